This is an optimization exercise on Yosys and OpenROAD, whose aim is small area, not a production implementation.
RTL that was checked went through simulation tests only; none was proved equivalent to the original.
The runs stand in the order in which they began. Some may have run side by side, so a run need not build on the results above it, and the first need not be the original design.
Not every run is shown, and edits may drop behaviour that the tests do not exercise.
For runs 5 to 10, only the layout was checked, not whether the RTL still works.

[run.sh]
#!/bin/bash
# synth_recipe.tcl (not shown) runs the flow's synth.tcl, then flattens the netlist and writes it again
# the make line also repeats each setting of config.mk as NAME=value (left out here)
make -C /OpenROAD-flow-scripts/flow DESIGN_CONFIG=/design/flow/config.mk WORK_HOME=/design/flow/orfs CLKGATE_MAP_FILE= SYNTH_SCRIPT=/design/flow/synth_recipe.tcl finish
[config.mk]
export PLATFORM = sky130hd
export DESIGN_NAME = yay0_dec
export DESIGN_NICKNAME = yay0_dec
export VERILOG_FILES = /design/flow/design.v
export SDC_FILE = /design/flow/constraint.sdc
export NUM_CORES = 4
export LEC_CHECK = 0
export CAP_MARGIN = 20
export CORE_MARGIN = 2
export CORE_UTILIZATION = 40
export SLEW_MARGIN = 20
[constraint.sdc]
create_clock -name core_clock -period 8.0 [get_ports {clk}]
set_input_delay 1.6000 -clock core_clock [delete_from_list [all_inputs] [get_ports {clk}]]
set_output_delay 1.6000 -clock core_clock [all_outputs]
set_load 0.01 [all_outputs]
[design.v]
module yay0_dec (
    input  wire        clk,
    input  wire        rst,         
    input  wire        start,       
    input  wire [31:0] base,        
    input  wire [31:0] in_len,      
    input  wire [31:0] out_cap,     
    output wire        busy,
    output wire        done,        
    output wire [3:0]  err,         
    output wire [31:0] size,        
    output reg         in_re,
    output reg  [31:0] in_addr,
    input  wire [7:0]  in_rdata,
    output reg         out_we,
    output reg  [31:0] out_waddr,
    output reg  [7:0]  out_wdata,
    output reg         out_re,
    output reg  [31:0] out_raddr,
    input  wire [7:0]  out_rdata
);
    localparam [3:0] E_NONE   = 4'd0,
                     E_MAGIC  = 4'd1,
                     E_BOUNDS = 4'd4,
                     E_TRUNC  = 4'd5,
                     E_BADREF = 4'd8;
    localparam [3:0] S_IDLE    = 4'd0,
                     S_FETCH   = 4'd1,
                     S_MAGIC   = 4'd2,
                     S_SIZE    = 4'd3,
                     S_PO      = 4'd4,
                     S_KO      = 4'd5,
                     S_LOOP    = 4'd6,
                     S_BIT     = 4'd7,
                     S_LIT     = 4'd8,
                     S_PAIR    = 4'd9,
                     S_EXT     = 4'd10,
                     S_CHECK   = 4'd11,
                     S_CP_RD   = 4'd12,
                     S_CP_WR   = 4'd13,
                     S_DONE    = 4'd14;
    reg [3:0]  state;
    reg [33:0] r_base;
    reg [33:0] r_len;
    reg [31:0] r_cap;
    reg [31:0] r_size;
    reg [33:0] cp;         
    reg [33:0] pp;         
    reg [33:0] kp;         
    reg [31:0] op;         
    reg [31:0] cw;         
    reg [5:0]  cb;         
    reg [11:0] dfield;       
    reg [8:0]  cnt;        
    reg [3:0]  r_err;
    reg [3:0]  f_ret;
    reg [31:0] f_addr;
    reg [2:0]  f_iss;      
    reg [2:0]  f_rcv;      
    reg        f_pend;     
    reg [31:0] f_data;
    assign busy = (state != S_IDLE) && (state != S_DONE);
    assign done = (state == S_DONE);
    assign err  = r_err;
    assign size = r_size;
    task automatic fetch(input [33:0] a, input [2:0] n, input [3:0] ret);
        begin
            f_addr <= a[31:0];
            f_iss  <= n;
            f_rcv  <= n;
            f_pend <= 1'b0;
            f_ret  <= ret;
            state  <= S_FETCH;
        end
    endtask
    task automatic finish(input [3:0] code);
        begin
            r_err <= code;
            state <= S_DONE;
        end
    endtask
    always @(*) begin
        in_re     = 1'b0;
        in_addr   = f_addr;
        out_we    = 1'b0;
        out_waddr = op;
        out_wdata = f_data[7:0];
        out_re    = 1'b0;
        out_raddr = op - {20'd0, dfield} - 32'd1;
        case (state)
            S_FETCH: in_re = (f_iss != 3'd0);
            S_LIT:   out_we = 1'b1;
            S_CP_RD: out_re = (op < r_size);
            S_CP_WR: begin
                out_we    = 1'b1;
                out_wdata = out_rdata;
            end
            default: ;
        endcase
    end
    always @(posedge clk) begin
        if (rst) begin
            state  <= S_IDLE;
            r_err  <= E_NONE;
            r_size <= 32'd0;
            f_iss  <= 3'd0;
            f_rcv  <= 3'd0;
            f_pend <= 1'b0;
        end else begin
            case (state)
                S_IDLE, S_DONE: begin
                    if (start) begin
                        r_base <= {2'b00, base};
                        r_len  <= {2'b00, in_len};
                        r_cap  <= out_cap;
                        r_err  <= E_NONE;
                        if ({2'b00, base} + 34'd4 > {2'b00, in_len})
                            finish(E_TRUNC);
                        else
                            fetch({2'b00, base}, 3'd4, S_MAGIC);
                    end else begin
                        state <= S_IDLE;
                    end
                end
                S_FETCH: begin
                    if (f_iss != 3'd0) begin
                        f_addr <= f_addr + 32'd1;
                        f_iss  <= f_iss - 3'd1;
                    end
                    f_pend <= (f_iss != 3'd0);
                    if (f_pend) begin
                        f_data <= {f_data[23:0], in_rdata};
                        f_rcv  <= f_rcv - 3'd1;
                        if (f_rcv == 3'd1)
                            state <= f_ret;
                    end
                end
                S_MAGIC: begin
                    if (f_data != 32'h59617930)
                        finish(E_MAGIC);
                    else if (r_base + 34'd16 > r_len)
                        finish(E_TRUNC);
                    else
                        fetch(r_base + 34'd4, 3'd4, S_SIZE);
                end
                S_SIZE: begin
                    r_size <= f_data;
                    fetch(r_base + 34'd8, 3'd4, S_PO);
                end
                S_PO: begin
                    pp <= r_base + {2'b00, f_data};
                    fetch(r_base + 34'd12, 3'd4, S_KO);
                end
                S_KO: begin
                    kp <= r_base + {2'b00, f_data};
                    cp <= r_base + 34'd16;
                    op <= 32'd0;
                    cb <= 6'd0;
                    cw <= 32'd0;
                    if (r_size > r_cap)
                        finish(E_BOUNDS);
                    else
                        state <= S_LOOP;
                end
                S_LOOP: begin
                    if (op >= r_size) begin
                        finish(E_NONE);
                    end else if (cb == 6'd0) begin
                        if (cp + 34'd4 > r_len) begin
                            finish(E_TRUNC);
                        end else begin
                            cp <= cp + 34'd4;
                            fetch(cp, 3'd4, S_BIT);
                        end
                    end else begin
                        state <= S_BIT;
                    end
                end
                S_BIT: begin
                    if (cb == 6'd0) begin
                        cw <= {f_data[30:0], 1'b0};
                        cb <= 6'd31;
                        if (f_data[31]) begin
                            if (kp + 34'd1 > r_len) finish(E_TRUNC);
                            else begin
                                kp <= kp + 34'd1;
                                fetch(kp, 3'd1, S_LIT);
                            end
                        end else begin
                            if (pp + 34'd2 > r_len) finish(E_TRUNC);
                            else begin
                                pp <= pp + 34'd2;
                                fetch(pp, 3'd2, S_PAIR);
                            end
                        end
                    end else begin
                        cw <= {cw[30:0], 1'b0};
                        cb <= cb - 6'd1;
                        if (cw[31]) begin
                            if (kp + 34'd1 > r_len) finish(E_TRUNC);
                            else begin
                                kp <= kp + 34'd1;
                                fetch(kp, 3'd1, S_LIT);
                            end
                        end else begin
                            if (pp + 34'd2 > r_len) finish(E_TRUNC);
                            else begin
                                pp <= pp + 34'd2;
                                fetch(pp, 3'd2, S_PAIR);
                            end
                        end
                    end
                end
                S_LIT: begin
                    op    <= op + 32'd1;
                    state <= S_LOOP;
                end
                S_PAIR: begin
                    dfield <= f_data[11:0];
                    if (f_data[15:12] == 4'd0) begin
                        if (kp + 34'd1 > r_len) finish(E_TRUNC);
                        else begin
                            kp <= kp + 34'd1;
                            fetch(kp, 3'd1, S_EXT);
                        end
                    end else begin
                        cnt   <= {5'd0, f_data[15:12]} + 9'd2;
                        state <= S_CHECK;
                    end
                end
                S_EXT: begin
                    cnt   <= {1'b0, f_data[7:0]} + 9'd18;
                    state <= S_CHECK;
                end
                S_CHECK: begin
                    if ({20'd0, dfield} + 32'd1 > op)
                        finish(E_BADREF);
                    else
                        state <= S_CP_RD;
                end
                S_CP_RD: begin
                    if (op >= r_size)
                        finish(E_BOUNDS);
                    else
                        state <= S_CP_WR;
                end
                S_CP_WR: begin
                    op  <= op + 32'd1;
                    cnt <= cnt - 9'd1;
                    if (cnt == 9'd1)
                        state <= S_LOOP;
                    else
                        state <= S_CP_RD;
                end
                default: state <= S_IDLE;
            endcase
        end
    end
endmodule
==> results of run 1 <==
-- metrics by stage --
stage / std cells / cell area, sq um
final: 4606 / 36200
after global routing: 4606 / 36200
after CTS: 4604 / 36200
after detailed placement: 4511 / 34500
after global placement: 4511 / 34500
after floorplan: 3347 / 30600
-- cell usage after synthesis (61+ instances only) --
| cell | number |
|---|---|
| nand2_1 | 397 |
| nand3_1 | 155 |
| inv_1 | 222 |
| a21o_1 | 61 |
| ha_1 | 300 |
| o21ai_0 | 120 |
| xor2_1 | 111 |
| nor3_1 | 62 |
| edfxtp_1 | 356 |
| nand4_1 | 78 |
| nor2_1 | 289 |
| clkbuf_1 | 102 |
| a21oi_1 | 226 |
| xnor2_1 | 202 |
-- final timing paths --
| kind | slack [ns] | to | start |
|---|---|---|---|
| setup reg to reg | 1.48 | f_addr[30] | r_base[4] |
| hold / removal | 0.48 | f_rcv[1] | f_rcv[1] |
| hold reg to reg | 0.48 | f_rcv[1] | f_rcv[1] |
| setup / recovery | 1.38 | out_raddr[31] | op[1] |
-- final cells by class --
type                       instances  share of cell area [%]
clock inverter                    31                    1.02
inverter                         222                    2.30
timing repair buffer             316                    8.43
tap                              978                    3.38
clock buffer                      62                    3.72
multi-input combinational       2592                    49.0
antenna                            2                  0.0138
sequential                       403                    32.1
-- registers in the layout, summed over array words and instances, names as in the netlist, 4 cells and up --
register	count
pp	34
cp	34
r_base	32
r_size	32
state	4
cb	6
r_len	32
f_ret	4
dfield	12
cw	31
op	32
r_err	4
f_addr	32
f_data	32
kp	34
r_cap	32
cnt	9
-- layer usage --
metal  routed length [um]  vias up  share of wire, %
li1                     -    12700                 -
met1                48600    13300                43
met2                50700     1318                45
met3                 9660      224               8.5
met4                 4240        2               3.7
met5                   13        -             0.011
-- tightest hold or removal path, cell delays in order, from the launching register on --
cell,delay [ns]
dfxtp_1,0.31
o31ai_1,0.06
a21oi_1,0.06
-- cell families (layout without fill, tap and decap cells) --
family,Yosys count,count (layout),synth area share [%]
mux,80,80,2.74
other cells,0,2,0
flops,403,403,38.0
compound gates,706,706,15.1
xor+xnor,313,313,8.95
fa+ha+maj,303,303,12.5
buf+inv,352,631,4.50
simple gates,1190,1190,18.3
==> flow_summary.toml, run 1 <==
[setup_path]
cp.arrival_ns = 5.02
cp_num_cells = 12
critical_path_class = "flop to output port"
cpMaxStageDelayCell = "nor4_1"
setup.worst_path.end_class = "output port"
max_stage_delay_ns = 0.71
crit_required_ns = 6.40
critPathLaunchType = "flop"
path_buf_inv = 1
crit_chain = "ha_1, a21o_1, a21oi_1, o21bai_1, a2111oi_0, o31ai_1, o21a_1, o21a_1, nor4_1, nand2_1, xnor2_1, clkdlybuf4s50_1"
crit_family = "compound AO/OA/AOI/OAI gates"
reg2reg_depth = 18
worst-path-max-fanout = 7
critical_path.most_common_cell = "o21a_1"

[placement]
portBuffers = 259
gp_congestion = 0.992
dp_hpwl_um = 86100
place_ws_ns = 1.06

[timing]
slew_viol_final = 0
fin_skew_ns = 0.0232
holdWs_ns = 0.481
post-route-min-period_ns = 6.62
setup_slack_ns = 1.38
setup_tns_ns = 0
rsz0062_at_grt = "false"
worst_pin_slew_ns = 1.08
fmax_ghz = 0.151
fin_crit_sh_pct = 82.7
setup_viol = 0
hold_viol = 0
slew_headroom_pct = 27.7

[drt]
via_per_inst = 5.98
dr.first_iter.drc_count = 2727
drt-wirelength-per-cell_um = 24.6
drtPass1Iterations = 6
antenna_left = 0
wl_um = 113000
drc_errors = 0
vias = 27500

[global_route]
grt_use_met1_pct = 38.9
grtUsageTotal_pct = 28.1
grt_pass1_wl_um = 168000
gr-total-overflow = 0
grt_pass1_vias = 25800
antenna_found_initial = 4
use_met2_pct = 44.3
grt_max_degree = 65
grt_use_met3_pct = 4.64
top_usage_layer = "met2"

[clock_tree]
cts_resized = 0
postCtsSetupBuffers = 0
cts_made_buffers = 50
cts_root_buffer = "clkbuf_16"
cts_buffer_depth = 3
cts_hold_buf = 0
cts_sinks = 403
path_clk_slew_ns = 0.06
htree_num_levels = 2
cts_tree = "built"
clkLatencyLatePin_ns = 0.62

[logic_synthesis]
ys_top_cells_by_area = "edfxtp_1 35%, ha_1 12%, xnor2_1 5.8%"
ys_seq_area_share_pct = 38.0
synth_area_sq_mm = 0.0306
avgSynthCellArea_sq_um = 9.15
yosys.area.top_type = "edfxtp_1"
async_reset_ff_share_pct = 0
synth-edff-count = 356
ys_seq_elements = 403
yosysUniqueCellTypes = 88
synth_top_area_share_pct = 34.9
ys.warnings.count = 1
synthFlopType = "edfxtp_1"
synth_cells = 3347

[finish]
layout_common_cells = "396 x nand2_1, 356 x edfxtp_1, 300 x ha_1, 285 x nor2_1, 258 x clkdlybuf4s50_1"
layout.nets = 4003
ff_latch_area_sq_mm = 0.0116
post-route-util_pct = 47.8
layout_commonest_cell = "nand2_1"
area_growth_pct = 18.3
multiInputGateArea_sq_mm = 0.0178
drive_gt1_share_pct = 5.60
fillers = 7285

[floorplanning]
die_y_um = 281
core.rowCount = 101
ios = 260
die_w_um = 281
die_area_sq_mm = 0.0788
initial_utilization_pct = 40.4
core_area_sq_mm = 0.0758

[flow_run]
maxCapViolCount = 0

[outcome]
outcome = "finished clean"

[worst_hold_path]
whs_path_depth = 2
hold_path.class = "flop to flop"
Power of run 1 is not shown: the default activity estimate is doubtful for this run.
==> inputs of run 2 (changes only) <==
==> design.v (replaced) <==
module yay0_dec (
    input  wire        clk,
    input  wire        rst,         
    input  wire        start,       
    input  wire [31:0] base,        
    input  wire [31:0] in_len,      
    input  wire [31:0] out_cap,     
    output wire        busy,
    output wire        done,        
    output wire [3:0]  err,         
    output wire [31:0] size,        
    output reg         in_re,
    output wire [31:0] in_addr,
    input  wire [7:0]  in_rdata,
    output reg         out_we,
    output wire [31:0] out_waddr,
    output wire [7:0]  out_wdata,
    output reg         out_re,
    output wire [31:0] out_raddr,
    input  wire [7:0]  out_rdata
);
    localparam [3:0] E_NONE   = 4'd0,
                     E_MAGIC  = 4'd1,
                     E_BOUNDS = 4'd4,
                     E_TRUNC  = 4'd5,
                     E_BADREF = 4'd8;
    localparam [4:0] S_IDLE  = 5'd0,
                     S_DONE  = 5'd1,
                     S_CHK16 = 5'd2,    
                     S_CHK4  = 5'd3,    
                     S_HR    = 5'd4,    
                     S_HA    = 5'd5,    
                     S_CAP   = 5'd6,    
                     S_PADD  = 5'd7,    
                     S_KADD  = 5'd8,    
                     S_CADD  = 5'd9,    
                     S_CLR   = 5'd10,   
                     S_WCHK  = 5'd11,   
                     S_CF    = 5'd12,   
                     S_CR    = 5'd13,   
                     S_KCHK  = 5'd14,   
                     S_LRD   = 5'd15,   
                     S_LWR   = 5'd16,   
                     S_PCHK  = 5'd17,   
                     S_PHI   = 5'd18,   
                     S_PLO   = 5'd19,   
                     S_XCHK  = 5'd20,   
                     S_XRD   = 5'd21,   
                     S_SRC   = 5'd22,   
                     S_C0    = 5'd23,   
                     S_CW    = 5'd24;   
    reg [4:0]  state;
    reg [1:0]  ph;
    wire       ph0  = (ph == 2'd0);
    wire       ph1  = (ph == 2'd1);
    wire       last = (ph == 2'd3);
    reg [31:0] L;       
    reg [31:0] CP;      
    reg [31:0] PP;      
    reg [31:0] KP;      
    reg [31:0] OP;      
    reg [31:0] SZ;      
    reg [31:0] AD;      
    reg        ppov, kpov;    
    reg [7:0]  DATA;          
    reg [3:0]  DH;            
    reg [8:0]  CNT;           
    reg        ext;           
    reg        dz;            
    reg [8:0]  CB;            
    reg [1:0]  WB;            
    reg [3:0]  h;             
    reg        mb;            
    reg        tf;            
    reg [3:0]  r_err;
    reg        c, bw, ac, zacc;
    assign busy      = (state != S_IDLE) && (state != S_DONE);
    assign done      = (state == S_DONE);
    assign err       = r_err;
    assign size      = SZ;
    assign in_addr   = AD;
    assign out_raddr = AD;
    assign out_waddr = OP;
    assign out_wdata = DATA;
    reg        aCP, aPP, aKP, aOP;
    reg        bCP, bnD, bnSZ;
    reg [7:0]  bK;
    reg        cin0;
    reg        wCP, wPP, wKP, wOP;
    reg        adA, adS, adInc;
    always @(*) begin
        aCP = 1'b0; aPP = 1'b0; aKP = 1'b0; aOP = 1'b0;
        bCP = 1'b0; bnD = 1'b0; bnSZ = 1'b0; bK = 8'd0; cin0 = 1'b0;
        wCP = 1'b0; wPP = 1'b0; wKP = 1'b0; wOP = 1'b0;
        adA = 1'b0; adS = 1'b0; adInc = 1'b0;
        case (state)
            S_CHK16: begin aCP = 1'b1; bK = 8'd16; adA = 1'b1; end
            S_CHK4, S_WCHK: begin aCP = 1'b1; bK = 8'd4; end
            S_HA:    begin aCP = 1'b1; bK = {4'd0, h}; cin0 = 1'b1; adS = 1'b1; end
            S_CAP:   begin aOP = 1'b1; bnSZ = 1'b1; cin0 = 1'b1; end
            S_PADD:  begin aPP = 1'b1; bCP = 1'b1; wPP = 1'b1; end
            S_KADD:  begin aKP = 1'b1; bCP = 1'b1; wKP = 1'b1; end
            S_CADD:  begin aCP = 1'b1; bK = 8'd16; wCP = 1'b1; end
            S_CLR:   begin wOP = 1'b1; end
            S_CF:    begin aCP = 1'b1; cin0 = 1'b1; wCP = 1'b1; adA = 1'b1; end
            S_KCHK, S_XCHK: begin aKP = 1'b1; cin0 = 1'b1; wKP = 1'b1; adA = 1'b1; end
            S_PCHK:  begin aPP = 1'b1; bK = 8'd2; wPP = 1'b1; adA = 1'b1; end
            S_PHI:   begin adInc = 1'b1; end
            S_SRC:   begin aOP = 1'b1; bnD = 1'b1; adS = 1'b1; end
            S_C0:    begin adInc = 1'b1; end
            S_LWR:   begin aOP = 1'b1; cin0 = 1'b1; wOP = 1'b1; end
            S_CW:    begin aOP = 1'b1; cin0 = 1'b1; wOP = 1'b1; adInc = 1'b1; end
            default: ;
        endcase
    end
    wire [7:0] nDd = ph0 ? ~DATA : (ph1 ? {4'hF, ~DH} : 8'hFF);
    wire [7:0] da  = ({8{aCP}} & CP[7:0]) | ({8{aPP}} & PP[7:0]) |
                     ({8{aKP}} & KP[7:0]) | ({8{aOP}} & OP[7:0]);
    wire [7:0] db  = (ph0 ? bK : 8'd0) | ({8{bCP}} & CP[7:0]) |
                     ({8{bnD}} & nDd) | ({8{bnSZ}} & ~SZ[7:0]);
    wire       ci  = ph0 ? cin0 : c;
    wire [8:0] sum = {1'b0, da} + {1'b0, db} + {8'd0, ci};
    wire [7:0] s   = sum[7:0];
    wire       cout = sum[8];
    wire       bwi  = ph0 ? 1'b0 : bw;
    wire [8:0] ldif = {1'b0, L[7:0]} - {1'b0, s} - {8'd0, bwi};
    wire       bout = ldif[8];
    wire       trunc = cout | bout | (aPP & ppov) | (aKP & kpov);
    wire [8:0] ainc = {1'b0, AD[7:0]} + {8'd0, ph0 ? 1'b1 : ac};
    wire       ins   = (state == S_HA) && (ph == ~h[1:0]);
    wire       insSZ = ins && (h[3:2] == 2'd1);
    wire       insPP = ins && (h[3:2] == 2'd2);
    wire       insKP = ins && (h[3:2] == 2'd3);
    wire [7:0] op_in = wOP ? s : OP[7:0];
    wire       zd    = (op_in == SZ[7:0]);
    wire       zend  = zacc & zd;           
    reg  [7:0] mexp;
    always @(*) begin
        case (h[1:0])
            2'd0: mexp = 8'h59;
            2'd1: mexp = 8'h61;
            2'd2: mexp = 8'h79;
            default: mexp = 8'h30;
        endcase
    end
    wire       cb_empty = (CB[7:0] == 8'd0);
    wire       cnt_end  = (CNT == (ext ? 9'h1EE : 9'h1FE));
    always @(*) begin
        in_re  = 1'b0;
        out_re = 1'b0;
        out_we = 1'b0;
        if (ph0) begin
            case (state)
                S_HR, S_CR, S_LRD, S_PHI, S_PLO, S_XRD: in_re = 1'b1;
                S_C0: out_re = 1'b1;
                S_LWR: out_we = 1'b1;
                S_CW: begin out_re = 1'b1; out_we = 1'b1; end
                default: ;
            endcase
        end
    end
    wire go = start && !busy;
    always @(posedge clk) begin
        c    <= cout;
        bw   <= bout;
        ac   <= ainc[8];
        zacc <= ph0 ? zd : (zacc & zd);
        L  <= go ? in_len  : {L[7:0], L[31:8]};
        CP <= go ? base    : {(wCP ? s : CP[7:0]), CP[31:8]};
        OP <= go ? out_cap : {op_in, OP[31:8]};
        PP <= {(insPP ? DATA : (wPP ? s : PP[7:0])), PP[31:8]};
        KP <= {(insKP ? DATA : (wKP ? s : KP[7:0])), KP[31:8]};
        SZ <= {(insSZ ? DATA : SZ[7:0]), SZ[31:8]};
        AD <= {(adInc ? ainc[7:0] : adS ? s : adA ? da : AD[7:0]), AD[31:8]};
        if (ph1) begin
            case (state)
                S_HR, S_LRD, S_PLO: DATA <= in_rdata;
                S_C0: DATA <= out_rdata;
                S_CW: if (!dz) DATA <= out_rdata;
                default: ;
            endcase
        end
        if (ph1 && state == S_PHI) begin
            DH  <= in_rdata[3:0];
            CNT <= {5'd0, in_rdata[7:4]};
            ext <= 1'b0;
        end
        if (ph1 && state == S_XRD) begin
            CNT <= {1'b0, in_rdata};
            ext <= 1'b1;
        end
        if (ph0 && state == S_CW)
            CNT <= CNT - 9'd1;
        if (ph0 && state == S_SRC)
            dz <= (DATA == 8'd0) && (DH == 4'd0);
        if (ph0 && state == S_HA && h[3:2] == 2'd0)
            mb <= mb | (DATA != mexp);
        if (last && state == S_CHK16) tf   <= trunc;
        if (last && state == S_PADD)  ppov <= cout;
        if (last && state == S_KADD)  kpov <= cout;
        if (go) begin
            mb <= 1'b0;
            CB <= 9'd0;
            WB <= 2'd0;
            h  <= 4'd0;
        end
        if (ph1 && state == S_CR)
            CB <= {in_rdata, 1'b1};
        if (last && state == S_CF)
            WB <= WB + 2'd1;
        if (last && state == S_HA)
            h <= h + 4'd1;
        if (last && !cb_empty && !zend &&
            (state == S_CLR || state == S_CR || state == S_LWR ||
             (state == S_CW && cnt_end)))
            CB <= {CB[7:0], 1'b0};
    end
    task automatic finish(input [3:0] code);
        begin
            r_err <= code;
            state <= S_DONE;
        end
    endtask
    always @(posedge clk) begin
        if (rst) begin
            state <= S_IDLE;
            ph    <= 2'd0;
        end else if (go) begin
            state <= S_CHK16;
            ph    <= 2'd0;
        end else begin
            ph <= ph + 2'd1;
            if (state == S_DONE)
                state <= S_IDLE;
            else if (last) begin
                case (state)
                    S_CHK16: state <= S_CHK4;
                    S_CHK4:  if (trunc) finish(E_TRUNC); else state <= S_HR;
                    S_HR:    state <= S_HA;
                    S_HA: begin
                        if (h == 4'd3) begin
                            if (mb) finish(E_MAGIC);
                            else if (tf) finish(E_TRUNC);
                            else state <= S_HR;
                        end else if (h == 4'd15)
                            state <= S_CAP;
                        else
                            state <= S_HR;
                    end
                    S_CAP:   if (!cout) finish(E_BOUNDS); else state <= S_PADD;
                    S_PADD:  state <= S_KADD;
                    S_KADD:  state <= S_CADD;
                    S_CADD:  state <= S_CLR;
                    S_WCHK:  if (trunc) finish(E_TRUNC); else state <= S_CF;
                    S_CF:    state <= S_CR;
                    S_KCHK:  if (trunc) finish(E_TRUNC); else state <= S_LRD;
                    S_LRD:   state <= S_LWR;
                    S_PCHK:  if (trunc) finish(E_TRUNC); else state <= S_PHI;
                    S_PHI:   state <= S_PLO;
                    S_PLO:   state <= (CNT[3:0] == 4'd0) ? S_XCHK : S_SRC;
                    S_XCHK:  if (trunc) finish(E_TRUNC); else state <= S_XRD;
                    S_XRD:   state <= S_SRC;
                    S_SRC:   if (!cout) finish(E_BADREF); else state <= S_C0;
                    S_C0:    if (zend) finish(E_BOUNDS); else state <= S_CW;
                    S_CLR, S_CR, S_LWR, S_CW: begin
                        if (state == S_CW && !cnt_end) begin
                            if (zend) finish(E_BOUNDS);
                        end else if (zend)
                            finish(E_NONE);
                        else if (cb_empty)
                            state <= (WB == 2'd0) ? S_WCHK : S_CF;
                        else
                            state <= CB[8] ? S_KCHK : S_PCHK;
                    end
                    default: state <= S_IDLE;
                endcase
            end
        end
    end
endmodule
==> run 2 against run 1 <==
Against the previous run: still clean; first-iteration DRC count fell by 68%; global-route usage fell by 5.2 points; clock skew up 0.0026 ns; register-to-register slack lost 0.13 ns; core utilization is 5.4 points higher; critical endpoint is now state[0].
==> flow_summary.toml, run 2 <==
[global_route]
grtUsageTotal_pct = 22.9
grt_pass1_vias = 9772
gr-total-overflow = 0
grt_max_degree = 94
antenna_found_initial = 0
grt_pass1_wl_um = 55800

[clock_tree]
cts_root_buffer = "clkbuf_16"
cts_hold_buf = 0
cts_buffer_depth = 3
cts_resized = 0
htree_num_levels = 1
path_clk_slew_ns = 0.07
cts_sinks = 281
postCtsSetupBuffers = 0
cts_made_buffers = 30
cts_tree = "built"
clkLatencyLatePin_ns = 0.57

[timing]
worst_pin_slew_ns = 0.993
holdWs_ns = 0.323
fin_crit_sh_pct = 83.2
setup_viol = 0
post-route-min-period_ns = 6.65
slew_headroom_pct = 33.7
fmax_ghz = 0.150
rsz0062_at_grt = "false"
fin_skew_ns = 0.0259
hold_viol = 0
setup_tns_ns = 0
slew_viol_final = 0

[logic_synthesis]
synthXorXnorAreaFrac_pct = 2.75
synthFlopType = "dfxtp_1"
synth.area.mux_share_pct = 5.15
synth_common_cells = "347 x nand2_1, 238 x dfxtp_1, 71 x nor2_1"
synth_fa_ha_area_share_pct = 3.79
ys_top_cells_by_area = "dfxtp_1 40%, nand2_1 11%, edfxtp_1 11%"
yosys.area_share.simple_pct = 18.9
synth-edff-count = 43
synth_area_sq_mm = 0.0120
avgSynthCellArea_sq_um = 9.09
synth.most_common_cell = "nand2_1"
yosysUniqueCellTypes = 78
ys_seq_area_share_pct = 50.7
synth_comb_area_leader = "simple AND/OR/NAND/NOR gates"
synth_cells = 1315
synth_compound_area_share_pct = 12.8
ys_seq_elements = 281
async_reset_ff_share_pct = 0
yosys.area.top_type = "dfxtp_1"
synth_top_area_share_pct = 39.9
ys.warnings.count = 1

[drt]
wl_met1_um = 17400
drt-wirelength-per-cell_um = 18.9
via_per_inst = 5.14
dr.first_iter.drc_count = 865
wl_met2_um = 16200
wl_met3_um = 2400
antenna_left = 0
vias = 10000
wl_um = 36800
top_layer_used = "met4"
drc_errors = 0
drtPass1Iterations = 5

[setup_path]
reg2reg_depth = 23
crit_required_ns = 8.46
setup.worst_path.end_class = "flop"
worst-path-max-fanout = 29
cp.arrival_ns = 7.12
regToRegSetupSlack_ns = 1.35
critPathLaunchType = "flop"
r2r_end = "state[0]"
reg2reg_from = "state[2]"
critical_path_class = "flop to flop"

[floorplanning]
core_area_sq_mm = 0.0296
die_w_um = 177
initial_utilization_pct = 40.4
core.rowCount = 63
die_area_sq_mm = 0.0313
ios = 260
die_y_um = 177

[worst_hold_path]
hp-start = "PP[19]"
hold_end = "PP[11]"
hold_path.class = "flop to flop"
whs_path_depth = 0

[placement]
gp_congestion = 0.966
portBuffers = 259
dp_hpwl_um = 27200

[finish]
drive_gt1_share_pct = 7.27
layout_commonest_cell = "nand2_1"
diodes = 0
layout.nets = 1684
layout_common_cells = "346 x nand2_1, 259 x clkdlybuf4s50_1, 238 x dfxtp_1, 71 x nor2_1, 67 x o21ai_0"
area_growth_pct = 31.3

[flow_run]
maxCapViolCount = 0

[outcome]
outcome = "finished clean"
[run 2: cell count changes after synthesis, moves of 58 or more]
| cell | before | now |
|---|---|---|
| edfxtp_1 | 356 | 43 |
| ha_1 | 300 | 33 |
| nor2_1 | 289 | 71 |
| dfxtp_1 | 47 | 238 |
| xnor2_1 | 202 | 18 |
| a21oi_1 | 226 | 46 |
| inv_1 | 222 | 60 |
| nand3_1 | 155 | 23 |
| xor2_1 | 111 | 17 |
| nand4_1 | 78 | 6 |
| a21o_1 | 61 | 3 |
[run 2: area by class of cell]
type	instances	area, sq um
clock inverters	9	92.6
flip-flops and latches	281	6060
repair buffers	281	2760
clock buffers	44	886
inverters	61	229
well taps	390	488
fillers	2758	13900
multi-input cells	879	5190
[run 2: worst max-delay path: stages, from the launching register on]
cell and delay [ns]:
dfxtp_1 0.98, xnor2_1 0.19, a22oi_1 0.20, nor2_1 0.08
buf_4 0.25, a222oi_1 0.34, a21boi_0 0.41, fa_1 0.28
inv_1 0.06, fa_1 0.49, a211oi_1 0.41, nor2_1 0.11
xor2_1 0.15, buf_4 0.18, ha_1 0.28, inv_1 0.04
ha_1 0.28, o311ai_0 0.15, a2111oi_0 0.37, and4b_1 0.27
nor2_1 0.44, o221ai_1 0.21, a21o_1 0.17, a32o_1 0.19
[run 2: metal layers]
| layer | global-route usage, % | up-vias |
|---|---|---|
| met4 | 5.82 | 0 |
| met3 | 4.30 | 60 |
| met5 | 0 | - |
| li1 | - | 4893 |
| met2 | 35.8 | 390 |
| met1 | 32.6 | 4663 |
[run 2: worst max-delay path by stage]
stage,start,to,slack (ns),depth (start not counted)
after global placement,state[3],state[0],1.59,22
after floorplan,state[2],state[0],2.61,24
after CTS,state[2],state[0],1.40,23
after global routing,state[2],state[0],0.90,23
final,state[2],state[0],1.35,23
after detailed placement,state[2],state[0],1.44,23
[run 2: cells by family after synthesis]
group,count (synthesis)
mux,58
flops,281
xor+xnor,36
simple gates,527
compound gates,223
buf+inv,155
fa+ha+maj,35
[run 2: per-stage QoR]
stage          utilization [%]  setup WS, ns  std cells  instance area (sq um)
2_1_floorplan                -          2.61       1315                  12000
3_3_place_gp              49.8          1.59       1892                  14700
3_5_place_dp              49.8          1.44       1892                  14700
4_1_cts                   53.1          1.40       1945                  15700
5_1_grt                   53.1         0.901       1945                  15700
6_report                  53.1          1.35       1945                  15700
Power of run 2 is not shown: the default activity estimate is doubtful for this run.
==> inputs of run 3 (changes only) <==
--- a/config.mk
+++ b/config.mk
@@ -5,6 +5,7 @@
 export SDC_FILE = /design/flow/constraint.sdc
 export NUM_CORES = 4
 export LEC_CHECK = 0
+export ABC_AREA = 1
 export CAP_MARGIN = 20
 export CORE_MARGIN = 2
 export CORE_UTILIZATION = 40
==> run 3 against run 2 <==
Against the previous run: setup slack improved by 0.38 ns; non-clock buffer count fell by 18; largest cell class unchanged; clock skew fell by 0.0076 ns; core utilization rose by 0.51 points; worst hold slack got worse by 0.00099 ns; highest routed layer unchanged; critical endpoint is now r_err[2]; synthesized area fell by 2.3%; final area fell by 2.0%; still clean on timing, DRC and antenna; fmax rose by 6.0%; via count rose by 3.0%; sequential cell count did not move; count of clock-buffer cells in the layout fell by 9.
==> flow_summary.toml, run 3 <==
[clock_tree]
htree_num_levels = 1
cts_root_buffer = "clkbuf_16"
clkLatencyLatePin_ns = 0.57
postCtsSetupBuffers = 0
cts_buffer_depth = 3
cts_sinks = 281
cts_tree = "built"
path_clk_slew_ns = 0.07
cts_made_buffers = 30
cts_resized = 0
cts_hold_buf = 0

[setup_path]
cp.arrival_ns = 6.58
max_stage_delay_ns = 0.75
crit_required_ns = 8.31
setup.worst_path.end_class = "flop"
critPathLaunchType = "flop"
critical_path_class = "flop to flop"
regToRegSetupSlack_ns = 1.72
cpMaxStageDelayCell = "a221oi_1"
reg2reg_depth = 28
critical_path.most_common_cell = "nand2_1"
worst-path-max-fanout = 16
reg2reg_from = "state[4]"
r2r_end = "r_err[2]"

[worst_hold_path]
whs_path_depth = 0
hold_end = "KP[4]"
hp-start = "KP[12]"
hold_path.class = "flop to flop"

[global_route]
gr-total-overflow = 0
grtUsageTotal_pct = 23.9
grt_pass1_vias = 9730
grt_pass1_wl_um = 56500
antenna_found_initial = 0
grt_max_degree = 97

[timing]
hold_viol = 0
fin_crit_sh_pct = 78.5
worst_pin_slew_ns = 1.02
slew_viol_final = 0
rsz0062_at_grt = "false"
fin_skew_ns = 0.0183
setup_viol = 0
fmax_ghz = 0.159
setup_tns_ns = 0
slew_headroom_pct = 32.2
post-route-min-period_ns = 6.28

[drt]
drc_errors = 0
antenna_left = 0
via_per_inst = 4.97
drtPass1Iterations = 6
drt-wirelength-per-cell_um = 18.2
wl_um = 37800
vias = 10300
dr.first_iter.drc_count = 904

[floorplanning]
initial_utilization_pct = 40.7
ios = 260
die_y_um = 175
die_w_um = 175
core.rowCount = 62
core_area_sq_mm = 0.0287
die_area_sq_mm = 0.0306

[finish]
multiInputGateArea_sq_mm = 0.00457
diodes = 0
fillers = 2753
drive_gt1_share_pct = 5.44
final_area_sq_mm = 0.0154
layout_commonest_cell = "nand2_1"
ff_latch_area_sq_mm = 0.00606
area_growth_pct = 31.8
layout_common_cells = "431 x nand2_1, 259 x clkdlybuf4s50_1, 238 x dfxtp_1, 165 x inv_1, 109 x nor2_1"
layout.nets = 1816

[logic_synthesis]
synth_cells = 1440
ys_seq_elements = 281
ys_top_cells_by_area = "dfxtp_1 41%, nand2_1 14%, edfxtp_1 11%"
synth.most_common_cell = "nand2_1"
synthFlopType = "dfxtp_1"
synth_common_cells = "431 x nand2_1, 238 x dfxtp_1, 164 x inv_1"
avgSynthCellArea_sq_um = 8.11
synth_top_area_share_pct = 40.8
ys_seq_area_share_pct = 51.9
yosys.area.top_type = "dfxtp_1"
yosysUniqueCellTypes = 50
synth_area_sq_mm = 0.0117
synth-edff-count = 43
async_reset_ff_share_pct = 0
ys.warnings.count = 1

[placement]
dp_hpwl_um = 29000
gp_congestion = 0.955
portBuffers = 259
postPlaceCellArea_sq_mm = 0.0144

[outcome]
outcome = "finished clean"

[flow_run]
maxCapViolCount = 0
-- run 3: logic make-up after synthesis --
kind of cell | after synthesis | synth area share (%)
XOR/XNOR | 13 | 0.975
adder cells (fa/ha/maj) | 35 | 3.88
AO/OA/AOI/OAI | 206 | 10.4
buffers and inverters | 244 | 9.12
AND/OR/NAND/NOR | 661 | 23.7
flip-flops | 281 | 51.9
-- run 3: how the worst max path moves through the flow --
stage | startpoint | to | slack (ns) | cells after the start
detailed placement | state[4] | CB[4] | 1.96 | 22
floorplan | state[4] | r_err[0] | 3.54 | 27
global placement | state[4] | CB[3] | 1.96 | 22
finish | state[4] | r_err[2] | 1.72 | 28
CTS | state[4] | CB[2] | 1.93 | 22
global route | state[4] | r_err[0] | 1.35 | 29
-- run 3: area by class of cell --
class	count	area share, %
Clock buffer	35	5.19
Tap cell	384	3.12
Sequential cell	281	39.3
Timing Repair Buffer	263	17.1
Clock inverter	21	1.28
Inverter	175	4.27
Multi-Input combinational cell	915	29.7
-- run 3: stage by stage --
stage,util [%],worst slack (ns),hold slack [ns],cells
global placement,50.2,1.96,0.310,2018
finish,53.6,1.72,0.322,2074
detailed placement,50.2,1.96,0.312,2018
floorplan,-,3.54,0.310,1440
CTS,53.6,1.93,0.322,2074
global route,53.6,1.35,0.323,2074
-- run 3: metal layers --
| metal | GRT usage (%) | vias up | wire, um |
|---|---|---|---|
| met5 | 0 | - | 0 |
| met4 | 7.01 | 0 | 964 |
| met3 | 2.94 | 62 | 2560 |
| met2 | 40.1 | 439 | 17700 |
| met1 | 32.4 | 4730 | 16600 |
| li1 | - | 5071 | - |
-- run 3: critical path: cells and delay by family (launching register included) --
| family | cells | cell delay, ns |
|---|---|---|
| simple gates | 14 | 1.97 |
| fa+ha+maj | 4 | 1.26 |
| buf+inv | 6 | 0.89 |
| compound gates | 4 | 1.27 |
| flops | 1 | 0.63 |
Power of run 3 is not shown: the default activity estimate is doubtful for this run.
==> inputs of run 4 (changes only) <==
--- a/config.mk
+++ b/config.mk
@@ -8,5 +8,6 @@
 export ABC_AREA = 1
 export CAP_MARGIN = 20
 export CORE_MARGIN = 2
-export CORE_UTILIZATION = 40
+export CORE_UTILIZATION = 60
+export CTS_BUF_LIST = sky130_fd_sc_hd__clkbuf_4
 export SLEW_MARGIN = 20
==> run 4 against run 3 <==
Against the previous run: critical endpoint is now CB[7]; sequential share of layout area rose by 0.63 points; synthesized cell count did not move; critical path depth fell by 5; critical path type unchanged; global-route usage rose by 15 points.
==> flow_summary.toml, run 4 <==
[drt]
drtPass1Iterations = 6
dr.first_iter.drc_count = 1243
antenna_left = 0
drc_errors = 0
via_per_inst = 5.63
drt-wirelength-per-cell_um = 19.8
vias = 11400
wl_um = 40100

[floorplanning]
core.rowCount = 51
initial_utilization_pct = 60.6
core_area_sq_mm = 0.0193
die_w_um = 144
ios = 260
die_area_sq_mm = 0.0206
die_y_um = 144

[timing]
slew_viol_final = 0
fin_crit_sh_pct = 75.9
rsz0062_at_grt = "false"
hold_viol = 0
setup_viol = 0
post-route-min-period_ns = 6.07
slew_headroom_pct = 35.1
setup_tns_ns = 0
fin_skew_ns = 0.0846
fmax_ghz = 0.165
worst_pin_slew_ns = 0.974

[setup_path]
critPathLaunchType = "flop"
cp.arrival_ns = 6.48
startpoint = "ph[0]"
reg2reg_depth = 23
path_buf_inv = 6
critical_path.most_common_cell = "inv_1"
cp_num_cells = 23
cpMaxStageDelayCell = "nand4_1"
setup.worst_path.end_class = "flop"
regToRegSetupSlack_ns = 1.93
r2r_end = "CB[7]"
crit_end = "CB[7]"
reg2reg_from = "ph[0]"
worst-path-max-fanout = 15
critical_path_class = "flop to flop"
crit_required_ns = 8.41
crit_family = "simple AND/OR/NAND/NOR gates"
crit_chain = "inv_1, ha_1, inv_1, nor2_1, inv_1, o22ai_1, a221oi_1, fa_1, inv_1, fa_1, nand2_1, inv_1, nor2_1, inv_1, nand2_4, nand3_1, nand2_1, nand3_1, nor2_2, nand4_1, o2111ai_4, nand2_4, or2_1"
max_stage_delay_ns = 0.59

[global_route]
grt_max_degree = 99
antenna_found_initial = 1
gr-total-overflow = 0
grtUsageTotal_pct = 38.7
use_met2_pct = 63.7
grt_use_met3_pct = 11.3
grt_pass1_wl_um = 60400
grt_pass1_vias = 11300
grt_use_met1_pct = 46.6
top_usage_layer = "met2"

[outcome]
outcome = "finished clean"

[logic_synthesis]
ys_seq_area_share_pct = 51.9
avgSynthCellArea_sq_um = 8.11
ys_seq_elements = 281
synth_area_sq_mm = 0.0117
synthFlopType = "dfxtp_1"
yosysUniqueCellTypes = 50
ys_top_cells_by_area = "dfxtp_1 41%, nand2_1 14%, edfxtp_1 11%"
yosys.area.top_type = "dfxtp_1"
async_reset_ff_share_pct = 0
synth.most_common_cell = "nand2_1"
synth_common_cells = "431 x nand2_1, 238 x dfxtp_1, 164 x inv_1"
synth_top_area_share_pct = 40.8
synth_cells = 1440
synth-edff-count = 43
ys.warnings.count = 1

[flow_run]
maxCapViolCount = 0

[finish]
layout_common_cells = "431 x nand2_1, 259 x clkdlybuf4s50_1, 238 x dfxtp_1, 164 x inv_1, 109 x nor2_1"
layout.nets = 1860
layout_commonest_cell = "nand2_1"
fillers = 1263
drive_gt1_share_pct = 8.49
area_growth_pct = 29.8

[clock_tree]
cts_tree = "built"
postCtsSetupBuffers = 0
cts_root_buffer = "clkbuf_4"
cts_buffer_depth = 3
cts_made_buffers = 73
cts_sinks = 281
path_clk_slew_ns = 0.08
htree_num_levels = 3
clkLatencyLatePin_ns = 0.72
cts_resized = 0
cts_hold_buf = 0

[placement]
dp_hpwl_um = 28200
gp_congestion = 1.03
portBuffers = 259

[worst_hold_path]
whs_path_depth = 0
hold_path.class = "flop to flop"
run 4: metal layers:
metal | routed length [um] | up-vias | share of wire, %
met1 | 14600 | 5196 | 36
met2 | 18500 | 815 | 46
met4 | 2160 | 0 | 5.4
met5 | 0 | - | 0
met3 | 4830 | 186 | 12
li1 | - | 5190 | -
run 4: area by class of cell:
cell class                      instances  area, sq um  area share [%]
Antenna cell                            1         2.50          0.0165
Clock buffer                          102          766            5.05
Clock inverter                         19          140           0.925
Inverter                              175          657            4.34
Multi-Input combinational cell        915         4570            30.2
Sequential cell                       281         6060            40.0
Tap cell                              265          332            2.19
Timing Repair Buffer                  264         2630            17.4
run 4: kinds of logic after synthesis:
kind of cell,synth area share [%]
compound gates,10.4
xor+xnor,0.975
fa+ha+maj,3.88
buf+inv,9.12
flops,51.9
simple gates,23.7
run 4: worst min path at each step:
stage	from	slack (ns)	endpoint
floorplan	KP[8]	0.31	KP[0]
global placement	PP[25]	0.31	PP[17]
detailed placement	PP[30]	0.31	PP[22]
CTS	PP[13]	0.29	PP[5]
global route	PP[13]	0.32	PP[5]
finish	PP[13]	0.31	PP[5]
run 4: through the flow:
step | setup WS, ns | instances | cell area [sq um] | hold slack (ns) | util [%]
2_1_floorplan | 3.54 | 1440 | 11700 | 0.310 | -
3_3_place_gp | 2.32 | 1900 | 14200 | 0.310 | 73.9
3_5_place_dp | 2.27 | 1900 | 14200 | 0.312 | 73.9
4_1_cts | 2.16 | 2021 | 15100 | 0.295 | 78.6
5_1_grt | 1.72 | 2022 | 15200 | 0.316 | 78.6
6_report | 1.93 | 2022 | 15200 | 0.311 | 78.6
run 4: worst reg2reg max path: stages (launching register included):
cell       delay [ns]
dfxtp_1          0.42
inv_1            0.09
ha_1             0.35
inv_1            0.54
nor2_1           0.17
inv_1            0.15
o22ai_1          0.09
a221oi_1         0.49
fa_1             0.28
inv_1            0.09
fa_1             0.47
nand2_1          0.10
inv_1            0.04
nor2_1           0.31
inv_1            0.23
nand2_4          0.12
nand3_1          0.07
nand2_1          0.09
nand3_1          0.08
nor2_2           0.11
nand4_1          0.59
o2111ai_4        0.45
nand2_4          0.07
or2_1            0.36
Power of run 4 is not shown: the default activity estimate is doubtful for this run.
==> inputs of run 5 (changes only) <==
==> design.v (replaced) <==
module yay0_dec (
    input  wire        clk,
    input  wire        rst,         
    input  wire        start,       
    input  wire [31:0] base,        
    input  wire [31:0] in_len,      
    input  wire [31:0] out_cap,     
    output wire        busy,
    output wire        done,        
    output wire [3:0]  err,         
    output wire [31:0] size,        
    output reg         in_re,
    output wire [31:0] in_addr,
    input  wire [7:0]  in_rdata,
    output reg         out_we,
    output wire [31:0] out_waddr,
    output wire [7:0]  out_wdata,
    output reg         out_re,
    output wire [31:0] out_raddr,
    input  wire [7:0]  out_rdata
);
    localparam [3:0] E_NONE   = 4'd0,
                     E_MAGIC  = 4'd1,
                     E_BOUNDS = 4'd4,
                     E_TRUNC  = 4'd5,
                     E_BADREF = 4'd8;
    localparam [4:0] S_CHK4  = 5'd0,    
                     S_HR    = 5'd1,    
                     S_HA    = 5'd2,    
                     S_CAP   = 5'd3,    
                     S_PADD  = 5'd4,    
                     S_KADD  = 5'd5,    
                     S_CADD  = 5'd6,    
                     S_CLR   = 5'd7,    
                     S_WCHK  = 5'd8,    
                     S_CF    = 5'd9,    
                     S_CR    = 5'd10,   
                     S_KCHK  = 5'd11,   
                     S_LRD   = 5'd12,   
                     S_LWR   = 5'd13,   
                     S_PCHK  = 5'd14,   
                     S_PHI   = 5'd15,   
                     S_PLO   = 5'd16,   
                     S_XCHK  = 5'd17,   
                     S_XRD   = 5'd18,   
                     S_SRC   = 5'd19,   
                     S_C0    = 5'd20,   
                     S_CW    = 5'd21,   
                     S_D0    = 5'b11000,
                     S_D1    = 5'b11001,
                     S_D4    = 5'b11010,
                     S_D5    = 5'b11011,
                     S_D8    = 5'b11100,
                     S_IDLE  = 5'b11111;
    reg [4:0]  state;
    reg [1:0]  ph;
    wire       ph0  = (ph == 2'd0);
    wire       ph1  = (ph == 2'd1);
    wire       last = (ph == 2'd3);
    reg [31:0] L;       
    reg [31:0] CP;      
    reg [31:0] PP;      
    reg [31:0] KP;      
    reg [31:0] OP;      
    reg [31:0] SZ;      
    reg [31:0] AD;      
    reg        ppov, kpov;    
    reg [7:0]  DATA;          
    reg [3:0]  DH;            
    reg [8:0]  CNT;           
    reg        dz;            
    reg [8:0]  CB;            
    reg [1:0]  WB;            
    reg        c, bw, ac, zacc;
    wire       idle = state[4] & state[3];
    assign busy      = ~idle;
    assign done      = idle & ~(state[2] & state[1] & state[0]);
    assign err       = {state[2], state[1], 1'b0, state[0]};
    assign size      = SZ;
    assign in_addr   = AD;
    assign out_raddr = AD;
    assign out_waddr = OP;
    assign out_wdata = DATA;
    wire [3:0] h = CNT[3:0];
    function automatic is(input [4:0] st);
        is = (state == st);
    endfunction
    wire aCP   = is(S_CHK4) | is(S_HA) | is(S_WCHK) | is(S_CADD) | is(S_CF);
    wire aPP   = is(S_PADD) | is(S_PCHK);
    wire aKP   = is(S_KADD) | is(S_KCHK) | is(S_XCHK);
    wire aOP   = is(S_CAP) | is(S_SRC) | is(S_LWR) | is(S_CW);
    wire bCP   = is(S_PADD) | is(S_KADD);
    wire bnD   = is(S_SRC);
    wire bnSZ  = is(S_CAP);
    wire k16   = is(S_HA) | is(S_CADD);
    wire k4    = is(S_CHK4) | is(S_WCHK);
    wire k2    = is(S_PCHK);
    wire cin0  = is(S_CAP) | is(S_CF) | is(S_KCHK) | is(S_XCHK) | is(S_LWR) | is(S_CW);
    wire wCP   = is(S_CADD) | is(S_CF);
    wire wPP   = is(S_PADD) | is(S_PCHK);
    wire wKP   = is(S_KADD) | is(S_KCHK) | is(S_XCHK);
    wire wOP   = is(S_CLR) | is(S_LWR) | is(S_CW);
    wire adA   = is(S_CHK4) | is(S_CF) | is(S_KCHK) | is(S_XCHK) | is(S_PCHK);
    wire adS   = is(S_SRC);
    wire adInc = is(S_HA) | is(S_PHI) | is(S_C0) | is(S_CW);
    wire [7:0] bK  = {3'd0, k16, 1'b0, k4, k2, 1'b0};
    wire [7:0] nDd = ph0 ? ~DATA : (ph1 ? {4'hF, ~DH} : 8'hFF);
    wire [7:0] da  = ({8{aCP}} & CP[7:0]) | ({8{aPP}} & PP[7:0]) |
                     ({8{aKP}} & KP[7:0]) | ({8{aOP}} & OP[7:0]);
    wire [7:0] db  = (ph0 ? bK : 8'd0) | ({8{bCP}} & CP[7:0]) |
                     ({8{bnD}} & nDd) | ({8{bnSZ}} & ~SZ[7:0]);
    wire       ci  = ph0 ? cin0 : c;
    wire [8:0] sum = {1'b0, da} + {1'b0, db} + {8'd0, ci};
    wire [7:0] s   = sum[7:0];
    wire       cout = sum[8];
    wire       bwi  = ph0 ? 1'b0 : bw;
    wire [8:0] ldif = {1'b0, L[7:0]} - {1'b0, s} - {8'd0, bwi};
    wire       bout = ldif[8];
    wire       trunc = cout | bout | (aPP & ppov) | (aKP & kpov);
    wire [8:0] ainc = {1'b0, AD[7:0]} + {8'd0, ph0 ? 1'b1 : ac};
    wire       ins   = (state == S_HA) && (ph == ~h[1:0]);
    wire       insSZ = ins && (h[3:2] == 2'd1);
    wire       insPP = ins && (h[3:2] == 2'd2);
    wire       insKP = ins && (h[3:2] == 2'd3);
    wire [7:0] op_in = wOP ? s : OP[7:0];
    wire       zd    = (op_in == SZ[7:0]);
    wire       zend  = zacc & zd;           
    reg  [7:0] mexp;
    always @(*) begin
        case (h[1:0])
            2'd0: mexp = 8'h59;
            2'd1: mexp = 8'h61;
            2'd2: mexp = 8'h79;
            default: mexp = 8'h30;
        endcase
    end
    wire       cb_empty = (CB[7:0] == 8'd0);
    wire       cnt_end  = (CNT == 9'h1EE);
    always @(*) begin
        in_re  = 1'b0;
        out_re = 1'b0;
        out_we = 1'b0;
        if (ph0) begin
            case (state)
                S_HR, S_CR, S_LRD, S_PHI, S_PLO, S_XRD: in_re = 1'b1;
                S_C0: out_re = 1'b1;
                S_LWR: out_we = 1'b1;
                S_CW: begin out_re = 1'b1; out_we = 1'b1; end
                default: ;
            endcase
        end
    end
    wire go = start && idle;
    wire next = last && (state == S_CLR || state == S_CR || state == S_LWR ||
                         (state == S_CW && cnt_end));
    always @(posedge clk) begin
        c    <= cout;
        bw   <= bout;
        ac   <= ainc[8];
        zacc <= ph0 ? zd : (zacc & zd);
        L  <= go ? in_len  : {L[7:0], L[31:8]};
        CP <= go ? base    : {(wCP ? s : CP[7:0]), CP[31:8]};
        OP <= go ? out_cap : {op_in, OP[31:8]};
        PP <= {(insPP ? DATA : (wPP ? s : PP[7:0])), PP[31:8]};
        KP <= {(insKP ? DATA : (wKP ? s : KP[7:0])), KP[31:8]};
        SZ <= {(insSZ ? DATA : SZ[7:0]), SZ[31:8]};
        AD <= {(adInc ? ainc[7:0] : adS ? s : adA ? da : AD[7:0]), AD[31:8]};
        if (ph1) begin
            case (state)
                S_HR, S_LRD, S_PLO: DATA <= in_rdata;
                S_C0: DATA <= out_rdata;
                S_CW: if (!dz) DATA <= out_rdata;
                default: ;
            endcase
        end
        if (ph1 && state == S_PHI) begin
            DH  <= in_rdata[3:0];
            CNT <= {5'b11111, in_rdata[7:4]};
        end
        if (ph1 && state == S_XRD)
            CNT <= {1'b0, in_rdata};
        if (ph0 && state == S_CW)
            CNT <= CNT - 9'd1;
        if (ph0 && state == S_SRC)
            dz <= (DATA == 8'd0) && (DH == 4'd0);
        if (ph0 && state == S_HA && h[3:2] == 2'd0 && DATA != mexp)
            dz <= 1'b1;
        if (last && state == S_PADD)  ppov <= cout;
        if (last && state == S_KADD)  kpov <= cout;
        if (go) begin
            dz  <= 1'b0;
            CB  <= 9'd0;
            WB  <= 2'd0;
            CNT <= 9'd0;
        end
        if (ph1 && state == S_CR)
            CB <= {in_rdata, 1'b1};
        if (last && state == S_CF)
            WB <= WB + 2'd1;
        if (last && state == S_HA)
            CNT <= CNT + 9'd1;
        if (next && !cb_empty && !zend)
            CB <= {CB[7:0], 1'b0};
    end
    always @(posedge clk) begin
        if (rst) begin
            state <= S_IDLE;
            ph    <= 2'd0;
        end else if (go) begin
            state <= S_CHK4;
            ph    <= 2'd0;
        end else begin
            ph <= ph + 2'd1;
            if (idle)
                state <= S_IDLE;
            else if (last) begin
                case (state)
                    S_CHK4:  state <= trunc ? S_D5 : S_HR;
                    S_HR:    state <= S_HA;
                    S_HA: begin
                        if (h == 4'd3)
                            state <= dz ? S_D1 : trunc ? S_D5 : S_HR;
                        else if (h == 4'd15)
                            state <= S_CAP;
                        else
                            state <= S_HR;
                    end
                    S_CAP:   state <= cout ? S_PADD : S_D4;
                    S_PADD:  state <= S_KADD;
                    S_KADD:  state <= S_CADD;
                    S_CADD:  state <= S_CLR;
                    S_WCHK:  state <= trunc ? S_D5 : S_CF;
                    S_CF:    state <= S_CR;
                    S_KCHK:  state <= trunc ? S_D5 : S_LRD;
                    S_LRD:   state <= S_LWR;
                    S_PCHK:  state <= trunc ? S_D5 : S_PHI;
                    S_PHI:   state <= S_PLO;
                    S_PLO:   state <= (CNT[3:0] == 4'd0) ? S_XCHK : S_SRC;
                    S_XCHK:  state <= trunc ? S_D5 : S_XRD;
                    S_XRD:   state <= S_SRC;
                    S_SRC:   state <= cout ? S_C0 : S_D8;
                    S_C0:    state <= zend ? S_D4 : S_CW;
                    S_CLR, S_CR, S_LWR, S_CW: begin
                        if (state == S_CW && !cnt_end) begin
                            if (zend) state <= S_D4;
                        end else if (zend)
                            state <= S_D0;
                        else if (cb_empty)
                            state <= (WB == 2'd0) ? S_WCHK : S_CF;
                        else
                            state <= CB[8] ? S_KCHK : S_PCHK;
                    end
                    default: state <= S_IDLE;
                endcase
            end
        end
    end
endmodule
==> flow/run.sh (new file) <==
#!/bin/bash
# The standard layout, with the port buffers made from the smallest buffer cell.
set -euo pipefail
bash standard.sh "BUFFER_PORTS_ARGS=-buffer_cell sky130_fd_sc_hd__buf_1" finish > standard.log 2>&1
==> standard.sh (new file) <==
#!/bin/bash
# synth_recipe.tcl (not shown) runs the flow's synth.tcl, then flattens the netlist and writes it again
# the make line also repeats each setting of config.mk as NAME=value (left out here)
make -C /OpenROAD-flow-scripts/flow DESIGN_CONFIG=/design/flow/config.mk WORK_HOME=/design/flow/orfs CLKGATE_MAP_FILE= SYNTH_SCRIPT=/design/flow/synth_recipe.tcl "${@:-finish}"
--- a/config.mk
+++ b/config.mk
@@ -8,6 +8,5 @@
 export ABC_AREA = 1
 export CAP_MARGIN = 20
 export CORE_MARGIN = 2
-export CORE_UTILIZATION = 60
-export CTS_BUF_LIST = sky130_fd_sc_hd__clkbuf_4
+export CORE_UTILIZATION = 40
 export SLEW_MARGIN = 20
removed: run.sh
==> run 5 against run 4 <==
Against the previous run: fmax down 8.2%; core utilization fell by 31 points; via count is 11% lower; highest routed layer unchanged.
==> flow_summary.toml, run 5 <==
[outcome]
outcome = "finished clean"

[setup_path]
critPathLaunchType = "flop"
reg2reg_from = "state[1]"
critical_path_class = "flop to flop"
worst-path-max-fanout = 14
critical_path.most_common_cell = "nand2_1"
startpoint = "state[1]"
max_stage_delay_ns = 0.53
regToRegSetupSlack_ns = 1.39
reg2reg_depth = 37
crit_required_ns = 8.44
cp.arrival_ns = 7.05
setup.worst_path.end_class = "flop"
cpMaxStageDelayCell = "dfxtp_1"

[timing]
slew_headroom_pct = 33.7
fin_skew_ns = 0.0198
setup_viol = 0
rsz0062_at_grt = "false"
holdWs_ns = 0.319
hold_viol = 0
setup_tns_ns = 0
setup_slack_ns = 1.39
worst_pin_slew_ns = 0.995
post-route-min-period_ns = 6.61
slew_viol_final = 0
fin_crit_sh_pct = 82.6
fmax_ghz = 0.151

[drt]
antenna_left = 0
vias = 10100
dr.first_iter.drc_count = 704
via_per_inst = 4.90
drt-wirelength-per-cell_um = 17.0
drc_errors = 0
wl_um = 35100
drtPass1Iterations = 5

[logic_synthesis]
synth_common_cells = "435 x nand2_1, 240 x dfxtp_1, 169 x inv_1"
synthFlopType = "dfxtp_1"
async_reset_ff_share_pct = 0
ys_seq_elements = 273
synth_top_area_share_pct = 41.7
synth_area_sq_mm = 0.0115
synth.most_common_cell = "nand2_1"
yosysUniqueCellTypes = 54
ys.warnings.count = 1
avgSynthCellArea_sq_um = 8.02
ys_seq_area_share_pct = 50.3
synth_cells = 1437
synth-edff-count = 33
yosys.area.top_type = "dfxtp_1"
ys_top_cells_by_area = "dfxtp_1 42%, nand2_1 14%, edfxtp_1 8.6%"

[clock_tree]
cts_made_buffers = 30
postCtsSetupBuffers = 0
cts_tree = "built"
path_clk_slew_ns = 0.06
cts_hold_buf = 0
cts_resized = 0
cts_sinks = 273
htree_num_levels = 1
cts_buffer_depth = 3
cts_root_buffer = "clkbuf_16"
clkLatencyLatePin_ns = 0.56

[global_route]
gr-total-overflow = 0
grtUsageTotal_pct = 22.8
grt_pass1_vias = 9642
grt_pass1_wl_um = 54000
antenna_found_initial = 0
grt_max_degree = 99

[finish]
diodes = 0
final_area_sq_mm = 0.0136
area_growth_pct = 18.3
drive_gt1_share_pct = 5.47
fillers = 2925
layout.nets = 1807
layout_common_cells = "434 x nand2_1, 258 x buf_1, 240 x dfxtp_1, 169 x inv_1, 90 x nor2_1"
layout_commonest_cell = "nand2_1"

[floorplanning]
initial_utilization_pct = 40.4
die_y_um = 174
core.rowCount = 62
ios = 260
die_w_um = 174
core_area_sq_mm = 0.0285
die_area_sq_mm = 0.0302

[placement]
dp_hpwl_um = 27100
portBuffers = 258
postPlaceCellArea_sq_mm = 0.0126
gp_congestion = 0.972
place_ws_ns = 1.55

[worst_hold_path]
hold_path.class = "flop to flop"

[flow_run]
maxCapViolCount = 0
## run 5: changes by cell type after synthesis, sizes merged, moves of 4 or more
cell    change
a21oi      -16
nor2       -16
mux2i       +4
a211oi      +4
nor4        +5
edfxtp     -10
nor3        +4
xnor2       +4
clkbuf      +4
nand3       -9
## run 5: critical path: cells and delay by family, from the launching register on
kind | cells | cell delay (ns)
AND/OR/NAND/NOR | 21 | 2.43
adder cells (fa/ha/maj) | 5 | 1.78
buffers and inverters | 7 | 0.96
AO/OA/AOI/OAI | 4 | 0.81
flip-flops | 1 | 0.53
## run 5: cell type report
class                           instances  area [sq um]  share of cell area [%]
Multi-Input combinational cell        913          4650                    34.1
Clock buffer                           42           857                    6.29
Clock inverter                         14           175                    1.28
Tap cell                              384           480                    3.52
Sequential cell                       273          5800                    42.5
Inverter                              175           659                    4.84
Timing Repair Buffer                  264          1010                    7.43
## run 5: metal layers
metal	part of all wire, %	vias up	GRT usage (%)
li1	-	5046	-
met1	44	4634	30.3
met2	47	352	38.2
met3	5.8	79	3.31
met4	3.3	0	7.91
met5	0	-	0
## run 5: cells by family after synthesis
family | Yosys count | share of synthesized area (%)
compound gates | 202 | 10.5
xor+xnor | 17 | 1.36
fa+ha+maj | 35 | 3.93
buf+inv | 251 | 9.45
flops | 273 | 50.3
mux | 4 | 0.348
other cells | 1 | 0.0325
simple gates | 654 | 24.1
## run 5: worst min path at each step
stage               cells past startpoint  slack, ns     end    from
CTS                                     0       0.32  PP[13]  PP[21]
global route                            0       0.32  PP[13]  PP[21]
finish                                  0       0.32  PP[13]  PP[21]
global placement                        0       0.31  PP[20]  PP[28]
floorplan                               0       0.31   KP[0]   KP[8]
detailed placement                      0       0.31  KP[16]  KP[24]
## run 5: per-stage QoR
step	utilization [%]	instances
after floorplan	-	1437
after global placement	44.1	2009
after detailed placement	44.1	2009
after CTS	47.8	2065
after global routing	47.8	2065
final	47.8	2065
Power of run 5 is not shown: the default activity estimate is doubtful for this run.
==> inputs of run 6 (changes only) <==
==> run.sh (new file) <==
#!/bin/bash
# synth_recipe.tcl (not shown) runs the flow's synth.tcl, then flattens the netlist and writes it again
# the make line also repeats each setting of config.mk as NAME=value (left out here)
make -C /OpenROAD-flow-scripts/flow DESIGN_CONFIG=/design/flow/config.mk WORK_HOME=/design/flow/orfs CLKGATE_MAP_FILE= SYNTH_SCRIPT=/design/flow/synth_recipe.tcl finish
--- a/config.mk
+++ b/config.mk
@@ -9,4 +9,5 @@
 export CAP_MARGIN = 20
 export CORE_MARGIN = 2
 export CORE_UTILIZATION = 40
+export CTS_BUF_LIST = sky130_fd_sc_hd__clkbuf_2
 export SLEW_MARGIN = 20
removed: flow/run.sh
removed: standard.sh
==> run 6 against run 5 <==
Against the previous run: still clean on timing, DRC and antenna; synthesized area unchanged; global-route usage increased by 1.7 points; cell count increased by 3.1%; setup slack improved by 0.15 ns; clock skew increased by 0.076 ns.
==> flow_summary.toml, run 6 <==
[timing]
slew_headroom_pct = 32.5
setup_viol = 0
rsz0062_at_grt = "false"
fin_crit_sh_pct = 80.8
setup_slack_ns = 1.54
worst_pin_slew_ns = 1.01
fmax_ghz = 0.155
post-route-min-period_ns = 6.46
slew_viol_final = 0
setup_tns_ns = 0
holdWs_ns = 0.306
fin_skew_ns = 0.0955
hold_viol = 0

[global_route]
antenna_found_initial = 1
grt_max_degree = 99
grt_pass1_vias = 10300
grtUsageTotal_pct = 24.6
gr-total-overflow = 0
grt_pass1_wl_um = 57700

[logic_synthesis]
synth_cells = 1437
synthFlopType = "dfxtp_1"
ys_top_cells_by_area = "dfxtp_1 42%, nand2_1 14%, edfxtp_1 8.6%"
synth.most_common_cell = "nand2_1"
yosysUniqueCellTypes = 54
avgSynthCellArea_sq_um = 8.02
yosys.area.top_type = "dfxtp_1"
synth_area_sq_mm = 0.0115
ys_seq_elements = 273
synth_common_cells = "435 x nand2_1, 240 x dfxtp_1, 169 x inv_1"
synth_top_area_share_pct = 41.7
async_reset_ff_share_pct = 0
ys.warnings.count = 1
ys_seq_area_share_pct = 50.3
synth-edff-count = 33

[drt]
via_per_inst = 4.88
drtPass1Iterations = 5
drc_errors = 0
antenna_left = 0
vias = 10400
dr.first_iter.drc_count = 714
wl_um = 37500
drt-wirelength-per-cell_um = 17.6

[setup_path]
max_stage_delay_ns = 0.50
cp.arrival_ns = 7.17
cpMaxStageDelayCell = "dfxtp_1"
reg2reg_depth = 35
critical_path.most_common_cell = "nand2_1"
critical_path_class = "flop to flop"
path_buf_inv = 6
setup.worst_path.end_class = "flop"
reg2reg_from = "state[1]"
crit_family = "simple AND/OR/NAND/NOR gates"
critPathLaunchType = "flop"
regToRegSetupSlack_ns = 1.54
worst-path-max-fanout = 14
crit_required_ns = 8.70

[clock_tree]
htree_num_levels = 3
cts_made_buffers = 71
cts_hold_buf = 0
cts_tree = "built"
clkLatencyLatePin_ns = 0.86
cts_root_buffer = "clkbuf_2"
cts_resized = 0
path_clk_slew_ns = 0.11
cts_buffer_depth = 3
cts_sinks = 273
postCtsSetupBuffers = 0

[finish]
layout_commonest_cell = "nand2_1"
fillers = 2888
layout_common_cells = "434 x nand2_1, 258 x clkdlybuf4s50_1, 240 x dfxtp_1, 169 x inv_1, 100 x clkbuf_2"
layout.nets = 1849
area_growth_pct = 28.9
drive_gt1_share_pct = 8.83
layoutNonFillerInstCount = 2130

[floorplanning]
die_y_um = 174
die_w_um = 174
ios = 260
core.rowCount = 62
core_area_sq_mm = 0.0285
die_area_sq_mm = 0.0302
initial_utilization_pct = 40.4

[placement]
place_ws_ns = 1.66
portBuffers = 258
gp_congestion = 0.983
dp.cells = 2010
dp_hpwl_um = 29000

[worst_hold_path]
hold_end = "KP[8]"
hold_path.class = "flop to flop"
hp-start = "KP[16]"
whs_path_depth = 0

[flow_run]
maxCapViolCount = 0

[outcome]
outcome = "finished clean"
-- run 6: cell counts after synthesis --
No cell type changed its count.
-- run 6: routing by layer --
layer | global-route usage [%] | vias up | share of wire, %
li1 | - | 5169 | -
met1 | 30.8 | 4758 | 43
met2 | 42.2 | 395 | 48
met3 | 5.57 | 62 | 6.7
met4 | 7.56 | 0 | 2.1
met5 | 0 | - | 0
-- run 6: worst max-delay path by stage --
| stage | startpoint | end | slack (ns) | cells after the start |
|---|---|---|---|---|
| 6_report | state[1] | flop | 1.54 | 35 |
| 5_1_grt | state[1] | flop | 0.87 | 36 |
| 4_1_cts | state[1] | flop | 1.57 | 36 |
| 3_5_place_dp | state[1] | flop | 1.66 | 35 |
| 3_3_place_gp | state[1] | flop | 1.60 | 29 |
| 2_1_floorplan | state[1] | flop | 3.02 | 34 |
-- run 6: area by class of cell --
class | count | area, sq um | share of cell area, %
Sequential cell | 273 | 5800 | 39.0
Multi-Input combinational cell | 913 | 4650 | 31.3
Timing Repair Buffer | 265 | 2640 | 17.7
Inverter | 175 | 659 | 4.44
Clock buffer | 100 | 500 | 3.37
Tap cell | 384 | 480 | 3.24
Clock inverter | 19 | 125 | 0.843
Antenna cell | 1 | 2.50 | 0.0169
-- run 6: logic make-up (layout without fill, tap and decap cells) --
logic type	count (synthesis)	in the layout	synth area share, %
other	1	2	0.0325
AND/OR/NAND/NOR	654	654	24.1
AO/OA/AOI/OAI	202	202	10.5
buffers and inverters	251	559	9.45
multiplexers	4	4	0.348
flip-flops	273	273	50.3
adder cells (fa/ha/maj)	35	35	3.93
XOR/XNOR	17	17	1.36
-- run 6: stage by stage --
stage / utilization [%] / area [sq um]
global route: 52.0 / 14900
global placement: 49.8 / 14200
detailed placement: 49.8 / 14200
finish: 52.0 / 14900
CTS: 52.0 / 14800
floorplan: - / 11500
Power of run 6 is not shown: the default activity estimate is doubtful for this run.
==> inputs of run 7 (changes only) <==
==> flow/run.sh (new file) <==
#!/bin/bash
# The standard layout, with the port buffers made from the smallest buffer cell
# and a clock tree without dummy loads.
set -euo pipefail
bash standard.sh "BUFFER_PORTS_ARGS=-buffer_cell sky130_fd_sc_hd__buf_1" \
  "CTS_ARGS=-sink_clustering_enable -repair_clock_nets -dont_use_dummy_load -sink_clustering_size 16 -sink_clustering_max_diameter 60 -buf_list sky130_fd_sc_hd__clkbuf_8" \
  finish > standard.log 2>&1
==> standard.sh (new file) <==
#!/bin/bash
# synth_recipe.tcl (not shown) runs the flow's synth.tcl, then flattens the netlist and writes it again
# the make line also repeats each setting of config.mk as NAME=value (left out here)
make -C /OpenROAD-flow-scripts/flow DESIGN_CONFIG=/design/flow/config.mk WORK_HOME=/design/flow/orfs CLKGATE_MAP_FILE= SYNTH_SCRIPT=/design/flow/synth_recipe.tcl "${@:-finish}"
--- a/config.mk
+++ b/config.mk
@@ -9,5 +9,4 @@
 export CAP_MARGIN = 20
 export CORE_MARGIN = 2
 export CORE_UTILIZATION = 40
-export CTS_BUF_LIST = sky130_fd_sc_hd__clkbuf_2
 export SLEW_MARGIN = 20
removed: run.sh
==> run 7 against run 6 <==
Against the previous run: sequential share of layout area is 5.7 points higher; synthesized area stayed put; setup slack worse by 0.12 ns; cell count is 4.5% lower; die area stayed put.
==> flow_summary.toml, run 7 <==
[finish]
layout.nets = 1802
area_growth_pct = 12.3
layoutNonFillerInstCount = 2034
diodes = 0
layout_common_cells = "434 x nand2_1, 258 x buf_1, 240 x dfxtp_1, 169 x inv_1, 90 x nor2_1"
drive_gt1_share_pct = 4.12
layout_commonest_cell = "nand2_1"

[timing]
setup_tns_ns = 0
holdWs_ns = 0.276
setup_viol = 0
fin_crit_sh_pct = 82.3
slew_headroom_pct = 33.0
post-route-min-period_ns = 6.58
worst_pin_slew_ns = 1.01
slew_viol_final = 0
rsz0062_at_grt = "false"
fmax_ghz = 0.152
fin_skew_ns = 0.0580
hold_viol = 0

[setup_path]
critical_path.most_common_cell = "nand2_1"
crit_required_ns = 8.43
worst-path-max-fanout = 14
cpMaxStageDelayCell = "dfxtp_1"
cp.arrival_ns = 7.01
setup.worst_path.end_class = "flop"
regToRegSetupSlack_ns = 1.42
reg2reg_from = "state[1]"
max_stage_delay_ns = 0.52
critical_path_class = "flop to flop"
critPathLaunchType = "flop"
reg2reg_depth = 37
startpoint = "state[1]"

[drt]
antenna_left = 0
dr.first_iter.drc_count = 760
wl_um = 35000
vias = 10000
via_per_inst = 4.92
drt-wirelength-per-cell_um = 17.2
drtPass1Iterations = 5
drc_errors = 0

[worst_hold_path]
whs_path_depth = 0
hold_path.class = "flop to flop"

[global_route]
grt_use_met3_pct = 3.20
grt_pass1_vias = 9493
grt_max_degree = 99
grt_pass1_wl_um = 53500
top_usage_layer = "met2"
gr-total-overflow = 0
use_met2_pct = 37.6
grtUsageTotal_pct = 22.7
grt_use_met1_pct = 30.3
antenna_found_initial = 0

[clock_tree]
cts_root_buffer = "clkbuf_8"
cts_tree = "built"
cts_made_buffers = 25
path_clk_slew_ns = 0.09
cts_sinks = 273
cts_buffer_depth = 3
clkLatencyLatePin_ns = 0.56
cts_hold_buf = 0
htree_num_levels = 1
postCtsSetupBuffers = 0
cts_resized = 0

[floorplanning]
ios = 260
die_w_um = 174
core.rowCount = 62
die_area_sq_mm = 0.0302
die_y_um = 174
core_area_sq_mm = 0.0285
initial_utilization_pct = 40.4

[logic_synthesis]
synth_cells = 1437
yosysUniqueCellTypes = 54
synth_common_cells = "435 x nand2_1, 240 x dfxtp_1, 169 x inv_1"
synth_top_area_share_pct = 41.7
yosys.area.top_type = "dfxtp_1"
synth_area_sq_mm = 0.0115
async_reset_ff_share_pct = 0
synth.most_common_cell = "nand2_1"
ys_top_cells_by_area = "dfxtp_1 42%, nand2_1 14%, edfxtp_1 8.6%"
ys.warnings.count = 1
synthFlopType = "dfxtp_1"
ys_seq_elements = 273
synth-edff-count = 33
ys_seq_area_share_pct = 50.3
avgSynthCellArea_sq_um = 8.02

[placement]
dp_hpwl_um = 27100
dp.cells = 2009
gp_congestion = 0.972
portBuffers = 258

[flow_run]
maxCapViolCount = 0

[outcome]
outcome = "finished clean"
-- run 7: cell counts after synthesis --
Identical to the previous run, type by type.
-- run 7: layer usage --
metal | up-vias | wire, um
met5 | - | 0
met4 | 0 | 1230
met3 | 68 | 1690
met2 | 325 | 16100
met1 | 4622 | 15900
li1 | 4996 | -
-- run 7: kinds of logic after synthesis --
logic type | share of synthesized area (%)
mux | 0.348
xor+xnor | 1.36
simple gates | 24.1
flops | 50.3
other cells | 0.0325
compound gates | 10.5
buf+inv | 9.45
fa+ha+maj | 3.93
-- run 7: worst min path at each step --
stage,from,end,slack (ns)
floorplan,KP[8],KP[0],0.31
global placement,PP[28],PP[20],0.31
detailed placement,KP[24],KP[16],0.31
CTS,PP[21],PP[13],0.28
global route,PP[21],PP[13],0.27
finish,PP[21],PP[13],0.28
-- run 7: through the flow --
step	util (%)	worst slack [ns]	instance area, sq um
2_1_floorplan	-	3.02	11500
3_3_place_gp	44.1	1.54	12600
3_5_place_dp	44.1	1.55	12600
4_1_cts	45.3	1.51	12900
5_1_grt	45.3	0.993	12900
6_report	45.3	1.42	12900
-- run 7: layout make-up --
type	instances	area [sq um]
clock buffers	25	344
fillers	2991	15600
inverters	175	659
multi-input cells	913	4650
flip-flops and latches	273	5800
well taps	384	480
repair buffers	264	1010
-- run 7: critical path, delay by kind of cell (launching register included) --
family,cells,cell delay (ns)
DFF,1,0.52
and+or+nand+nor,21,2.43
AOI/OAI and AO/OA,4,0.80
adders and majority gates,5,1.78
buffers and inverters,7,0.94
Power of run 7 is not shown: the default activity estimate is doubtful for this run.
==> inputs of run 8 (changes only) <==
==> flow/run.sh (replaced) <==
#!/bin/bash
# The standard layout, with the port buffers made from the smallest buffer cell
# and a clock tree without dummy loads.
set -euo pipefail
bash standard.sh "BUFFER_PORTS_ARGS=-buffer_cell sky130_fd_sc_hd__buf_1" \
  "CTS_ARGS=-sink_clustering_enable -repair_clock_nets -dont_use_dummy_load -sink_clustering_size 12 -sink_clustering_max_diameter 50 -buf_list sky130_fd_sc_hd__clkbuf_4 sky130_fd_sc_hd__clkbuf_8" \
  finish > standard.log 2>&1
--- a/config.mk
+++ b/config.mk
@@ -8,5 +8,5 @@
 export ABC_AREA = 1
 export CAP_MARGIN = 20
 export CORE_MARGIN = 2
-export CORE_UTILIZATION = 40
+export CORE_UTILIZATION = 60
 export SLEW_MARGIN = 20
==> run 8 against run 7 <==
Against the previous run: the run now fails in clock tree synthesis; synthesized cell count unchanged; synthesized area unchanged.
==> flow_summary.toml, run 8 <==
[floorplanning]
initial_utilization_pct = 61.4
die_w_um = 143
ios = 260
die_y_um = 143
core.rowCount = 50

[placement]
gp_congestion = 0.995
postPlaceCellArea_sq_mm = 0.0124
dp_hpwl_um = 25000
dp.cells = 1858
portBuffers = 258

[logic_synthesis]
synthXorXnorAreaFrac_pct = 1.36
synth_common_cells = "435 x nand2_1, 240 x dfxtp_1, 169 x inv_1"
synthFlopType = "dfxtp_1"
yosys.area_share.simple_pct = 24.1
yosys.area.top_type = "dfxtp_1"
avgSynthCellArea_sq_um = 8.02
synth-edff-count = 33
synth_comb_area_leader = "simple AND/OR/NAND/NOR gates"
synth_cells = 1437
synth_area_sq_mm = 0.0115
ys_seq_area_share_pct = 50.3
synth.area.mux_share_pct = 0.347
yosysUniqueCellTypes = 54
synth_compound_area_share_pct = 10.5
synth.most_common_cell = "nand2_1"
synth_fa_ha_area_share_pct = 3.93
async_reset_ff_share_pct = 0
synth_top_area_share_pct = 41.7
ys.warnings.count = 1
ys_seq_elements = 273
ys_top_cells_by_area = "dfxtp_1 42%, nand2_1 14%, edfxtp_1 8.6%"

[outcome]
stop_stage = "clock tree synthesis"
outcome = "did not finish"
error_message = "[ERROR STA-0564] clock_tree_synthesis positional arguments not supported."
[run 8: cell counts after synthesis]
Identical to the previous run, type by type.
[run 8: cell families after synthesis]
group / count (synthesis)
muxes: 4
adders and majority gates: 35
and+or+nand+nor: 654
other: 1
AOI/OAI and AO/OA: 202
DFF: 273
buffers and inverters: 251
xor gates and xnor gates: 17
[run 8: per-stage QoR]
step / setup WS [ns] / hold WS (ns)
3_5_place_dp: 1.65 / 0.312
3_3_place_gp: 1.74 / 0.310
2_1_floorplan: 3.02 / 0.310
[run 8: how the worst min path moves through the flow]
| stage | start | to | slack, ns |
|---|---|---|---|
| 2_1_floorplan | KP[8] | KP[0] | 0.31 |
| 3_3_place_gp | KP[29] | KP[21] | 0.31 |
| 3_5_place_dp | KP[24] | KP[16] | 0.31 |
==> inputs of run 9 (changes only) <==
==> flow/run.sh (replaced) <==
#!/bin/bash
# The standard layout, with the port buffers made from the smallest buffer cell
# and a clock tree without dummy loads.
set -euo pipefail
bash standard.sh "BUFFER_PORTS_ARGS=-buffer_cell sky130_fd_sc_hd__buf_1" \
  "CTS_ARGS=-sink_clustering_enable -repair_clock_nets -dont_use_dummy_load -sink_clustering_size 12 -sink_clustering_max_diameter 50 -buf_list {sky130_fd_sc_hd__clkbuf_4 sky130_fd_sc_hd__clkbuf_8}" \
  finish > standard.log 2>&1
==> run 9 against run 8 <==
Against the previous run: the run now finishes clean; synthesized area unchanged; synthesized cell count unchanged.
==> flow_summary.toml, run 9 <==
[finish]
post-route-util_pct = 68.3
layout_commonest_cell = "nand2_1"
layout.nets = 1806
drive_gt1_share_pct = 4.41
area_growth_pct = 11.3
fillers = 1644
layout_common_cells = "434 x nand2_1, 258 x buf_1, 240 x dfxtp_1, 169 x inv_1, 90 x nor2_1"
diodes = 0

[floorplanning]
die_area_sq_mm = 0.0203
ios = 260
initial_utilization_pct = 61.4
die_w_um = 143
die_y_um = 143
core.rowCount = 50
core_area_sq_mm = 0.0188

[flow_run]
maxCapViolCount = 0

[timing]
worst_pin_slew_ns = 0.946
fin_crit_sh_pct = 81.9
setup_viol = 0
rsz0062_at_grt = "false"
hold_viol = 0
slew_headroom_pct = 36.9
slew_viol_final = 0
fin_skew_ns = 0.0521
setup_tns_ns = 0
fmax_ghz = 0.153
post-route-min-period_ns = 6.55

[logic_synthesis]
ys_top_cells_by_area = "dfxtp_1 42%, nand2_1 14%, edfxtp_1 8.6%"
synth.most_common_cell = "nand2_1"
synth_area_sq_mm = 0.0115
ys_seq_area_share_pct = 50.3
synth_cells = 1437
yosysUniqueCellTypes = 54
synth_common_cells = "435 x nand2_1, 240 x dfxtp_1, 169 x inv_1"
synth-edff-count = 33
synth_top_area_share_pct = 41.7
yosys.area.top_type = "dfxtp_1"
async_reset_ff_share_pct = 0
avgSynthCellArea_sq_um = 8.02
ys_seq_elements = 273
synthFlopType = "dfxtp_1"
ys.warnings.count = 1

[worst_hold_path]
hold_path.class = "flop to flop"

[setup_path]
critical_path_class = "flop to flop"
regToRegSetupSlack_ns = 1.45
cp.arrival_ns = 7.00
reg2reg_depth = 32
reg2reg_from = "state[1]"
crit_required_ns = 8.45
setup.worst_path.end_class = "flop"
cpMaxStageDelayCell = "dfxtp_1"
critPathLaunchType = "flop"
critical_path.most_common_cell = "nand2_1"
worst-path-max-fanout = 14
max_stage_delay_ns = 0.53
startpoint = "state[1]"

[placement]
gp_congestion = 0.995
dp_hpwl_um = 25000
portBuffers = 258

[clock_tree]
cts_resized = 0
path_clk_slew_ns = 0.07
cts_sinks = 273
cts_made_buffers = 30
cts_root_buffer = "clkbuf_8"
cts_buffer_depth = 3
clkLatencyLatePin_ns = 0.58
htree_num_levels = 1
cts_tree = "built"
postCtsSetupBuffers = 0
cts_hold_buf = 0

[drt]
drt-wirelength-per-cell_um = 17.0
wl_um = 32000
drtPass1Iterations = 6
antenna_left = 0
vias = 10200
dr.first_iter.drc_count = 866
via_per_inst = 5.40
drc_errors = 0

[global_route]
gr-total-overflow = 0
grt_pass1_vias = 9319
antenna_found_initial = 0
grt_max_degree = 98
grt_pass1_wl_um = 48800
grtUsageTotal_pct = 30.9

[outcome]
outcome = "finished clean"
## run 9: per-stage QoR
step	instances	area (sq um)	hold slack, ns	setup WS (ns)
floorplan	1437	11500	0.310	3.02
global placement	1858	12400	0.310	1.74
detailed placement	1858	12400	0.312	1.65
CTS	1888	12800	0.298	1.61
global route	1888	12800	0.311	1.05
finish	1888	12800	0.296	1.45
## run 9: logic make-up (layout without fill, tap and decap cells)
logic type      count (synthesis)  count (layout)  share of synthesized area (%)
simple gates                  654             654                           24.1
flops                         273             273                           50.3
buf+inv                       251             468                           9.45
compound gates                202             202                           10.5
fa+ha+maj                      35              35                           3.93
xor+xnor                       17              17                           1.36
mux                             4               4                          0.348
other cells                     1               1                         0.0325
## run 9: how the worst min path moves through the flow
stage | slack, ns | depth (start not counted) | endpoint | from
final | 0.30 | 0 | KP[8] | KP[16]
after global routing | 0.31 | 0 | PP[3] | PP[11]
after CTS | 0.30 | 0 | KP[8] | KP[16]
after detailed placement | 0.31 | 0 | KP[16] | KP[24]
after global placement | 0.31 | 0 | KP[21] | KP[29]
after floorplan | 0.31 | 0 | KP[0] | KP[8]
## run 9: area by class of cell
type	instances	area, sq um	share of cell area [%]
Multi-Input combinational cell	913	4660	36.3
Timing Repair Buffer	263	1010	7.84
Clock buffer	30	413	3.22
Sequential cell	273	5800	45.2
Tap cell	234	293	2.28
Inverter	175	659	5.14
## run 9: layer usage
metal | GRT usage [%] | wire length, um
met3 | 4.07 | 2160
met2 | 53.2 | 15200
met5 | 0 | 0
met4 | 11.1 | 1240
met1 | 40.0 | 13400
## run 9: critical path: cells and delay by family (launching register included)
kind / cells / cell delay (ns)
buf+inv: 5 / 0.80
flops: 1 / 0.53
xor+xnor: 1 / 0.37
compound gates: 6 / 1.13
fa+ha+maj: 5 / 1.71
simple gates: 15 / 1.88
Power of run 9 is not shown: the default activity estimate is doubtful for this run.
==> inputs of run 10 (changes only) <==
==> flow/run.sh (replaced) <==
#!/bin/bash
# The standard layout with three changes:
#  - synthesis maps the logic with an area-only ABC script (flow/synth.tcl);
#  - the port buffers are made from the smallest buffer cell;
#  - the clock tree uses larger clusters and no dummy loads.
# Each make run's full output is in its own log in this folder.
set -euo pipefail
export AREA_ABC_SCRIPT=$PWD/flow/abc_area.script
bash standard.sh "SYNTH_SCRIPT=$PWD/flow/synth.tcl" synth > synth.log 2>&1
bash standard.sh "BUFFER_PORTS_ARGS=-buffer_cell sky130_fd_sc_hd__buf_1" \
  "CTS_ARGS=-sink_clustering_enable -repair_clock_nets -dont_use_dummy_load -sink_clustering_size 16 -sink_clustering_max_diameter 60 -buf_list sky130_fd_sc_hd__clkbuf_8" \
  finish > layout.log 2>&1
==> flow/abc_area.script (new file) <==
strash
dch -f
amap
topo
==> flow/synth.tcl (new file) <==
# synth_recipe.tcl (the standard synthesis) with one change: ABC maps the logic
# with the area-only script in abc_area.script beside this file. The flip-flops
# are mapped before ABC runs, so the registers are the standard synthesis's.
proc synth {args} { yosys synth -nofsm -noshare {*}$args }
proc abc {args} {
  set i [lsearch -exact $args -script]
  if { $i >= 0 } { lset args [expr { $i + 1 }] $::env(AREA_ABC_SCRIPT) }
  yosys abc {*}$args
}
source $::env(SCRIPTS_DIR)/synth.tcl
# left out here: clear keep_hierarchy, flatten, clean up, hide names made inside functions, write 1_2_yosys.v
--- a/config.mk
+++ b/config.mk
@@ -8,5 +8,5 @@
 export ABC_AREA = 1
 export CAP_MARGIN = 20
 export CORE_MARGIN = 2
-export CORE_UTILIZATION = 60
+export CORE_UTILIZATION = 40
 export SLEW_MARGIN = 20
==> run 10 against run 9 <==
Against the previous run: sequential cell count did not move; fmax decreased by 11%; via count is 11% lower; register-to-register slack lost 0.83 ns; worst hold slack lost 0.020 ns; sequential share of layout area is 2.2 points higher; final area fell by 4.7%; setup slack worse by 0.83 ns.
==> flow_summary.toml, run 10 <==
[finish]
area_growth_pct = 16.4
layout.nets = 1485
fillers = 2540
diodes = 0
layout_commonest_cell = "buf_1"
multiInputGateArea_sq_mm = 0.00395
drive_gt1_share_pct = 4.80
layout_common_cells = "258 x buf_1, 240 x dfxtp_1, 137 x clkinv_1, 130 x nor2_1, 96 x o22a_1"
final_area_sq_mm = 0.0122
ff_latch_area_sq_mm = 0.00580

[global_route]
gr-total-overflow = 0
grt_pass1_vias = 8958
antenna_found_initial = 0
grtUsageTotal_pct = 23.5
grt_max_degree = 109
grt_pass1_wl_um = 50900

[drt]
drtPass1Iterations = 5
via_per_inst = 5.46
drt-wirelength-per-cell_um = 20.2
drc_errors = 0
wl_um = 33700
vias = 9107
dr.first_iter.drc_count = 810
antenna_left = 0

[setup_path]
reg2reg_depth = 39
critPathLaunchType = "flop"
regToRegSetupSlack_ns = 0.62
crit_required_ns = 8.42
crit_family = "simple AND/OR/NAND/NOR gates"
cpMaxStageDelayCell = "fa_1"
worst-path-max-fanout = 8
path_buf_inv = 7
setup.worst_path.end_class = "flop"
reg2reg_from = "state[2]"
max_stage_delay_ns = 0.45
critical_path_class = "flop to flop"
cp.arrival_ns = 7.80
startpoint = "state[2]"

[outcome]
outcome = "finished clean"

[floorplanning]
initial_utilization_pct = 40.5
core.rowCount = 59
die_area_sq_mm = 0.0276
ios = 260
core_area_sq_mm = 0.0259
die_y_um = 166
die_w_um = 166

[worst_hold_path]
hp-start = "PP[24]"
whs_path_depth = 0
hold_path.class = "flop to flop"
hold_end = "PP[16]"

[logic_synthesis]
synth_cells = 1058
async_reset_ff_share_pct = 0
synthFlopType = "dfxtp_1"
yosys.area.top_type = "dfxtp_1"
synth_area_sq_mm = 0.0105
synth.most_common_cell = "dfxtp_1"
synth-edff-count = 33
yosysUniqueCellTypes = 48
avgSynthCellArea_sq_um = 9.93
synth_top_area_share_pct = 45.7
synth_common_cells = "240 x dfxtp_1, 138 x clkinv_1, 133 x nor2_1"
ys_seq_elements = 273
ys.warnings.count = 1
ys_top_cells_by_area = "dfxtp_1 46%, edfxtp_1 9.4%, o22a_1 8.0%"
ys_seq_area_share_pct = 55.2

[placement]
postPlaceCellArea_sq_mm = 0.0118
portBuffers = 258
dp_hpwl_um = 26300
gp_congestion = 0.950

[timing]
post-route-min-period_ns = 7.38
rsz0062_at_grt = "false"
fin_crit_sh_pct = 92.2
hold_viol = 0
fmax_ghz = 0.136
setup_tns_ns = 0
slew_viol_final = 0
slew_headroom_pct = 41.3
worst_pin_slew_ns = 0.878
setup_viol = 0
fin_skew_ns = 0.0965

[flow_run]
maxCapViolCount = 0

[clock_tree]
clkLatencyLatePin_ns = 0.58
postCtsSetupBuffers = 0
htree_num_levels = 1
cts_buffer_depth = 3
cts_root_buffer = "clkbuf_8"
cts_tree = "built"
cts_made_buffers = 25
cts_sinks = 273
path_clk_slew_ns = 0.09
-- run 10: changes by cell type in the layout (fill, tap and decap cells not counted), sizes merged, moves of 25 or more --
| cell | previous run | this run |
|---|---|---|
| nand2 | 443 | 39 |
| inv | 175 | 1 |
| clkinv | 0 | 137 |
| o22a | 0 | 96 |
| o21ai | 91 | 35 |
| nand3 | 54 | 9 |
| o22ai | 22 | 60 |
| nor2 | 99 | 133 |
| buf | 263 | 288 |
-- run 10: per-stage QoR --
stage	utilization, %	setup slack (ns)	hold WS [ns]	std cells
detailed placement	45.7	0.564	0.312	1643
floorplan	-	0.636	0.310	1058
finish	47.2	0.620	0.277	1668
global placement	45.7	0.753	0.310	1643
global route	47.2	0.0383	0.289	1668
CTS	47.1	0.517	0.270	1668
-- run 10: per-layer routing --
layer,global-route usage (%),wire [um],vias up
li1,-,-,4371
met3,3.65,1920,70
met5,0,0,-
met2,41.3,16600,342
met4,8.43,1220,0
met1,29.4,14000,4324
-- run 10: area by class of cell --
| cell class | count | share of cell area, % |
|---|---|---|
| inverter | 138 | 4.24 |
| sequential | 273 | 47.4 |
| timing repair buffer | 288 | 9.79 |
| tap | 335 | 3.43 |
| multi-input combinational | 609 | 32.3 |
| clock buffer | 25 | 2.81 |
-- run 10: how the worst max path moves through the flow --
stage | end | slack (ns) | cells after the start
2_1_floorplan | flop | 0.64 | 37
3_3_place_gp | flop | 0.75 | 31
3_5_place_dp | flop | 0.56 | 34
4_1_cts | flop | 0.52 | 34
5_1_grt | flop | 0.04 | 39
6_report | flop | 0.62 | 39
-- run 10: logic make-up after synthesis --
family                   count (synthesis)  synth area share, %
AO/OA/AOI/OAI                          330                 22.9
XOR/XNOR                                 2                0.167
adder cells (fa/ha/maj)                 35                 4.31
buffers and inverters                  176                 7.58
flip-flops                             273                 55.2
other                                    1               0.0357
AND/OR/NAND/NOR                        241                 9.89
-- run 10: worst register-to-register path, delay by kind of cell, from the launching register on --
| kind | cells | cell delay (ns) |
|---|---|---|
| AND/OR/NAND/NOR | 13 | 2.13 |
| AO/OA/AOI/OAI | 14 | 2.08 |
| buffers and inverters | 7 | 0.97 |
| adder cells (fa/ha/maj) | 5 | 1.71 |
| flip-flops | 1 | 0.39 |
-- run 10: what timing repair did --
item	in CTS	in global routing
endpoints found under the hold margin	0	0
hold buffers	0	0
resized for setup	0	9
setup endpoints to repair	0	2
Power of run 10 is not shown: the default activity estimate is doubtful for this run.
==> inputs of run 11 (changes only) <==
==> design.v (replaced) <==
module yay0_dec (
    input  wire        clk,
    input  wire        rst,         
    input  wire        start,       
    input  wire [31:0] base,        
    input  wire [31:0] in_len,      
    input  wire [31:0] out_cap,     
    output wire        busy,
    output wire        done,        
    output wire [3:0]  err,         
    output wire [31:0] size,        
    output reg         in_re,
    output wire [31:0] in_addr,
    input  wire [7:0]  in_rdata,
    output reg         out_we,
    output wire [31:0] out_waddr,
    output wire [7:0]  out_wdata,
    output reg         out_re,
    output wire [31:0] out_raddr,
    input  wire [7:0]  out_rdata
);
    localparam [4:0] S_CHK4  = 5'd0,    
                     S_HR    = 5'd1,    
                     S_HA    = 5'd2,    
                     S_CHK16 = 5'd3,    
                     S_CAP   = 5'd4,    
                     S_PADD  = 5'd5,    
                     S_KADD  = 5'd6,    
                     S_CADD  = 5'd7,    
                     S_CLR   = 5'd8,    
                     S_CF0   = 5'd9,    
                     S_CFN   = 5'd10,   
                     S_CR    = 5'd11,   
                     S_KCHK  = 5'd12,   
                     S_LRD   = 5'd13,   
                     S_LWR   = 5'd14,   
                     S_PCHK  = 5'd15,   
                     S_PHI   = 5'd16,   
                     S_PLO   = 5'd17,   
                     S_XCHK  = 5'd18,   
                     S_XRD   = 5'd19,   
                     S_SRC   = 5'd20,   
                     S_CRD   = 5'd21,   
                     S_CWR   = 5'd22,   
                     S_D0    = 5'b11000,
                     S_D1    = 5'b11001,
                     S_D4    = 5'b11010,
                     S_D5    = 5'b11011,
                     S_D8    = 5'b11100,
                     S_IDLE  = 5'b11111;
    reg [4:0]  state;
    reg [1:0]  ph;
    wire       ph0  = (ph == 2'd0);
    wire       ph1  = (ph == 2'd1);
    wire       last = (ph == 2'd3);
    reg [31:0] L;       
    reg [31:0] CP;      
    reg [31:0] PP;      
    reg [31:0] KP;      
    reg [31:0] OP;      
    reg [31:0] SZ;      
    reg [31:0] AD;      
    reg        ppov;          
    reg        kpov;          
    reg [7:0]  DATA;          
    reg [3:0]  DH;            
    reg [8:0]  CNT;           
    reg [8:0]  CB;            
    reg [1:0]  WB;            
    reg        c, bw, zacc;
    wire       idle = state[4] & state[3];
    assign busy      = ~idle;
    assign done      = idle & ~(state[2] & state[1] & state[0]);
    assign err       = {state[2], state[1], 1'b0, state[0]};
    assign size      = SZ;
    assign in_addr   = AD;
    assign out_raddr = AD;
    assign out_waddr = OP;
    assign out_wdata = DATA;
    function automatic is(input [4:0] st);
        is = (state == st);
    endfunction
    wire aCP   = is(S_CHK4) | is(S_CHK16) | is(S_CADD) | is(S_CF0) | is(S_CFN);
    wire aPP   = is(S_PADD) | is(S_PCHK);
    wire aKP   = is(S_KADD) | is(S_KCHK) | is(S_XCHK);
    wire aOP   = is(S_CAP) | is(S_SRC) | is(S_LWR) | is(S_CWR);
    wire aAD   = is(S_HA) | is(S_PHI) | is(S_CRD);
    wire bCP   = is(S_PADD) | is(S_KADD);
    wire bnD   = is(S_SRC);
    wire bnSZ  = is(S_CAP);
    wire k16   = is(S_CHK16) | is(S_CADD);
    wire k4    = is(S_CHK4) | is(S_CF0);
    wire k2    = is(S_PCHK);
    wire kw    = is(S_CFN);
    wire cin0  = is(S_CAP) | is(S_KCHK) | is(S_XCHK) | is(S_LWR) | is(S_CWR) | aAD;
    wire wCP   = is(S_CADD) | is(S_CF0);
    wire wPP   = is(S_PADD) | is(S_PCHK);
    wire wKP   = is(S_KADD) | is(S_KCHK) | is(S_XCHK);
    wire wOP   = is(S_CLR) | is(S_LWR) | is(S_CWR);
    wire adA   = is(S_CHK4) | is(S_CF0) | is(S_KCHK) | is(S_XCHK) | is(S_PCHK);
    wire adS   = is(S_SRC) | is(S_CFN) | aAD;
    wire [7:0] bK  = ph0 ? {({6{kw}} | {3'd0, k16, 1'b0, k4}),
                            (k2 | (kw & WB[1])), (kw & WB[0])}
                         : {8{kw}};
    wire [7:0] nDd = ph0 ? ~DATA : (ph1 ? {4'hF, ~DH} : 8'hFF);
    wire [7:0] da  = ({8{aCP}} & CP[7:0]) | ({8{aPP}} & PP[7:0]) |
                     ({8{aKP}} & KP[7:0]) | ({8{aOP}} & OP[7:0]) |
                     ({8{aAD}} & AD[7:0]);
    wire [7:0] db  = bK | ({8{bCP}} & CP[7:0]) |
                     ({8{bnD}} & nDd) | ({8{bnSZ}} & ~SZ[7:0]);
    wire       ci  = ph0 ? cin0 : c;
    wire [8:0] sum = {1'b0, da} + {1'b0, db} + {8'd0, ci};
    wire [7:0] s   = sum[7:0];
    wire       cout = sum[8];
    wire       bwi  = ph0 ? 1'b0 : bw;
    wire [8:0] ldif = {1'b0, L[7:0]} - {1'b0, s} - {8'd0, bwi};
    wire       bout = ldif[8];
    wire       trunc = cout | bout | (aPP & ppov) | (aKP & kpov);
    wire       ins   = is(S_HA) && (ph == CNT[1:0]);
    wire       insSZ = ins && (CNT[3:2] == 2'd2);
    wire       insPP = ins && (CNT[3:2] == 2'd1);
    wire       insKP = ins && (CNT[3:2] == 2'd0);
    wire [7:0] op_in = wOP ? s : OP[7:0];
    wire       zd    = (op_in == SZ[7:0]);
    wire       zend  = zacc & zd;           
    reg  [7:0] mexp;
    always @(*) begin
        case (CNT[1:0])
            2'd3: mexp = 8'h59;
            2'd2: mexp = 8'h61;
            2'd1: mexp = 8'h79;
            default: mexp = 8'h30;
        endcase
    end
    wire       cb_empty = (CB[7:0] == 8'd0);
    wire       cnt_end  = (CNT == 9'h1EE);
    always @(*) begin
        in_re  = ph0 & (is(S_HR) | is(S_CR) | is(S_LRD) | is(S_PHI) | is(S_PLO) | is(S_XRD));
        out_re = ph0 & is(S_CRD);
        out_we = ph0 & (is(S_LWR) | is(S_CWR));
    end
    wire go = start && idle;
    wire next = last && (is(S_CLR) || is(S_CR) || is(S_LWR) || (is(S_CWR) && cnt_end));
    always @(posedge clk) begin
        c    <= cout;
        bw   <= bout;
        zacc <= ph0 ? zd : (zacc & zd);
        L  <= go ? in_len  : {L[7:0], L[31:8]};
        CP <= go ? base    : {(wCP ? s : CP[7:0]), CP[31:8]};
        OP <= go ? out_cap : {op_in, OP[31:8]};
        PP <= {(insPP ? DATA : (wPP ? s : PP[7:0])), PP[31:8]};
        KP <= {(insKP ? DATA : (wKP ? s : KP[7:0])), KP[31:8]};
        SZ <= {(insSZ ? DATA : SZ[7:0]), SZ[31:8]};
        AD <= {(adS ? s : adA ? da : AD[7:0]), AD[31:8]};
        if (ph1) begin
            case (state)
                S_HR, S_LRD, S_PLO: DATA <= in_rdata;
                S_CRD: DATA <= out_rdata;
                default: ;
            endcase
        end
        if (ph1 && is(S_PHI)) begin
            DH  <= in_rdata[3:0];
            CNT <= {5'b11111, in_rdata[7:4]};
        end
        if (ph1 && is(S_XRD))
            CNT <= {1'b0, in_rdata};
        if ((ph0 && is(S_CWR)) || (last && is(S_HA)))
            CNT <= CNT - 9'd1;
        if (ph0 && is(S_HA) && CNT[3:2] == 2'd3 && DATA != mexp)
            ppov <= 1'b1;
        if (last && is(S_PADD)) ppov <= cout;
        if (last && is(S_KADD)) kpov <= cout;
        if (go) begin
            ppov <= 1'b0;
            CB   <= 9'd0;
            WB   <= 2'd0;
            CNT  <= 9'd15;
        end
        if (ph1 && is(S_CR))
            CB <= {in_rdata, 1'b1};
        if (last && (is(S_CF0) || is(S_CFN)))
            WB <= WB + 2'd1;
        if (next && !cb_empty && !zend)
            CB <= {CB[7:0], 1'b0};
    end
    always @(posedge clk) begin
        if (rst) begin
            state <= S_IDLE;
            ph    <= 2'd0;
        end else if (go) begin
            state <= S_CHK4;
            ph    <= 2'd0;
        end else begin
            ph <= ph + 2'd1;
            if (idle)
                state <= S_IDLE;
            else if (last) begin
                case (state)
                    S_CHK4:  state <= trunc ? S_D5 : S_HR;
                    S_HR:    state <= S_HA;
                    S_HA:    state <= (CNT[3:0] == 4'd12) ? S_CHK16 :
                                      (CNT[3:0] == 4'd0) ? S_CAP : S_HR;
                    S_CHK16: state <= ppov ? S_D1 : trunc ? S_D5 : S_HR;
                    S_CAP:   state <= cout ? S_PADD : S_D4;
                    S_PADD:  state <= S_KADD;
                    S_KADD:  state <= S_CADD;
                    S_CADD:  state <= S_CLR;
                    S_CF0:   state <= trunc ? S_D5 : S_CR;
                    S_CFN:   state <= S_CR;
                    S_KCHK:  state <= trunc ? S_D5 : S_LRD;
                    S_LRD:   state <= S_LWR;
                    S_PCHK:  state <= trunc ? S_D5 : S_PHI;
                    S_PHI:   state <= S_PLO;
                    S_PLO:   state <= (CNT[3:0] == 4'd0) ? S_XCHK : S_SRC;
                    S_XCHK:  state <= trunc ? S_D5 : S_XRD;
                    S_XRD:   state <= S_SRC;
                    S_SRC:   state <= !cout ? S_D8 : zend ? S_D4 : S_CRD;
                    S_CRD:   state <= S_CWR;
                    S_CLR, S_CR, S_LWR, S_CWR: begin
                        if (is(S_CWR) && !cnt_end)
                            state <= zend ? S_D4 : S_CRD;
                        else if (zend)
                            state <= S_D0;
                        else if (cb_empty)
                            state <= (WB == 2'd0) ? S_CF0 : S_CFN;
                        else
                            state <= CB[8] ? S_KCHK : S_PCHK;
                    end
                    default: state <= S_IDLE;
                endcase
            end
        end
    end
endmodule
==> run 11 against run 10 <==
Against the previous run: still clean on timing, DRC and antenna; setup slack improved by 0.16 ns; cell count decreased by 4.9%; wire length decreased by 4.0%; first-iteration DRC count decreased by 13%; non-clock buffer count decreased by 14; final area decreased by 5.2%; clock skew increased by 0.018 ns; via count decreased by 5.3%; worst hold slack improved by 0.0057 ns; critical path type unchanged.
==> flow_summary.toml, run 11 <==
[drt]
dr.first_iter.drc_count = 705
wl_um = 32400
vias = 8623
drtPass1Iterations = 5
antenna_left = 0
via_per_inst = 5.43
drt-wirelength-per-cell_um = 20.4
drc_errors = 0

[logic_synthesis]
synth.area.mux_share_pct = 0
synth_fa_ha_area_share_pct = 3.90
synthXorXnorAreaFrac_pct = 0.175
yosys.area_share.simple_pct = 9.94
synth-edff-count = 23
async_reset_ff_share_pct = 0
yosys.area.top_type = "dfxtp_1"
synthFlopType = "dfxtp_1"
ys_seq_elements = 268
synth_cells = 1000
ys_top_cells_by_area = "dfxtp_1 49%, o22a_1 8.3%, edfxtp_1 6.9%"
synth.most_common_cell = "dfxtp_1"
ys_seq_area_share_pct = 55.9
synth_area_sq_mm = 0.0100
synth_compound_area_share_pct = 23.4
synth_comb_area_leader = "compound AO/OA/AOI/OAI gates"
synth_top_area_share_pct = 49.0
avgSynthCellArea_sq_um = 10.0
yosysUniqueCellTypes = 48
synth_common_cells = "245 x dfxtp_1, 122 x nor2_1, 106 x clkinv_1"
ys.warnings.count = 1

[setup_path]
reg2reg_from = "state[4]"
worst-path-max-fanout = 15
cpMaxStageDelayCell = "nor2_1"
critPathLaunchType = "flop"
regToRegSetupSlack_ns = 0.78
critical_path_class = "flop to flop"
startpoint = "state[4]"
cp.arrival_ns = 7.58
crit_required_ns = 8.37
max_stage_delay_ns = 0.61
setup.worst_path.end_class = "flop"
critical_path.most_common_cell = "nor2_1"
reg2reg_depth = 33
r2r_end = "state[1]"

[global_route]
grtUsageTotal_pct = 24.0
grt_pass1_wl_um = 48800
gr-total-overflow = 0
antenna_found_initial = 0
grt_pass1_vias = 8489
grt_max_degree = 100

[finish]
diodes = 0
layout.nets = 1410
area_growth_pct = 15.8
layout_commonest_cell = "buf_1"
layoutNonFillerInstCount = 1587
layout_common_cells = "258 x buf_1, 245 x dfxtp_1, 121 x nor2_1, 105 x clkinv_1, 95 x o22a_1"
drive_gt1_share_pct = 3.56

[clock_tree]
cts_made_buffers = 25
cts_sinks = 268
cts_buffer_depth = 3
cts_root_buffer = "clkbuf_8"
cts_tree = "built"
path_clk_slew_ns = 0.10
htree_num_levels = 1
clkLatencyLatePin_ns = 0.60
postCtsSetupBuffers = 0

[floorplanning]
die_area_sq_mm = 0.0263
core.rowCount = 57
ios = 260
initial_utilization_pct = 40.9
die_y_um = 162
core_area_sq_mm = 0.0245
die_w_um = 162

[timing]
fin_crit_sh_pct = 90.2
setup_viol = 0
slew_viol_final = 0
hold_viol = 0
post-route-min-period_ns = 7.22
fmax_ghz = 0.139
slew_headroom_pct = 31.3
holdWs_ns = 0.282
worst_pin_slew_ns = 1.03
fin_skew_ns = 0.114

[flow_run]
maxCapViolCount = 0

[placement]
portBuffers = 258
gp_congestion = 0.958
dp.cells = 1562
dp_hpwl_um = 24900

[worst_hold_path]
hp-start = "PP[25]"
hold_end = "PP[17]"
hold_path.class = "flop to flop"
whs_path_depth = 0

[outcome]
outcome = "finished clean"
## run 11: worst max-delay path by stage
stage                          end  cells past startpoint
final                     state[1]                     33
after floorplan              CB[1]                     26
after global routing      state[1]                     35
after detailed placement     CB[5]                     25
after CTS                 state[1]                     28
after global placement    state[3]                     29
## run 11: timing repair
action / CTS / global route
setup endpoints to repair: 0 / 12
gates resized for setup: 0 / 3
hold buffers: 0 / 0
## run 11: kinds of logic after synthesis
family                     after synthesis
AOI/OAI and AO/OA                      323
xor gates and xnor gates                 2
buffers and inverters                  142
other                                    1
and+or+nand+nor                        234
DFF                                    268
adders and majority gates               30
## run 11: layout make-up
cell class                      instances  area, sq um
Clock buffer                           25          344
Fill cell                            2415        12900
Inverter                              106          398
Multi-Input combinational cell        590         3760
Sequential cell                       268         5600
Tap cell                              324          405
Timing Repair Buffer                  274         1090
## run 11: per-layer routing
metal  track usage, %  part of all wire, %  up-vias
met5                0                    0        -
met4             7.20                  3.1        0
met3             3.98                  5.6       65
met2             43.3                   50      333
met1             29.3                   41     4074
li1                 -                    -     4151
## run 11: metrics by stage
step / utilization [%] / worst slack, ns / instance area, sq um / TNS, ns
finish: 47.4 / 0.784 / 11600 / 0
global route: 47.4 / -0.0410 / 11600 / -0.0514
CTS: 47.4 / 0.688 / 11600 / 0
detailed placement: 45.9 / 0.777 / 11200 / 0
global placement: 45.9 / 0.888 / 11200 / 0
floorplan: - / 1.41 / 10000 / 0
## run 11: worst max-delay path: cells and delay by family (launching register included)
kind / cells / cell delay (ns)
adder cells (fa/ha/maj): 3 / 0.96
AND/OR/NAND/NOR: 11 / 1.69
flip-flops: 1 / 0.53
AO/OA/AOI/OAI: 13 / 2.82
buffers and inverters: 6 / 1.05
Power of run 11 is not shown: the default activity estimate is doubtful for this run.
==> inputs of run 12 (changes only) <==
--- a/flow/run.sh
+++ b/flow/run.sh
@@ -8,5 +8,5 @@
 export AREA_ABC_SCRIPT=$PWD/flow/abc_area.script
 bash standard.sh "SYNTH_SCRIPT=$PWD/flow/synth.tcl" synth > synth.log 2>&1
 bash standard.sh "BUFFER_PORTS_ARGS=-buffer_cell sky130_fd_sc_hd__buf_1" \
-  "CTS_ARGS=-sink_clustering_enable -repair_clock_nets -dont_use_dummy_load -sink_clustering_size 16 -sink_clustering_max_diameter 60 -buf_list sky130_fd_sc_hd__clkbuf_8" \
+  "CTS_ARGS=-sink_clustering_enable -repair_clock_nets -dont_use_dummy_load -sink_clustering_size 32 -sink_clustering_max_diameter 80 -buf_list sky130_fd_sc_hd__clkbuf_16" \
   finish > layout.log 2>&1
==> run 12 against run 11 <==
Against the previous run: still clean on timing, DRC and antenna; synthesized cell count unchanged; critical path depth down 7; register-to-register slack got worse by 0.03 ns; cell count decreased by 0.69%; die area unchanged; final area hardly changed; count of clock-buffer cells in the layout is 11 lower; first-iteration DRC count grew 7.1%; highest routed layer unchanged.
==> flow_summary.toml, run 12 <==
[outcome]
outcome = "finished clean"

[logic_synthesis]
synth-edff-count = 23
ys_seq_elements = 268
yosysUniqueCellTypes = 48
ys_top_cells_by_area = "dfxtp_1 49%, o22a_1 8.3%, edfxtp_1 6.9%"
synth_area_sq_mm = 0.0100
synth.most_common_cell = "dfxtp_1"
ys.warnings.count = 1
synthFlopType = "dfxtp_1"
avgSynthCellArea_sq_um = 10.0
async_reset_ff_share_pct = 0
ys_seq_area_share_pct = 55.9
synth_top_area_share_pct = 49.0
synth_common_cells = "245 x dfxtp_1, 122 x nor2_1, 106 x clkinv_1"
synth_cells = 1000
yosys.area.top_type = "dfxtp_1"

[drt]
dr.first_iter.drc_count = 755
wl_um = 32200
drc_errors = 0
via_per_inst = 5.43
vias = 8564
antenna_left = 0
drtPass1Iterations = 6
drt-wirelength-per-cell_um = 20.4

[floorplanning]
initial_utilization_pct = 40.9
die_w_um = 162
core_area_sq_mm = 0.0245
ios = 260
core.rowCount = 57
die_y_um = 162
die_area_sq_mm = 0.0263

[clock_tree]
cts_root_buffer = "clkbuf_16"
cts_tree = "built"
path_clk_slew_ns = 0.11
postCtsSetupBuffers = 0
cts_buffer_depth = 3
cts_sinks = 268
cts_hold_buf = 0
cts_resized = 0
cts_made_buffers = 14
clkLatencyLatePin_ns = 0.51
htree_num_levels = 1

[flow_run]
maxCapViolCount = 0

[finish]
diodes = 0
layout_commonest_cell = "buf_1"
area_growth_pct = 15.9
final_area_sq_mm = 0.0116
layout_common_cells = "258 x buf_1, 245 x dfxtp_1, 121 x nor2_1, 105 x clkinv_1, 95 x o22a_1"
drive_gt1_share_pct = 2.72
layout.nets = 1399

[global_route]
grt_max_degree = 100
grt_pass1_vias = 8376
grtUsageTotal_pct = 23.8
antenna_found_initial = 0
gr-total-overflow = 0
grt_pass1_wl_um = 48300

[setup_path]
critPathLaunchType = "flop"
worst-path-max-fanout = 15
setup.worst_path.end_class = "flop"
crit_required_ns = 8.11
cp.arrival_ns = 7.35
critical_path_class = "flop to flop"

[timing]
slew_headroom_pct = 33.1
fin_crit_sh_pct = 90.5
post-route-min-period_ns = 7.24
rsz0062_at_grt = "false"
setup_tns_ns = 0
worst_pin_slew_ns = 1.00
fin_skew_ns = 0.0554
hold_viol = 0
fmax_ghz = 0.138
setup_viol = 0
slew_viol_final = 0

[placement]
postPlaceCellArea_sq_mm = 0.0112
portBuffers = 258
gp_congestion = 0.958
dp_hpwl_um = 24900

[worst_hold_path]
hold_path.class = "flop to flop"
## run 12: cell counts after synthesis
Identical to the previous run, type by type.
## run 12: cell families (layout without fill, tap and decap cells)
group	Yosys count	count (layout)	synth area share, %
compound gates	323	323	23.4
flops	268	268	55.9
simple gates	234	234	9.94
buf+inv	142	394	6.68
fa+ha+maj	30	30	3.90
xor+xnor	2	2	0.175
other cells	1	1	0.0375
## run 12: per-stage QoR
stage	cells	utilization, %	worst slack, ns	hold WS, ns
floorplan	1000	-	1.41	0.310
global placement	1562	45.9	0.888	0.310
detailed placement	1562	45.9	0.777	0.312
CTS	1576	47.4	0.731	0.316
global route	1576	47.4	0.0152	0.315
finish	1576	47.4	0.759	0.315
## run 12: routing by layer
| layer | global-route usage, % | vias up | share of wire, % |
|---|---|---|---|
| met2 | 43.4 | 339 | 50 |
| met4 | 6.88 | 0 | 2.8 |
| li1 | - | 4128 | - |
| met3 | 3.27 | 50 | 5.8 |
| met1 | 29.3 | 4047 | 41 |
| met5 | 0 | - | 0 |
## run 12: final timing paths
path	cells past startpoint	end	startpoint	slack [ns]
max	26	CB[5]	state[4]	0.76
min reg2reg	0	KP[5]	KP[13]	0.32
max reg2reg	26	CB[5]	state[4]	0.76
min	0	KP[5]	KP[13]	0.32
## run 12: worst max-delay path, stage by stage, from the launching register on
cell and delay [ns]:
dfxtp_1 0.53, nor3_1 0.11, clkinv_1 0.13, nor2_1 0.11
nor2_1 0.62, clkinv_1 0.29, buf_4 0.27, a222oi_1 0.36
o211ai_1 0.19, ha_1 0.36, a21o_1 0.19, a31oi_1 0.22
nand3b_1 0.17, nor2_1 0.06, a2111oi_1 0.38, nor2_1 0.07
a21oi_1 0.33, clkinv_1 0.21, o22ai_1 0.29, o21ai_0 0.14
nor4_2 0.43, nand4b_1 0.29, nor2b_1 0.36, nor4_1 0.09
buf_4 0.20, clkinv_1 0.15, nand3_1 0.32
## run 12: area by class of cell
type / count / area, sq um
Clock buffer: 14 / 350
Fill cell: 2400 / 12900
Multi-Input combinational cell: 590 / 3760
Timing Repair Buffer: 274 / 1090
Tap cell: 324 / 405
Inverter: 106 / 398
Sequential cell: 268 / 5600
Power of run 12 is not shown: the default activity estimate is doubtful for this run.
==> inputs of run 13 (changes only) <==
--- a/flow/run.sh
+++ b/flow/run.sh
@@ -7,6 +7,6 @@
 set -euo pipefail
 export AREA_ABC_SCRIPT=$PWD/flow/abc_area.script
 bash standard.sh "SYNTH_SCRIPT=$PWD/flow/synth.tcl" synth > synth.log 2>&1
-bash standard.sh "BUFFER_PORTS_ARGS=-buffer_cell sky130_fd_sc_hd__buf_1" \
-  "CTS_ARGS=-sink_clustering_enable -repair_clock_nets -dont_use_dummy_load -sink_clustering_size 32 -sink_clustering_max_diameter 80 -buf_list sky130_fd_sc_hd__clkbuf_16" \
+bash standard.sh REMOVE_ABC_BUFFERS=1 "BUFFER_PORTS_ARGS=-buffer_cell sky130_fd_sc_hd__buf_1" \
+  "CTS_ARGS=-sink_clustering_enable -repair_clock_nets -dont_use_dummy_load -sink_clustering_size 16 -sink_clustering_max_diameter 60 -buf_list sky130_fd_sc_hd__clkbuf_8" \
   finish > layout.log 2>&1
--- a/config.mk
+++ b/config.mk
@@ -9,4 +9,5 @@
 export CAP_MARGIN = 20
 export CORE_MARGIN = 2
 export CORE_UTILIZATION = 40
+export GPL_TIMING_DRIVEN = 0
 export SLEW_MARGIN = 20
==> run 13 against run 12 <==
Against the previous run: wire length is 5.0% lower; critical path type unchanged; setup slack better by 0.010 ns; largest cell class unchanged; cell count is 0.13% lower; first-iteration DRC count is 19% higher; count of clock-buffer cells in the layout is 10 higher; global-route usage is 1.3 points lower; core utilization is 0.13 points lower; sequential share of layout area is 0.14 points higher; synthesized cell count stayed put.
==> flow_summary.toml, run 13 <==
[outcome]
outcome = "finished clean"

[global_route]
grt_pass1_wl_um = 45700
antenna_found_initial = 0
grtUsageTotal_pct = 22.5
grt_max_degree = 90
gr-total-overflow = 0
grt_pass1_vias = 7915

[finish]
drive_gt1_share_pct = 3.76
layout.nets = 1397
layout_common_cells = "258 x buf_1, 245 x dfxtp_1, 117 x nor2_1, 102 x clkinv_1, 95 x o22a_1"
layoutNonFillerInstCount = 1574
layout_commonest_cell = "buf_1"
diodes = 0
fillers = 2428
post-route-util_pct = 47.3
area_growth_pct = 15.6

[floorplanning]
die_area_sq_mm = 0.0263
die_w_um = 162
die_y_um = 162
core.rowCount = 57
initial_utilization_pct = 40.9
ios = 260
core_area_sq_mm = 0.0245

[clock_tree]
cts_root_buffer = "clkbuf_8"
cts_sinks = 268
cts_made_buffers = 24
clkLatencyLatePin_ns = 0.58
cts_hold_buf = 0
htree_num_levels = 1
path_clk_slew_ns = 0.09
cts_tree = "built"
cts_buffer_depth = 3

[drt]
via_per_inst = 5.40
drc_errors = 0
wl_um = 30600
dr.first_iter.drc_count = 901
drt-wirelength-per-cell_um = 19.4
antenna_left = 0
vias = 8507
drtPass1Iterations = 5

[worst_hold_path]
hold_path.class = "flop to flop"
hp-start = "SZ[18]"

[timing]
hold_viol = 0
post-route-min-period_ns = 7.23
fin_crit_sh_pct = 90.4
fmax_ghz = 0.138
setup_viol = 0
slew_headroom_pct = 24.3
setup_slack_ns = 0.769
fin_skew_ns = 0.0752
setup_tns_ns = 0
worst_pin_slew_ns = 1.13
rsz0062_at_grt = "false"
slew_viol_final = 0

[setup_path]
max_stage_delay_ns = 0.45
cpMaxStageDelayCell = "dfxtp_1"
critPathLaunchType = "flop"
critical_path.most_common_cell = "clkinv_1"
regToRegSetupSlack_ns = 0.77
startpoint = "state[3]"
crit_end = "state[3]"
worst-path-max-fanout = 20
crit_required_ns = 8.38
cp.arrival_ns = 7.61
reg2reg_depth = 33
critical_path_class = "flop to flop"
reg2reg_from = "state[3]"
r2r_end = "state[3]"
setup.worst_path.end_class = "flop"

[logic_synthesis]
ys_top_cells_by_area = "dfxtp_1 49%, o22a_1 8.3%, edfxtp_1 6.9%"
synth.most_common_cell = "dfxtp_1"
async_reset_ff_share_pct = 0
synth_cells = 1000
synth_common_cells = "245 x dfxtp_1, 122 x nor2_1, 106 x clkinv_1"
synth_area_sq_mm = 0.0100
avgSynthCellArea_sq_um = 10.0
ys.warnings.count = 1
yosys.area.top_type = "dfxtp_1"
synthFlopType = "dfxtp_1"
ys_seq_area_share_pct = 55.9
ys_seq_elements = 268
yosysUniqueCellTypes = 48
synth-edff-count = 23
synth_top_area_share_pct = 49.0

[flow_run]
maxCapViolCount = 0

[placement]
gp_congestion = 0.905
portBuffers = 258
dp.cells = 1549
dp_hpwl_um = 23100
place_ws_ns = -0.161
-- run 13: worst min path at each step --
stage               slack (ns)  cells past startpoint  endpoint
floorplan                 0.31                      0     KP[0]
global placement          0.31                      0     PP[5]
detailed placement        0.31                      0     PP[2]
CTS                       0.28                      0    SZ[10]
global route              0.28                      0    SZ[10]
finish                    0.28                      0    SZ[10]
-- run 13: what timing repair did --
item	CTS	global route
endpoints found under the setup margin	11	21
pin swaps	0	1
setup buffers	0	1
gates resized for setup	2	14
-- run 13: area by class of cell --
type                    instances  area, sq um  share of cell area [%]
inverters                     106          405                    3.50
flip-flops and latches        268         5600                    48.4
clock buffers                  24          330                    2.86
well taps                     324          405                    3.50
multi-input cells             590         3820                    33.0
repair buffers                262         1010                    8.76
-- run 13: metal layers --
| layer | GRT usage (%) | share of wire, % |
|---|---|---|
| met5 | 0 | 0 |
| met3 | 3.52 | 6.6 |
| met1 | 30.1 | 44 |
| met4 | 5.87 | 2.6 |
| met2 | 38.0 | 47 |
-- run 13: cells by family after synthesis --
family          synth area share (%)
simple gates                    9.94
flops                           55.9
fa+ha+maj                       3.90
compound gates                  23.4
buf+inv                         6.68
other cells                   0.0375
xor+xnor                       0.175
-- run 13: worst max-delay path: cells and delay by family (launching register included) --
kind / cells / cell delay (ns)
simple gates: 10 / 1.57
compound gates: 11 / 2.31
fa+ha+maj: 4 / 1.49
buf+inv: 8 / 1.23
flops: 1 / 0.45
-- run 13: through the flow --
stage | instance area (sq um) | hold slack (ns)
floorplan | 9740 | 0.310
global placement | 11100 | 0.310
detailed placement | 11200 | 0.312
CTS | 11500 | 0.282
global route | 11600 | 0.284
finish | 11600 | 0.275
Power of run 13 is not shown: the default activity estimate is doubtful for this run.
==> inputs of run 14 (changes only) <==
==> design.v (replaced) <==
module yay0_dec (
    input  wire        clk,
    input  wire        rst,         
    input  wire        start,       
    input  wire [31:0] base,        
    input  wire [31:0] in_len,      
    input  wire [31:0] out_cap,     
    output wire        busy,
    output wire        done,        
    output wire [3:0]  err,         
    output wire [31:0] size,        
    output reg         in_re,
    output wire [31:0] in_addr,
    input  wire [7:0]  in_rdata,
    output reg         out_we,
    output wire [31:0] out_waddr,
    output wire [7:0]  out_wdata,
    output reg         out_re,
    output wire [31:0] out_raddr,
    input  wire [7:0]  out_rdata
);
    localparam [4:0] S_INIT  = 5'd0,    
                     S_HR    = 5'd1,    
                     S_HA    = 5'd2,    
                     S_CHK4  = 5'd3,    
                     S_CHK16 = 5'd4,    
                     S_CAP   = 5'd5,    
                     S_PADD  = 5'd6,    
                     S_KADD  = 5'd7,    
                     S_CADD  = 5'd8,    
                     S_CLR   = 5'd9,    
                     S_CF0   = 5'd10,   
                     S_CFN   = 5'd11,   
                     S_CR    = 5'd12,   
                     S_KCHK  = 5'd13,   
                     S_LRD   = 5'd14,   
                     S_LWR   = 5'd15,   
                     S_PCHK  = 5'd16,   
                     S_P1    = 5'd17,   
                     S_P0    = 5'd18,   
                     S_XCHK  = 5'd19,   
                     S_XRD   = 5'd20,   
                     S_SRC   = 5'd21,   
                     S_CRD   = 5'd22,   
                     S_CWR   = 5'd23,   
                     S_D0    = 5'b11000,
                     S_D1    = 5'b11001,
                     S_D4    = 5'b11010,
                     S_D5    = 5'b11011,
                     S_D8    = 5'b11100,
                     S_IDLE  = 5'b11111;
    reg [4:0]  state;
    reg [1:0]  ph;
    wire       ph0  = (ph == 2'd0);
    wire       ph1  = (ph == 2'd1);
    wire       last = (ph == 2'd3);
    reg [31:0] L;       
    reg [31:0] CP;      
    reg [31:0] PP;      
    reg [31:0] KP;      
    reg [31:0] OP;      
    reg [31:0] SZ;      
    reg [31:0] AD;      
    reg        ppov;          
    reg        kpov;          
    reg        cpov;          
    reg [7:0]  DATA;          
    reg [3:0]  DH;            
    reg [8:0]  CNT;           
    reg [8:0]  CB;            
    reg [1:0]  WB;            
    reg        c, zacc;
    wire       idle = state[4] & state[3];
    assign busy      = ~idle;
    assign done      = idle & ~(state[2] & state[1] & state[0]);
    assign err       = {state[2], state[1], 1'b0, state[0]};
    assign size      = SZ;
    assign in_addr   = AD;
    assign out_raddr = AD;
    assign out_waddr = OP;
    assign out_wdata = DATA;
    function automatic is(input [4:0] st);
        is = (state == st);
    endfunction
    wire cfw   = is(S_CFN) & (WB == 2'd3);    
    wire cr0   = is(S_CR) & (WB == 2'd1);     
    wire chk   = is(S_KCHK) | is(S_XCHK) | is(S_PCHK) | cr0;
    wire aCP   = is(S_INIT) | is(S_CADD) | is(S_CF0) | is(S_CFN) | cr0;
    wire aPP   = is(S_PADD) | is(S_PCHK) | is(S_P0);
    wire aKP   = is(S_KADD) | is(S_KCHK) | is(S_XCHK) | is(S_LRD) | is(S_XRD);
    wire aOP   = is(S_CAP) | is(S_SRC) | is(S_LWR) | is(S_CWR);
    wire aAD   = is(S_HA) | is(S_CHK4) | is(S_CHK16) | is(S_P1) | is(S_CRD);
    wire bCP   = is(S_PADD) | is(S_KADD);
    wire bnD   = is(S_SRC);
    wire bnSZ  = is(S_CAP);
    wire bnL   = chk | is(S_CHK4) | is(S_CHK16);
    wire neg   = is(S_CF0) | (is(S_CFN) & ~cfw) | is(S_P1);
    wire cin0  = chk | is(S_CAP) | is(S_PADD) | is(S_LRD) | is(S_XRD) | is(S_LWR) |
                 is(S_CWR) | is(S_HA) | is(S_CRD);
    wire wCP   = is(S_CADD) | cfw;
    wire wPP   = is(S_PADD) | is(S_P0);
    wire wKP   = is(S_KADD) | is(S_LRD) | is(S_XRD);
    wire wOP   = is(S_CLR) | is(S_LWR) | is(S_CWR);
    wire adA   = is(S_INIT) | is(S_KCHK) | is(S_XCHK) | is(S_PCHK) | cfw;
    wire adS   = is(S_SRC) | is(S_CF0) | (is(S_CFN) & ~cfw) | is(S_HA) | is(S_P1) | is(S_CRD);
    wire [1:0] nlo = is(S_CF0) ? 2'b01 : is(S_P1) ? 2'b11 : {1'b1, WB[1]};
    wire [7:0] bK  = ph0 ? (neg ? {6'h3F, nlo}
                                : {3'd0, is(S_CADD), 1'b0, cfw, is(S_P0) | is(S_CADD), is(S_CADD)})
                         : {8{neg}};
    wire [7:0] nDd = ph0 ? ~DATA : (ph1 ? {4'hF, ~DH} : 8'hFF);
    wire [7:0] da  = ({8{aCP}} & CP[7:0]) | ({8{aPP}} & PP[7:0]) |
                     ({8{aKP}} & KP[7:0]) | ({8{aOP}} & OP[7:0]) |
                     ({8{aAD}} & AD[7:0]);
    wire [7:0] db  = bK | ({8{bCP}} & CP[7:0]) | ({8{bnD}} & nDd) |
                     ({8{bnSZ}} & ~SZ[7:0]) | ({8{bnL}} & ~L[7:0]);
    wire       ci  = ph0 ? cin0 : c;
    wire [8:0] sum = {1'b0, da} + {1'b0, db} + {8'd0, ci};
    wire [7:0] s   = sum[7:0];
    wire       cout = sum[8];
    wire       trunc = cout | (aPP & ppov) | (aKP & kpov) | ((aCP | aAD) & cpov);
    wire       ins   = is(S_HA) && (ph == CNT[1:0]);
    wire       insSZ = ins && (CNT[3:2] == 2'd2);
    wire       insPP = ins && (CNT[3:2] == 2'd1);
    wire       insKP = ins && (CNT[3:2] == 2'd0);
    wire [7:0] op_in = wOP ? s : OP[7:0];
    wire       zd    = (op_in == SZ[7:0]);
    wire       zend  = zacc & zd;           
    reg  [7:0] mexp;
    always @(*) begin
        case (CNT[1:0])
            2'd3: mexp = 8'h59;
            2'd2: mexp = 8'h61;
            2'd1: mexp = 8'h79;
            default: mexp = 8'h30;
        endcase
    end
    wire       cb_empty = (CB[7:0] == 8'd0);
    wire       cnt_end  = (CNT == 9'h1EE);
    always @(*) begin
        in_re  = ph0 & (is(S_HR) | is(S_CR) | is(S_LRD) | is(S_P1) | is(S_P0) | is(S_XRD));
        out_re = ph0 & is(S_CRD);
        out_we = ph0 & (is(S_LWR) | is(S_CWR));
    end
    wire go = start && idle;
    wire next = last && (is(S_CLR) || (is(S_CR) && !(cr0 && trunc)) || is(S_LWR) ||
                         (is(S_CWR) && cnt_end));
    always @(posedge clk) begin
        c    <= cout;
        zacc <= ph0 ? zd : (zacc & zd);
        L  <= go ? in_len  : {L[7:0], L[31:8]};
        CP <= go ? base    : {(wCP ? s : CP[7:0]), CP[31:8]};
        OP <= go ? out_cap : {op_in, OP[31:8]};
        PP <= {(insPP ? DATA : (wPP ? s : PP[7:0])), PP[31:8]};
        KP <= {(insKP ? DATA : (wKP ? s : KP[7:0])), KP[31:8]};
        SZ <= {(insSZ ? DATA : SZ[7:0]), SZ[31:8]};
        AD <= {(adS ? s : adA ? da : AD[7:0]), AD[31:8]};
        if (ph1) begin
            case (state)
                S_HR, S_LRD, S_P1: DATA <= in_rdata;
                S_CRD: DATA <= out_rdata;
                default: ;
            endcase
        end
        if (ph1 && is(S_P0)) begin
            DH  <= in_rdata[3:0];
            CNT <= {5'b11111, in_rdata[7:4]};
        end
        if (ph1 && is(S_XRD))
            CNT <= {1'b0, in_rdata};
        if ((ph0 && is(S_CWR)) || (last && is(S_HA)))
            CNT <= CNT - 9'd1;
        if (ph0 && is(S_HA) && CNT[3:2] == 2'd3 && DATA != mexp)
            ppov <= 1'b1;
        if (last && (is(S_PADD) || is(S_P0))) ppov <= cout;
        if (last && is(S_KADD)) kpov <= cout;
        if (last && (wCP || (is(S_HA) && cout))) cpov <= cout;
        if (go) begin
            ppov <= 1'b0;
            cpov <= 1'b0;
            CB   <= 9'd0;
            WB   <= 2'd0;
            CNT  <= 9'd15;
        end
        if (ph1 && is(S_CR))
            CB <= {in_rdata, 1'b1};
        if (last && (is(S_CF0) || is(S_CFN)))
            WB <= WB + 2'd1;
        if (next && !cb_empty && !zend)
            CB <= {CB[7:0], 1'b0};
    end
    always @(posedge clk) begin
        if (rst) begin
            state <= S_IDLE;
            ph    <= 2'd0;
        end else if (go) begin
            state <= S_INIT;
            ph    <= 2'd0;
        end else begin
            ph <= ph + 2'd1;
            if (idle)
                state <= S_IDLE;
            else if (last) begin
                case (state)
                    S_INIT:  state <= S_HR;
                    S_HR:    state <= S_HA;
                    S_HA:    state <= (CNT[3:0] == 4'd12) ? S_CHK4 :
                                      (CNT[3:0] == 4'd0) ? S_CHK16 : S_HR;
                    S_CHK4:  state <= trunc ? S_D5 : ppov ? S_D1 : S_HR;
                    S_CHK16: state <= trunc ? S_D5 : S_CAP;
                    S_CAP:   state <= cout ? S_PADD : S_D4;
                    S_PADD:  state <= S_KADD;
                    S_KADD:  state <= S_CADD;
                    S_CADD:  state <= S_CLR;
                    S_CF0:   state <= S_CR;
                    S_CFN:   state <= S_CR;
                    S_KCHK:  state <= trunc ? S_D5 : S_LRD;
                    S_LRD:   state <= S_LWR;
                    S_PCHK:  state <= trunc ? S_D5 : S_P1;
                    S_P1:    state <= S_P0;
                    S_P0:    state <= (CNT[3:0] == 4'd0) ? S_XCHK : S_SRC;
                    S_XCHK:  state <= trunc ? S_D5 : S_XRD;
                    S_XRD:   state <= S_SRC;
                    S_SRC:   state <= !cout ? S_D8 : zend ? S_D4 : S_CRD;
                    S_CRD:   state <= S_CWR;
                    S_CLR, S_CR, S_LWR, S_CWR: begin
                        if (cr0 && trunc)
                            state <= S_D5;
                        else if (is(S_CWR) && !cnt_end)
                            state <= zend ? S_D4 : S_CRD;
                        else if (zend)
                            state <= S_D0;
                        else if (cb_empty)
                            state <= (WB == 2'd0) ? S_CF0 : S_CFN;
                        else
                            state <= CB[8] ? S_KCHK : S_PCHK;
                    end
                    default: state <= S_IDLE;
                endcase
            end
        end
    end
endmodule
==> run 14 against run 13 <==
Against the previous run: sequential cell count unchanged; first-iteration DRC count down 23%; still clean; core utilization down 0.29 points; non-clock buffer count up 2; die area down 1.7%; critical path type unchanged; worst hold slack better by 0.031 ns; clock skew down 0.0066 ns; sequential share of layout area up 0.73 points.
==> flow_summary.toml, run 14 <==
[outcome]
outcome = "finished clean"

[setup_path]
setup.worst_path.end_class = "flop"
path_buf_inv = 4
cp.arrival_ns = 7.54
cpMaxStageDelayCell = "a222oi_1"
critical_path_class = "flop to flop"
critPathLaunchType = "flop"
worst-path-max-fanout = 15
crit_required_ns = 8.15
crit_family = "compound AO/OA/AOI/OAI gates"
regToRegSetupSlack_ns = 0.61
crit_chain = "clkinvlp_4, nand3_1, nor2_1, nand2_1, o21ai_0, nor2_1, clkinv_1, a222oi_1, o211ai_1, ha_1, a21o_1, a31oi_1, nand3b_1, nor2_1, a2111oi_0, o21ai_0, o22ai_1, o21ai_0, nor4_1, nand3_1, clkinv_1, nor4_4, clkinv_1, nand3_1"
max_stage_delay_ns = 0.56

[floorplanning]
die_area_sq_mm = 0.0259
core.rowCount = 57
die_w_um = 161
die_y_um = 161
core_area_sq_mm = 0.0242
initial_utilization_pct = 40.5
ios = 260

[timing]
fin_skew_ns = 0.0686
setup_viol = 0
hold_viol = 0
slew_headroom_pct = 22.2
post-route-min-period_ns = 7.39
rsz0062_at_grt = "false"
worst_pin_slew_ns = 1.16
setup_tns_ns = 0
fmax_ghz = 0.135
slew_viol_final = 0
fin_crit_sh_pct = 92.4

[clock_tree]
cts_sinks = 268
cts_tree = "built"
clkLatencyLatePin_ns = 0.57
cts_made_buffers = 23
cts_root_buffer = "clkbuf_8"
htree_num_levels = 1
path_clk_slew_ns = 0.10
cts_hold_buf = 0
cts_buffer_depth = 3

[logic_synthesis]
synth_area_sq_mm = 0.00983
synth_cells = 967
synth.most_common_cell = "dfxtp_1"
synth_common_cells = "245 x dfxtp_1, 111 x nor2_1, 95 x o22a_1"
synth_top_area_share_pct = 49.9
ys_top_cells_by_area = "dfxtp_1 50%, o22a_1 8.5%, edfxtp_1 7.0%"
synthFlopType = "dfxtp_1"
ys.warnings.count = 1
ys_seq_area_share_pct = 56.9
async_reset_ff_share_pct = 0
ys_seq_elements = 268
yosys.area.top_type = "dfxtp_1"
yosysUniqueCellTypes = 46
synth-edff-count = 23
avgSynthCellArea_sq_um = 10.2

[finish]
final_area_sq_mm = 0.0114
diodes = 0
area_growth_pct = 15.9
layout_commonest_cell = "buf_1"
layout_common_cells = "258 x buf_1, 245 x dfxtp_1, 109 x nor2_1, 95 x o22a_1, 83 x clkinv_1"
drive_gt1_share_pct = 3.37
layout.nets = 1354

[global_route]
antenna_found_initial = 0
grt_max_degree = 82
gr-total-overflow = 0
grt_pass1_wl_um = 47600
grtUsageTotal_pct = 23.7
grt_pass1_vias = 8032

[drt]
drc_errors = 0
via_per_inst = 5.60
drtPass1Iterations = 5
vias = 8630
antenna_left = 0
wl_um = 31500
drt-wirelength-per-cell_um = 20.5
dr.first_iter.drc_count = 696

[placement]
portBuffers = 258
postPlaceCellArea_sq_mm = 0.0110
dp_hpwl_um = 23900
gp_congestion = 0.946

[flow_run]
maxCapViolCount = 0

[worst_hold_path]
hold_path.class = "flop to flop"
run 14: cell types whose count changed in the layout (fill, tap and decap cells not counted), sizes merged, moves of 4 or more:
cell     change
clkinv      -21
ha          -11
nor2        -11
a21oi       -10
o21ai       -10
o221ai      +10
nand2        +8
nor3         -6
a2111oi      +5
a22oi        +5
o211ai       -4
o22ai        +4
run 14: path summary, 6_finish.rpt:
kind | startpoint | end | cells past startpoint
max | state[4] | CB[8] | 24
min | PP[9] | PP[1] | 0
max reg2reg | state[4] | CB[8] | 24
min reg2reg | PP[9] | PP[1] | 0
run 14: metal layers:
layer / GRT usage, % / share of wire, % / wire (um)
met5: 0 / 0 / 0
met4: 7.91 / 3.7 / 1160
met3: 3.10 / 6.0 / 1880
met2: 40.5 / 47 / 14900
met1: 31.3 / 43 / 13600
run 14: cell families (layout without fill, tap and decap cells):
logic type	after synthesis	after routing	synth area share [%]
AND/OR/NAND/NOR	233	233	10.1
AO/OA/AOI/OAI	321	321	24.0
XOR/XNOR	3	3	0.267
buffers and inverters	122	373	6.03
other	1	1	0.0381
adder cells (fa/ha/maj)	19	19	2.57
flip-flops	268	268	56.9
run 14: stage by stage:
step	utilization, %	hold WS, ns	cells	worst slack (ns)
after floorplan	-	0.310	931	0.479
after global placement	45.1	0.310	1513	-2.94
after detailed placement	45.6	0.312	1518	-0.628
after CTS	47.0	0.306	1542	0.302
after global routing	47.0	0.310	1542	0.0595
final	47.0	0.306	1542	0.606
run 14: area by class of cell:
class,instances,area (sq um)
Fill cell,2431,12900
Sequential cell,268,5600
Multi-Input combinational cell,577,3700
Timing Repair Buffer,264,1050
Tap cell,324,405
Inverter,86,332
Clock buffer,23,317
run 14: what timing repair did:
item | 4_1_cts | 5_1_grt
hold endpoints to repair | 0 | 0
setup endpoints to repair | 16 | 20
setup buffers | 1 | 0
pin swaps | 1 | 0
resized for setup | 2 | 4
Power of run 14 is not shown: the default activity estimate is doubtful for this run.
==> inputs of run 15 (changes only) <==
--- a/config.mk
+++ b/config.mk
@@ -8,6 +8,6 @@
 export ABC_AREA = 1
 export CAP_MARGIN = 20
 export CORE_MARGIN = 2
-export CORE_UTILIZATION = 40
+export CORE_UTILIZATION = 55
 export GPL_TIMING_DRIVEN = 0
 export SLEW_MARGIN = 20
==> run 15 against run 14 <==
Against the previous run: setup slack worse by 0.23 ns; cell count decreased by 6.6%; count of clock-buffer cells in the layout decreased by 2; final area down 1.2%; synthesized cell count stayed put.
==> flow_summary.toml, run 15 <==
[floorplanning]
initial_utilization_pct = 56.5
ios = 260
die_w_um = 138
die_y_um = 138
core.rowCount = 48
die_area_sq_mm = 0.0190
core_area_sq_mm = 0.0174

[drt]
drc_errors = 0
drtPass1Iterations = 6
vias = 8450
antenna_left = 0
wl_um = 28300
drt-wirelength-per-cell_um = 19.6
via_per_inst = 5.87
dr.first_iter.drc_count = 605

[logic_synthesis]
synthFlopType = "dfxtp_1"
synth_top_area_share_pct = 49.9
ys_top_cells_by_area = "dfxtp_1 50%, o22a_1 8.5%, edfxtp_1 7.0%"
synth.area.mux_share_pct = 0
ys_seq_elements = 268
synth.most_common_cell = "dfxtp_1"
synth-edff-count = 23
synth_compound_area_share_pct = 24.0
synthXorXnorAreaFrac_pct = 0.267
synth_common_cells = "245 x dfxtp_1, 111 x nor2_1, 95 x o22a_1"
synth_area_sq_mm = 0.00983
avgSynthCellArea_sq_um = 10.2
synth_fa_ha_area_share_pct = 2.57
yosys.area_share.simple_pct = 10.1
synth_cells = 967
synth_comb_area_leader = "compound AO/OA/AOI/OAI gates"
yosys.area.top_type = "dfxtp_1"
ys_seq_area_share_pct = 56.9
yosysUniqueCellTypes = 46
async_reset_ff_share_pct = 0
ys.warnings.count = 1

[timing]
hold_viol = 0
fin_crit_sh_pct = 95.3
slew_viol_final = 0
setup_viol = 0
post-route-min-period_ns = 7.63
worst_pin_slew_ns = 1.09
setup_slack_ns = 0.374
fin_skew_ns = 0.0419
setup_tns_ns = 0
slew_headroom_pct = 27.0
fmax_ghz = 0.131

[clock_tree]
cts_root_buffer = "clkbuf_8"
cts_tree = "built"
cts_sinks = 268
cts_made_buffers = 21
path_clk_slew_ns = 0.10
clkLatencyLatePin_ns = 0.53
htree_num_levels = 1
cts_buffer_depth = 3

[setup_path]
critPathLaunchType = "flop"
cp.arrival_ns = 7.90
crit_required_ns = 8.27
critical_path_class = "flop to flop"
worst-path-max-fanout = 15
setup.worst_path.end_class = "flop"

[finish]
layout.nets = 1351
fillers = 1538
multiInputGateArea_sq_mm = 0.00371
area_growth_pct = 14.5
ff_latch_area_sq_mm = 0.00560
drive_gt1_share_pct = 3.05
post-route-util_pct = 64.6
diodes = 0
layout_common_cells = "258 x buf_1, 245 x dfxtp_1, 110 x nor2_1, 95 x o22a_1, 84 x clkinv_1"
layout_commonest_cell = "buf_1"

[placement]
gp_congestion = 0.952
dp_hpwl_um = 21200
place_ws_ns = -0.799
portBuffers = 258

[global_route]
grtUsageTotal_pct = 29.2
grt_pass1_vias = 7864
grt_max_degree = 75
antenna_found_initial = 0
grt_pass1_wl_um = 42600
gr-total-overflow = 0

[outcome]
outcome = "finished clean"

[flow_run]
maxCapViolCount = 0

[worst_hold_path]
hold_path.class = "flop to flop"
-- run 15: layout make-up --
class,instances,area share (%)
sequential,268,49.7
multi-input combinational,577,33.0
timing repair buffer,263,9.27
inverter,86,2.95
clock buffer,21,2.57
tap,225,2.50
-- run 15: what timing repair did --
item                       in CTS  in global routing
setup buffers                   0                  2
pin swaps                       0                  1
hold buffers                    0                  0
setup endpoints to repair      16                 17
resized for setup               4                  2
-- run 15: per-stage QoR --
stage               hold WS, ns  instances  instance area (sq um)
floorplan                 0.310        931                   9560
global placement          0.310       1414                  10800
detailed placement        0.312       1417                  10900
CTS                       0.325       1438                  11200
global route              0.338       1440                  11300
finish                    0.329       1440                  11300
-- run 15: worst max-delay path, cell delays in order (launching register included) --
cell        delay (ns)
dfxtp_1           0.54
clkinvlp_4        0.36
nand3_1           0.28
nor2_1            0.19
nand2_1           0.17
o21ai_0           0.11
nor2_1            0.33
clkinv_1          0.33
a222oi_1          0.41
nand3_1           0.20
fa_1              0.46
fa_1              0.46
nand2_1           0.09
nand2b_1          0.06
a21oi_1           0.24
o31ai_1           0.13
nand2_1           0.09
nand2b_1          0.06
a21oi_1           0.39
clkinv_1          0.39
a2111oi_4         0.38
nor2_1            0.14
clkinv_1          0.11
a21oi_1           0.11
nor4_4            0.54
clkinv_1          0.41
a32o_1            0.37
-- run 15: cells by family after synthesis --
kind of cell | Yosys count
AOI/OAI and AO/OA | 321
DFF | 268
and+or+nand+nor | 233
buffers and inverters | 122
adders and majority gates | 19
xor gates and xnor gates | 3
other | 1
-- run 15: layer usage --
| metal | vias up | global-route usage, % | wire length (um) |
|---|---|---|---|
| met2 | 374 | 49.9 | 13600 |
| met5 | - | 0 | 0 |
| met1 | 3969 | 38.8 | 12000 |
| li1 | 4059 | - | - |
| met4 | 0 | 8.73 | 674 |
| met3 | 48 | 3.72 | 1950 |
-- run 15: final timing paths --
check             startpoint  endpoint  slack [ns]  depth (start not counted)
setup reg to reg    state[4]     CB[8]        0.37                         26
setup / recovery    state[4]     CB[8]        0.37                         26
hold / removal        KP[14]     KP[6]        0.33                          0
hold reg to reg       KP[14]     KP[6]        0.33                          0
Power of run 15 is not shown: the default activity estimate is doubtful for this run.
==> inputs of run 16 (changes only) <==
==> flow/abc_area.script (replaced) <==
strash
dc2
dch -f
amap -m -F 4 -A 8
topo
--- a/config.mk
+++ b/config.mk
@@ -8,6 +8,6 @@
 export ABC_AREA = 1
 export CAP_MARGIN = 20
 export CORE_MARGIN = 2
-export CORE_UTILIZATION = 55
+export CORE_UTILIZATION = 40
 export GPL_TIMING_DRIVEN = 0
 export SLEW_MARGIN = 20
==> run 16 against run 15 <==
Against the previous run: still clean; non-clock buffer count down 2; clock skew up 0.027 ns; wire length rose by 12%; cell count grew 8.0%; setup slack better by 0.18 ns; via count increased by 1.4%; synthesized cell count grew 1.4%; fmax is 2.4% higher; sequential share of layout area decreased by 0.37 points; count of clock-buffer cells in the layout rose by 4; global-route usage decreased by 5.2 points; synthesized area down 0.59%.
==> flow_summary.toml, run 16 <==
[finish]
layout_common_cells = "258 x buf_1, 245 x dfxtp_1, 88 x clkinv_1, 86 x nor2_1, 86 x o21ai_0"
layout_commonest_cell = "buf_1"
layout.nets = 1367
diodes = 0
fillers = 2375
area_growth_pct = 16.0
drive_gt1_share_pct = 3.17
final_area_sq_mm = 0.0113

[logic_synthesis]
yosysUniqueCellTypes = 40
synth_cells = 981
synth_area_sq_mm = 0.00977
ys_seq_elements = 268
ys.warnings.count = 1
synth_common_cells = "245 x dfxtp_1, 90 x nor2_1, 89 x clkinv_1, 89 x o21ai_0, 83 x nand2_1"
avgSynthCellArea_sq_um = 9.96
synth-edff-count = 23
synthFlopType = "dfxtp_1"
synth_top_area_share_pct = 50.2
ys_seq_area_share_pct = 57.2
yosys.area.top_type = "dfxtp_1"
async_reset_ff_share_pct = 0
synth.most_common_cell = "dfxtp_1"
ys_top_cells_by_area = "dfxtp_1 50%, a22o_1 7.2%, edfxtp_1 7.1%"

[floorplanning]
die_area_sq_mm = 0.0257
die_y_um = 160
core.rowCount = 57
core_area_sq_mm = 0.0242
die_w_um = 160
initial_utilization_pct = 40.4
ios = 260

[clock_tree]
cts_hold_buf = 0
htree_num_levels = 1
path_clk_slew_ns = 0.09
cts_resized = 0
cts_made_buffers = 25
cts_tree = "built"
cts_sinks = 268
cts_root_buffer = "clkbuf_8"
cts_buffer_depth = 3
clkLatencyLatePin_ns = 0.58
postCtsSetupBuffers = 0

[setup_path]
critPathLaunchType = "flop"
critical_path_class = "flop to flop"
path_buf_inv = 3
cp_num_cells = 33
worst-path-max-fanout = 10
cp.arrival_ns = 7.84
reg2reg_depth = 33
reg2reg_from = "state[4]"
regToRegSetupSlack_ns = 0.55
crit_end = "state[0]"
crit_required_ns = 8.39
startpoint = "state[4]"
setup.worst_path.end_class = "flop"
critical_path.most_common_cell = "nor2_1"
cpMaxStageDelayCell = "a21oi_1"
max_stage_delay_ns = 0.58
r2r_end = "state[0]"
crit_family = "simple AND/OR/NAND/NOR gates"

[placement]
gp_congestion = 0.929
postPlaceCellArea_sq_mm = 0.0110
portBuffers = 258
dp_hpwl_um = 24300

[timing]
worst_pin_slew_ns = 1.09
fin_skew_ns = 0.0688
fmax_ghz = 0.134
rsz0062_at_grt = "false"
slew_viol_final = 0
hold_viol = 0
setup_viol = 0
fin_crit_sh_pct = 93.1
post-route-min-period_ns = 7.45
slew_headroom_pct = 26.5

[drt]
antenna_left = 0
drc_errors = 0
wl_um = 31600
vias = 8572
dr.first_iter.drc_count = 740
via_per_inst = 5.51
drtPass1Iterations = 5
drt-wirelength-per-cell_um = 20.3

[global_route]
grtUsageTotal_pct = 24.1
grt_pass1_wl_um = 47900
antenna_found_initial = 1
gr-total-overflow = 0
grt_max_degree = 101
grt_pass1_vias = 8166

[worst_hold_path]
hold_path.class = "flop to flop"
whs_path_depth = 0

[outcome]
outcome = "finished clean"

[flow_run]
maxCapViolCount = 0
## run 16: worst min path at each step
| stage | startpoint | endpoint | slack (ns) |
|---|---|---|---|
| 2_1_floorplan | KP[8] | KP[0] | 0.31 |
| 3_3_place_gp | KP[17] | KP[9] | 0.31 |
| 3_5_place_dp | KP[12] | KP[4] | 0.31 |
| 4_1_cts | KP[29] | KP[21] | 0.30 |
| 5_1_grt | PP[24] | PP[16] | 0.30 |
| 6_report | PP[24] | PP[16] | 0.29 |
## run 16: kinds of logic (layout without fill, tap and decap cells)
| family | after synthesis | in the layout | synth area share, % |
|---|---|---|---|
| compound gates | 337 | 337 | 24.1 |
| flops | 268 | 268 | 57.2 |
| simple gates | 231 | 231 | 9.88 |
| buf+inv | 125 | 375 | 6.18 |
| fa+ha+maj | 19 | 19 | 2.59 |
| other cells | 1 | 1 | 0.0384 |
## run 16: through the flow
stage	TNS [ns]	util (%)	worst slack [ns]	instances	hold slack, ns
final	0	46.9	0.551	1555	0.287
after global routing	0	46.9	0.00437	1555	0.301
after CTS	0	46.8	0.172	1555	0.296
after detailed placement	0	45.3	0.228	1530	0.312
after global placement	-121.47	45.0	-1.62	1527	0.310
after floorplan	0	-	1.32	945	0.310
## run 16: per-layer routing
layer / vias to the layer above / GRT usage, % / wire, um
met3: 63 / 4.73 / 2270
met2: 382 / 41.4 / 15100
met4: 2 / 6.47 / 795
met5: - / 0 / 10
li1: 4073 / - / -
met1: 4052 / 31.0 / 13500
## run 16: final cells by class
cell class                 count  area, sq um  area share [%]
timing repair buffer         261         1030            9.09
sequential                   268         5600            49.3
tap                          324          405            3.57
clock buffer                  25          344            3.03
multi-input combinational    588         3620            32.0
inverter                      89          339            2.99
Power of run 16 is not shown: the default activity estimate is doubtful for this run.
==> inputs of run 17 (changes only) <==
--- a/design.v
+++ b/design.v
@@ -82,6 +82,10 @@
     function automatic is(input [4:0] st);
         is = (state == st);
     endfunction
+    wire       ins   = is(S_HA) && (ph == CNT[1:0]);
+    wire       insSZ = ins && (CNT[3:2] == 2'd2);
+    wire       insPP = ins && (CNT[3:2] == 2'd1);
+    wire       insKP = ins && (CNT[3:2] == 2'd0);
     wire cfw   = is(S_CFN) & (WB == 2'd3);    
     wire cr0   = is(S_CR) & (WB == 2'd1);     
     wire chk   = is(S_KCHK) | is(S_XCHK) | is(S_PCHK) | cr0;
@@ -89,20 +93,21 @@
     wire aPP   = is(S_PADD) | is(S_PCHK) | is(S_P0);
     wire aKP   = is(S_KADD) | is(S_KCHK) | is(S_XCHK) | is(S_LRD) | is(S_XRD);
     wire aOP   = is(S_CAP) | is(S_SRC) | is(S_LWR) | is(S_CWR);
-    wire aAD   = is(S_HA) | is(S_CHK4) | is(S_CHK16) | is(S_P1) | is(S_CRD);
+    wire aAD   = is(S_HR) | is(S_CHK4) | is(S_CHK16) | is(S_P1) | is(S_CRD);
     wire bCP   = is(S_PADD) | is(S_KADD);
     wire bnD   = is(S_SRC);
     wire bnSZ  = is(S_CAP);
     wire bnL   = chk | is(S_CHK4) | is(S_CHK16);
+    wire bD    = ins;
     wire neg   = is(S_CF0) | (is(S_CFN) & ~cfw) | is(S_P1);
     wire cin0  = chk | is(S_CAP) | is(S_PADD) | is(S_LRD) | is(S_XRD) | is(S_LWR) |
-                 is(S_CWR) | is(S_HA) | is(S_CRD);
+                 is(S_CWR) | is(S_HR) | is(S_CRD);
     wire wCP   = is(S_CADD) | cfw;
-    wire wPP   = is(S_PADD) | is(S_P0);
-    wire wKP   = is(S_KADD) | is(S_LRD) | is(S_XRD);
+    wire wPP   = is(S_PADD) | is(S_P0) | insPP;
+    wire wKP   = is(S_KADD) | is(S_LRD) | is(S_XRD) | insKP;
     wire wOP   = is(S_CLR) | is(S_LWR) | is(S_CWR);
     wire adA   = is(S_INIT) | is(S_KCHK) | is(S_XCHK) | is(S_PCHK) | cfw;
-    wire adS   = is(S_SRC) | is(S_CF0) | (is(S_CFN) & ~cfw) | is(S_HA) | is(S_P1) | is(S_CRD);
+    wire adS   = is(S_SRC) | is(S_CF0) | (is(S_CFN) & ~cfw) | is(S_HR) | is(S_P1) | is(S_CRD);
     wire [1:0] nlo = is(S_CF0) ? 2'b01 : is(S_P1) ? 2'b11 : {1'b1, WB[1]};
     wire [7:0] bK  = ph0 ? (neg ? {6'h3F, nlo}
                                 : {3'd0, is(S_CADD), 1'b0, cfw, is(S_P0) | is(S_CADD), is(S_CADD)})
@@ -112,16 +117,13 @@
                      ({8{aKP}} & KP[7:0]) | ({8{aOP}} & OP[7:0]) |
                      ({8{aAD}} & AD[7:0]);
     wire [7:0] db  = bK | ({8{bCP}} & CP[7:0]) | ({8{bnD}} & nDd) |
-                     ({8{bnSZ}} & ~SZ[7:0]) | ({8{bnL}} & ~L[7:0]);
+                     ({8{bnSZ}} & ~SZ[7:0]) | ({8{bnL}} & ~L[7:0]) |
+                     ({8{bD}} & DATA);
     wire       ci  = ph0 ? cin0 : c;
     wire [8:0] sum = {1'b0, da} + {1'b0, db} + {8'd0, ci};
     wire [7:0] s   = sum[7:0];
     wire       cout = sum[8];
     wire       trunc = cout | (aPP & ppov) | (aKP & kpov) | ((aCP | aAD) & cpov);
-    wire       ins   = is(S_HA) && (ph == CNT[1:0]);
-    wire       insSZ = ins && (CNT[3:2] == 2'd2);
-    wire       insPP = ins && (CNT[3:2] == 2'd1);
-    wire       insKP = ins && (CNT[3:2] == 2'd0);
     wire [7:0] op_in = wOP ? s : OP[7:0];
     wire       zd    = (op_in == SZ[7:0]);
     wire       zend  = zacc & zd;           
@@ -150,9 +152,9 @@
         L  <= go ? in_len  : {L[7:0], L[31:8]};
         CP <= go ? base    : {(wCP ? s : CP[7:0]), CP[31:8]};
         OP <= go ? out_cap : {op_in, OP[31:8]};
-        PP <= {(insPP ? DATA : (wPP ? s : PP[7:0])), PP[31:8]};
-        KP <= {(insKP ? DATA : (wKP ? s : KP[7:0])), KP[31:8]};
-        SZ <= {(insSZ ? DATA : SZ[7:0]), SZ[31:8]};
+        PP <= {(wPP ? s : PP[7:0]), PP[31:8]};
+        KP <= {(wKP ? s : KP[7:0]), KP[31:8]};
+        SZ <= {(insSZ ? s : SZ[7:0]), SZ[31:8]};
         AD <= {(adS ? s : adA ? da : AD[7:0]), AD[31:8]};
         if (ph1) begin
             case (state)
@@ -173,7 +175,7 @@
             ppov <= 1'b1;
         if (last && (is(S_PADD) || is(S_P0))) ppov <= cout;
         if (last && is(S_KADD)) kpov <= cout;
-        if (last && (wCP || (is(S_HA) && cout))) cpov <= cout;
+        if (last && (wCP || (is(S_HR) && cout))) cpov <= cout;
         if (go) begin
             ppov <= 1'b0;
             cpov <= 1'b0;
==> run 17 against run 16 <==
Against the previous run: setup slack worse by 0.22 ns; fmax decreased by 2.8%; wire length down 5.1%; non-clock buffer count grew 4; still clean; highest routed layer is now met4; die area shrank 0.99%; global-route usage is 1.3 points lower; critical path depth is 1 lower; largest cell class unchanged; first-iteration DRC count up 1.1%; core utilization grew 0.63 points; count of clock-buffer cells in the layout shrank 2.
==> flow_summary.toml, run 17 <==
[outcome]
outcome = "finished clean"

[drt]
antenna_left = 0
dr.first_iter.drc_count = 748
via_per_inst = 5.40
wl_met3_um = 2590
wl_um = 30000
drc_errors = 0
drt-wirelength-per-cell_um = 19.5
drtPass1Iterations = 5
wl_met2_um = 13300
wl_met1_um = 13400
top_layer_used = "met4"
vias = 8282

[timing]
rsz0062_at_grt = "false"
setup_viol = 0
worst_pin_slew_ns = 1.06
fmax_ghz = 0.130
fin_skew_ns = 0.0874
fin_crit_sh_pct = 95.8
slew_viol_final = 0
post-route-min-period_ns = 7.67
hold_viol = 0
slew_headroom_pct = 28.5

[clock_tree]
cts_made_buffers = 23
cts_buffer_depth = 3
cts_tree = "built"
clkLatencyLatePin_ns = 0.57
htree_num_levels = 1
cts_sinks = 268
path_clk_slew_ns = 0.10
cts_root_buffer = "clkbuf_8"

[worst_hold_path]
hold_path.class = "flop to flop"
whs_path_depth = 0

[finish]
final_area_sq_mm = 0.0112
diodes = 0
layout_common_cells = "258 x buf_1, 245 x dfxtp_1, 102 x clkinv_1, 87 x nor2_1, 82 x nand2_1"
area_growth_pct = 16.0
drive_gt1_share_pct = 3.13
layout_commonest_cell = "buf_1"
ff_latch_area_sq_mm = 0.00560
multiInputGateArea_sq_mm = 0.00346
fillers = 2296
layout.nets = 1352

[setup_path]
cpMaxStageDelayCell = "dfxtp_1"
critical_path_class = "flop to flop"
reg2reg_depth = 32
critPathLaunchType = "flop"
critical_path.most_common_cell = "nor2_1"
setup.worst_path.end_class = "flop"
crit_required_ns = 8.22
max_stage_delay_ns = 0.50
cp.arrival_ns = 7.88
worst-path-max-fanout = 8

[logic_synthesis]
avgSynthCellArea_sq_um = 10.0
ys_top_cells_by_area = "dfxtp_1 51%, a22o_1 7.2%, edfxtp_1 7.1%"
synth_area_sq_mm = 0.00968
async_reset_ff_share_pct = 0
ys.warnings.count = 1
yosys.area.top_type = "dfxtp_1"
ys_seq_area_share_pct = 57.8
synth_common_cells = "245 x dfxtp_1, 103 x clkinv_1, 88 x nor2_1"
ys_seq_elements = 268
synth_cells = 964
synthFlopType = "dfxtp_1"
synth_top_area_share_pct = 50.7
synth-edff-count = 23
synth.most_common_cell = "dfxtp_1"
yosysUniqueCellTypes = 39

[flow_run]
maxCapViolCount = 0

[global_route]
grt_max_degree = 103
grt_pass1_wl_um = 45400
grt_pass1_vias = 7708
grtUsageTotal_pct = 22.8
antenna_found_initial = 0
gr-total-overflow = 0

[floorplanning]
ios = 260
die_y_um = 160
die_w_um = 160
core_area_sq_mm = 0.0236
core.rowCount = 56
die_area_sq_mm = 0.0254
initial_utilization_pct = 41.0

[placement]
gp_congestion = 0.915
dp_hpwl_um = 23000
postPlaceCellArea_sq_mm = 0.0109
portBuffers = 258
==> run 17: changes by cell type in the layout (fill, tap and decap cells not counted), moves of 5 or more <==
cell	delta
a22oi_1	-14
clkinv_1	+14
o21ai_0	-7
nor3_1	-6
a21oi_1	-5
o211ai_1	-5
or3_1	-5
==> run 17: layout make-up <==
| cell class | instances | share of cell area (%) |
|---|---|---|
| Multi-Input combinational cell | 557 | 30.8 |
| Inverter | 103 | 3.49 |
| Tap cell | 319 | 3.56 |
| Clock buffer | 23 | 2.82 |
| Timing Repair Buffer | 265 | 9.45 |
| Sequential cell | 268 | 49.9 |
==> run 17: final timing paths <==
check,start,to,slack (ns)
worst max-delay path,state[4],CB[4],0.33
worst min-delay path,SZ[29],SZ[21],0.31
worst max register to register,state[4],CB[4],0.33
worst min register to register,SZ[29],SZ[21],0.31
==> run 17: cells by family after synthesis <==
family / synth area share, %
compound gates: 23.3
buf+inv: 6.79
flops: 57.8
other cells: 0.0388
fa+ha+maj: 2.61
simple gates: 9.41
==> run 17: metal layers <==
layer  vias to the layer above  GRT usage [%]
met5                         -              0
met4                         0           6.82
met3                        56           5.55
met2                       403           35.8
met1                      3836           31.2
li1                       3987              -
==> run 17: through the flow <==
stage          TNS (ns)  setup slack (ns)  instances  util (%)  hold WS (ns)
2_1_floorplan         0              1.31        928         -         0.310
3_3_place_gp    -156.65             -2.03       1505      45.6         0.310
3_5_place_dp      -1.64            -0.189       1508      46.0         0.312
4_1_cts               0             0.103       1531      47.3         0.302
5_1_grt               0            0.0213       1535      47.5         0.297
6_report              0             0.333       1535      47.5         0.313
==> run 17: critical path, delay by kind of cell, from the launching register on <==
kind,cells,cell delay (ns)
DFF,1,0.50
and+or+nand+nor,17,2.58
AOI/OAI and AO/OA,8,2.11
adders and majority gates,2,0.95
buffers and inverters,5,1.24
==> run 17: what timing repair did <==
action | CTS | global route
endpoints found under the setup margin | 17 | 18
setup buffers | 0 | 4
pin swaps | 0 | 1
resized for setup | 1 | 2
hold buffers | 0 | 0
Power of run 17 is not shown: the default activity estimate is doubtful for this run.
==> inputs of run 18 (changes only) <==
--- a/flow/run.sh
+++ b/flow/run.sh
@@ -8,5 +8,5 @@
 export AREA_ABC_SCRIPT=$PWD/flow/abc_area.script
 bash standard.sh "SYNTH_SCRIPT=$PWD/flow/synth.tcl" synth > synth.log 2>&1
 bash standard.sh REMOVE_ABC_BUFFERS=1 "BUFFER_PORTS_ARGS=-buffer_cell sky130_fd_sc_hd__buf_1" \
-  "CTS_ARGS=-sink_clustering_enable -repair_clock_nets -dont_use_dummy_load -sink_clustering_size 16 -sink_clustering_max_diameter 60 -buf_list sky130_fd_sc_hd__clkbuf_8" \
+  "CTS_ARGS=-sink_clustering_enable -repair_clock_nets -dont_use_dummy_load -sink_clustering_size 10 -sink_clustering_max_diameter 50 -buf_list sky130_fd_sc_hd__clkbuf_4" \
   finish > layout.log 2>&1
==> run 18 against run 17 <==
Against the previous run: still clean; worst hold slack got worse by 0.0030 ns; die area stayed put; synthesized cell count stayed put; via count increased by 0.36%; first-iteration DRC count is 7.9% higher; non-clock buffer count unchanged; final area shrank 0.46%; critical path depth unchanged; clock skew fell by 0.024 ns; sequential share of layout area rose by 0.23 points; critical endpoint is now CB[7]; highest routed layer unchanged.
==> flow_summary.toml, run 18 <==
[outcome]
outcome = "finished clean"

[drt]
wl_um = 30100
vias = 8312
dr.first_iter.drc_count = 807
antenna_left = 0
drt-wirelength-per-cell_um = 19.5
via_per_inst = 5.37
drtPass1Iterations = 7
drc_errors = 0

[timing]
slew_headroom_pct = 25.9
setup_viol = 0
post-route-min-period_ns = 7.58
slew_viol_final = 0
worst_pin_slew_ns = 1.10
rsz0062_at_grt = "false"
fmax_ghz = 0.132
setup_slack_ns = 0.425
fin_skew_ns = 0.0638
hold_viol = 0
fin_crit_sh_pct = 94.7

[logic_synthesis]
synth-edff-count = 23
synth_cells = 964
synthFlopType = "dfxtp_1"
synth_area_sq_mm = 0.00968
yosysUniqueCellTypes = 39
yosys.area.top_type = "dfxtp_1"
synth_common_cells = "245 x dfxtp_1, 103 x clkinv_1, 88 x nor2_1"
ys_seq_elements = 268
avgSynthCellArea_sq_um = 10.0
async_reset_ff_share_pct = 0
ys.warnings.count = 1
ys_top_cells_by_area = "dfxtp_1 51%, a22o_1 7.2%, edfxtp_1 7.1%"
synth_top_area_share_pct = 50.7
synth.most_common_cell = "dfxtp_1"
ys_seq_area_share_pct = 57.8

[clock_tree]
cts_hold_buf = 0
cts_buffer_depth = 3
cts_tree = "built"
cts_sinks = 268
clkLatencyLatePin_ns = 0.63
cts_root_buffer = "clkbuf_4"
path_clk_slew_ns = 0.09
cts_made_buffers = 34
htree_num_levels = 2

[placement]
portBuffers = 258
place_ws_ns = -0.189
dp.cells = 1508
dp_hpwl_um = 23000
gp_congestion = 0.915

[flow_run]
maxCapViolCount = 0

[setup_path]
reg2reg_depth = 32
setup.worst_path.end_class = "flop"
max_stage_delay_ns = 0.50
critical_path_class = "flop to flop"
critPathLaunchType = "flop"
crit_required_ns = 8.25
worst-path-max-fanout = 8
critical_path.most_common_cell = "nor2_1"
r2r_end = "CB[7]"
cpMaxStageDelayCell = "dfxtp_1"
reg2reg_from = "state[4]"
cp.arrival_ns = 7.83
regToRegSetupSlack_ns = 0.42

[global_route]
grtUsageTotal_pct = 22.9
grt_pass1_vias = 7750
gr-total-overflow = 0
grt_pass1_wl_um = 45500
antenna_found_initial = 1
grt_max_degree = 103

[worst_hold_path]
whs_path_depth = 0
hp-start = "PP[21]"
hold_end = "PP[13]"
hold_path.class = "flop to flop"

[floorplanning]
die_area_sq_mm = 0.0254
core_area_sq_mm = 0.0236
die_w_um = 160
initial_utilization_pct = 41.0
ios = 260
core.rowCount = 56
die_y_um = 160

[finish]
layout.nets = 1363
fillers = 2321
layout_commonest_cell = "buf_1"
layout_common_cells = "258 x buf_1, 245 x dfxtp_1, 102 x clkinv_1, 87 x nor2_1, 82 x nand2_1"
drive_gt1_share_pct = 3.99
post-route-util_pct = 47.3
area_growth_pct = 15.5
layoutNonFillerInstCount = 1547
run 18: cells by family after synthesis:
family | after synthesis | synth area share, %
AO/OA/AOI/OAI | 318 | 23.3
adder cells (fa/ha/maj) | 19 | 2.61
buffers and inverters | 139 | 6.79
flip-flops | 268 | 57.8
other | 1 | 0.0388
AND/OR/NAND/NOR | 219 | 9.41
run 18: how the worst max path moves through the flow:
stage	end	slack [ns]	start	depth (start not counted)
detailed placement	CB[8]	-0.19	state[4]	32
global route	CB[7]	0.02	state[4]	31
floorplan	CB[1]	1.31	start	3
CTS	CB[6]	0.09	state[4]	32
global placement	CB[5]	-2.03	start	4
finish	CB[7]	0.42	state[4]	32
run 18: cell type report:
type	instances	area [sq um]	area share (%)
repair buffers	265	1060	9.50
multi-input cells	557	3470	31.0
inverters	103	392	3.51
clock buffers	34	255	2.28
diodes	1	2.50	0.0224
flip-flops and latches	268	5600	50.1
well taps	319	399	3.57
run 18: worst max-delay path: cells and delay by family, from the launching register on:
family / cells / cell delay, ns
AO/OA/AOI/OAI: 8 / 1.98
flip-flops: 1 / 0.50
adder cells (fa/ha/maj): 2 / 0.95
buffers and inverters: 5 / 1.25
AND/OR/NAND/NOR: 17 / 2.55
run 18: what timing repair did:
action                                  in CTS  in global routing
gates cloned                                 0                  0
setup buffers                                0                  4
gates resized for setup                      1                  3
endpoints found under the setup margin      17                 18
pin swaps                                    0                  1
run 18: metal layers:
layer	GRT usage [%]	vias up	routed length, um
li1	-	4018	-
met1	31.5	3823	13500
met2	35.4	406	13100
met3	5.55	65	2590
met4	7.73	0	868
met5	0	-	0
run 18: stage by stage:
stage	TNS, ns	hold WS [ns]	instance area (sq um)
after global placement	-156.65	0.310	10800
after detailed placement	-1.64	0.312	10900
final	0	0.310	11200
after global routing	0	0.306	11200
after CTS	0	0.317	11100
after floorplan	0	0.310	9410
Power of run 18 is not shown: the default activity estimate is doubtful for this run.
==> inputs of run 19 (changes only) <==
--- a/flow/run.sh
+++ b/flow/run.sh
@@ -1,8 +1,13 @@
 #!/bin/bash
-# The standard layout with three changes:
-#  - synthesis maps the logic with an area-only ABC script (flow/synth.tcl);
-#  - the port buffers are made from the smallest buffer cell;
-#  - the clock tree uses larger clusters and no dummy loads.
+# The standard layout with these changes:
+#  - synthesis maps the logic with an area-only ABC script (flow/synth.tcl,
+#    flow/abc_area.script); the flip-flops are mapped as in the standard
+#    synthesis;
+#  - the buffers that synthesis puts on outputs sharing a net are removed at
+#    floorplan (REMOVE_ABC_BUFFERS), and every port then gets a buffer of the
+#    smallest buffer cell;
+#  - the clock tree is built from clkbuf_4 clusters of at most 10 sinks,
+#    without dummy loads.
 # Each make run's full output is in its own log in this folder.
 set -euo pipefail
 export AREA_ABC_SCRIPT=$PWD/flow/abc_area.script
==> run 19 against run 18 <==
Against the previous run: still clean; setup slack did not move; count of clock-buffer cells in the layout is the same; first-iteration DRC count unchanged; via count did not move; core utilization stayed put; final area unchanged; cell count unchanged; clock skew is the same; synthesized cell count unchanged; critical path type unchanged; critical endpoint unchanged; highest routed layer unchanged.
==> flow_summary.toml, run 19 <==
[setup_path]
critical_path_class = "flop to flop"
reg2reg_depth = 32
critical_path.most_common_cell = "nor2_1"
max_stage_delay_ns = 0.50
path_buf_inv = 5
cp.arrival_ns = 7.83
cpMaxStageDelayCell = "dfxtp_1"
crit_family = "simple AND/OR/NAND/NOR gates"
worst-path-max-fanout = 8
critPathLaunchType = "flop"
crit_required_ns = 8.25
reg2reg_from = "state[4]"
setup.worst_path.end_class = "flop"
regToRegSetupSlack_ns = 0.42
r2r_end = "CB[7]"

[logic_synthesis]
synth_common_cells = "245 x dfxtp_1, 103 x clkinv_1, 88 x nor2_1"
ys.warnings.count = 1
yosysUniqueCellTypes = 39
yosys.area.top_type = "dfxtp_1"
synth_top_area_share_pct = 50.7
async_reset_ff_share_pct = 0
ys_seq_area_share_pct = 57.8
avgSynthCellArea_sq_um = 10.0
synth_cells = 964
synthFlopType = "dfxtp_1"
ys_seq_elements = 268
synth.most_common_cell = "dfxtp_1"
synth_area_sq_mm = 0.00968
ys_top_cells_by_area = "dfxtp_1 51%, a22o_1 7.2%, edfxtp_1 7.1%"
synth-edff-count = 23

[drt]
drt-wirelength-per-cell_um = 19.5
via_per_inst = 5.37
antenna_left = 0
drc_errors = 0
dr.first_iter.drc_count = 807
vias = 8312
drtPass1Iterations = 7
wl_um = 30100

[global_route]
antenna_found_initial = 1
gr-total-overflow = 0
grt_pass1_wl_um = 45500
grt_max_degree = 103
grt_pass1_vias = 7750
grtUsageTotal_pct = 22.9

[clock_tree]
clkLatencyLatePin_ns = 0.63
cts_made_buffers = 34
cts_buffer_depth = 3
htree_num_levels = 2
cts_tree = "built"
path_clk_slew_ns = 0.09
cts_sinks = 268
cts_root_buffer = "clkbuf_4"
cts_hold_buf = 0

[timing]
rsz0062_at_grt = "false"
fin_crit_sh_pct = 94.7
fmax_ghz = 0.132
setup_viol = 0
worst_pin_slew_ns = 1.10
slew_headroom_pct = 25.9
slew_viol_final = 0
post-route-min-period_ns = 7.58
fin_skew_ns = 0.0638
hold_viol = 0

[floorplanning]
initial_utilization_pct = 41.0
die_area_sq_mm = 0.0254
core.rowCount = 56
ios = 260
core_area_sq_mm = 0.0236
die_y_um = 160
die_w_um = 160

[finish]
layout.nets = 1363
layout_commonest_cell = "buf_1"
drive_gt1_share_pct = 3.99
area_growth_pct = 15.5
layout_common_cells = "258 x buf_1, 245 x dfxtp_1, 102 x clkinv_1, 87 x nor2_1, 82 x nand2_1"
fillers = 2321
final_area_sq_mm = 0.0112

[worst_hold_path]
hold_path.class = "flop to flop"
whs_path_depth = 0
hp-start = "PP[21]"
hold_end = "PP[13]"

[placement]
portBuffers = 258
dp_hpwl_um = 23000
postPlaceCellArea_sq_mm = 0.0109
gp_congestion = 0.915

[flow_run]
maxCapViolCount = 0

[outcome]
outcome = "finished clean"
## run 19: cells by family after synthesis
family                     synth area share, %
AOI/OAI and AO/OA                         23.3
buffers and inverters                     6.79
and+or+nand+nor                           9.41
other                                   0.0388
adders and majority gates                 2.61
DFF                                       57.8
## run 19: worst max-delay path by stage
stage	depth (start not counted)	startpoint	slack [ns]	end
after global routing	31	state[4]	0.02	CB[7]
after global placement	4	start	-2.03	CB[5]
after CTS	32	state[4]	0.09	CB[6]
after detailed placement	32	state[4]	-0.19	CB[8]
final	32	state[4]	0.42	CB[7]
after floorplan	3	start	1.31	CB[1]
## run 19: area by class of cell
type	count	area, sq um	share of cell area (%)
timing repair buffer	265	1060	9.50
antenna	1	2.50	0.0224
tap	319	399	3.57
sequential	268	5600	50.1
clock buffer	34	255	2.28
inverter	103	392	3.51
multi-input combinational	557	3470	31.0
## run 19: worst register-to-register path: cells and delay by family (launching register included)
kind	cells	cell delay (ns)
flops	1	0.50
simple gates	17	2.55
compound gates	8	1.99
fa+ha+maj	2	0.95
buf+inv	5	1.25
## run 19: per-stage QoR
stage                     setup WS [ns]  utilization [%]  hold WS (ns)  TNS, ns  cells
after detailed placement         -0.189             46.0         0.312    -1.64   1508
after global placement            -2.03             45.6         0.310  -156.65   1505
after CTS                        0.0871             47.1         0.317        0   1542
after floorplan                    1.31                -         0.310        0    928
after global routing             0.0245             47.3         0.306        0   1547
final                             0.425             47.3         0.310        0   1547
## run 19: repair_timing
action,in CTS,in global routing
setup buffers,0,4
pin swaps,0,1
setup endpoints to repair,17,18
gates resized for setup,1,3
gates cloned,0,0
## run 19: routing by layer
metal | track usage [%] | wire [um]
met5 | 0 | 0
met2 | 35.4 | 13100
met4 | 7.73 | 868
met3 | 5.55 | 2590
met1 | 31.5 | 13500
Power of run 19 is not shown: the default activity estimate is doubtful for this run.

-- what the ideal ports hide --
In the flow no input, the clock included, has a driving cell. The finished layouts below were timed again as built, in two steps. Step 1: set_driving_cell puts a clkbuf_16 on clk and a buf_2 on each other input, an assumption about the parent block. Step 2, shift: input delay + t, output delay - t, t = (earliest + latest rising clock arrival at the registers) / 2. This alone moves slack from input paths to output paths. Three values: no drivers, after step 1, after step 2; two values: the first two.
| run | shift t [ns] | setup WS [ns] | hold slack, ns | latest minus earliest clock arrival (ns) | worst data-port slew with drivers (ns) |
|---|---|---|---|---|---|
| run 1 | 0.669 | 1.383 / 1.321 / 0.961 | 0.481 / 0.481 / 0.481 | 0.023 / 0.023 | 0.09 |
| run 2 | 0.603 | 1.348 / 1.348 / 1.348 | 0.323 / 0.323 / 0.323 | 0.027 / 0.027 | 0.06 |
| run 3 | 0.613 | 1.724 / 1.724 / 1.724 | 0.322 / 0.322 / 0.322 | 0.020 / 0.021 | 0.07 |
| run 4 | 0.725 | 1.930 / 1.930 / 1.930 | 0.311 / 0.311 / 0.311 | 0.086 / 0.086 | 0.06 |
| run 5 | 0.596 | 1.389 / 1.389 / 1.389 | 0.319 / 0.319 / 0.319 | 0.022 / 0.022 | 0.06 |
| run 6 | 0.861 | 1.536 / 1.536 / 1.536 | 0.306 / 0.306 / 0.306 | 0.096 / 0.095 | 0.06 |
| run 7 | 0.574 | 1.419 / 1.419 / 1.419 | 0.276 / 0.276 / 0.276 | 0.058 / 0.058 | 0.06 |
| run 9 | 0.593 | 1.447 / 1.447 / 1.447 | 0.296 / 0.296 / 0.296 | 0.052 / 0.052 | 0.05 |
| run 10 | 0.576 | 0.620 / 0.620 / 0.620 | 0.277 / 0.277 / 0.277 | 0.096 / 0.096 | 0.07 |
| run 11 | 0.584 | 0.784 / 0.784 / 0.784 | 0.282 / 0.282 / 0.282 | 0.115 / 0.115 | 0.06 |
| run 12 | 0.527 | 0.759 / 0.759 / 0.759 | 0.315 / 0.315 / 0.315 | 0.056 / 0.056 | 0.06 |
| run 13 | 0.588 | 0.769 / 0.769 / 0.769 | 0.275 / 0.275 / 0.275 | 0.075 / 0.076 | 0.05 |
| run 14 | 0.581 | 0.606 / 0.606 / 0.606 | 0.306 / 0.306 / 0.306 | 0.069 / 0.069 | 0.05 |
| run 15 | 0.555 | 0.374 / 0.374 / 0.374 | 0.329 / 0.329 / 0.329 | 0.042 / 0.042 | 0.04 |
| run 16 | 0.592 | 0.551 / 0.551 / 0.551 | 0.287 / 0.287 / 0.287 | 0.069 / 0.069 | 0.05 |
| run 17 | 0.571 | 0.333 / 0.333 / 0.333 | 0.313 / 0.313 / 0.313 | 0.087 / 0.088 | 0.05 |
| run 18 | 0.637 | 0.425 / 0.425 / 0.425 | 0.310 / 0.310 / 0.310 | 0.064 / 0.064 | 0.05 |
| run 19 | 0.637 | 0.425 / 0.425 / 0.425 | 0.310 / 0.310 / 0.310 | 0.064 / 0.064 | 0.05 |
After both steps every run listed still meets setup and hold. The setup slack of run 1, which loses most, moves by -0.062 ns with the drivers and by -0.422 ns with both steps.
